From an optimization exercise on the open Yosys and OpenROAD flow, aimed at a short achievable clock period and few clock cycles per item; shortcuts taken in it are not production practice. At most, simulation tests tie the RTL to the original design; equivalence was not proved. The runs stand in the order in which they began. Some may have run side by side, so a run need not build on the results above it, and the first need not be the original design. The series may have gaps, and a smaller design here may also do less where the tests do not look. For run 2, only the layout was checked, not whether the RTL still works. Power is estimated from default activity; no workload was simulated.

`design/flow/design.v`:
```
module x10_ctrl (
    input  wire       clk,
    input  wire       load,
    input  wire [2:0] cfg_sel,
    input  wire [2:0] cfg_max,
    input  wire [2:0] cfg_mult,
    input  wire [1:0] cfg_idle,
    input  wire       init_od,
    input  wire       act_valid,
    input  wire [4:0] act_unit,
    input  wire       act_on,
    input  wire       slow_tick,
    output reg        od_valid,
    output reg  [2:0] od_slot,
    output reg  [2:0] mux_slot
);
    localparam IDLE_SCAN = 2'd0;
    localparam IDLE_PRIO = 2'd1;
    localparam [7:0] INACTIVITY_THRESHOLD = 8'd12;
    reg [2:0] max_camera;
    reg [2:0] scan_mult;
    reg [1:0] idle_mode;
    reg [2:0] current_camera;
    reg       scan_active;
    reg [7:0] scan_cycle_counter;
    reg [7:0] inactivity_counter;
    function [2:0] prev_cam(input [2:0] c, input [2:0] m);
        prev_cam = (c <= 3'd1) ? m : c - 3'd1;
    endfunction
    function [2:0] next_cam(input [2:0] c, input [2:0] m);
        next_cam = (c >= m) ? 3'd1 : c + 3'd1;
    endfunction
    wire [7:0] scan_threshold = {5'd0, scan_mult} + 8'd1;
    wire [7:0] scan_cnt_inc  = scan_cycle_counter + 8'd1;
    wire [7:0] inact_cnt_inc = inactivity_counter + 8'd1;
    wire act_row = (act_unit != 5'd0) && (act_unit <= 5'd6) &&
                   !((act_unit <= 5'd4) && (act_unit > {2'b00, max_camera}));
    reg [2:0] nx_cam;
    reg       nx_scan;
    reg [7:0] nx_scan_cnt;
    reg [7:0] nx_inact;
    reg       nx_od;
    task automatic do_select(input [2:0] c);
        begin
            nx_scan = 1'b0;
            if (c != current_camera) begin
                nx_cam = c;
                nx_od  = 1'b1;
            end
        end
    endtask
    task automatic do_enable_scan;
        begin
            if (!scan_active) begin
                nx_scan     = 1'b1;
                nx_scan_cnt = 8'd0;
            end
        end
    endtask
    task automatic do_idle_policy;
        begin
            case (idle_mode)
                IDLE_SCAN: do_enable_scan();
                IDLE_PRIO: do_select(3'd1);
                default:   ;
            endcase
        end
    endtask
    always @(*) begin
        nx_cam      = current_camera;
        nx_scan     = scan_active;
        nx_scan_cnt = scan_cycle_counter;
        nx_inact    = inactivity_counter;
        nx_od       = 1'b0;
        if (act_valid) begin
            if (act_row) begin
                nx_inact = 8'd0;
                case ({act_unit[2:0], act_on})
                    {3'd5, 1'b1}: do_enable_scan();
                    {3'd5, 1'b0}: do_select(3'd0);
                    {3'd6, 1'b1}: do_select(prev_cam(current_camera, max_camera));
                    {3'd6, 1'b0}: do_select(next_cam(current_camera, max_camera));
                    default: begin
                        if (act_on)
                            do_select(act_unit[2:0]);
                        else if (current_camera == act_unit[2:0])
                            do_idle_policy();
                    end
                endcase
            end
        end else if (slow_tick) begin
            if (scan_active) begin
                nx_scan_cnt = scan_cnt_inc;
                if (scan_cnt_inc >= scan_threshold) begin
                    nx_cam      = next_cam(current_camera, max_camera);
                    nx_od       = 1'b1;
                    nx_scan_cnt = 8'd0;
                end
            end else begin
                nx_inact = inact_cnt_inc;
                if (inact_cnt_inc > INACTIVITY_THRESHOLD) begin
                    do_idle_policy();
                    nx_inact = 8'd0;
                end
            end
        end
    end
    always @(posedge clk) begin
        if (load) begin
            max_camera         <= cfg_max;
            scan_mult          <= cfg_mult;
            idle_mode          <= cfg_idle;
            scan_cycle_counter <= 8'd0;
            inactivity_counter <= 8'd0;
            current_camera     <= (cfg_idle == IDLE_PRIO) ? 3'd1 : cfg_sel;
            scan_active        <= (cfg_idle == IDLE_SCAN);
            od_valid           <= 1'b0;
        end else begin
            current_camera     <= nx_cam;
            scan_active        <= nx_scan;
            scan_cycle_counter <= nx_scan_cnt;
            inactivity_counter <= nx_inact;
            od_valid           <= nx_od | init_od;
            if (nx_od | init_od) begin
                od_slot  <= nx_cam;
                mux_slot <= nx_cam;
            end
        end
    end
endmodule
module x10_core (
    input  wire       clk,
    input  wire       rst,             
    input  wire       cfg_variant_b,   
    input  wire [2:0] cfg_sel,         
    input  wire [2:0] cfg_max,         
    input  wire [2:0] cfg_mult,        
    input  wire [3:0] cfg_house,       
    input  wire [1:0] cfg_idle,        
    input  wire       ev_valid,
    input  wire [1:0] ev_kind,         
    input  wire [7:0] ev_data,
    output wire       ev_ready,
    output reg        tx_valid,
    output reg  [7:0] tx_data,
    input  wire       tx_ready,
    output wire       od_valid,
    output wire [2:0] od_slot,
    output wire [2:0] mux_slot,
    output reg        rep_valid,
    output reg  [7:0] rep_byte,
    output reg        want_resync
);
    localparam EV_BYTE   = 2'd0;
    localparam EV_TICK   = 2'd1;
    localparam EV_RESYNC = 2'd2;
    localparam EV_RESUME = 2'd3;
    localparam S_INIT  = 2'd0;    
    localparam S_IDLE  = 2'd1;    
    localparam S_FRAME = 2'd2;    
    localparam S_TX    = 2'd3;    
    localparam A_IDLE    = 2'd0;
    localparam A_COLLECT = 2'd1;
    localparam A_DISCARD = 2'd2;
    localparam [7:0] RECOVERY_WINDOW  = 8'd10;
    localparam [7:0] RESYNC_THRESHOLD = 8'd60;
    localparam [2:0] PRESCALE         = 3'd5;
    localparam [3:0] FUNC_ON_A        = 4'h2;
    localparam [3:0] FUNC_OFF_A       = 4'h3;
    function [3:0] house_a(input [3:0] raw);
        case (raw)
            4'h0: house_a = 4'd12;  
            4'h1: house_a = 4'd4;   
            4'h2: house_a = 4'd2;   
            4'h3: house_a = 4'd10;  
            4'h4: house_a = 4'd14;  
            4'h5: house_a = 4'd6;   
            4'h6: house_a = 4'd0;   
            4'h7: house_a = 4'd8;   
            4'h8: house_a = 4'd13;  
            4'h9: house_a = 4'd5;   
            4'hA: house_a = 4'd3;   
            4'hB: house_a = 4'd11;  
            4'hC: house_a = 4'd15;  
            4'hD: house_a = 4'd7;   
            4'hE: house_a = 4'd1;   
            default: house_a = 4'd9;  
        endcase
    endfunction
    function [4:0] device_a(input [3:0] raw);
        case (raw)
            4'h0: device_a = 5'd13;
            4'h1: device_a = 5'd5;
            4'h2: device_a = 5'd3;
            4'h3: device_a = 5'd11;
            4'h4: device_a = 5'd15;
            4'h5: device_a = 5'd7;
            4'h6: device_a = 5'd1;
            4'h7: device_a = 5'd9;
            4'h8: device_a = 5'd14;
            4'h9: device_a = 5'd6;
            4'hA: device_a = 5'd4;
            4'hB: device_a = 5'd12;
            4'hC: device_a = 5'd16;
            4'hD: device_a = 5'd8;
            4'hE: device_a = 5'd2;
            default: device_a = 5'd10;
        endcase
    endfunction
    function [3:0] house_b(input [3:0] raw);
        case (raw)
            4'h0: house_b = 4'd12;  
            4'h1: house_b = 4'd13;  
            4'h2: house_b = 4'd14;  
            4'h3: house_b = 4'd15;  
            4'h4: house_b = 4'd2;   
            4'h5: house_b = 4'd3;   
            4'h6: house_b = 4'd0;   
            4'h7: house_b = 4'd1;   
            4'h8: house_b = 4'd4;   
            4'h9: house_b = 4'd5;   
            4'hA: house_b = 4'd6;   
            4'hB: house_b = 4'd7;   
            4'hC: house_b = 4'd10;  
            4'hD: house_b = 4'd11;  
            4'hE: house_b = 4'd8;   
            default: house_b = 4'd9;  
        endcase
    endfunction
    function [4:0] unit_b(input [7:0] raw);
        case (raw)
            8'h00: unit_b = {1'b1, 1'b1, 3'd1};
            8'h10: unit_b = {1'b1, 1'b1, 3'd2};
            8'h08: unit_b = {1'b1, 1'b1, 3'd3};
            8'h18: unit_b = {1'b1, 1'b1, 3'd4};
            8'h40: unit_b = {1'b1, 1'b1, 3'd5};
            8'h50: unit_b = {1'b1, 1'b1, 3'd6};
            8'h20: unit_b = {1'b1, 1'b0, 3'd1};
            8'h30: unit_b = {1'b1, 1'b0, 3'd2};
            8'h28: unit_b = {1'b1, 1'b0, 3'd3};
            8'h38: unit_b = {1'b1, 1'b0, 3'd4};
            8'h60: unit_b = {1'b1, 1'b0, 3'd5};
            8'h70: unit_b = {1'b1, 1'b0, 3'd6};
            default: unit_b = 5'd0;
        endcase
    endfunction
    reg       variant_b;
    reg [3:0] house_code;
    reg [1:0] state;
    reg [1:0] a_state;
    reg [3:0] a_len;
    reg [3:0] a_idx;
    reg [7:0] a_discard_rem;
    reg [7:0] a_buf [0:8];
    reg [3:0] f_idx;            
    reg [4:0] last_unit;        
    reg [7:0] resync_counter;
    reg [2:0] b_idx;
    reg [3:0] b_letter;         
    reg [7:0] b_u;
    reg       dup_valid;
    reg [7:0] dup_value;
    reg [2:0] prescale_counter;
    reg [2:0] tx_left;
    assign ev_ready = (state == S_IDLE);
    wire accept = ev_valid && ev_ready;
    reg       act_valid;
    reg [4:0] act_unit;
    reg       act_on;
    reg       slow_tick;
    wire [7:0] pay      = a_buf[f_idx];
    wire [3:0] pay_bit  = f_idx - 4'd1;
    wire       pay_func = a_buf[0][pay_bit[2:0]];
    wire       pay_mine = (house_a(pay[7:4]) == house_code);
    wire [4:0] ub       = unit_b(b_u);
    wire       b_mine   = (b_letter == house_code);
    wire       b_dup    = dup_valid && (dup_value == b_u);
    wire       b_emit   = accept && (ev_kind == EV_BYTE) && variant_b &&
                          (b_idx == 3'd4) && (ev_data == 8'hAD);
    always @(*) begin
        act_valid = 1'b0;
        act_unit  = 5'd0;
        act_on    = 1'b0;
        slow_tick = 1'b0;
        if (state == S_FRAME) begin
            if (pay_mine && pay_func &&
                (pay[3:0] == FUNC_ON_A || pay[3:0] == FUNC_OFF_A)) begin
                act_valid = 1'b1;
                act_unit  = last_unit;
                act_on    = (pay[3:0] == FUNC_ON_A);
            end
        end else if (b_emit) begin
            if (b_mine && !b_dup && ub[4]) begin
                act_valid = 1'b1;
                act_unit  = {2'b00, ub[2:0]};
                act_on    = ub[3];
            end
        end else if (accept && ev_kind == EV_TICK) begin
            slow_tick = variant_b ? (prescale_counter == PRESCALE - 3'd1) : 1'b1;
        end
    end
    wire load_cfg = rst || (accept && ev_kind == EV_RESUME);
    x10_ctrl u_ctrl (
        .clk       (clk),
        .load      (load_cfg),
        .cfg_sel   (cfg_sel),
        .cfg_max   (cfg_max),
        .cfg_mult  (cfg_mult),
        .cfg_idle  (cfg_idle),
        .init_od   (state == S_INIT),
        .act_valid (act_valid),
        .act_unit  (act_unit),
        .act_on    (act_on),
        .slow_tick (slow_tick),
        .od_valid  (od_valid),
        .od_slot   (od_slot),
        .mux_slot  (mux_slot)
    );
    always @(posedge clk) begin
        if (load_cfg) begin
            variant_b        <= cfg_variant_b;
            house_code       <= cfg_house;
            state            <= S_INIT;
            a_state          <= A_IDLE;
            a_len            <= 4'd0;
            a_idx            <= 4'd0;
            a_discard_rem    <= 8'd0;
            f_idx            <= 4'd0;
            last_unit        <= 5'd0;
            resync_counter   <= 8'd0;
            want_resync      <= 1'b0;
            b_idx            <= 3'd0;
            dup_valid        <= 1'b0;
            prescale_counter <= 3'd0;
            tx_valid         <= 1'b0;
            tx_left          <= 3'd0;
            rep_valid        <= 1'b0;
        end else begin
            rep_valid <= 1'b0;
            case (state)
                S_INIT: state <= S_IDLE;
                S_IDLE: if (ev_valid) begin
                    case (ev_kind)
                        EV_BYTE: if (!variant_b) begin
                            case (a_state)
                                A_IDLE: begin
                                    if (ev_data == 8'h5A) begin
                                        tx_valid <= 1'b1;
                                        tx_data  <= 8'hC3;
                                        tx_left  <= 3'd1;
                                        state    <= S_TX;
                                    end else if (ev_data == 8'h00) begin
                                        tx_valid <= 1'b1;
                                        tx_data  <= 8'h00;
                                        tx_left  <= 3'd1;
                                        state    <= S_TX;
                                    end else if (ev_data == 8'hA5) begin
                                        tx_valid <= 1'b1;
                                        tx_data  <= 8'h9B;
                                        tx_left  <= 3'd7;
                                        state    <= S_TX;
                                    end else if (ev_data == 8'h55) begin
                                    end else if (ev_data <= 8'd9) begin
                                        a_len   <= ev_data[3:0];
                                        a_idx   <= 4'd0;
                                        a_state <= A_COLLECT;
                                    end else begin
                                        rep_valid     <= 1'b1;
                                        rep_byte      <= ev_data;
                                        a_discard_rem <= RECOVERY_WINDOW;
                                        a_state       <= (RECOVERY_WINDOW == 8'd0) ? A_IDLE : A_DISCARD;
                                    end
                                end
                                A_COLLECT: begin
                                    a_buf[a_idx] <= ev_data;
                                    a_idx        <= a_idx + 4'd1;
                                    if (a_idx + 4'd1 == a_len) begin
                                        a_state <= A_IDLE;
                                        if (a_len > 4'd1) begin
                                            f_idx <= 4'd1;
                                            state <= S_FRAME;
                                        end
                                    end
                                end
                                default: begin
                                    a_discard_rem <= a_discard_rem - 8'd1;
                                    if (a_discard_rem == 8'd1)
                                        a_state <= A_IDLE;
                                end
                            endcase
                        end else begin
                            case (b_idx)
                                3'd0: b_idx <= (ev_data == 8'hD5) ? 3'd1 : 3'd0;
                                3'd1: b_idx <= (ev_data == 8'hAA) ? 3'd2 : 3'd0;
                                3'd2: begin b_letter <= house_b(ev_data[7:4]); b_idx <= 3'd3; end
                                3'd3: begin b_u <= ev_data; b_idx <= 3'd4; end
                                default: begin
                                    b_idx <= 3'd0;
                                    if (ev_data == 8'hAD && b_mine && !b_dup) begin
                                        dup_valid <= 1'b1;
                                        dup_value <= b_u;
                                    end
                                end
                            endcase
                        end
                        EV_TICK: begin
                            if (variant_b) begin
                                dup_valid <= 1'b0;
                                if (prescale_counter == PRESCALE - 3'd1)
                                    prescale_counter <= 3'd0;
                                else
                                    prescale_counter <= prescale_counter + 3'd1;
                            end else begin
                                if (resync_counter + 8'd1 >= RESYNC_THRESHOLD) begin
                                    want_resync    <= 1'b1;
                                    resync_counter <= 8'd0;
                                end else begin
                                    resync_counter <= resync_counter + 8'd1;
                                end
                            end
                        end
                        EV_RESYNC: begin
                            if (!variant_b && want_resync && a_state == A_IDLE)
                                want_resync <= 1'b0;
                        end
                        default: ;  
                    endcase
                end
                S_FRAME: begin
                    if (pay_mine && !pay_func)
                        last_unit <= device_a(pay[3:0]);
                    if (f_idx + 4'd1 == a_len)
                        state <= S_IDLE;
                    else
                        f_idx <= f_idx + 4'd1;
                end
                S_TX: if (tx_ready) begin
                    tx_data <= 8'h00;
                    tx_left <= tx_left - 3'd1;
                    if (tx_left == 3'd1) begin
                        tx_valid <= 1'b0;
                        state    <= S_IDLE;
                    end
                end
            endcase
        end
    end
endmodule
```
`design/flow/run.sh`:
```
#!/bin/bash
# synth_recipe.tcl (not shown) runs the flow's synth.tcl, then flattens the netlist and writes it again
# the make line also repeats each setting of config.mk as NAME=value (left out here)
make -C /OpenROAD-flow-scripts/flow DESIGN_CONFIG=/design/flow/config.mk WORK_HOME=/design/flow/orfs CLKGATE_MAP_FILE= SYNTH_SCRIPT=/design/flow/synth_recipe.tcl finish
```
`design/flow/config.mk`:
```
export PLATFORM = sky130hd
export DESIGN_NAME = x10_core
export DESIGN_NICKNAME = x10_core
export VERILOG_FILES = /design/flow/design.v
export SDC_FILE = /design/flow/constraint.sdc
export NUM_CORES = 4
export LEC_CHECK = 0
export CAP_MARGIN = 20
export CORE_MARGIN = 2
export CORE_UTILIZATION = 40
export SLEW_MARGIN = 20
```
`design/flow/constraint.sdc`:
```
create_clock -name core_clock -period 5.0 [get_ports {clk}]
set_input_delay 1.0000 -clock core_clock [delete_from_list [all_inputs] [get_ports {clk}]]
set_output_delay 1.0000 -clock core_clock [all_outputs]
set_load 0.01 [all_outputs]
```
==> results of run 1 <==
==> cells in the mapped netlist, drive strengths merged, types with 7 or more instances <==
| library cell | n |
|---|---|
| a211oi | 12 |
| a21o | 7 |
| a21oi | 54 |
| a31oi | 7 |
| and2 | 13 |
| and3 | 16 |
| buf | 16 |
| clkbuf | 22 |
| dfxtp | 74 |
| edfxtp | 120 |
| ha | 44 |
| inv | 43 |
| mux2i | 31 |
| mux4 | 14 |
| nand2 | 68 |
| nand2b | 11 |
| nand3 | 29 |
| nand3b | 7 |
| nand4 | 12 |
| nor2 | 105 |
| nor2b | 7 |
| nor3 | 28 |
| nor4 | 9 |
| o21ai | 46 |
| or2 | 10 |
| or3 | 7 |
| xnor2 | 26 |
| xor2 | 19 |
==> power by group <==
| part | total [uW] | switching (uW) | internal, uW |
|---|---|---|---|
| clock network | 1380 | 663 | 713 |
| logic | 659 | 377 | 282 |
| registers | 1800 | 53.9 | 1750 |
==> per-layer routing <==
metal | share of wire [%] | GRT usage (%) | vias up
met2 | 46 | 30.5 | 191
met4 | 1.7 | 5.91 | 0
met3 | 4.6 | 3.06 | 31
met1 | 48 | 26.5 | 3553
met5 | 0 | 0 | -
li1 | - | - | 3651
==> final cells by class <==
class | count | area share (%)
multi-input combinational | 674 | 39.3
sequential | 194 | 43.5
inverter | 43 | 1.38
timing repair buffer | 95 | 7.28
clock inverter | 14 | 1.37
tap | 324 | 3.47
clock buffer | 18 | 3.67
==> sequential cells by signal (all words and copies together), names as in the netlist, 8 cells and up, named ones only <==
register and count:
u_ctrl.inactivity_counter 8, b_u 8, u_ctrl.scan_cycle_counter 8, a_discard_rem 8
a_buf 72, resync_counter 8, rep_byte 8, dup_value 8
==> critical path, cell delays in order, from the launching register on <==
cell       delay [ns]
dfxtp_1          0.40
inv_1            0.06
ha_1             0.44
mux4_2           0.56
mux2_2           0.32
nand2_1          0.17
nor2_2           0.09
nand4_1          0.15
nor2_1           0.08
nor2_1           0.14
nor2_1           0.07
ha_1             0.32
a21o_1           0.18
a21oi_1          0.14
a31oi_1          0.07
a211oi_1         0.26
buf_4            0.17
a2bb2oi_4        0.20
o221ai_2         0.14
or2_1            0.36
a31o_1           0.26
==> cells by family after synthesis <==
| logic type | Yosys count |
|---|---|
| adder cells (fa/ha/maj) | 44 |
| buffers and inverters | 81 |
| AO/OA/AOI/OAI | 191 |
| XOR/XNOR | 45 |
| flip-flops | 194 |
| multiplexers | 47 |
| other | 1 |
| AND/OR/NAND/NOR | 345 |
==> cells in the final DEF, fill, tap and decap left out, drive strengths merged, types with 5 or more instances in the layout <==
master,n
a211oi,12
a21o,7
a21oi,54
a22oi,6
a31oi,7
and2,13
and3,16
buf,41
clkbuf,18
clkdlybuf4s50,54
dfxtp,74
edfxtp,120
ha,44
inv,51
mux2i,31
mux4,14
nand2,68
nand2b,11
nand3,29
nand3b,7
nand4,12
nor2,105
nor2b,7
nor3,28
nor3b,5
nor4,9
o211ai,6
o21ai,46
o22ai,5
o31ai,6
or2,10
or3,7
xnor2,26
xor2,19
==> path summary, 6_finish.rpt <==
kind              startpoint                      endpoint  slack [ns]  cells after the start
hold reg to reg    dup_valid                     dup_valid        0.47                      2
setup / recovery    f_idx[1]  u_ctrl.scan_cycle_counter[2]        0.30                     20
hold / removal     dup_valid                     dup_valid        0.47                      2
setup reg to reg    f_idx[1]  u_ctrl.scan_cycle_counter[2]        0.30                     20
==> stage by stage <==
stage | TNS (ns) | setup slack (ns) | utilization, % | power (uW)
after floorplan | 0 | 0.293 | - | 2260
after global placement | 0 | 0.0598 | 45.4 | 2490
after detailed placement | -0.460 | -0.0643 | 45.4 | 2500
after CTS | 0 | 0.211 | 47.8 | 3880
after global routing | 0 | 0.00257 | 47.8 | 4020
final | 0 | 0.297 | 47.8 | 3840
==> impl_metrics.toml, run 1 <==
[outcome]
status = "no timing/DRC/antenna violations"

[sta]
hold_viol_final = 0
rsz0062_at_grt = "false"
tightest_slew_ns = 0.803
whs_ns = 0.473
period_share_pct = 94.1
min_period_ns = 4.70
setup_violations = 0
fmax_ghz = 0.213
drv_slew = 0
relSlewSlack_pct = 46.0
finClkSkew_ns = 0.0156

[synth]
synth_edf_count = 120
yosys.area.top_type = "edfxtp_1"
synth_cell_types = 79
synth-compound-area-share_pct = 12.6
synth-seq-cells = 194
async_flop_share_pct = 0
synth-seq-area-share_pct = 50.7
synthFlopType = "edfxtp_1"
avgSynthCellArea_um2 = 10.6
synth_comb_area_leader = "simple AND/OR/NAND/NOR gates"
synthMuxAreaShare_pct = 6.49
syn_area_mm2 = 0.0100
synth.area.top_cells = "edfxtp_1, dfxtp_1, ha_1, nor2_1, mux4_2"
synth_adder_area_share_pct = 5.48
synth_xor_area_share_pct = 3.93
yosys_warnings = 2
synthSimpleGateAreaFrac_pct = 17.2
synth_top_area_share_pct = 35.9
syn_inst = 948

[pwr]
p_per_area_mw_per_mm2 = 328
p_leak_uw = 0.00415
peakVddDrop_mv = 0.216

[layout]
register_area_mm2 = 0.00509
syn_to_final_growth_pct = 16.5
antenna_cells = 0
finalInstanceArea_mm2 = 0.0117
drive_above_1_share_pct = 10.8
final_cells = 1362
fillers = 2272
multi_input_area_mm2 = 0.00460
layout.nets = 1099

[clocking]
cts_tree = "done"
clock_path_buffers = 2
clock_latency_ns = 0.45
post-cts-setup-buffer-count = 0
cts_resized = 0
cts_max_level = 4
cts_hold_buf = 0
clk_pin_slew_worst_paths_ns = 0.08
root_buffer = "clkbuf_16"
cts_inserted_buffers = 17
clkSinkCount = 194

[floorplan]
core_region_area_mm2 = 0.0245
dieArea_mm2 = 0.0264
die_x_um = 162
rows = 57
ios = 57
initial_core_util_pct = 41.0
die_h_um = 162

[global_routing]
grt.overflow.total = 0
grt_pass1_wl_um = 39000
grt_pass1_vias = 7174
grt_use_total_pct = 19.0
grt_max_degree = 28
antenna_found_initial = 0

[setup_path]
crit_arrival_ns = 5.04
setup.worst_path.end_class = "flop"
crit_path_max_fanout = 8
critPathKind = "flop to flop"
worst_setup_path_start_kind = "flop"
required_ns = 5.34

[route]
first_pass_iters = 5
finalWirelength_um = 23900
num_vias = 7426
drt_iter0_markers = 547
drt_drc_violations_left = 0
ant_nets = 0
wire_per_inst_um = 17.6
avgViaCountPerCell = 5.45

[placed_design]
dp_cells = 1330
placed_area_mm2 = 0.0111
hpwl_um = 17400
place.gp.congestion = 0.836
port_buffers = 54

[worst_hold_path]
hold_path.class = "flop to flop"

[job]
max_cap_violations = 0
Testbench counts, summed over its fixed seeds: cycles 27,289, events 24,000.
==> run 2, diff against run 1 <==
==> design/flow/design.v (replaced) <==
module x10_ctrl (
    input  wire [2:0] cam,
    input  wire       scan,
    input  wire [2:0] scnt,
    input  wire [3:0] inact,
    input  wire [2:0] max_cam,
    input  wire [1:0] idle_mode,
    input  wire [2:0] unit,
    input  wire       on,
    output reg  [2:0] n_cam,
    output reg        n_scan,
    output reg  [2:0] n_scnt,
    output reg  [3:0] n_inact,
    output reg        call
);
    localparam IDLE_SCAN = 2'd0;
    localparam IDLE_PRIO = 2'd1;
    wire [2:0] prev_c = (cam <= 3'd1) ? max_cam : cam - 3'd1;
    wire [2:0] next_c = (cam >= max_cam) ? 3'd1 : cam + 3'd1;
    task automatic do_select(input [2:0] c);
        begin
            n_scan = 1'b0;
            if (c != cam) begin
                n_cam = c;
                call  = 1'b1;
            end
        end
    endtask
    task automatic do_enable_scan;
        begin
            if (!scan) begin
                n_scan = 1'b1;
                n_scnt = 3'd0;
            end
        end
    endtask
    always @(*) begin
        n_cam   = cam;
        n_scan  = scan;
        n_scnt  = scnt;
        n_inact = inact;
        call    = 1'b0;
        if (unit != 3'd0) begin
            n_inact = 4'd0;
            case (unit)
                3'd5: if (on) do_enable_scan(); else do_select(3'd0);
                3'd6: do_select(on ? prev_c : next_c);
                default: begin
                    if (on)
                        do_select(unit);
                    else if (cam == unit) begin
                        case (idle_mode)
                            IDLE_SCAN: do_enable_scan();
                            IDLE_PRIO: do_select(3'd1);
                            default:   ;
                        endcase
                    end
                end
            endcase
        end
    end
endmodule
module x10_core (
    input  wire       clk,
    input  wire       rst,             
    input  wire       cfg_variant_b,   
    input  wire [2:0] cfg_sel,         
    input  wire [2:0] cfg_max,         
    input  wire [2:0] cfg_mult,        
    input  wire [3:0] cfg_house,       
    input  wire [1:0] cfg_idle,        
    input  wire       ev_valid,
    input  wire [1:0] ev_kind,         
    input  wire [7:0] ev_data,
    output wire       ev_ready,
    output reg        tx_valid,
    output reg  [7:0] tx_data,
    input  wire       tx_ready,
    output reg        od_valid,
    output reg  [2:0] od_slot,
    output reg  [2:0] mux_slot,
    output reg        rep_valid,
    output reg  [7:0] rep_byte,
    output reg        want_resync
);
    localparam EV_BYTE   = 2'd0;
    localparam EV_TICK   = 2'd1;
    localparam EV_RESYNC = 2'd2;
    localparam EV_RESUME = 2'd3;
    localparam IDLE_SCAN = 2'd0;
    localparam IDLE_PRIO = 2'd1;
    localparam M_READY  = 2'd0;    
    localparam M_TX     = 2'd1;    
    localparam M_EMIT   = 2'd2;    
    localparam M_REPLAY = 2'd3;    
    localparam A_IDLE    = 2'd0;
    localparam A_COLLECT = 2'd1;
    localparam A_DISCARD = 2'd2;
    localparam [3:0] RECOVERY_WINDOW = 4'd10;
    localparam [5:0] RESYNC_LAST     = 6'd59;    
    localparam [2:0] PRESCALE_LAST   = 3'd4;     
    localparam [3:0] INACT_LAST      = 4'd12;    
    function [3:0] raw_house_a(input [3:0] l);
        case (l)
            4'd0:  raw_house_a = 4'h6;  4'd1:  raw_house_a = 4'hE;
            4'd2:  raw_house_a = 4'h2;  4'd3:  raw_house_a = 4'hA;
            4'd4:  raw_house_a = 4'h1;  4'd5:  raw_house_a = 4'h9;
            4'd6:  raw_house_a = 4'h5;  4'd7:  raw_house_a = 4'hD;
            4'd8:  raw_house_a = 4'h7;  4'd9:  raw_house_a = 4'hF;
            4'd10: raw_house_a = 4'h3;  4'd11: raw_house_a = 4'hB;
            4'd12: raw_house_a = 4'h0;  4'd13: raw_house_a = 4'h8;
            4'd14: raw_house_a = 4'h4;  default: raw_house_a = 4'hC;
        endcase
    endfunction
    function [3:0] raw_house_b(input [3:0] l);
        case (l)
            4'd0:  raw_house_b = 4'h6;  4'd1:  raw_house_b = 4'h7;
            4'd2:  raw_house_b = 4'h4;  4'd3:  raw_house_b = 4'h5;
            4'd4:  raw_house_b = 4'h8;  4'd5:  raw_house_b = 4'h9;
            4'd6:  raw_house_b = 4'hA;  4'd7:  raw_house_b = 4'hB;
            4'd8:  raw_house_b = 4'hE;  4'd9:  raw_house_b = 4'hF;
            4'd10: raw_house_b = 4'hC;  4'd11: raw_house_b = 4'hD;
            4'd12: raw_house_b = 4'h0;  4'd13: raw_house_b = 4'h1;
            4'd14: raw_house_b = 4'h2;  default: raw_house_b = 4'h3;
        endcase
    endfunction
    function [2:0] dev_a(input [3:0] raw);
        case (raw)
            4'h6: dev_a = 3'd1;
            4'hE: dev_a = 3'd2;
            4'h2: dev_a = 3'd3;
            4'hA: dev_a = 3'd4;
            4'h1: dev_a = 3'd5;
            4'h9: dev_a = 3'd6;
            default: dev_a = 3'd0;
        endcase
    endfunction
    function [3:0] unit_b(input [7:0] raw);
        case (raw)
            8'h00: unit_b = {1'b1, 3'd1};
            8'h10: unit_b = {1'b1, 3'd2};
            8'h08: unit_b = {1'b1, 3'd3};
            8'h18: unit_b = {1'b1, 3'd4};
            8'h40: unit_b = {1'b1, 3'd5};
            8'h50: unit_b = {1'b1, 3'd6};
            8'h20: unit_b = {1'b0, 3'd1};
            8'h30: unit_b = {1'b0, 3'd2};
            8'h28: unit_b = {1'b0, 3'd3};
            8'h38: unit_b = {1'b0, 3'd4};
            8'h60: unit_b = {1'b0, 3'd5};
            8'h70: unit_b = {1'b0, 3'd6};
            default: unit_b = 4'd0;
        endcase
    endfunction
    reg       variant_b;
    reg [3:0] raw_ha;           
    reg [3:0] raw_hb;           
    reg [2:0] max_cam;
    reg       max_ge3, max_ge4;
    reg [2:0] scan_mult;
    reg [1:0] idle_mode;
    reg [2:0] r_cam,   s_cam;
    reg       r_scan,  s_scan;
    reg [2:0] r_scnt,  s_scnt;
    reg [3:0] r_inact, s_inact;
    reg       rdy;
    reg [1:0] mode;
    reg [1:0] a_state;
    reg [3:0] a_rem;            
    reg       a_first;          
    reg [7:0] a_mask;           
    reg [2:0] a_unit;           
    reg       a_dirty;          
    reg [5:0] resync_counter;
    reg [2:0] q_slot [0:7];
    reg [3:0] q_n;
    reg [2:0] q_ptr;
    reg [3:0] q_end;
    reg [3:0] e_act [0:7];
    reg [3:0] e_n;
    reg [2:0] b_idx;
    reg       b_mine;           
    reg       b_hit;            
    reg [7:0] b_u;
    reg [2:0] b_unit;           
    reg       b_on;
    reg       dup_valid;
    reg [7:0] dup_value;
    reg [2:0] prescale_counter;
    reg [2:0] tx_left;
    assign ev_ready = rdy;
    wire [2:0] so_cam, sf_cam, sf_scnt_u, so_scnt;
    wire       so_scan, sf_scan, so_call, sf_call;
    wire [2:0] sf_scnt;
    wire [3:0] so_inact, sf_inact;
    x10_ctrl u_s_on (
        .cam(s_cam), .scan(s_scan), .scnt(s_scnt), .inact(s_inact),
        .max_cam(max_cam), .idle_mode(idle_mode), .unit(a_unit), .on(1'b1),
        .n_cam(so_cam), .n_scan(so_scan), .n_scnt(so_scnt), .n_inact(so_inact),
        .call(so_call));
    x10_ctrl u_s_off (
        .cam(s_cam), .scan(s_scan), .scnt(s_scnt), .inact(s_inact),
        .max_cam(max_cam), .idle_mode(idle_mode), .unit(a_unit), .on(1'b0),
        .n_cam(sf_cam), .n_scan(sf_scan), .n_scnt(sf_scnt), .n_inact(sf_inact),
        .call(sf_call));
    wire [2:0] bb_cam, bb_scnt;
    wire       bb_scan, bb_call;
    wire [3:0] bb_inact;
    x10_ctrl u_b (
        .cam(r_cam), .scan(r_scan), .scnt(r_scnt), .inact(r_inact),
        .max_cam(max_cam), .idle_mode(idle_mode), .unit(b_unit), .on(b_on),
        .n_cam(bb_cam), .n_scan(bb_scan), .n_scnt(bb_scnt), .n_inact(bb_inact),
        .call(bb_call));
    reg  [2:0] rp_ptr;
    reg  [3:0] rp_end;
    wire [3:0] rp_act = e_act[rp_ptr];
    wire [2:0] rr_cam, rr_scnt;
    wire       rr_scan, rr_call;
    wire [3:0] rr_inact;
    x10_ctrl u_rp (
        .cam(r_cam), .scan(r_scan), .scnt(r_scnt), .inact(r_inact),
        .max_cam(max_cam), .idle_mode(idle_mode), .unit(rp_act[2:0]), .on(rp_act[3]),
        .n_cam(rr_cam), .n_scan(rr_scan), .n_scnt(rr_scnt), .n_inact(rr_inact),
        .call(rr_call));
    reg [2:0] t_cam, t_scnt;
    reg       t_scan, t_call;
    reg [3:0] t_inact;
    always @(*) begin
        t_cam   = r_cam;
        t_scan  = r_scan;
        t_scnt  = r_scnt;
        t_inact = r_inact;
        t_call  = 1'b0;
        if (r_scan) begin
            if (r_scnt == scan_mult) begin
                t_cam  = (r_cam >= max_cam) ? 3'd1 : r_cam + 3'd1;
                t_call = 1'b1;
                t_scnt = 3'd0;
            end else begin
                t_scnt = r_scnt + 3'd1;
            end
        end else begin
            if (r_inact == INACT_LAST) begin
                t_inact = 4'd0;
                case (idle_mode)
                    IDLE_SCAN: begin
                        t_scan = 1'b1;
                        t_scnt = 3'd0;
                    end
                    IDLE_PRIO: begin
                        if (r_cam != 3'd1) begin
                            t_cam  = 3'd1;
                            t_call = 1'b1;
                        end
                    end
                    default: ;
                endcase
            end else begin
                t_inact = r_inact + 4'd1;
            end
        end
    end
    wire [2:0] init_cam = (cfg_idle == IDLE_PRIO) ? 3'd1 : cfg_sel;
    wire accept   = ev_valid && rdy;
    wire k_byte   = accept && (ev_kind == EV_BYTE);
    wire k_tick   = accept && (ev_kind == EV_TICK);
    wire k_resync = accept && (ev_kind == EV_RESYNC);
    wire k_resume = accept && (ev_kind == EV_RESUME);
    wire load     = rst || k_resume;
    wire       a_pay    = k_byte && !variant_b && (a_state == A_COLLECT) && !a_first;
    wire       a_last   = (a_rem == 4'd1);
    wire       p_mine   = (ev_data[7:4] == raw_ha);
    wire       p_func   = a_mask[0];
    wire       p_on     = (ev_data[3:0] == 4'h2);
    wire       p_off    = (ev_data[3:0] == 4'h3);
    wire       p_act    = a_pay && p_func && p_mine && (p_on || p_off) && (a_unit != 3'd0);
    wire [2:0] p_dev    = dev_a(ev_data[3:0]);
    wire       p_dev_ok = !((p_dev == 3'd3 && !max_ge3) || (p_dev == 3'd4 && !max_ge4));
    wire       p_call   = p_act && (p_on ? so_call : sf_call);
    wire [2:0] p_slot   = p_on ? so_cam : sf_cam;
    wire [3:0] u_dec    = unit_b(ev_data);
    wire       u_ok     = !((u_dec[2:0] == 3'd3 && !max_ge3) || (u_dec[2:0] == 3'd4 && !max_ge4));
    wire       b_pkt    = k_byte && variant_b && (b_idx == 3'd4) && (ev_data == 8'hAD)
                          && b_mine && !b_hit;
    wire       slow     = k_tick && (!variant_b || prescale_counter == PRESCALE_LAST);
    wire [3:0] q_total  = q_n + {3'd0, p_call};
    wire [3:0] e_total  = e_n + {3'd0, p_act};
    always @(posedge clk) begin
        rep_valid <= 1'b0;
        od_valid  <= 1'b0;
        if (load) begin
            variant_b        <= cfg_variant_b;
            raw_ha           <= raw_house_a(cfg_house);
            raw_hb           <= raw_house_b(cfg_house);
            max_cam          <= cfg_max;
            max_ge3          <= (cfg_max >= 3'd3);
            max_ge4          <= (cfg_max >= 3'd4);
            scan_mult        <= cfg_mult;
            idle_mode        <= cfg_idle;
            r_cam            <= init_cam;
            r_scan           <= (cfg_idle == IDLE_SCAN);
            r_scnt           <= 3'd0;
            r_inact          <= 4'd0;
            rdy              <= 1'b1;
            mode             <= M_READY;
            a_state          <= A_IDLE;
            a_unit           <= 3'd0;
            resync_counter   <= 6'd0;
            want_resync      <= 1'b0;
            b_idx            <= 3'd0;
            b_hit            <= 1'b0;
            dup_valid        <= 1'b0;
            prescale_counter <= 3'd0;
            tx_valid         <= 1'b0;
            od_valid         <= 1'b1;
            od_slot          <= init_cam;
            mux_slot         <= init_cam;
        end else begin
            case (mode)
                M_READY: begin
                    if (k_byte && !variant_b) begin
                        case (a_state)
                            A_IDLE: begin
                                if (ev_data == 8'h5A) begin
                                    tx_valid <= 1'b1;
                                    tx_data  <= 8'hC3;
                                    tx_left  <= 3'd1;
                                    rdy      <= 1'b0;
                                    mode     <= M_TX;
                                end else if (ev_data == 8'h00) begin
                                    tx_valid <= 1'b1;
                                    tx_data  <= 8'h00;
                                    tx_left  <= 3'd1;
                                    rdy      <= 1'b0;
                                    mode     <= M_TX;
                                end else if (ev_data == 8'hA5) begin
                                    tx_valid <= 1'b1;
                                    tx_data  <= 8'h9B;
                                    tx_left  <= 3'd7;
                                    rdy      <= 1'b0;
                                    mode     <= M_TX;
                                end else if (ev_data == 8'h55) begin
                                end else if (ev_data <= 8'd9) begin
                                    a_rem   <= ev_data[3:0];
                                    a_first <= 1'b1;
                                    a_dirty <= 1'b0;
                                    q_n     <= 4'd0;
                                    e_n     <= 4'd0;
                                    a_state <= A_COLLECT;
                                end else begin
                                    rep_valid <= 1'b1;
                                    rep_byte  <= ev_data;
                                    a_rem     <= RECOVERY_WINDOW;
                                    a_state   <= A_DISCARD;
                                end
                            end
                            A_COLLECT: begin
                                a_rem <= a_rem - 4'd1;
                                if (a_last)
                                    a_state <= A_IDLE;
                                if (a_first) begin
                                    a_mask  <= ev_data;
                                    a_first <= 1'b0;
                                end else begin
                                    a_mask <= {1'b0, a_mask[7:1]};
                                    if (!p_func && p_mine)
                                        a_unit <= p_dev_ok ? p_dev : 3'd0;
                                    if (p_act) begin
                                        e_act[e_n[2:0]] <= {p_on, a_unit};
                                        e_n <= e_n + 4'd1;
                                    end
                                    if (p_act && !a_dirty) begin
                                        s_cam   <= p_on ? so_cam   : sf_cam;
                                        s_scan  <= p_on ? so_scan  : sf_scan;
                                        s_scnt  <= p_on ? so_scnt  : sf_scnt;
                                        s_inact <= p_on ? so_inact : sf_inact;
                                    end
                                    if (p_call && !a_dirty) begin
                                        q_slot[q_n[2:0]] <= p_slot;
                                        q_n <= q_n + 4'd1;
                                    end
                                    if (a_last) begin
                                        if (!a_dirty) begin
                                            if (p_act) begin
                                                r_cam   <= p_on ? so_cam   : sf_cam;
                                                r_scan  <= p_on ? so_scan  : sf_scan;
                                                r_scnt  <= p_on ? so_scnt  : sf_scnt;
                                                r_inact <= p_on ? so_inact : sf_inact;
                                            end else begin
                                                r_cam   <= s_cam;
                                                r_scan  <= s_scan;
                                                r_scnt  <= s_scnt;
                                                r_inact <= s_inact;
                                            end
                                            if (q_total != 4'd0) begin
                                                od_valid <= 1'b1;
                                                od_slot  <= (q_n != 4'd0) ? q_slot[0] : p_slot;
                                                mux_slot <= (q_n != 4'd0) ? q_slot[0] : p_slot;
                                            end
                                            if (q_total >= 4'd2) begin
                                                rdy   <= 1'b0;
                                                mode  <= M_EMIT;
                                                q_ptr <= 3'd1;
                                                q_end <= q_total - 4'd1;
                                            end
                                        end else if (e_total != 4'd0) begin
                                            rdy    <= 1'b0;
                                            mode   <= M_REPLAY;
                                            rp_ptr <= 3'd0;
                                            rp_end <= e_total - 4'd1;
                                        end
                                    end
                                end
                            end
                            default: begin
                                a_rem <= a_rem - 4'd1;
                                if (a_last)
                                    a_state <= A_IDLE;
                            end
                        endcase
                    end
                    if (k_byte && variant_b) begin
                        case (b_idx)
                            3'd0: b_idx <= (ev_data == 8'hD5) ? 3'd1 : 3'd0;
                            3'd1: b_idx <= (ev_data == 8'hAA) ? 3'd2 : 3'd0;
                            3'd2: begin
                                b_mine <= (ev_data[7:4] == raw_hb);
                                b_idx  <= 3'd3;
                            end
                            3'd3: begin
                                b_u    <= ev_data;
                                b_hit  <= dup_valid && (dup_value == ev_data);
                                b_on   <= u_dec[3];
                                b_unit <= u_ok ? u_dec[2:0] : 3'd0;
                                b_idx  <= 3'd4;
                            end
                            default: begin
                                b_idx <= 3'd0;
                                if (b_pkt) begin
                                    dup_valid <= 1'b1;
                                    dup_value <= b_u;
                                    r_cam     <= bb_cam;
                                    r_scan    <= bb_scan;
                                    r_scnt    <= bb_scnt;
                                    r_inact   <= bb_inact;
                                    if (bb_call) begin
                                        od_valid <= 1'b1;
                                        od_slot  <= bb_cam;
                                        mux_slot <= bb_cam;
                                    end
                                end
                            end
                        endcase
                    end
                    if (k_tick) begin
                        if (variant_b) begin
                            dup_valid <= 1'b0;
                            b_hit     <= 1'b0;
                            if (prescale_counter == PRESCALE_LAST)
                                prescale_counter <= 3'd0;
                            else
                                prescale_counter <= prescale_counter + 3'd1;
                        end else begin
                            if (a_state == A_COLLECT)
                                a_dirty <= 1'b1;
                            if (resync_counter == RESYNC_LAST) begin
                                want_resync    <= 1'b1;
                                resync_counter <= 6'd0;
                            end else begin
                                resync_counter <= resync_counter + 6'd1;
                            end
                        end
                    end
                    if (slow) begin
                        r_cam   <= t_cam;
                        r_scan  <= t_scan;
                        r_scnt  <= t_scnt;
                        r_inact <= t_inact;
                        if (t_call) begin
                            od_valid <= 1'b1;
                            od_slot  <= t_cam;
                            mux_slot <= t_cam;
                        end
                    end
                    if (k_resync && !variant_b && want_resync && a_state == A_IDLE)
                        want_resync <= 1'b0;
                end
                M_TX: if (tx_ready) begin
                    tx_data <= 8'h00;
                    tx_left <= tx_left - 3'd1;
                    if (tx_left == 3'd1) begin
                        tx_valid <= 1'b0;
                        rdy      <= 1'b1;
                        mode     <= M_READY;
                    end
                end
                M_EMIT: begin
                    od_valid <= 1'b1;
                    od_slot  <= q_slot[q_ptr];
                    mux_slot <= q_slot[q_ptr];
                    q_ptr    <= q_ptr + 3'd1;
                    if ({1'b0, q_ptr} == q_end) begin
                        rdy  <= 1'b1;
                        mode <= M_READY;
                    end
                end
                default: begin
                    r_cam   <= rr_cam;
                    r_scan  <= rr_scan;
                    r_scnt  <= rr_scnt;
                    r_inact <= rr_inact;
                    if (rr_call) begin
                        od_valid <= 1'b1;
                        od_slot  <= rr_cam;
                        mux_slot <= rr_cam;
                    end
                    rp_ptr <= rp_ptr + 3'd1;
                    if ({1'b0, rp_ptr} == rp_end) begin
                        rdy  <= 1'b1;
                        mode <= M_READY;
                    end
                end
            endcase
        end
        if (a_state != A_COLLECT) begin
            s_cam   <= r_cam;
            s_scan  <= r_scan;
            s_scnt  <= r_scnt;
            s_inact <= r_inact;
        end
    end
endmodule
==> impl_metrics.toml, run 2 <==
[sta]
tightest_slew_ns = 1.04
rsz0062_at_grt = "false"
period_share_pct = 89.9
hold_viol_final = 0
relSlewSlack_pct = 30.0
fmax_ghz = 0.222
setup_violations = 0
finClkSkew_ns = 0.0130
min_period_ns = 4.50
drv_slew = 0

[setup_path]
path_delay_family = "simple AND/OR/NAND/NOR gates"
setup.worst_path.end_class = "flop"
slowest_stage = "or4_1"
crit_path_max_fanout = 4
critPathMaxStageDelay_ns = 0.46
worst_setup_path_start_kind = "input pin"
required_ns = 5.26
crit_arrival_ns = 4.76
worst-path-buf-inv = 4
crit_chain = "clkdlybuf4s50_1 -> nand4bb_1 -> or4_1 -> or3_4 -> clkinv_2 -> o221ai_2 -> inv_1 -> ha_1 -> ha_1 -> inv_1 -> ha_1 -> nor4b_1 -> a41o_1 -> nor3_1 -> a311o_1 -> o21ai_0 -> nand2_1"
critPathKind = "input pin to flop"
critPathMostFrequentCell = "ha_1"

[layout]
finalInstanceArea_mm2 = 0.0139
syn_to_final_growth_pct = 15.9
drive_above_1_share_pct = 11.5
layout.nets = 1311
largest_reg_flops = 32
final_cells = 1645
fillers = 2736
final_cell_mix = "edfxtp_1, nor2_1, nand2_1"
multi_input_area_mm2 = 0.00576
antenna_cells = 0
mostFrequentLayoutCell = "edfxtp_1"
register_area_mm2 = 0.00568

[synth]
syn_inst = 1189
synth.most_common_cell = "edfxtp_1"
synth.area.top_cells = "edfxtp_1, dfxtp_1, ha_1, o21ai_0, nor2_1"
synth_cell_types = 87
async_flop_share_pct = 0
yosys_warnings = 2
synth-seq-area-share_pct = 47.5
synth_edf_count = 163
yosys.area.top_type = "edfxtp_1"
syn_area_mm2 = 0.0120
avgSynthCellArea_um2 = 10.1
synthTopCellsByCount = "edfxtp_1, nor2_1, nand2_1"
synthFlopType = "edfxtp_1"
synth_top_area_share_pct = 40.9
synth-seq-cells = 202

[outcome]
status = "no timing/DRC/antenna violations"

[clocking]
cts_tree = "done"
clk_pin_slew_worst_paths_ns = 0.06
cts_max_level = 1
root_buffer = "clkbuf_16"
cts_inserted_buffers = 23
clock_path_buffers = 3
clock_latency_ns = 0.52
post-cts-setup-buffer-count = 0
clkSinkCount = 202
cts_resized = 0
cts_hold_buf = 0

[route]
finalWirelength_um = 33400
drt_drc_violations_left = 0
first_pass_iters = 5
ant_nets = 0
drt_iter0_markers = 1015
avgViaCountPerCell = 5.96
num_vias = 9797
wire_per_inst_um = 20.3

[placed_design]
port_buffers = 54
placed_area_mm2 = 0.0130
hpwl_um = 24300
place.gp.congestion = 0.901
dp_cells = 1604

[floorplan]
dieArea_mm2 = 0.0313
core_region_area_mm2 = 0.0296
die_h_um = 177
ios = 57
die_x_um = 177
initial_core_util_pct = 40.5
rows = 63

[global_routing]
grt_max_degree = 30
antenna_found_initial = 0
grt_pass1_vias = 9326
grt.overflow.total = 0
grt_use_total_pct = 21.4
grt_pass1_wl_um = 52500

[job]
max_cap_violations = 0

[pwr]
p_leak_uw = 0.00489
p_per_area_mw_per_mm2 = 298
peakVddDrop_mv = 0.176

[worst_hold_path]
hold_path.class = "flop to flop"
run 2: cell types whose count changed after synthesis, moves of 16 or more:
cell,change
edfxtp_1,+43
a21oi_1,+18
mux2i_1,-17
nand2_1,+25
dfxtp_1,-35
o21ai_0,+33
clkbuf_1,+41
mux2_2,+18
nand3_1,+16
run 2: worst reg2reg max path: cells and delay by family, from the launching register on:
| kind | cells | cell delay, ns |
|---|---|---|
| AOI/OAI and AO/OA | 7 | 1.60 |
| buffers and inverters | 3 | 0.40 |
| DFF | 1 | 0.61 |
| adders and majority gates | 4 | 0.93 |
| and+or+nand+nor | 4 | 0.53 |
run 2: cells by family (layout without fill, tap and decap cells):
| group | Yosys count | in the layout | synth area share [%] |
|---|---|---|---|
| xor+xnor | 64 | 64 | 4.69 |
| compound gates | 301 | 301 | 16.7 |
| other cells | 1 | 2 | 0.0314 |
| mux | 47 | 47 | 5.60 |
| buf+inv | 132 | 197 | 4.48 |
| flops | 202 | 202 | 47.5 |
| fa+ha+maj | 43 | 43 | 4.48 |
| simple gates | 399 | 399 | 16.6 |
run 2: final cells by class:
class                           instances  share of cell area (%)
Multi-Input combinational cell        856                    41.6
Sequential cell                       202                    40.9
Timing Repair Buffer                  103                    6.55
Clock buffer                           25                    4.28
Tap cell                              390                    3.52
Clock inverter                         16                    1.70
Inverter                               53                    1.46
run 2: metrics by stage:
step	hold WS [ns]	TNS, ns	setup slack (ns)	power [uW]	util [%]
floorplan	0.400	0	0.294	2150	-
finish	0.417	0	0.503	4130	46.9
detailed placement	0.405	-0.0318	-0.0268	2320	44.1
global placement	0.400	0	0.0981	2320	44.1
CTS	0.417	0	0.516	4150	46.9
global route	0.424	0	0.258	4270	46.9
run 2: power breakdown:
group	total, uW	internal, uW	switching (uW)
clock	1830	1130	706
sequential	1880	1840	42.3
combinational	410	159	251
run 2: final timing paths:
kind	start	slack [ns]	end	cells past startpoint
worst min register to register	b_u[4]	0.42	dup_value[4]	0
worst max register to register	s_cam[0]	0.66	od_slot[0]	18
worst min-delay path	b_u[4]	0.42	dup_value[4]	0
worst max-delay path	ev_kind[1]	0.50	od_slot[0]	17
run 2: per-layer routing:
layer | routed length [um] | vias to the layer above | share of wire (%) | global-route usage, %
met5 | 0 | - | 0 | 0
met4 | 986 | 0 | 3.0 | 7.02
met3 | 2130 | 72 | 6.4 | 2.68
met2 | 15100 | 386 | 45 | 33.9
met1 | 15100 | 4767 | 45 | 30.6
li1 | - | 4572 | - | -
==> run 3, diff against run 2 <==
==> design/flow/design.v (replaced) <==
module x10_ctrl (
    input  wire [4:0] cam,
    input  wire       scan,
    input  wire [2:0] scnt,         
    input  wire [3:0] inact,        
    input  wire [2:0] scan_mult,
    input  wire [4:2] mx,
    input  wire       idle_scan,
    input  wire       idle_prio,
    input  wire [6:1] unit,
    input  wire       on,
    output reg  [4:0] n_cam,
    output reg        n_scan,
    output reg  [2:0] n_scnt,
    output reg  [3:0] n_inact,
    output reg        call,
    output wire [2:0] n_slot        
);
    localparam [3:0] INACT_LOAD = 4'd12;
    wire [4:0] ucam   = {unit[4:1], 1'b0};
    wire       u14    = |unit[4:1];
    wire       at_u   = |(cam & ucam);            
    wire       c_lo   = cam[0] | cam[1];
    wire       c_at_m = (mx[2] & cam[2]) | (mx[3] & cam[3]) | (mx[4] & cam[4]);
    wire [4:0] prev_c = {mx[4] & c_lo, cam[4] | (mx[3] & c_lo), cam[3] | (mx[2] & c_lo), cam[2], 1'b0};
    wire [4:0] next_c = {cam[3] & !mx[3], cam[2] & !mx[2], cam[1], cam[0] | c_at_m, 1'b0};
    always @(*) begin
        n_cam   = cam;
        n_scan  = scan;
        n_scnt  = scnt;
        n_inact = inact;
        call    = 1'b0;
        if (|unit)
            n_inact = INACT_LOAD;
        if (u14 && on) begin
            n_scan = 1'b0;
            if (!at_u) begin
                n_cam = ucam;
                call  = 1'b1;
            end
        end else if (u14 && at_u) begin
            if (idle_scan) begin
                if (!scan) begin
                    n_scan = 1'b1;
                    n_scnt = scan_mult;
                end
            end else if (idle_prio) begin
                n_scan = 1'b0;
                if (!cam[1]) begin
                    n_cam = 5'b00010;
                    call  = 1'b1;
                end
            end
        end else if (unit[5] && on) begin
            if (!scan) begin
                n_scan = 1'b1;
                n_scnt = scan_mult;
            end
        end else if (unit[5]) begin
            n_scan = 1'b0;
            if (!cam[0]) begin
                n_cam = 5'b00001;
                call  = 1'b1;
            end
        end else if (unit[6]) begin
            n_scan = 1'b0;
            n_cam  = on ? prev_c : next_c;
            call   = 1'b1;
        end
    end
    assign n_slot = {n_cam[4], n_cam[3] | n_cam[2], n_cam[3] | n_cam[1]};
endmodule
module x10_core (
    input  wire       clk,
    input  wire       rst,             
    input  wire       cfg_variant_b,   
    input  wire [2:0] cfg_sel,         
    input  wire [2:0] cfg_max,         
    input  wire [2:0] cfg_mult,        
    input  wire [3:0] cfg_house,       
    input  wire [1:0] cfg_idle,        
    input  wire       ev_valid,
    input  wire [1:0] ev_kind,         
    input  wire [7:0] ev_data,
    output wire       ev_ready,
    output reg        tx_valid,
    output reg  [7:0] tx_data,
    input  wire       tx_ready,
    output reg        od_valid,
    output reg  [2:0] od_slot,
    output reg  [2:0] mux_slot,
    output reg        rep_valid,
    output reg  [7:0] rep_byte,
    output reg        want_resync
);
    localparam EV_BYTE   = 2'd0;
    localparam EV_TICK   = 2'd1;
    localparam EV_RESYNC = 2'd2;
    localparam EV_RESUME = 2'd3;
    localparam IDLE_SCAN = 2'd0;
    localparam IDLE_PRIO = 2'd1;
    localparam M_READY  = 2'd0;    
    localparam M_TX     = 2'd1;    
    localparam M_EMIT   = 2'd2;    
    localparam M_REPLAY = 2'd3;    
    localparam A_IDLE    = 2'd0;
    localparam A_COLLECT = 2'd1;
    localparam A_DISCARD = 2'd2;
    localparam [3:0] RECOVERY_WINDOW = 4'd10;
    localparam [5:0] RESYNC_LAST     = 6'd59;    
    localparam [2:0] PRESCALE_LAST   = 3'd4;     
    localparam [3:0] INACT_LAST      = 4'd12;    
    function [3:0] raw_house_a(input [3:0] l);
        case (l)
            4'd0:  raw_house_a = 4'h6;  4'd1:  raw_house_a = 4'hE;
            4'd2:  raw_house_a = 4'h2;  4'd3:  raw_house_a = 4'hA;
            4'd4:  raw_house_a = 4'h1;  4'd5:  raw_house_a = 4'h9;
            4'd6:  raw_house_a = 4'h5;  4'd7:  raw_house_a = 4'hD;
            4'd8:  raw_house_a = 4'h7;  4'd9:  raw_house_a = 4'hF;
            4'd10: raw_house_a = 4'h3;  4'd11: raw_house_a = 4'hB;
            4'd12: raw_house_a = 4'h0;  4'd13: raw_house_a = 4'h8;
            4'd14: raw_house_a = 4'h4;  default: raw_house_a = 4'hC;
        endcase
    endfunction
    function [3:0] raw_house_b(input [3:0] l);
        case (l)
            4'd0:  raw_house_b = 4'h6;  4'd1:  raw_house_b = 4'h7;
            4'd2:  raw_house_b = 4'h4;  4'd3:  raw_house_b = 4'h5;
            4'd4:  raw_house_b = 4'h8;  4'd5:  raw_house_b = 4'h9;
            4'd6:  raw_house_b = 4'hA;  4'd7:  raw_house_b = 4'hB;
            4'd8:  raw_house_b = 4'hE;  4'd9:  raw_house_b = 4'hF;
            4'd10: raw_house_b = 4'hC;  4'd11: raw_house_b = 4'hD;
            4'd12: raw_house_b = 4'h0;  4'd13: raw_house_b = 4'h1;
            4'd14: raw_house_b = 4'h2;  default: raw_house_b = 4'h3;
        endcase
    endfunction
    function [6:1] dev_a(input [3:0] raw);
        case (raw)
            4'h6: dev_a = 6'b000001;
            4'hE: dev_a = 6'b000010;
            4'h2: dev_a = 6'b000100;
            4'hA: dev_a = 6'b001000;
            4'h1: dev_a = 6'b010000;
            4'h9: dev_a = 6'b100000;
            default: dev_a = 6'b000000;
        endcase
    endfunction
    function [6:0] unit_b(input [7:0] raw);
        case (raw)
            8'h00: unit_b = {1'b1, 6'b000001};
            8'h10: unit_b = {1'b1, 6'b000010};
            8'h08: unit_b = {1'b1, 6'b000100};
            8'h18: unit_b = {1'b1, 6'b001000};
            8'h40: unit_b = {1'b1, 6'b010000};
            8'h50: unit_b = {1'b1, 6'b100000};
            8'h20: unit_b = {1'b0, 6'b000001};
            8'h30: unit_b = {1'b0, 6'b000010};
            8'h28: unit_b = {1'b0, 6'b000100};
            8'h38: unit_b = {1'b0, 6'b001000};
            8'h60: unit_b = {1'b0, 6'b010000};
            8'h70: unit_b = {1'b0, 6'b100000};
            default: unit_b = 7'd0;
        endcase
    endfunction
    reg       variant_b;
    reg [3:0] raw_ha;           
    reg [3:0] raw_hb;           
    reg [4:2] max_cam;          
    reg [2:0] scan_mult;
    reg       idle_scan, idle_prio;
    reg [4:0] r_cam,   s_cam;
    reg       r_scan,  s_scan;
    reg [2:0] r_scnt,  s_scnt;
    reg [3:0] r_inact, s_inact;
    reg       rdy;
    reg       m_tx;             
    reg       m_emit;           
    reg       m_rep;            
    reg       a_idle, a_col, a_disc;
    reg [3:0] a_rem;            
    reg       a_last;           
    reg       a_first;          
    reg [7:0] a_mask;           
    reg [6:1] a_unit;           
    reg       a_dirty;          
    reg [5:0] resync_left;      
    reg [2:0] q_slot [0:7];
    reg [3:0] q_n;
    reg [2:0] q_ptr;
    reg [2:0] q_last;
    reg [6:0] e_act [0:7];
    reg [3:0] e_n;
    reg [3:0] rp_cnt;
    reg [4:0] b_pos;            
    reg       b_mine;           
    reg       b_hit;            
    reg [7:0] b_u;
    reg [6:1] b_unit;           
    reg       b_on;
    reg       dup_valid;
    reg [7:0] dup_value;
    reg [2:0] prescale_left;    
    reg [2:0] tx_left;
    assign ev_ready = rdy;
    wire [4:0] so_cam, sf_cam;
    wire [2:0] so_scnt, sf_scnt, so_slot, sf_slot;
    wire       so_scan, sf_scan, so_call, sf_call;
    wire [3:0] so_inact, sf_inact;
    x10_ctrl u_s_on (
        .cam(s_cam), .scan(s_scan), .scnt(s_scnt), .inact(s_inact),
        .scan_mult(scan_mult), .mx(max_cam), .idle_scan(idle_scan), .idle_prio(idle_prio),
        .unit(a_unit), .on(1'b1),
        .n_cam(so_cam), .n_scan(so_scan), .n_scnt(so_scnt), .n_inact(so_inact),
        .call(so_call), .n_slot(so_slot));
    x10_ctrl u_s_off (
        .cam(s_cam), .scan(s_scan), .scnt(s_scnt), .inact(s_inact),
        .scan_mult(scan_mult), .mx(max_cam), .idle_scan(idle_scan), .idle_prio(idle_prio),
        .unit(a_unit), .on(1'b0),
        .n_cam(sf_cam), .n_scan(sf_scan), .n_scnt(sf_scnt), .n_inact(sf_inact),
        .call(sf_call), .n_slot(sf_slot));
    wire [4:0] bb_cam;
    wire [2:0] bb_scnt, bb_slot;
    wire       bb_scan, bb_call;
    wire [3:0] bb_inact;
    x10_ctrl u_b (
        .cam(r_cam), .scan(r_scan), .scnt(r_scnt), .inact(r_inact),
        .scan_mult(scan_mult), .mx(max_cam), .idle_scan(idle_scan), .idle_prio(idle_prio),
        .unit(b_unit), .on(b_on),
        .n_cam(bb_cam), .n_scan(bb_scan), .n_scnt(bb_scnt), .n_inact(bb_inact),
        .call(bb_call), .n_slot(bb_slot));
    wire [6:0] rp_act = e_act[0];
    wire [4:0] rr_cam;
    wire [2:0] rr_scnt, rr_slot;
    wire       rr_scan, rr_call;
    wire [3:0] rr_inact;
    x10_ctrl u_rp (
        .cam(r_cam), .scan(r_scan), .scnt(r_scnt), .inact(r_inact),
        .scan_mult(scan_mult), .mx(max_cam), .idle_scan(idle_scan), .idle_prio(idle_prio),
        .unit(rp_act[5:0]), .on(rp_act[6]),
        .n_cam(rr_cam), .n_scan(rr_scan), .n_scnt(rr_scnt), .n_inact(rr_inact),
        .call(rr_call), .n_slot(rr_slot));
    wire [4:0] r_next = {r_cam[3] & !max_cam[3], r_cam[2] & !max_cam[2], r_cam[1],
                         r_cam[0] | (max_cam[2] & r_cam[2]) | (max_cam[3] & r_cam[3]) |
                         (max_cam[4] & r_cam[4]), 1'b0};
    reg [4:0] t_cam;
    reg [2:0] t_scnt;
    reg       t_scan, t_call;
    reg [3:0] t_inact;
    always @(*) begin
        t_cam   = r_cam;
        t_scan  = r_scan;
        t_scnt  = r_scnt;
        t_inact = r_inact;
        t_call  = 1'b0;
        if (r_scan) begin
            if (r_scnt == 3'd0) begin
                t_cam  = r_next;
                t_call = 1'b1;
                t_scnt = scan_mult;
            end else begin
                t_scnt = r_scnt - 3'd1;
            end
        end else begin
            if (r_inact == 4'd0) begin
                t_inact = INACT_LAST;
                if (idle_scan) begin
                    t_scan = 1'b1;
                    t_scnt = scan_mult;
                end else if (idle_prio && !r_cam[1]) begin
                    t_cam  = 5'b00010;
                    t_call = 1'b1;
                end
            end else begin
                t_inact = r_inact - 4'd1;
            end
        end
    end
    wire [2:0] t_slot = {t_cam[4], t_cam[3] | t_cam[2], t_cam[3] | t_cam[1]};
    wire       init_prio = (cfg_idle == IDLE_PRIO);
    wire [2:0] init_slot = init_prio ? 3'd1 : cfg_sel;
    wire [4:0] init_cam  = init_prio ? 5'b00010 : (5'b00001 << cfg_sel);
    wire accept   = ev_valid && rdy;
    wire k_byte   = (ev_kind == EV_BYTE);
    wire k_tick   = (ev_kind == EV_TICK);
    wire e_byte   = accept && k_byte;
    wire e_tick   = accept && k_tick;
    wire e_resync = accept && (ev_kind == EV_RESYNC);
    wire e_resume = accept && (ev_kind == EV_RESUME);
    wire load     = rst || e_resume;
    wire d_5a   = (ev_data == 8'h5A);
    wire d_a5   = (ev_data == 8'hA5);
    wire d_hi0  = (ev_data[7:4] == 4'h0);
    wire d_len  = d_hi0 && (ev_data[3:0] != 4'h0) && (ev_data[3:0] <= 4'h9);
    wire d_tx   = d_5a || d_a5 || (ev_data == 8'h00);
    wire d_rep  = !(d_tx || (ev_data == 8'h55) || d_len);
    wire d_on   = (ev_data[3:0] == 4'h2);
    wire d_off  = (ev_data[3:0] == 4'h3);
    wire d_mine = (ev_data[7:4] == raw_ha);
    wire d_act  = d_mine && (d_on || d_off);
    wire d_call = d_mine && ((d_on && so_call) || (d_off && sf_call));
    wire d_ad   = (ev_data == 8'hAD);
    wire c_pay    = a_col && !a_first;
    wire c_func   = c_pay && a_mask[0] && (|a_unit);     
    wire c_sfunc  = c_func && !a_dirty;                  
    wire c_addr   = c_pay && !a_mask[0];
    wire c_fe_cl  = c_pay && a_last && !a_dirty;         
    wire c_fe_dt  = c_pay && a_last && a_dirty;          
    wire c_q0     = (q_n != 4'd0);
    wire c_q1     = (q_n == 4'd1);
    wire c_q2     = (q_n >= 4'd2);
    wire c_e0     = (e_n != 4'd0);
    wire [6:1] p_dev = dev_a(ev_data[3:0]) & {2'b11, max_cam[4], max_cam[4] | max_cam[3], 2'b11};
    wire [2:0] p_slot = ev_data[0] ? sf_slot : so_slot;
    wire [6:0] u_dec = unit_b(ev_data);
    wire c_b4   = b_pos[4] && b_mine && !b_hit;
    wire c_slow = !variant_b || (prescale_left == 3'd0);
    wire ev_slow  = e_tick && c_slow;
    wire ev_b     = e_byte && c_b4 && d_ad;
    wire ev_fe    = e_byte && c_fe_cl;
    wire ev_sact  = e_byte && c_sfunc && d_act;
    wire tx_start = e_byte && a_idle && d_tx;
    wire fe_emit  = ev_fe && (c_q2 || (c_q1 && c_func && d_call));
    wire fe_rep   = e_byte && c_fe_dt && (c_e0 || (c_func && d_act));
    wire       f_act   = c_func && d_act;
    wire [4:0] f_cam   = f_act ? (ev_data[0] ? sf_cam   : so_cam)   : s_cam;
    wire       f_scan  = f_act ? (ev_data[0] ? sf_scan  : so_scan)  : s_scan;
    wire [2:0] f_scnt  = f_act ? (ev_data[0] ? sf_scnt  : so_scnt)  : s_scnt;
    wire [3:0] f_inact = f_act ? (ev_data[0] ? sf_inact : so_inact) : s_inact;
    always @(posedge clk) begin
        if (load) begin
            r_cam   <= init_cam;
            r_scan  <= (cfg_idle == IDLE_SCAN);
            r_scnt  <= cfg_mult;
            r_inact <= INACT_LAST;
        end else if (m_rep) begin
            r_cam   <= rr_cam;
            r_scan  <= rr_scan;
            r_scnt  <= rr_scnt;
            r_inact <= rr_inact;
        end else if (ev_slow) begin
            r_cam   <= t_cam;
            r_scan  <= t_scan;
            r_scnt  <= t_scnt;
            r_inact <= t_inact;
        end else if (ev_b) begin
            r_cam   <= bb_cam;
            r_scan  <= bb_scan;
            r_scnt  <= bb_scnt;
            r_inact <= bb_inact;
        end else if (ev_fe) begin
            r_cam   <= f_cam;
            r_scan  <= f_scan;
            r_scnt  <= f_scnt;
            r_inact <= f_inact;
        end
    end
    always @(posedge clk) begin
        if (!a_col) begin
            s_cam   <= r_cam;
            s_scan  <= r_scan;
            s_scnt  <= r_scnt;
            s_inact <= r_inact;
        end else if (ev_sact) begin
            s_cam   <= ev_data[0] ? sf_cam   : so_cam;
            s_scan  <= ev_data[0] ? sf_scan  : so_scan;
            s_scnt  <= ev_data[0] ? sf_scnt  : so_scnt;
            s_inact <= ev_data[0] ? sf_inact : so_inact;
        end
    end
    wire od_next = load || m_emit || (m_rep && rr_call) || (ev_slow && t_call) ||
                   (ev_b && bb_call) || (ev_fe && (c_q0 || (c_func && d_call)));
    reg [2:0] od_slot_d;
    always @(*) begin
        if (load)
            od_slot_d = init_slot;
        else if (m_emit)
            od_slot_d = q_slot[q_ptr];
        else if (m_rep)
            od_slot_d = rr_slot;
        else if (ev_kind[0])
            od_slot_d = t_slot;
        else if (variant_b)
            od_slot_d = bb_slot;
        else if (c_q0)
            od_slot_d = q_slot[0];
        else
            od_slot_d = p_slot;
    end
    always @(posedge clk) begin
        od_valid <= od_next;
        od_slot  <= od_slot_d;
        if (od_next)
            mux_slot <= od_slot_d;
    end
    always @(posedge clk) begin
        if (load) begin
            rdy    <= 1'b1;
            m_tx   <= 1'b0;
            m_emit <= 1'b0;
            m_rep  <= 1'b0;
        end else if (rdy) begin
            rdy    <= !(tx_start || fe_emit || fe_rep);
            m_tx   <= tx_start;
            m_emit <= fe_emit;
            m_rep  <= fe_rep;
        end else if (m_tx) begin
            if (tx_ready && tx_left == 3'd1) begin
                rdy  <= 1'b1;
                m_tx <= 1'b0;
            end
        end else if (m_emit) begin
            if (q_ptr == q_last) begin
                rdy    <= 1'b1;
                m_emit <= 1'b0;
            end
        end else begin
            if (rp_cnt == 4'd1) begin
                rdy   <= 1'b1;
                m_rep <= 1'b0;
            end
        end
    end
    always @(posedge clk) begin
        if (rst)
            tx_valid <= 1'b0;
        else if (tx_start)
            tx_valid <= 1'b1;
        else if (m_tx && tx_ready && tx_left == 3'd1)
            tx_valid <= 1'b0;
        if (!m_tx) begin
            tx_data <= d_5a ? 8'hC3 : d_a5 ? 8'h9B : 8'h00;
            tx_left <= d_a5 ? 3'd7 : 3'd1;
        end else if (tx_ready) begin
            tx_data <= 8'h00;
            tx_left <= tx_left - 3'd1;
        end
    end
    always @(posedge clk) begin
        rep_valid <= !rst && e_byte && a_idle && d_rep;
        rep_byte  <= ev_data;
    end
    integer i;
    always @(posedge clk) begin
        if (load) begin
            a_idle <= !cfg_variant_b;
            a_col  <= 1'b0;
            a_disc <= 1'b0;
            a_unit <= 6'd0;
        end else if (e_byte) begin
            if (a_idle && d_len) begin
                a_idle <= 1'b0;
                a_col  <= 1'b1;
            end else if (a_idle && d_rep) begin
                a_idle <= 1'b0;
                a_disc <= 1'b1;
            end else if ((a_col || a_disc) && a_last) begin
                a_idle <= 1'b1;
                a_col  <= 1'b0;
                a_disc <= 1'b0;
            end
            if (c_addr && d_mine)
                a_unit <= p_dev;
        end
        if (a_idle) begin
            a_rem  <= d_len ? ev_data[3:0] : RECOVERY_WINDOW;
            a_last <= d_len && (ev_data[3:0] == 4'd1);
        end else if (e_byte) begin
            a_rem  <= a_rem - 4'd1;
            a_last <= (a_rem == 4'd2);
        end
        if (a_idle)
            a_first <= 1'b1;
        else if (e_byte && a_col)
            a_first <= 1'b0;
        if (a_first)
            a_mask <= ev_data;
        else if (e_byte && c_pay)
            a_mask <= {1'b0, a_mask[7:1]};
        if (a_idle)
            a_dirty <= 1'b0;
        else if (e_tick && a_col)
            a_dirty <= 1'b1;
        if (a_idle)
            q_n <= 4'd0;
        else if (e_byte && c_sfunc && d_call)
            q_n <= q_n + 4'd1;
        if (c_pay)
            q_slot[q_n[2:0]] <= p_slot;
        if (!m_emit) begin
            q_ptr  <= 3'd1;
            q_last <= (c_func && d_call) ? q_n[2:0] : q_n[2:0] - 3'd1;
        end else begin
            q_ptr  <= q_ptr + 3'd1;
        end
        if (a_idle)
            e_n <= 4'd0;
        else if (e_byte && c_func && d_act)
            e_n <= e_n + 4'd1;
        if (m_rep) begin
            for (i = 0; i < 7; i = i + 1)
                e_act[i] <= e_act[i + 1];
        end else if (c_pay)
            e_act[e_n[2:0]] <= {d_on, a_unit};
        if (!m_rep)
            rp_cnt <= (c_func && d_act) ? e_n + 4'd1 : e_n;
        else
            rp_cnt <= rp_cnt - 4'd1;
        if (load) begin
            resync_left <= RESYNC_LAST;
            want_resync <= 1'b0;
        end else if (e_tick && !variant_b) begin
            if (resync_left == 6'd0) begin
                want_resync <= 1'b1;
                resync_left <= RESYNC_LAST;
            end else begin
                resync_left <= resync_left - 6'd1;
            end
        end else if (e_resync && a_idle)
            want_resync <= 1'b0;
    end
    always @(posedge clk) begin
        if (load)
            b_pos <= {4'b0000, cfg_variant_b};
        else if (e_byte && variant_b) begin
            b_pos[0] <= (b_pos[0] && ev_data != 8'hD5) || (b_pos[1] && ev_data != 8'hAA) || b_pos[4];
            b_pos[1] <= b_pos[0] && ev_data == 8'hD5;
            b_pos[2] <= b_pos[1] && ev_data == 8'hAA;
            b_pos[3] <= b_pos[2];
            b_pos[4] <= b_pos[3];
        end
        if (b_pos[2])
            b_mine <= (ev_data[7:4] == raw_hb);
        if (b_pos[3]) begin
            b_u    <= ev_data;
            b_on   <= u_dec[6];
            b_unit <= u_dec[5:0] & {2'b11, max_cam[4], max_cam[4] | max_cam[3], 2'b11};
        end
        if (b_pos[3])
            b_hit <= dup_valid && (dup_value == ev_data);
        else if (e_tick)
            b_hit <= 1'b0;
        if (load)
            dup_valid <= 1'b0;
        else if (e_tick)
            dup_valid <= 1'b0;
        else if (ev_b)
            dup_valid <= 1'b1;
        if (ev_b)
            dup_value <= b_u;
        if (load)
            prescale_left <= PRESCALE_LAST;
        else if (e_tick && variant_b)
            prescale_left <= (prescale_left == 3'd0) ? PRESCALE_LAST : prescale_left - 3'd1;
    end
    always @(posedge clk) begin
        if (load) begin
            variant_b <= cfg_variant_b;
            raw_ha    <= raw_house_a(cfg_house);
            raw_hb    <= raw_house_b(cfg_house);
            max_cam   <= {cfg_max == 3'd4, cfg_max == 3'd3, cfg_max == 3'd2};
            scan_mult <= cfg_mult;
            idle_scan <= (cfg_idle == IDLE_SCAN);
            idle_prio <= (cfg_idle == IDLE_PRIO);
        end
    end
endmodule
--- a/design/flow/config.mk
+++ b/design/flow/config.mk
@@ -8,4 +8,5 @@
 export CAP_MARGIN = 20
 export CORE_MARGIN = 2
 export CORE_UTILIZATION = 40
+export SETUP_SLACK_MARGIN = 3.2
 export SLEW_MARGIN = 20
==> impl_metrics.toml, run 3 <==
[outcome]
status = "no timing/DRC/antenna violations"

[clocking]
cts_inserted_buffers = 26
clk_pin_slew_worst_paths_ns = 0.07
cts_tree = "done"
root_buffer = "clkbuf_16"
clkSinkCount = 229
cts_max_level = 1
clock_path_buffers = 3
clock_latency_ns = 0.54

[synth]
avgSynthCellArea_um2 = 10.4
syn_inst = 1168
synth_top_area_share_pct = 41.5
synth-seq-area-share_pct = 51.7
synth-seq-cells = 229
synthFlopType = "edfxtp_1"
synth.most_common_cell = "edfxtp_1"
synth_cell_types = 101
synth.area.top_cells = "edfxtp_1, dfxtp_1, nand2_1, nor2_1, o21ai_0"
yosys_warnings = 2
synthTopCellsByCount = "edfxtp_1, nand2_1, nor2_1"
syn_area_mm2 = 0.0121
async_flop_share_pct = 0
synth_edf_count = 167
yosys.area.top_type = "edfxtp_1"

[setup_path]
critPathKind = "flop to flop"
crit_arrival_ns = 2.75
required_ns = 5.23
setup.worst_path.end_class = "flop"
worst_setup_path_start_kind = "flop"
crit_path_max_fanout = 4

[global_routing]
grt_pass1_vias = 10500
grt.overflow.total = 0
grt_use_total_pct = 24.2
grt_max_degree = 30
antenna_found_initial = 0
grt_pass1_wl_um = 59400

[route]
num_vias = 11000
avgViaCountPerCell = 6.00
wire_per_inst_um = 22.2
drt_drc_violations_left = 0
drt_iter0_markers = 1302
finalWirelength_um = 40500
ant_nets = 0
first_pass_iters = 6

[placed_design]
port_buffers = 54
hpwl_um = 24000
place.gp.congestion = 0.969
preCtsSetupSlack_ns = 1.15

[layout]
antenna_cells = 0
fillers = 2278
layout.nets = 1468
drive_above_1_share_pct = 46.3
mostFrequentLayoutCell = "edfxtp_1"
syn_to_final_growth_pct = 47.1
final_cell_mix = "edfxtp_1, buf_4, nand2_1"
largest_reg_flops = 56

[floorplan]
die_h_um = 178
initial_core_util_pct = 40.7
dieArea_mm2 = 0.0316
core_region_area_mm2 = 0.0297
rows = 63
die_x_um = 178
ios = 57

[sta]
fin_tns_setup_ns = 0
relSlewSlack_pct = 31.4
drv_slew = 0
rsz0062_at_grt = "true"
fin_ws_ns = 2.48
min_period_ns = 2.52
fmax_ghz = 0.397
tightest_slew_ns = 1.03
hold_viol_final = 0
period_share_pct = 50.3
finClkSkew_ns = 0.0155
setup_violations = 0

[pwr]
p_per_area_mw_per_mm2 = 266
peakVddDrop_mv = 0.206
p_leak_uw = 0.00677

[job]
max_cap_violations = 0

[worst_hold_path]
hold_path.class = "flop to flop"
[run 3: cell types whose count changed in the layout (fill, tap and decap cells not counted), moves of 23 or more]
cell / before / now
buf_4: 49 / 148
nand3_1: 44 / 17
buf_6: 0 / 80
nor2_1: 100 / 71
o21ai_2: 0 / 31
buf_2: 0 / 23
clkdlybuf4s50_1: 54 / 17
o21ai_0: 76 / 30
a21oi_1: 71 / 47
[run 3: layer usage]
| metal | vias up | share of wire (%) | global-route usage [%] |
|---|---|---|---|
| met3 | 191 | 8.8 | 4.65 |
| met5 | - | 0 | 0 |
| met4 | 0 | 5.9 | 12.1 |
| met1 | 5310 | 39 | 31.5 |
| li1 | 4826 | - | - |
| met2 | 630 | 46 | 38.5 |
[run 3: final cells by class]
class	count	area [um^2]	share of cell area [%]
Multi-Input combinational cell	820	7210	40.5
Sequential cell	229	6290	35.3
Timing Repair Buffer	292	2750	15.5
Clock buffer	37	764	4.30
Tap cell	390	488	2.74
Inverter	47	188	1.05
Clock inverter	11	114	0.640
[run 3: worst paths after layout]
kind / start / end / slack, ns / cells after the start
worst max-delay path: e_act[0][1] / r_cam[0] / 2.48 / 8
worst min-delay path: b_u[3] / dup_value[3] / 0.41 / 0
worst max register to register: e_act[0][1] / r_cam[0] / 2.48 / 8
worst min register to register: b_u[3] / dup_value[3] / 0.41 / 0
[run 3: cells by family (layout without fill, tap and decap cells)]
logic type      after synthesis  in the layout  synth area share [%]
flops                       229            229                  51.7
fa+ha+maj                    22             22                  2.28
mux                          58             58                  5.68
compound gates              283            283                  15.8
simple gates                410            413                  17.2
buf+inv                     123            387                  4.32
other cells                   1              2                0.0310
xor+xnor                     42             42                  3.04
[run 3: per-stage QoR]
stage          total power [uW]  hold slack, ns  instance area (um^2)  utilization, %  std cells
3_3_place_gp               2570           0.402                 13300            44.6       1549
4_1_cts                    4650           0.422                 16400            55.3       1761
3_5_place_dp               2570           0.406                 13300            44.6       1549
6_report                   4730           0.414                 17800            59.9       1826
2_1_floorplan              2440           0.400                 12700               -       1169
5_1_grt                    4870           0.434                 17800            59.9       1826
[run 3: what timing repair did]
action,CTS,global route
setup buffers,159,64
cloned,5,1
gates resized for setup,418,226
endpoints found under the hold margin,0,0
pin swaps,95,100
hold buffers,0,0
setup endpoints to repair,340,254
[run 3: critical path, stage by stage, from the launching register on]
cell      delay [ns]
edfxtp_1        0.50
a222oi_1        0.47
and2_4          0.30
buf_6           0.13
buf_4           0.13
nand2_1         0.07
a32oi_2         0.30
o21ai_1         0.13
a211oi_2        0.19
[run 3: power breakdown]
| group | internal, uW | leakage (uW) | total, uW | switching, uW |
|---|---|---|---|---|
| registers | 2080 | 0.00209 | 2130 | 48.8 |
| logic | 296 | 0.00424 | 650 | 354 |
| clock network | 1170 | 0.000430 | 1950 | 784 |
Testbench counts for the RTL of run 3, summed over its fixed seeds: cycles 24,602, events 24,000.
==> run 4, diff against run 3 <==
--- a/design/flow/design.v
+++ b/design/flow/design.v
@@ -70,6 +70,56 @@
     end
     assign n_slot = {n_cam[4], n_cam[3] | n_cam[2], n_cam[3] | n_cam[1]};
 endmodule
+module x10_tick (
+    input  wire [4:0] cam,
+    input  wire       scan,
+    input  wire [2:0] scnt,
+    input  wire [3:0] inact,
+    input  wire [2:0] scan_mult,
+    input  wire [4:2] mx,
+    input  wire       idle_scan,
+    input  wire       idle_prio,
+    output reg  [4:0] n_cam,
+    output reg        n_scan,
+    output reg  [2:0] n_scnt,
+    output reg  [3:0] n_inact,
+    output reg        call,
+    output wire [2:0] n_slot
+);
+    localparam [3:0] INACT_LOAD = 4'd12;
+    wire [4:0] next_c = {cam[3] & !mx[3], cam[2] & !mx[2], cam[1],
+                         cam[0] | (mx[2] & cam[2]) | (mx[3] & cam[3]) | (mx[4] & cam[4]), 1'b0};
+    always @(*) begin
+        n_cam   = cam;
+        n_scan  = scan;
+        n_scnt  = scnt;
+        n_inact = inact;
+        call    = 1'b0;
+        if (scan) begin
+            if (scnt == 3'd0) begin
+                n_cam  = next_c;
+                call   = 1'b1;
+                n_scnt = scan_mult;
+            end else begin
+                n_scnt = scnt - 3'd1;
+            end
+        end else begin
+            if (inact == 4'd0) begin
+                n_inact = INACT_LOAD;
+                if (idle_scan) begin
+                    n_scan = 1'b1;
+                    n_scnt = scan_mult;
+                end else if (idle_prio && !cam[1]) begin
+                    n_cam = 5'b00010;
+                    call  = 1'b1;
+                end
+            end else begin
+                n_inact = inact - 4'd1;
+            end
+        end
+    end
+    assign n_slot = {n_cam[4], n_cam[3] | n_cam[2], n_cam[3] | n_cam[1]};
+endmodule
 module x10_core (
     input  wire       clk,
     input  wire       rst,             
@@ -168,14 +218,16 @@
     reg [4:2] max_cam;          
     reg [2:0] scan_mult;
     reg       idle_scan, idle_prio;
-    reg [4:0] r_cam,   s_cam;
-    reg       r_scan,  s_scan;
-    reg [2:0] r_scnt,  s_scnt;
-    reg [3:0] r_inact, s_inact;
+    reg [4:0] r_cam,   k_cam;
+    reg       r_scan,  k_scan;
+    reg [2:0] r_scnt,  k_scnt;
+    reg [3:0] r_inact, k_inact;
     reg       rdy;
     reg       m_tx;             
     reg       m_emit;           
     reg       m_rep;            
+    reg       rp_run;           
+    reg       rp_pend;          
     reg       a_idle, a_col, a_disc;
     reg [3:0] a_rem;            
     reg       a_last;           
@@ -207,13 +259,13 @@
     wire       so_scan, sf_scan, so_call, sf_call;
     wire [3:0] so_inact, sf_inact;
     x10_ctrl u_s_on (
-        .cam(s_cam), .scan(s_scan), .scnt(s_scnt), .inact(s_inact),
+        .cam(r_cam), .scan(r_scan), .scnt(r_scnt), .inact(r_inact),
         .scan_mult(scan_mult), .mx(max_cam), .idle_scan(idle_scan), .idle_prio(idle_prio),
         .unit(a_unit), .on(1'b1),
         .n_cam(so_cam), .n_scan(so_scan), .n_scnt(so_scnt), .n_inact(so_inact),
         .call(so_call), .n_slot(so_slot));
     x10_ctrl u_s_off (
-        .cam(s_cam), .scan(s_scan), .scnt(s_scnt), .inact(s_inact),
+        .cam(r_cam), .scan(r_scan), .scnt(r_scnt), .inact(r_inact),
         .scan_mult(scan_mult), .mx(max_cam), .idle_scan(idle_scan), .idle_prio(idle_prio),
         .unit(a_unit), .on(1'b0),
         .n_cam(sf_cam), .n_scan(sf_scan), .n_scnt(sf_scnt), .n_inact(sf_inact),
@@ -239,43 +291,27 @@
         .unit(rp_act[5:0]), .on(rp_act[6]),
         .n_cam(rr_cam), .n_scan(rr_scan), .n_scnt(rr_scnt), .n_inact(rr_inact),
         .call(rr_call), .n_slot(rr_slot));
-    wire [4:0] r_next = {r_cam[3] & !max_cam[3], r_cam[2] & !max_cam[2], r_cam[1],
-                         r_cam[0] | (max_cam[2] & r_cam[2]) | (max_cam[3] & r_cam[3]) |
-                         (max_cam[4] & r_cam[4]), 1'b0};
-    reg [4:0] t_cam;
-    reg [2:0] t_scnt;
-    reg       t_scan, t_call;
-    reg [3:0] t_inact;
-    always @(*) begin
-        t_cam   = r_cam;
-        t_scan  = r_scan;
-        t_scnt  = r_scnt;
-        t_inact = r_inact;
-        t_call  = 1'b0;
-        if (r_scan) begin
-            if (r_scnt == 3'd0) begin
-                t_cam  = r_next;
-                t_call = 1'b1;
-                t_scnt = scan_mult;
-            end else begin
-                t_scnt = r_scnt - 3'd1;
-            end
-        end else begin
-            if (r_inact == 4'd0) begin
-                t_inact = INACT_LAST;
-                if (idle_scan) begin
-                    t_scan = 1'b1;
-                    t_scnt = scan_mult;
-                end else if (idle_prio && !r_cam[1]) begin
-                    t_cam  = 5'b00010;
-                    t_call = 1'b1;
-                end
-            end else begin
-                t_inact = r_inact - 4'd1;
-            end
-        end
-    end
-    wire [2:0] t_slot = {t_cam[4], t_cam[3] | t_cam[2], t_cam[3] | t_cam[1]};
+    wire [4:0] tr_cam, tk_cam;
+    wire [2:0] tr_scnt, tk_scnt, tr_slot, tk_slot;
+    wire       tr_scan, tk_scan, tr_call, tk_call;
+    wire [3:0] tr_inact, tk_inact;
+    x10_tick u_tr (
+        .cam(r_cam), .scan(r_scan), .scnt(r_scnt), .inact(r_inact),
+        .scan_mult(scan_mult), .mx(max_cam), .idle_scan(idle_scan), .idle_prio(idle_prio),
+        .n_cam(tr_cam), .n_scan(tr_scan), .n_scnt(tr_scnt), .n_inact(tr_inact),
+        .call(tr_call), .n_slot(tr_slot));
+    x10_tick u_tk (
+        .cam(k_cam), .scan(k_scan), .scnt(k_scnt), .inact(k_inact),
+        .scan_mult(scan_mult), .mx(max_cam), .idle_scan(idle_scan), .idle_prio(idle_prio),
+        .n_cam(tk_cam), .n_scan(tk_scan), .n_scnt(tk_scnt), .n_inact(tk_inact),
+        .call(tk_call), .n_slot(tk_slot));
+    wire       t_k     = a_col && !a_dirty;
+    wire [4:0] t_cam   = t_k ? tk_cam   : tr_cam;
+    wire       t_scan  = t_k ? tk_scan  : tr_scan;
+    wire [2:0] t_scnt  = t_k ? tk_scnt  : tr_scnt;
+    wire [3:0] t_inact = t_k ? tk_inact : tr_inact;
+    wire       t_call  = t_k ? tk_call  : tr_call;
+    wire [2:0] t_slot  = t_k ? tk_slot  : tr_slot;
     wire       init_prio = (cfg_idle == IDLE_PRIO);
     wire [2:0] init_slot = init_prio ? 3'd1 : cfg_sel;
     wire [4:0] init_cam  = init_prio ? 5'b00010 : (5'b00001 << cfg_sel);
@@ -321,18 +357,13 @@
     wire tx_start = e_byte && a_idle && d_tx;
     wire fe_emit  = ev_fe && (c_q2 || (c_q1 && c_func && d_call));
     wire fe_rep   = e_byte && c_fe_dt && (c_e0 || (c_func && d_act));
-    wire       f_act   = c_func && d_act;
-    wire [4:0] f_cam   = f_act ? (ev_data[0] ? sf_cam   : so_cam)   : s_cam;
-    wire       f_scan  = f_act ? (ev_data[0] ? sf_scan  : so_scan)  : s_scan;
-    wire [2:0] f_scnt  = f_act ? (ev_data[0] ? sf_scnt  : so_scnt)  : s_scnt;
-    wire [3:0] f_inact = f_act ? (ev_data[0] ? sf_inact : so_inact) : s_inact;
     always @(posedge clk) begin
         if (load) begin
             r_cam   <= init_cam;
             r_scan  <= (cfg_idle == IDLE_SCAN);
             r_scnt  <= cfg_mult;
             r_inact <= INACT_LAST;
-        end else if (m_rep) begin
+        end else if (rp_run) begin
             r_cam   <= rr_cam;
             r_scan  <= rr_scan;
             r_scnt  <= rr_scnt;
@@ -347,50 +378,40 @@
             r_scan  <= bb_scan;
             r_scnt  <= bb_scnt;
             r_inact <= bb_inact;
-        end else if (ev_fe) begin
-            r_cam   <= f_cam;
-            r_scan  <= f_scan;
-            r_scnt  <= f_scnt;
-            r_inact <= f_inact;
+        end else if (ev_sact) begin
+            r_cam   <= ev_data[0] ? sf_cam   : so_cam;
+            r_scan  <= ev_data[0] ? sf_scan  : so_scan;
+            r_scnt  <= ev_data[0] ? sf_scnt  : so_scnt;
+            r_inact <= ev_data[0] ? sf_inact : so_inact;
         end
     end
     always @(posedge clk) begin
         if (!a_col) begin
-            s_cam   <= r_cam;
-            s_scan  <= r_scan;
-            s_scnt  <= r_scnt;
-            s_inact <= r_inact;
-        end else if (ev_sact) begin
-            s_cam   <= ev_data[0] ? sf_cam   : so_cam;
-            s_scan  <= ev_data[0] ? sf_scan  : so_scan;
-            s_scnt  <= ev_data[0] ? sf_scnt  : so_scnt;
-            s_inact <= ev_data[0] ? sf_inact : so_inact;
+            k_cam   <= r_cam;
+            k_scan  <= r_scan;
+            k_scnt  <= r_scnt;
+            k_inact <= r_inact;
         end
     end
-    wire od_next = load || m_emit || (m_rep && rr_call) || (ev_slow && t_call) ||
+    wire od_next = load || m_emit || rp_pend || (ev_slow && t_call) ||
                    (ev_b && bb_call) || (ev_fe && (c_q0 || (c_func && d_call)));
-    reg [2:0] od_slot_d;
-    always @(*) begin
-        if (load)
-            od_slot_d = init_slot;
-        else if (m_emit)
-            od_slot_d = q_slot[q_ptr];
-        else if (m_rep)
-            od_slot_d = rr_slot;
-        else if (ev_kind[0])
-            od_slot_d = t_slot;
-        else if (variant_b)
-            od_slot_d = bb_slot;
-        else if (c_q0)
-            od_slot_d = q_slot[0];
-        else
-            od_slot_d = p_slot;
-    end
+    wire [2:0] r_slot   = {r_cam[4], r_cam[3] | r_cam[2], r_cam[3] | r_cam[1]};
+    wire       f_act    = c_func && d_act;
+    wire [2:0] slot_b   = (c_b4 && d_ad) ? bb_slot : mux_slot;
+    wire [2:0] slot_a   = !c_fe_cl ? mux_slot : c_q0 ? q_slot[0] : f_act ? p_slot : mux_slot;
+    wire [2:0] slot_t   = c_slow ? t_slot : mux_slot;
+    wire [2:0] slot_ev  = (ev_kind == EV_TICK)   ? slot_t :
+                          (ev_kind == EV_RESUME) ? init_slot :
+                          (ev_kind == EV_RESYNC) ? mux_slot :
+                          variant_b ? slot_b : slot_a;
+    wire [2:0] slot_d   = rst ? init_slot :
+                          m_emit ? q_slot[q_ptr] :
+                          m_rep ? r_slot :
+                          (ev_valid && rdy) ? slot_ev : mux_slot;
     always @(posedge clk) begin
         od_valid <= od_next;
-        od_slot  <= od_slot_d;
-        if (od_next)
-            mux_slot <= od_slot_d;
+        od_slot  <= slot_d;
+        mux_slot <= slot_d;
     end
     always @(posedge clk) begin
         if (load) begin
@@ -414,13 +435,22 @@
                 m_emit <= 1'b0;
             end
         end else begin
-            if (rp_cnt == 4'd1) begin
+            if (!rp_run) begin
                 rdy   <= 1'b1;
                 m_rep <= 1'b0;
             end
         end
     end
     always @(posedge clk) begin
+        if (load)
+            rp_run <= 1'b0;
+        else if (rdy)
+            rp_run <= fe_rep;
+        else if (rp_run && rp_cnt == 4'd1)
+            rp_run <= 1'b0;
+        rp_pend <= !load && rp_run && rr_call;
+    end
+    always @(posedge clk) begin
         if (rst)
             tx_valid <= 1'b0;
         else if (tx_start)
==> impl_metrics.toml, run 4 <==
[outcome]
status = "no timing/DRC/antenna violations"

[global_routing]
antenna_found_initial = 0
grt_pass1_wl_um = 58600
grt_max_degree = 33
grt.overflow.total = 0
grt_pass1_vias = 10400
grt_use_total_pct = 22.6

[route]
avgViaCountPerCell = 5.82
first_pass_iters = 5
drt_iter0_markers = 940
num_vias = 10600
ant_nets = 0
drt_drc_violations_left = 0
wire_per_inst_um = 21.1
finalWirelength_um = 38300

[layout]
layout.nets = 1455
largest_reg_flops = 56
drive_above_1_share_pct = 38.1
syn_to_final_growth_pct = 37.7
mostFrequentLayoutCell = "edfxtp_1"
antenna_cells = 0
final_cell_mix = "edfxtp_1, buf_4, nand2_1"
finalInstanceArea_mm2 = 0.0171
final_cells = 1815

[sta]
hold_viol_final = 0
rsz0062_at_grt = "true"
relSlewSlack_pct = 41.4
drv_slew = 0
setup_violations = 0
fin_tns_setup_ns = 0
finClkSkew_ns = 0.0161
fmax_ghz = 0.391
whs_ns = 0.418
tightest_slew_ns = 0.877
min_period_ns = 2.56
period_share_pct = 51.2

[placed_design]
hpwl_um = 24500
placed_area_mm2 = 0.0136
dp_cells = 1593
port_buffers = 54
place.gp.congestion = 0.917

[job]
max_cap_violations = 0

[clocking]
cts_tree = "done"
cts_hold_buf = 0
cts_max_level = 1
clkSinkCount = 228
cts_inserted_buffers = 25
root_buffer = "clkbuf_16"
clock_path_buffers = 3
clock_latency_ns = 0.54
clk_pin_slew_worst_paths_ns = 0.06

[pwr]
p_per_area_mw_per_mm2 = 268
total_power_uw = 4580
peakVddDrop_mv = 0.156
p_leak_uw = 0.00646

[synth]
synth-seq-area-share_pct = 50.2
synth_top_area_share_pct = 40.4
synthTopCellsByCount = "edfxtp_1, nand2_1, nor2_1"
syn_area_mm2 = 0.0124
synth.most_common_cell = "edfxtp_1"
yosys.area.top_type = "edfxtp_1"
synth_edf_count = 167
yosys_warnings = 3
async_flop_share_pct = 0
synth_cell_types = 95
syn_inst = 1213
synthFlopType = "edfxtp_1"
synth.area.top_cells = "edfxtp_1, dfxtp_1, nand2_1, nor2_1, ha_1"
avgSynthCellArea_um2 = 10.2
synth-seq-cells = 228

[setup_path]
crit-reg2reg-launch = "r_scnt[1]"
worst_r2r_endpoint = "mux_slot[1]"
r2r_slack_ns = 2.44
required_ns = 5.34
cp-startpoint = "r_scnt[1]"
crit_end = "mux_slot[1]"
crit_arrival_ns = 2.90
crit_path_max_fanout = 5
critPathKind = "flop to flop"
setup.worst_path.end_class = "flop"
worst_setup_path_start_kind = "flop"
r2r_cells = 10

[floorplan]
core_region_area_mm2 = 0.0306
initial_core_util_pct = 40.6
die_h_um = 180
dieArea_mm2 = 0.0325
ios = 57
die_x_um = 180
rows = 64

[worst_hold_path]
hold_path.class = "flop to flop"
min_path_cells = 0
worstHoldStart = "b_u[6]"
==> run 4: changes by cell type in the layout (fill, tap and decap cells not counted), sizes merged, moves of 6 or more <==
| cell | change |
|---|---|
| o21ai | -23 |
| nand2b | +11 |
| nand2 | -7 |
| a221oi | +7 |
| a211oi | -6 |
| inv | +13 |
| buf | -49 |
==> run 4: what timing repair did <==
item | 4_1_cts | 5_1_grt
pin swaps | 69 | 69
gates cloned | 4 | 1
resized for setup | 386 | 121
setup endpoints to repair | 328 | 205
setup buffers | 119 | 52
==> run 4: cell type report <==
type                            instances  area, um^2
Fill cell                            2540       13500
Multi-Input combinational cell        845        7050
Sequential cell                       228        6270
Timing Repair Buffer                  241        2220
Clock buffer                           32         682
Tap cell                              396         495
Inverter                               58         246
Clock inverter                         14         120
Timing Repair inverter                  1        8.76
==> run 4: worst min path at each step <==
stage / to / slack [ns]
5_1_grt: dup_value[6] / 0.42
2_1_floorplan: dup_value[0] / 0.40
3_5_place_dp: dup_value[6] / 0.41
3_3_place_gp: dup_value[6] / 0.40
6_report: dup_value[6] / 0.42
4_1_cts: dup_value[6] / 0.42
==> run 4: critical path, stage by stage, from the launching register on <==
cell	delay, ns
edfxtp_1	0.37
inv_1	0.07
ha_2	0.21
and3b_2	0.27
a311oi_4	0.42
a222oi_1	0.14
buf_4	0.17
buf_4	0.13
a211o_1	0.27
a41o_1	0.26
o41ai_2	0.06
==> run 4: cell families after synthesis <==
group | count (synthesis) | share of synthesized area, %
AO/OA/AOI/OAI | 284 | 16.1
XOR/XNOR | 44 | 3.10
adder cells (fa/ha/maj) | 25 | 2.52
buffers and inverters | 142 | 4.90
flip-flops | 228 | 50.2
multiplexers | 56 | 5.35
other | 1 | 0.0302
AND/OR/NAND/NOR | 433 | 17.8
==> run 4: layer usage <==
layer  part of all wire, %  global-route usage, %
met5                     0                      0
met1                    42                   29.9
met2                    46                   36.0
met3                   8.3                   4.79
met4                   4.3                   9.97
==> run 4: metrics by stage <==
step	util, %	worst slack [ns]
floorplan	-	2.39
global placement	44.5	1.25
detailed placement	44.5	1.12
CTS	52.8	2.49
global route	55.9	2.40
finish	55.9	2.44
==> run 4: power by group <==
group	switching [uW]	internal, uW
clock	768	1060
combinational	349	290
sequential	43.9	2070
Testbench counts for the RTL of run 4, summed over its fixed seeds: cycles 24,651, events 24,000.
==> run 5, diff against run 4 <==
--- a/design/flow/design.v
+++ b/design/flow/design.v
@@ -9,12 +9,12 @@
     input  wire       idle_prio,
     input  wire [6:1] unit,
     input  wire       on,
-    output reg  [4:0] n_cam,
-    output reg        n_scan,
-    output reg  [2:0] n_scnt,
-    output reg  [3:0] n_inact,
-    output reg        call,
-    output wire [2:0] n_slot        
+    output wire [4:0] n_cam,
+    output wire       n_scan,
+    output wire [2:0] n_scnt,
+    output wire [3:0] n_inact,
+    output wire       call,
+    output wire [2:0] call_slot
 );
     localparam [3:0] INACT_LOAD = 4'd12;
     wire [4:0] ucam   = {unit[4:1], 1'b0};
@@ -24,51 +24,24 @@
     wire       c_at_m = (mx[2] & cam[2]) | (mx[3] & cam[3]) | (mx[4] & cam[4]);
     wire [4:0] prev_c = {mx[4] & c_lo, cam[4] | (mx[3] & c_lo), cam[3] | (mx[2] & c_lo), cam[2], 1'b0};
     wire [4:0] next_c = {cam[3] & !mx[3], cam[2] & !mx[2], cam[1], cam[0] | c_at_m, 1'b0};
-    always @(*) begin
-        n_cam   = cam;
-        n_scan  = scan;
-        n_scnt  = scnt;
-        n_inact = inact;
-        call    = 1'b0;
-        if (|unit)
-            n_inact = INACT_LOAD;
-        if (u14 && on) begin
-            n_scan = 1'b0;
-            if (!at_u) begin
-                n_cam = ucam;
-                call  = 1'b1;
-            end
-        end else if (u14 && at_u) begin
-            if (idle_scan) begin
-                if (!scan) begin
-                    n_scan = 1'b1;
-                    n_scnt = scan_mult;
-                end
-            end else if (idle_prio) begin
-                n_scan = 1'b0;
-                if (!cam[1]) begin
-                    n_cam = 5'b00010;
-                    call  = 1'b1;
-                end
-            end
-        end else if (unit[5] && on) begin
-            if (!scan) begin
-                n_scan = 1'b1;
-                n_scnt = scan_mult;
-            end
-        end else if (unit[5]) begin
-            n_scan = 1'b0;
-            if (!cam[0]) begin
-                n_cam = 5'b00001;
-                call  = 1'b1;
-            end
-        end else if (unit[6]) begin
-            n_scan = 1'b0;
-            n_cam  = on ? prev_c : next_c;
-            call   = 1'b1;
-        end
-    end
-    assign n_slot = {n_cam[4], n_cam[3] | n_cam[2], n_cam[3] | n_cam[1]};
+    wire sel_u   = u14 & on;                      
+    wire policy  = u14 & !on & at_u;              
+    wire sel_1   = policy & idle_prio;            
+    wire sel_0   = unit[5] & !on;                 
+    wire sel_p   = unit[6] & on;                  
+    wire sel_n   = unit[6] & !on;                 
+    wire any_sel = sel_u | sel_1 | sel_0 | unit[6];
+    wire en_scan = (unit[5] & on) | (policy & idle_scan);    
+    assign n_cam   = ({5{sel_u}} & ucam) | ({5{sel_1}} & 5'b00010) | ({5{sel_0}} & 5'b00001) |
+                     ({5{sel_p}} & prev_c) | ({5{sel_n}} & next_c) | ({5{!any_sel}} & cam);
+    assign n_scan  = !any_sel & (scan | en_scan);
+    assign n_scnt  = (en_scan & !scan) ? scan_mult : scnt;
+    assign n_inact = (|unit) ? INACT_LOAD : inact;
+    assign call    = (sel_u & !at_u) | (sel_1 & !cam[1]) | (sel_0 & !cam[0]) | unit[6];
+    wire [2:0] u_slot = {unit[4], unit[3] | unit[2], unit[3] | unit[1]};
+    wire [2:0] p_slot = {prev_c[4], prev_c[3] | prev_c[2], prev_c[3] | prev_c[1]};
+    wire [2:0] n_slot = {next_c[4], next_c[3] | next_c[2], next_c[3] | next_c[1]};
+    assign call_slot = u14 ? (on ? u_slot : 3'd1) : unit[5] ? 3'd0 : on ? p_slot : n_slot;
 endmodule
 module x10_tick (
     input  wire [4:0] cam,
@@ -79,46 +52,26 @@
     input  wire [4:2] mx,
     input  wire       idle_scan,
     input  wire       idle_prio,
-    output reg  [4:0] n_cam,
-    output reg        n_scan,
-    output reg  [2:0] n_scnt,
-    output reg  [3:0] n_inact,
-    output reg        call,
-    output wire [2:0] n_slot
+    output wire [4:0] n_cam,
+    output wire       n_scan,
+    output wire [2:0] n_scnt,
+    output wire [3:0] n_inact,
+    output wire       call,
+    output wire [2:0] call_slot
 );
     localparam [3:0] INACT_LOAD = 4'd12;
     wire [4:0] next_c = {cam[3] & !mx[3], cam[2] & !mx[2], cam[1],
                          cam[0] | (mx[2] & cam[2]) | (mx[3] & cam[3]) | (mx[4] & cam[4]), 1'b0};
-    always @(*) begin
-        n_cam   = cam;
-        n_scan  = scan;
-        n_scnt  = scnt;
-        n_inact = inact;
-        call    = 1'b0;
-        if (scan) begin
-            if (scnt == 3'd0) begin
-                n_cam  = next_c;
-                call   = 1'b1;
-                n_scnt = scan_mult;
-            end else begin
-                n_scnt = scnt - 3'd1;
-            end
-        end else begin
-            if (inact == 4'd0) begin
-                n_inact = INACT_LOAD;
-                if (idle_scan) begin
-                    n_scan = 1'b1;
-                    n_scnt = scan_mult;
-                end else if (idle_prio && !cam[1]) begin
-                    n_cam = 5'b00010;
-                    call  = 1'b1;
-                end
-            end else begin
-                n_inact = inact - 4'd1;
-            end
-        end
-    end
-    assign n_slot = {n_cam[4], n_cam[3] | n_cam[2], n_cam[3] | n_cam[1]};
+    wire step    = scan & (scnt == 3'd0);         
+    wire idle    = !scan & (inact == 4'd0);       
+    wire sel_1   = idle & idle_prio;
+    wire en_scan = idle & idle_scan;
+    assign n_cam   = step ? next_c : sel_1 ? 5'b00010 : cam;
+    assign n_scan  = scan | en_scan;
+    assign n_scnt  = (step | en_scan) ? scan_mult : scan ? scnt - 3'd1 : scnt;
+    assign n_inact = scan ? inact : idle ? INACT_LOAD : inact - 4'd1;
+    assign call    = step | (sel_1 & !cam[1]);
+    assign call_slot = scan ? {next_c[4], next_c[3] | next_c[2], next_c[3] | next_c[1]} : 3'd1;
 endmodule
 module x10_core (
     input  wire       clk,
@@ -237,9 +190,11 @@
     reg       a_dirty;          
     reg [5:0] resync_left;      
     reg [2:0] q_slot [0:7];
-    reg [3:0] q_n;
-    reg [2:0] q_ptr;
-    reg [2:0] q_last;
+    reg [3:0] q_n;              
+    reg [2:0] q_ptr;            
+    reg [3:0] q_rem;            
+    reg       pend;
+    reg       pend_on;
     reg [6:0] e_act [0:7];
     reg [3:0] e_n;
     reg [3:0] rp_cnt;
@@ -254,22 +209,16 @@
     reg [2:0] prescale_left;    
     reg [2:0] tx_left;
     assign ev_ready = rdy;
-    wire [4:0] so_cam, sf_cam;
-    wire [2:0] so_scnt, sf_scnt, so_slot, sf_slot;
-    wire       so_scan, sf_scan, so_call, sf_call;
-    wire [3:0] so_inact, sf_inact;
-    x10_ctrl u_s_on (
+    wire [4:0] ap_cam;
+    wire [2:0] ap_scnt, ap_slot;
+    wire       ap_scan, ap_call;
+    wire [3:0] ap_inact;
+    x10_ctrl u_ap (
         .cam(r_cam), .scan(r_scan), .scnt(r_scnt), .inact(r_inact),
         .scan_mult(scan_mult), .mx(max_cam), .idle_scan(idle_scan), .idle_prio(idle_prio),
-        .unit(a_unit), .on(1'b1),
-        .n_cam(so_cam), .n_scan(so_scan), .n_scnt(so_scnt), .n_inact(so_inact),
-        .call(so_call), .n_slot(so_slot));
-    x10_ctrl u_s_off (
-        .cam(r_cam), .scan(r_scan), .scnt(r_scnt), .inact(r_inact),
-        .scan_mult(scan_mult), .mx(max_cam), .idle_scan(idle_scan), .idle_prio(idle_prio),
-        .unit(a_unit), .on(1'b0),
-        .n_cam(sf_cam), .n_scan(sf_scan), .n_scnt(sf_scnt), .n_inact(sf_inact),
-        .call(sf_call), .n_slot(sf_slot));
+        .unit(a_unit), .on(pend_on),
+        .n_cam(ap_cam), .n_scan(ap_scan), .n_scnt(ap_scnt), .n_inact(ap_inact),
+        .call(ap_call), .call_slot(ap_slot));
     wire [4:0] bb_cam;
     wire [2:0] bb_scnt, bb_slot;
     wire       bb_scan, bb_call;
@@ -279,7 +228,7 @@
         .scan_mult(scan_mult), .mx(max_cam), .idle_scan(idle_scan), .idle_prio(idle_prio),
         .unit(b_unit), .on(b_on),
         .n_cam(bb_cam), .n_scan(bb_scan), .n_scnt(bb_scnt), .n_inact(bb_inact),
-        .call(bb_call), .n_slot(bb_slot));
+        .call(bb_call), .call_slot(bb_slot));
     wire [6:0] rp_act = e_act[0];
     wire [4:0] rr_cam;
     wire [2:0] rr_scnt, rr_slot;
@@ -290,7 +239,7 @@
         .scan_mult(scan_mult), .mx(max_cam), .idle_scan(idle_scan), .idle_prio(idle_prio),
         .unit(rp_act[5:0]), .on(rp_act[6]),
         .n_cam(rr_cam), .n_scan(rr_scan), .n_scnt(rr_scnt), .n_inact(rr_inact),
-        .call(rr_call), .n_slot(rr_slot));
+        .call(rr_call), .call_slot(rr_slot));
     wire [4:0] tr_cam, tk_cam;
     wire [2:0] tr_scnt, tk_scnt, tr_slot, tk_slot;
     wire       tr_scan, tk_scan, tr_call, tk_call;
@@ -299,12 +248,12 @@
         .cam(r_cam), .scan(r_scan), .scnt(r_scnt), .inact(r_inact),
         .scan_mult(scan_mult), .mx(max_cam), .idle_scan(idle_scan), .idle_prio(idle_prio),
         .n_cam(tr_cam), .n_scan(tr_scan), .n_scnt(tr_scnt), .n_inact(tr_inact),
-        .call(tr_call), .n_slot(tr_slot));
+        .call(tr_call), .call_slot(tr_slot));
     x10_tick u_tk (
         .cam(k_cam), .scan(k_scan), .scnt(k_scnt), .inact(k_inact),
         .scan_mult(scan_mult), .mx(max_cam), .idle_scan(idle_scan), .idle_prio(idle_prio),
         .n_cam(tk_cam), .n_scan(tk_scan), .n_scnt(tk_scnt), .n_inact(tk_inact),
-        .call(tk_call), .n_slot(tk_slot));
+        .call(tk_call), .call_slot(tk_slot));
     wire       t_k     = a_col && !a_dirty;
     wire [4:0] t_cam   = t_k ? tk_cam   : tr_cam;
     wire       t_scan  = t_k ? tk_scan  : tr_scan;
@@ -333,7 +282,6 @@
     wire d_off  = (ev_data[3:0] == 4'h3);
     wire d_mine = (ev_data[7:4] == raw_ha);
     wire d_act  = d_mine && (d_on || d_off);
-    wire d_call = d_mine && ((d_on && so_call) || (d_off && sf_call));
     wire d_ad   = (ev_data == 8'hAD);
     wire c_pay    = a_col && !a_first;
     wire c_func   = c_pay && a_mask[0] && (|a_unit);     
@@ -341,12 +289,8 @@
     wire c_addr   = c_pay && !a_mask[0];
     wire c_fe_cl  = c_pay && a_last && !a_dirty;         
     wire c_fe_dt  = c_pay && a_last && a_dirty;          
-    wire c_q0     = (q_n != 4'd0);
-    wire c_q1     = (q_n == 4'd1);
-    wire c_q2     = (q_n >= 4'd2);
     wire c_e0     = (e_n != 4'd0);
     wire [6:1] p_dev = dev_a(ev_data[3:0]) & {2'b11, max_cam[4], max_cam[4] | max_cam[3], 2'b11};
-    wire [2:0] p_slot = ev_data[0] ? sf_slot : so_slot;
     wire [6:0] u_dec = unit_b(ev_data);
     wire c_b4   = b_pos[4] && b_mine && !b_hit;
     wire c_slow = !variant_b || (prescale_left == 3'd0);
@@ -354,8 +298,14 @@
     wire ev_b     = e_byte && c_b4 && d_ad;
     wire ev_fe    = e_byte && c_fe_cl;
     wire ev_sact  = e_byte && c_sfunc && d_act;
+    wire       ap_callp  = pend && ap_call;
+    wire       q_any     = (q_rem != 4'd0);
+    wire       emit_ok   = q_any || ap_callp;
+    wire [2:0] emit_slot = q_any ? q_slot[q_ptr] : ap_slot;
+    wire       emit      = emit_ok && (m_emit || ev_fe);
+    wire       q_done    = !q_any || (q_rem == 4'd1 && !ap_callp);
     wire tx_start = e_byte && a_idle && d_tx;
-    wire fe_emit  = ev_fe && (c_q2 || (c_q1 && c_func && d_call));
+    wire fe_emit  = ev_fe && (!q_done || (c_sfunc && d_act));
     wire fe_rep   = e_byte && c_fe_dt && (c_e0 || (c_func && d_act));
     always @(posedge clk) begin
         if (load) begin
@@ -378,11 +328,11 @@
             r_scan  <= bb_scan;
             r_scnt  <= bb_scnt;
             r_inact <= bb_inact;
-        end else if (ev_sact) begin
-            r_cam   <= ev_data[0] ? sf_cam   : so_cam;
-            r_scan  <= ev_data[0] ? sf_scan  : so_scan;
-            r_scnt  <= ev_data[0] ? sf_scnt  : so_scnt;
-            r_inact <= ev_data[0] ? sf_inact : so_inact;
+        end else if (pend) begin
+            r_cam   <= ap_cam;
+            r_scan  <= ap_scan;
+            r_scnt  <= ap_scnt;
+            r_inact <= ap_inact;
         end
     end
     always @(posedge clk) begin
@@ -393,25 +343,30 @@
             k_inact <= r_inact;
         end
     end
-    wire od_next = load || m_emit || rp_pend || (ev_slow && t_call) ||
-                   (ev_b && bb_call) || (ev_fe && (c_q0 || (c_func && d_call)));
+    wire od_next = load || rp_pend || (ev_slow && t_call) ||
+                   (ev_b && bb_call) || emit;
     wire [2:0] r_slot   = {r_cam[4], r_cam[3] | r_cam[2], r_cam[3] | r_cam[1]};
-    wire       f_act    = c_func && d_act;
-    wire [2:0] slot_b   = (c_b4 && d_ad) ? bb_slot : mux_slot;
-    wire [2:0] slot_a   = !c_fe_cl ? mux_slot : c_q0 ? q_slot[0] : f_act ? p_slot : mux_slot;
-    wire [2:0] slot_t   = c_slow ? t_slot : mux_slot;
-    wire [2:0] slot_ev  = (ev_kind == EV_TICK)   ? slot_t :
+    wire [2:0] mux_b    = (c_b4 && d_ad && bb_call) ? bb_slot : mux_slot;
+    wire [2:0] mux_a    = (c_fe_cl && emit_ok) ? emit_slot : mux_slot;
+    wire [2:0] mux_t    = (c_slow && t_call) ? t_slot : mux_slot;
+    wire [2:0] mux_ev   = (ev_kind == EV_TICK)   ? mux_t :
                           (ev_kind == EV_RESUME) ? init_slot :
                           (ev_kind == EV_RESYNC) ? mux_slot :
-                          variant_b ? slot_b : slot_a;
-    wire [2:0] slot_d   = rst ? init_slot :
-                          m_emit ? q_slot[q_ptr] :
+                          variant_b ? mux_b : mux_a;
+    wire [2:0] mux_d    = rst ? init_slot :
+                          m_emit ? (emit_ok ? emit_slot : mux_slot) :
                           m_rep ? r_slot :
-                          (ev_valid && rdy) ? slot_ev : mux_slot;
+                          (ev_valid && rdy) ? mux_ev : mux_slot;
+    wire [2:0] od_ev    = (ev_kind == EV_TICK)   ? t_slot :
+                          (ev_kind == EV_RESUME) ? init_slot :
+                          variant_b ? bb_slot : emit_slot;
+    wire [2:0] od_d     = rst ? init_slot :
+                          m_emit ? emit_slot :
+                          m_rep ? r_slot : od_ev;
     always @(posedge clk) begin
         od_valid <= od_next;
-        od_slot  <= slot_d;
-        mux_slot <= slot_d;
+        od_slot  <= od_d;
+        mux_slot <= mux_d;
     end
     always @(posedge clk) begin
         if (load) begin
@@ -430,7 +385,7 @@
                 m_tx <= 1'b0;
             end
         end else if (m_emit) begin
-            if (q_ptr == q_last) begin
+            if (q_done) begin
                 rdy    <= 1'b1;
                 m_emit <= 1'b0;
             end
@@ -510,18 +465,24 @@
             a_dirty <= 1'b0;
         else if (e_tick && a_col)
             a_dirty <= 1'b1;
-        if (a_idle)
-            q_n <= 4'd0;
-        else if (e_byte && c_sfunc && d_call)
-            q_n <= q_n + 4'd1;
-        if (c_pay)
-            q_slot[q_n[2:0]] <= p_slot;
-        if (!m_emit) begin
-            q_ptr  <= 3'd1;
-            q_last <= (c_func && d_call) ? q_n[2:0] : q_n[2:0] - 3'd1;
+        if (a_idle && rdy) begin
+            q_n   <= 4'd0;
+            q_ptr <= 3'd0;
+            q_rem <= 4'd0;
         end else begin
-            q_ptr  <= q_ptr + 3'd1;
+            if (ap_callp)
+                q_n <= q_n + 4'd1;
+            if (emit)
+                q_ptr <= q_ptr + 3'd1;
+            if (ap_callp && !emit)
+                q_rem <= q_rem + 4'd1;
+            else if (!ap_callp && emit)
+                q_rem <= q_rem - 4'd1;
         end
+        if (pend)
+            q_slot[q_n[2:0]] <= ap_slot;
+        pend    <= !load && ev_sact;
+        pend_on <= d_on;
         if (a_idle)
             e_n <= 4'd0;
         else if (e_byte && c_func && d_act)
--- a/design/flow/config.mk
+++ b/design/flow/config.mk
@@ -5,8 +5,9 @@
 export SDC_FILE = /design/flow/constraint.sdc
 export NUM_CORES = 4
 export LEC_CHECK = 0
+export ABC_AREA = 1
 export CAP_MARGIN = 20
 export CORE_MARGIN = 2
 export CORE_UTILIZATION = 40
-export SETUP_SLACK_MARGIN = 3.2
+export SETUP_SLACK_MARGIN = 3.0
 export SLEW_MARGIN = 20
==> impl_metrics.toml, run 5 <==
[synth]
synth_xor_area_share_pct = 1.74
synth_comb_area_leader = "simple AND/OR/NAND/NOR gates"
synthMuxAreaShare_pct = 0
yosys_warnings = 1
synthFlopType = "edfxtp_1"
avgSynthCellArea_um2 = 8.62
synthSimpleGateAreaFrac_pct = 23.7
synth_cell_types = 55
synth_edf_count = 164
syn_inst = 1403
synth_top_area_share_pct = 40.7
synth_adder_area_share_pct = 2.69
synth-compound-area-share_pct = 12.6
synth.most_common_cell = "nand2_1"
synth-seq-area-share_pct = 52.6
synth-seq-cells = 236
synthTopCellsByCount = "nand2_1, edfxtp_1, inv_1"
syn_area_mm2 = 0.0121
synth.area.top_cells = "edfxtp_1, dfxtp_1, nand2_1, inv_1, o21ai_0"
async_flop_share_pct = 0
yosys.area.top_type = "edfxtp_1"

[clocking]
clk_pin_slew_worst_paths_ns = 0.06
cts_inserted_buffers = 26
root_buffer = "clkbuf_16"
clkSinkCount = 236
cts_hold_buf = 0
cts_tree = "done"
clock_latency_ns = 0.55
clock_path_buffers = 3
cts_max_level = 1

[layout]
utilization_pct = 53.2
multi_input_area_mm2 = 0.00577
register_area_mm2 = 0.00639
antenna_cells = 0
mostFrequentLayoutCell = "nand2_1"
layout.nets = 1645
largest_reg_flops = 56
syn_to_final_growth_pct = 30.6
drive_above_1_share_pct = 27.8
fillers = 2678
final_cell_mix = "nand2_1, edfxtp_1, buf_4"

[sta]
hold_viol_final = 0
fmax_ghz = 0.450
relSlewSlack_pct = 50.6
period_share_pct = 44.5
rsz0062_at_grt = "true"
fin_ws_ns = 2.78
tightest_slew_ns = 0.740
drv_slew = 0
setup_violations = 0
finClkSkew_ns = 0.0249
fin_tns_setup_ns = 0
min_period_ns = 2.22

[route]
wire_per_inst_um = 17.6
avgViaCountPerCell = 5.30
finalWirelength_um = 35200
ant_nets = 0
num_vias = 10600
drt_drc_violations_left = 0
first_pass_iters = 7
drt_iter0_markers = 891

[setup_path]
crit_arrival_ns = 2.44
crit_path_max_fanout = 5
path_delay_family = "simple AND/OR/NAND/NOR gates"
critPathKind = "input pin to flop"
critPathMaxStageDelay_ns = 0.31
worst_setup_path_start_kind = "input pin"
worst-path-buf-inv = 1
slowest_stage = "nor3_4"
critPathMostFrequentCell = "nor3_4"
required_ns = 5.22
crit_chain = "buf_8 -> nor3_4 -> nand4_1 -> nand2_2 -> nor2_4 -> nand2_1 -> nand3_2 -> nor3_4"
setup.worst_path.end_class = "flop"

[floorplan]
core_region_area_mm2 = 0.0297
initial_core_util_pct = 40.7
die_h_um = 178
ios = 57
dieArea_mm2 = 0.0317
rows = 63
die_x_um = 178

[job]
max_cap_violations = 0

[global_routing]
antenna_found_initial = 0
grt_use_total_pct = 22.1
grt_max_degree = 22
grt_pass1_wl_um = 54000
grt.overflow.total = 0
grt_pass1_vias = 10100

[placed_design]
place.gp.congestion = 0.984
hpwl_um = 24400
preCtsSetupSlack_ns = 1.28
port_buffers = 54

[pwr]
p_per_area_mw_per_mm2 = 285
p_leak_uw = 0.00647
peakVddDrop_mv = 0.283

[outcome]
status = "no timing/DRC/antenna violations"

[worst_hold_path]
hold_path.class = "flop to flop"
[run 5: final cells by class]
cell class                      count  share of cell area [%]
Multi-Input combinational cell    969                    36.5
Timing Repair inverter              1                  0.0317
Inverter                          163                    4.39
Sequential cell                   236                    40.4
Clock buffer                       44                    4.86
Timing Repair Buffer              192                    10.5
Tap cell                          390                    3.09
Clock inverter                      4                   0.198
[run 5: final timing paths]
path / startpoint / to / slack [ns] / cells past startpoint
hold / removal: b_u[7] / dup_value[7] / 0.42 / 0
setup reg to reg: r_cam[1] / q_rem[1] / 2.79 / 13
setup / recovery: ev_kind[0] / r_scnt[0] / 2.78 / 8
hold reg to reg: b_u[7] / dup_value[7] / 0.42 / 0
[run 5: worst reg2reg max path, delay by kind of cell, from the launching register on]
family / cells / cell delay (ns)
AOI/OAI and AO/OA: 2 / 0.22
adders and majority gates: 1 / 0.27
buffers and inverters: 3 / 0.30
DFF: 1 / 0.50
and+or+nand+nor: 7 / 0.80
[run 5: per-stage QoR]
step	hold WS, ns	area (um^2)	total power [uW]	std cells
final	0.421	15800	4510	1999
after floorplan	0.400	12300	2430	1404
after detailed placement	0.405	13100	2580	1815
after CTS	0.419	14900	4450	1936
after global routing	0.439	15800	4660	1999
after global placement	0.405	13100	2580	1815
[run 5: per-layer routing]
metal,vias to the layer above,GRT usage [%],wire [um]
li1,5158,-,-
met1,4906,29.0,15200
met2,420,35.9,16100
met3,118,3.77,2300
met4,0,9.36,1620
met5,-,0,0
[run 5: power breakdown]
part,leakage (uW),switching (uW),internal [uW],total [uW]
combinational,0.00393,304,221,525
sequential,0.00216,43.5,2140,2180
clock,0.000390,761,1040,1800
[run 5: kinds of logic after synthesis]
logic type,Yosys count
AOI/OAI and AO/OA,267
xor gates and xnor gates,24
adders and majority gates,26
buffers and inverters,199
DFF,236
other,1
and+or+nand+nor,650
[run 5: repair_timing]
| action | CTS | global route |
|---|---|---|
| endpoints found under the hold margin | 0 | 0 |
| gates resized for setup | 325 | 111 |
| setup buffers | 72 | 62 |
| endpoints found under the setup margin | 303 | 159 |
| gates cloned | 1 | 1 |
| pin swaps | 42 | 54 |
Testbench counts for the RTL of run 5, summed over its fixed seeds: cycles 24,726, events 24,000.
==> run 6, diff against run 5 <==
--- a/design/flow/design.v
+++ b/design/flow/design.v
@@ -190,11 +190,9 @@
     reg       a_dirty;          
     reg [5:0] resync_left;      
     reg [2:0] q_slot [0:7];
-    reg [3:0] q_n;              
-    reg [2:0] q_ptr;            
-    reg [3:0] q_rem;            
-    reg       pend;
-    reg       pend_on;
+    reg [3:0] q_n;
+    reg [2:0] q_ptr;
+    reg [2:0] q_last;
     reg [6:0] e_act [0:7];
     reg [3:0] e_n;
     reg [3:0] rp_cnt;
@@ -209,16 +207,22 @@
     reg [2:0] prescale_left;    
     reg [2:0] tx_left;
     assign ev_ready = rdy;
-    wire [4:0] ap_cam;
-    wire [2:0] ap_scnt, ap_slot;
-    wire       ap_scan, ap_call;
-    wire [3:0] ap_inact;
-    x10_ctrl u_ap (
+    wire [4:0] so_cam, sf_cam;
+    wire [2:0] so_scnt, sf_scnt, so_slot, sf_slot;
+    wire       so_scan, sf_scan, so_call, sf_call;
+    wire [3:0] so_inact, sf_inact;
+    x10_ctrl u_s_on (
         .cam(r_cam), .scan(r_scan), .scnt(r_scnt), .inact(r_inact),
         .scan_mult(scan_mult), .mx(max_cam), .idle_scan(idle_scan), .idle_prio(idle_prio),
-        .unit(a_unit), .on(pend_on),
-        .n_cam(ap_cam), .n_scan(ap_scan), .n_scnt(ap_scnt), .n_inact(ap_inact),
-        .call(ap_call), .call_slot(ap_slot));
+        .unit(a_unit), .on(1'b1),
+        .n_cam(so_cam), .n_scan(so_scan), .n_scnt(so_scnt), .n_inact(so_inact),
+        .call(so_call), .call_slot(so_slot));
+    x10_ctrl u_s_off (
+        .cam(r_cam), .scan(r_scan), .scnt(r_scnt), .inact(r_inact),
+        .scan_mult(scan_mult), .mx(max_cam), .idle_scan(idle_scan), .idle_prio(idle_prio),
+        .unit(a_unit), .on(1'b0),
+        .n_cam(sf_cam), .n_scan(sf_scan), .n_scnt(sf_scnt), .n_inact(sf_inact),
+        .call(sf_call), .call_slot(sf_slot));
     wire [4:0] bb_cam;
     wire [2:0] bb_scnt, bb_slot;
     wire       bb_scan, bb_call;
@@ -282,6 +286,7 @@
     wire d_off  = (ev_data[3:0] == 4'h3);
     wire d_mine = (ev_data[7:4] == raw_ha);
     wire d_act  = d_mine && (d_on || d_off);
+    wire d_call = d_mine && ((d_on && so_call) || (d_off && sf_call));
     wire d_ad   = (ev_data == 8'hAD);
     wire c_pay    = a_col && !a_first;
     wire c_func   = c_pay && a_mask[0] && (|a_unit);     
@@ -289,8 +294,12 @@
     wire c_addr   = c_pay && !a_mask[0];
     wire c_fe_cl  = c_pay && a_last && !a_dirty;         
     wire c_fe_dt  = c_pay && a_last && a_dirty;          
+    wire c_q0     = (q_n != 4'd0);
+    wire c_q1     = (q_n == 4'd1);
+    wire c_q2     = (q_n >= 4'd2);
     wire c_e0     = (e_n != 4'd0);
     wire [6:1] p_dev = dev_a(ev_data[3:0]) & {2'b11, max_cam[4], max_cam[4] | max_cam[3], 2'b11};
+    wire [2:0] p_slot = ev_data[0] ? sf_slot : so_slot;
     wire [6:0] u_dec = unit_b(ev_data);
     wire c_b4   = b_pos[4] && b_mine && !b_hit;
     wire c_slow = !variant_b || (prescale_left == 3'd0);
@@ -298,14 +307,8 @@
     wire ev_b     = e_byte && c_b4 && d_ad;
     wire ev_fe    = e_byte && c_fe_cl;
     wire ev_sact  = e_byte && c_sfunc && d_act;
-    wire       ap_callp  = pend && ap_call;
-    wire       q_any     = (q_rem != 4'd0);
-    wire       emit_ok   = q_any || ap_callp;
-    wire [2:0] emit_slot = q_any ? q_slot[q_ptr] : ap_slot;
-    wire       emit      = emit_ok && (m_emit || ev_fe);
-    wire       q_done    = !q_any || (q_rem == 4'd1 && !ap_callp);
     wire tx_start = e_byte && a_idle && d_tx;
-    wire fe_emit  = ev_fe && (!q_done || (c_sfunc && d_act));
+    wire fe_emit  = ev_fe && (c_q2 || (c_q1 && c_func && d_call));
     wire fe_rep   = e_byte && c_fe_dt && (c_e0 || (c_func && d_act));
     always @(posedge clk) begin
         if (load) begin
@@ -328,11 +331,11 @@
             r_scan  <= bb_scan;
             r_scnt  <= bb_scnt;
             r_inact <= bb_inact;
-        end else if (pend) begin
-            r_cam   <= ap_cam;
-            r_scan  <= ap_scan;
-            r_scnt  <= ap_scnt;
-            r_inact <= ap_inact;
+        end else if (ev_sact) begin
+            r_cam   <= ev_data[0] ? sf_cam   : so_cam;
+            r_scan  <= ev_data[0] ? sf_scan  : so_scan;
+            r_scnt  <= ev_data[0] ? sf_scnt  : so_scnt;
+            r_inact <= ev_data[0] ? sf_inact : so_inact;
         end
     end
     always @(posedge clk) begin
@@ -343,25 +346,25 @@
             k_inact <= r_inact;
         end
     end
-    wire od_next = load || rp_pend || (ev_slow && t_call) ||
-                   (ev_b && bb_call) || emit;
+    wire od_next = load || m_emit || rp_pend || (ev_slow && t_call) ||
+                   (ev_b && bb_call) || (ev_fe && (c_q0 || (c_func && d_call)));
     wire [2:0] r_slot   = {r_cam[4], r_cam[3] | r_cam[2], r_cam[3] | r_cam[1]};
     wire [2:0] mux_b    = (c_b4 && d_ad && bb_call) ? bb_slot : mux_slot;
-    wire [2:0] mux_a    = (c_fe_cl && emit_ok) ? emit_slot : mux_slot;
+    wire [2:0] mux_a    = !c_fe_cl ? mux_slot : c_q0 ? q_slot[0] : (c_func && d_call) ? p_slot : mux_slot;
     wire [2:0] mux_t    = (c_slow && t_call) ? t_slot : mux_slot;
     wire [2:0] mux_ev   = (ev_kind == EV_TICK)   ? mux_t :
                           (ev_kind == EV_RESUME) ? init_slot :
                           (ev_kind == EV_RESYNC) ? mux_slot :
                           variant_b ? mux_b : mux_a;
     wire [2:0] mux_d    = rst ? init_slot :
-                          m_emit ? (emit_ok ? emit_slot : mux_slot) :
+                          m_emit ? q_slot[q_ptr] :
                           m_rep ? r_slot :
                           (ev_valid && rdy) ? mux_ev : mux_slot;
     wire [2:0] od_ev    = (ev_kind == EV_TICK)   ? t_slot :
                           (ev_kind == EV_RESUME) ? init_slot :
-                          variant_b ? bb_slot : emit_slot;
+                          variant_b ? bb_slot : c_q0 ? q_slot[0] : p_slot;
     wire [2:0] od_d     = rst ? init_slot :
-                          m_emit ? emit_slot :
+                          m_emit ? q_slot[q_ptr] :
                           m_rep ? r_slot : od_ev;
     always @(posedge clk) begin
         od_valid <= od_next;
@@ -385,7 +388,7 @@
                 m_tx <= 1'b0;
             end
         end else if (m_emit) begin
-            if (q_done) begin
+            if (q_ptr == q_last) begin
                 rdy    <= 1'b1;
                 m_emit <= 1'b0;
             end
@@ -465,24 +468,18 @@
             a_dirty <= 1'b0;
         else if (e_tick && a_col)
             a_dirty <= 1'b1;
-        if (a_idle && rdy) begin
-            q_n   <= 4'd0;
-            q_ptr <= 3'd0;
-            q_rem <= 4'd0;
+        if (a_idle)
+            q_n <= 4'd0;
+        else if (e_byte && c_sfunc && d_call)
+            q_n <= q_n + 4'd1;
+        if (c_pay)
+            q_slot[q_n[2:0]] <= p_slot;
+        if (!m_emit) begin
+            q_ptr  <= 3'd1;
+            q_last <= (c_func && d_call) ? q_n[2:0] : q_n[2:0] - 3'd1;
         end else begin
-            if (ap_callp)
-                q_n <= q_n + 4'd1;
-            if (emit)
-                q_ptr <= q_ptr + 3'd1;
-            if (ap_callp && !emit)
-                q_rem <= q_rem + 4'd1;
-            else if (!ap_callp && emit)
-                q_rem <= q_rem - 4'd1;
+            q_ptr  <= q_ptr + 3'd1;
         end
-        if (pend)
-            q_slot[q_n[2:0]] <= ap_slot;
-        pend    <= !load && ev_sact;
-        pend_on <= d_on;
         if (a_idle)
             e_n <= 4'd0;
         else if (e_byte && c_func && d_act)
==> impl_metrics.toml, run 6 <==
[clocking]
clock_path_buffers = 3
clock_latency_ns = 0.56
clkSinkCount = 231
root_buffer = "clkbuf_16"
cts_inserted_buffers = 26
cts_tree = "done"
cts_hold_buf = 0
cts_max_level = 1
clk_pin_slew_worst_paths_ns = 0.06

[synth]
synth-seq-area-share_pct = 51.8
yosys_warnings = 1
synth.area.top_cells = "edfxtp_1, nand2_1, dfxtp_1, inv_1, nor2_1"
synth-seq-cells = 231
syn_inst = 1423
avgSynthCellArea_um2 = 8.54
synth_top_area_share_pct = 41.3
synth_edf_count = 167
syn_area_mm2 = 0.0122
synth.most_common_cell = "nand2_1"
yosys.area.top_type = "edfxtp_1"
synth_cell_types = 60
synthFlopType = "edfxtp_1"
synthTopCellsByCount = "nand2_1, edfxtp_1, inv_1"
async_flop_share_pct = 0

[pwr]
power_frac_seq_pct = 47.7
p_leak_uw = 0.00675
swShare_pct = 25.1
total_power_uw = 4490
power_frac_comb_pct = 12.1
clkPwrFrac_pct = 40.2
power_switching_uw = 1130
p_int_uw = 3370
peakVddDrop_mv = 0.240
p_per_area_mw_per_mm2 = 276

[placed_design]
placed_area_mm2 = 0.0132
port_buffers = 54
hpwl_um = 25000
dp_cells = 1828
place.gp.congestion = 0.940

[route]
drt_iter0_markers = 822
wire_per_inst_um = 18.2
ant_nets = 0
first_pass_iters = 5
drt_drc_violations_left = 0
num_vias = 10800
finalWirelength_um = 37000
avgViaCountPerCell = 5.30

[layout]
layout.nets = 1675
finalInstanceArea_mm2 = 0.0163
final_cell_mix = "nand2_1, edfxtp_1, buf_4"
final_cells = 2030
syn_to_final_growth_pct = 34.0
fillers = 2669
largest_reg_flops = 56
mostFrequentLayoutCell = "nand2_1"
drive_above_1_share_pct = 30.2

[sta]
fin_tns_setup_ns = 0
period_share_pct = 42.1
tightest_slew_ns = 0.693
drv_slew = 0
setup_violations = 0
hold_viol_final = 0
rsz0062_at_grt = "true"
relSlewSlack_pct = 53.7
min_period_ns = 2.10
finClkSkew_ns = 0.0258
fmax_ghz = 0.475
whs_ns = 0.416

[setup_path]
required_ns = 4.00
crit_arrival_ns = 1.10
worst_setup_path_start_kind = "flop"
slowest_stage = "edfxtp_1"
crit_path_max_fanout = 3
crit_chain = "buf_2"
critPathMaxStageDelay_ns = 0.39
setup.worst_path.end_class = "output port"
path_delay_family = "flip-flops"
worst-path-buf-inv = 1
critPathKind = "flop to output port"

[job]
max_cap_violations = 0

[floorplan]
rows = 63
core_region_area_mm2 = 0.0298
die_x_um = 178
initial_core_util_pct = 40.8
ios = 57
dieArea_mm2 = 0.0318
die_h_um = 178

[global_routing]
grt_max_degree = 26
grt_use_total_pct = 22.6
grt.overflow.total = 0
grt_pass1_wl_um = 55200
grt_pass1_vias = 9989
antenna_found_initial = 0

[outcome]
status = "no timing/DRC/antenna violations"

[worst_hold_path]
hold_path.class = "flop to flop"
[run 6: changes by cell type after synthesis, moves of 5 or more]
cell and change:
a21oi_1 +10, buf_4 +8, clkbuf_1 -5, dfxtp_1 -8, nand2_1 +23, nand3_1 -12
o21ai_0 -14, o21ai_1 -12, o21ai_2 +5, o221ai_1 +6
[run 6: cell type report]
class	instances	area (um^2)	share of cell area, %
antenna	1	2.50	0.0154
clock buffer	40	713	4.38
clock inverter	8	92.6	0.569
inverter	172	822	5.05
multi-input combinational	980	5940	36.5
sequential	231	6330	38.9
tap	390	488	3.00
timing repair buffer	207	1880	11.6
timing repair inverter	1	5.00	0.0307
[run 6: logic make-up after synthesis]
group / synth area share [%]
XOR/XNOR: 1.80
adder cells (fa/ha/maj): 2.68
AND/OR/NAND/NOR: 23.9
AO/OA/AOI/OAI: 12.5
flip-flops: 51.8
other: 0.0309
buffers and inverters: 7.29
[run 6: final timing paths]
path                            cells past startpoint  startpoint            to  slack (ns)
worst min-delay path                                0      b_u[2]  dup_value[2]        0.42
worst min register to register                      0      b_u[2]  dup_value[2]        0.42
worst max-delay path                                1  tx_data[1]    tx_data[0]        2.90
worst max register to register                     15    r_cam[2]   mux_slot[2]        2.93
[run 6: metal layers]
metal / GRT usage [%] / vias up / part of all wire [%]
met2: 36.9 / 351 / 47
met4: 9.28 / 0 / 4.3
li1: - / 5218 / -
met5: 0 / - / 0
met3: 3.35 / 93 / 5.8
met1: 30.3 / 5102 / 43
[run 6: power groups by stage]
stage	registers, uW	clock network [uW]	logic, uW
3_5_place_dp	2210	0	346
5_1_grt	2150	1910	582
2_1_floorplan	2170	0	240
6_report	2140	1810	545
4_1_cts	2140	1840	463
3_3_place_gp	2210	0	342
[run 6: what timing repair did]
item                       in CTS  in global routing
setup buffers                  78                 70
pin swaps                      43                 64
setup endpoints to repair     295                164
cloned                          3                  2
gates resized for setup       292                200
[run 6: metrics by stage]
stage	utilization (%)	setup WS, ns
global route	54.6	2.83
detailed placement	44.3	1.16
floorplan	-	2.58
CTS	50.1	2.86
finish	54.6	2.90
global placement	44.3	1.23
Testbench counts for the RTL of run 6, summed over its fixed seeds: cycles 24,651, events 24,000.
==> run 7, diff against run 6 <==
--- a/design/flow/design.v
+++ b/design/flow/design.v
@@ -206,6 +206,8 @@
     reg [7:0] dup_value;
     reg [2:0] prescale_left;    
     reg [2:0] tx_left;
+    reg       tx_first;         
+    reg       tx_c3, tx_9b;     
     assign ev_ready = rdy;
     wire [4:0] so_cam, sf_cam;
     wire [2:0] so_scnt, sf_scnt, so_slot, sf_slot;
@@ -349,17 +351,19 @@
     wire od_next = load || m_emit || rp_pend || (ev_slow && t_call) ||
                    (ev_b && bb_call) || (ev_fe && (c_q0 || (c_func && d_call)));
     wire [2:0] r_slot   = {r_cam[4], r_cam[3] | r_cam[2], r_cam[3] | r_cam[1]};
-    wire [2:0] mux_b    = (c_b4 && d_ad && bb_call) ? bb_slot : mux_slot;
-    wire [2:0] mux_a    = !c_fe_cl ? mux_slot : c_q0 ? q_slot[0] : (c_func && d_call) ? p_slot : mux_slot;
-    wire [2:0] mux_t    = (c_slow && t_call) ? t_slot : mux_slot;
+    wire [2:0] k_slot   = {k_cam[4], k_cam[3] | k_cam[2], k_cam[3] | k_cam[1]};
+    wire [2:0] hold     = (a_col && !a_dirty) ? k_slot : r_slot;
+    wire [2:0] mux_b    = (c_b4 && d_ad && bb_call) ? bb_slot : hold;
+    wire [2:0] mux_a    = !c_fe_cl ? hold : c_q0 ? q_slot[0] : (c_func && d_call) ? p_slot : hold;
+    wire [2:0] mux_t    = (c_slow && t_call) ? t_slot : hold;
     wire [2:0] mux_ev   = (ev_kind == EV_TICK)   ? mux_t :
                           (ev_kind == EV_RESUME) ? init_slot :
-                          (ev_kind == EV_RESYNC) ? mux_slot :
+                          (ev_kind == EV_RESYNC) ? hold :
                           variant_b ? mux_b : mux_a;
     wire [2:0] mux_d    = rst ? init_slot :
                           m_emit ? q_slot[q_ptr] :
                           m_rep ? r_slot :
-                          (ev_valid && rdy) ? mux_ev : mux_slot;
+                          (ev_valid && rdy) ? mux_ev : hold;
     wire [2:0] od_ev    = (ev_kind == EV_TICK)   ? t_slot :
                           (ev_kind == EV_RESUME) ? init_slot :
                           variant_b ? bb_slot : c_q0 ? q_slot[0] : p_slot;
@@ -416,11 +420,17 @@
         else if (m_tx && tx_ready && tx_left == 3'd1)
             tx_valid <= 1'b0;
         if (!m_tx) begin
-            tx_data <= d_5a ? 8'hC3 : d_a5 ? 8'h9B : 8'h00;
-            tx_left <= d_a5 ? 3'd7 : 3'd1;
-        end else if (tx_ready) begin
-            tx_data <= 8'h00;
-            tx_left <= tx_left - 3'd1;
+            tx_data  <= d_5a ? 8'hC3 : d_a5 ? 8'h9B : 8'h00;
+            tx_left  <= d_a5 ? 3'd7 : 3'd1;
+            tx_first <= 1'b1;
+            tx_c3    <= d_5a;
+            tx_9b    <= d_a5;
+        end else begin
+            tx_data  <= (tx_first && !tx_ready) ? (tx_c3 ? 8'hC3 : tx_9b ? 8'h9B : 8'h00) : 8'h00;
+            if (tx_ready) begin
+                tx_left  <= tx_left - 3'd1;
+                tx_first <= 1'b0;
+            end
         end
     end
     always @(posedge clk) begin
==> impl_metrics.toml, run 7 <==
[synth]
async_flop_share_pct = 0
synth_xor_area_share_pct = 1.61
synth_top_area_share_pct = 39.1
yosys_warnings = 1
avgSynthCellArea_um2 = 8.47
synth-compound-area-share_pct = 14.5
syn_area_mm2 = 0.0125
synthMuxAreaShare_pct = 0.320
yosys.area.top_type = "edfxtp_1"
synthFlopType = "edfxtp_1"
synth_cell_types = 64
synth_adder_area_share_pct = 2.70
synth_comb_area_leader = "simple AND/OR/NAND/NOR gates"
synth.area.top_cells = "edfxtp_1, dfxtp_1, nand2_1, inv_1, o21ai_0"
synth-seq-cells = 234
syn_inst = 1478
synth-seq-area-share_pct = 50.5
synthTopCellsByCount = "nand2_1, inv_1, edfxtp_1"
synth_edf_count = 163
synth.most_common_cell = "nand2_1"
synthSimpleGateAreaFrac_pct = 22.7

[sta]
min_period_ns = 2.44
tightest_slew_ns = 0.782
setup_violations = 0
hold_viol_final = 0
drv_slew = 0
relSlewSlack_pct = 47.9
fmax_ghz = 0.409
finClkSkew_ns = 0.0166
fin_tns_setup_ns = 0
period_share_pct = 48.9
rsz0062_at_grt = "true"

[global_routing]
grt.overflow.total = 0
grt_use_met2_pct = 37.9
use_met3_pct = 3.97
antenna_found_initial = 0
grt_pass1_wl_um = 62000
grt_use_total_pct = 23.9
top_usage_layer = "met2"
globalRouteMet1Util_pct = 32.2
grt_max_degree = 19
grt_pass1_vias = 11200

[placed_design]
port_buffers = 54
place.gp.congestion = 0.961
hpwl_um = 26500
placed_area_mm2 = 0.0136
dp_cells = 1896

[layout]
final_cells = 2161
syn_to_final_growth_pct = 39.7
final_cell_mix = "nand2_1, buf_4, edfxtp_1"
largest_reg_flops = 56
drive_above_1_share_pct = 34.4
antenna_cells = 0
mostFrequentLayoutCell = "nand2_1"
fillers = 2617
layout.nets = 1802
finalInstanceArea_mm2 = 0.0175

[route]
avgViaCountPerCell = 5.48
wire_per_inst_um = 18.9
ant_nets = 0
finalWirelength_um = 40900
first_pass_iters = 6
drt_drc_violations_left = 0
drt_iter0_markers = 1261
num_vias = 11800

[setup_path]
path_delay_family = "simple AND/OR/NAND/NOR gates"
worst_setup_path_start_kind = "flop"
critPathMaxStageDelay_ns = 0.41
critPathKind = "flop to flop"
slowest_stage = "edfxtp_1"
crit_arrival_ns = 2.88
crit_path_max_fanout = 4
setup.worst_path.end_class = "flop"
required_ns = 5.43
critPathMostFrequentCell = "nand2_1"
worst-path-buf-inv = 2
crit_chain = "buf_4 -> inv_4 -> nand2_2 -> a21oi_4 -> nand2_2 -> o21ai_1 -> nor2_1 -> o21ai_2 -> nand3_1 -> nand2_1 -> nand2_1 -> nand2_1 -> nand2_1 -> nand2_1 -> nand2_1 -> nand2_1 -> nand2_1 -> nand2_1 -> nand2_1 -> nand2_1 -> nand2_1"

[job]
max_cap_violations = 0

[floorplan]
ios = 57
die_h_um = 181
die_x_um = 181
dieArea_mm2 = 0.0327
rows = 64
initial_core_util_pct = 40.8
core_region_area_mm2 = 0.0307

[outcome]
status = "no timing/DRC/antenna violations"

[clocking]
cts_hold_buf = 0
clock_latency_ns = 0.56
cts_inserted_buffers = 26
clock_path_buffers = 3
cts_max_level = 1
clk_pin_slew_worst_paths_ns = 0.06
cts_tree = "done"
root_buffer = "clkbuf_16"
clkSinkCount = 234

[pwr]
peakVddDrop_mv = 0.238
total_power_uw = 4790
p_per_area_mw_per_mm2 = 274
p_leak_uw = 0.00724

[worst_hold_path]
hold_path.class = "flop to flop"
==> run 7: final timing paths <==
kind             from      endpoint  slack, ns  cells past startpoint
max          r_cam[0]   mux_slot[0]       2.56                     21
min reg2reg    b_u[4]  dup_value[4]       0.42                      0
min            b_u[4]  dup_value[4]       0.42                      0
max reg2reg  r_cam[0]   mux_slot[0]       2.56                     21
==> run 7: power breakdown <==
group | switching [uW] | internal (uW) | total (uW)
clock | 796 | 1120 | 1920
combinational | 405 | 296 | 702
sequential | 49.0 | 2120 | 2170
total | 1250 | 3540 | 4790
==> run 7: stage by stage <==
stage               hold slack [ns]  worst slack (ns)  utilization [%]
global placement              0.401              1.17             44.5
floorplan                     0.400              2.30                -
CTS                           0.420              2.60             53.5
global route                  0.421              2.43             57.0
detailed placement            0.406              1.09             44.5
finish                        0.419              2.56             57.0
==> run 7: area by class of cell <==
cell class	count	area [um^2]	share of cell area, %
Clock inverter	15	151	0.866
Inverter	189	823	4.71
Clock buffer	33	718	4.11
Sequential cell	234	6350	36.3
Timing Repair Buffer	274	2510	14.4
Tap cell	396	495	2.84
Timing Repair inverter	3	21.3	0.122
Multi-Input combinational cell	1017	6410	36.7
==> run 7: worst register-to-register path, stage by stage (launching register included) <==
cell and delay [ns]:
edfxtp_1 0.41, buf_4 0.17, inv_4 0.05, nand2_2 0.09
a21oi_4 0.21, nand2_2 0.08, o21ai_1 0.20, nor2_1 0.09
o21ai_2 0.23, nand3_1 0.11, nand2_1 0.09, nand2_1 0.06
nand2_1 0.07, nand2_1 0.05, nand2_1 0.06, nand2_1 0.05
nand2_1 0.05, nand2_1 0.05, nand2_1 0.06, nand2_1 0.05
nand2_1 0.06, nand2_1 0.05
==> run 7: cells by family after synthesis <==
| family | after synthesis |
|---|---|
| muxes | 4 |
| other | 1 |
| adders and majority gates | 27 |
| DFF | 234 |
| AOI/OAI and AO/OA | 305 |
| buffers and inverters | 229 |
| and+or+nand+nor | 655 |
| xor gates and xnor gates | 23 |
==> run 7: metal layers <==
layer	vias up	wire, um
li1	5569	-
met1	5601	17300
met2	539	18500
met3	127	3170
met4	0	1890
met5	-	0
==> run 7: what timing repair did <==
action | 4_1_cts | 5_1_grt
gates resized for setup | 396 | 152
pin swaps | 79 | 73
setup buffers | 152 | 59
endpoints found under the setup margin | 268 | 176
cloned | 4 | 2
Testbench counts for the RTL of run 7, summed over its fixed seeds: cycles 24,651, events 24,000.
==> run 8, diff against run 7 <==
--- a/design/flow/design.v
+++ b/design/flow/design.v
@@ -1,9 +1,7 @@
 module x10_ctrl (
     input  wire [4:0] cam,
     input  wire       scan,
-    input  wire [2:0] scnt,         
     input  wire [3:0] inact,        
-    input  wire [2:0] scan_mult,
     input  wire [4:2] mx,
     input  wire       idle_scan,
     input  wire       idle_prio,
@@ -11,7 +9,6 @@
     input  wire       on,
     output wire [4:0] n_cam,
     output wire       n_scan,
-    output wire [2:0] n_scnt,
     output wire [3:0] n_inact,
     output wire       call,
     output wire [2:0] call_slot
@@ -35,7 +32,6 @@
     assign n_cam   = ({5{sel_u}} & ucam) | ({5{sel_1}} & 5'b00010) | ({5{sel_0}} & 5'b00001) |
                      ({5{sel_p}} & prev_c) | ({5{sel_n}} & next_c) | ({5{!any_sel}} & cam);
     assign n_scan  = !any_sel & (scan | en_scan);
-    assign n_scnt  = (en_scan & !scan) ? scan_mult : scnt;
     assign n_inact = (|unit) ? INACT_LOAD : inact;
     assign call    = (sel_u & !at_u) | (sel_1 & !cam[1]) | (sel_0 & !cam[0]) | unit[6];
     wire [2:0] u_slot = {unit[4], unit[3] | unit[2], unit[3] | unit[1]};
@@ -68,7 +64,7 @@
     wire en_scan = idle & idle_scan;
     assign n_cam   = step ? next_c : sel_1 ? 5'b00010 : cam;
     assign n_scan  = scan | en_scan;
-    assign n_scnt  = (step | en_scan) ? scan_mult : scan ? scnt - 3'd1 : scnt;
+    assign n_scnt  = (scan & !step) ? scnt - 3'd1 : scan_mult;
     assign n_inact = scan ? inact : idle ? INACT_LOAD : inact - 4'd1;
     assign call    = step | (sel_1 & !cam[1]);
     assign call_slot = scan ? {next_c[4], next_c[3] | next_c[2], next_c[3] | next_c[1]} : 3'd1;
@@ -210,41 +206,41 @@
     reg       tx_c3, tx_9b;     
     assign ev_ready = rdy;
     wire [4:0] so_cam, sf_cam;
-    wire [2:0] so_scnt, sf_scnt, so_slot, sf_slot;
+    wire [2:0] so_slot, sf_slot;
     wire       so_scan, sf_scan, so_call, sf_call;
     wire [3:0] so_inact, sf_inact;
     x10_ctrl u_s_on (
-        .cam(r_cam), .scan(r_scan), .scnt(r_scnt), .inact(r_inact),
-        .scan_mult(scan_mult), .mx(max_cam), .idle_scan(idle_scan), .idle_prio(idle_prio),
+        .cam(r_cam), .scan(r_scan), .inact(r_inact),
+        .mx(max_cam), .idle_scan(idle_scan), .idle_prio(idle_prio),
         .unit(a_unit), .on(1'b1),
-        .n_cam(so_cam), .n_scan(so_scan), .n_scnt(so_scnt), .n_inact(so_inact),
+        .n_cam(so_cam), .n_scan(so_scan), .n_inact(so_inact),
         .call(so_call), .call_slot(so_slot));
     x10_ctrl u_s_off (
-        .cam(r_cam), .scan(r_scan), .scnt(r_scnt), .inact(r_inact),
-        .scan_mult(scan_mult), .mx(max_cam), .idle_scan(idle_scan), .idle_prio(idle_prio),
+        .cam(r_cam), .scan(r_scan), .inact(r_inact),
+        .mx(max_cam), .idle_scan(idle_scan), .idle_prio(idle_prio),
         .unit(a_unit), .on(1'b0),
-        .n_cam(sf_cam), .n_scan(sf_scan), .n_scnt(sf_scnt), .n_inact(sf_inact),
+        .n_cam(sf_cam), .n_scan(sf_scan), .n_inact(sf_inact),
         .call(sf_call), .call_slot(sf_slot));
     wire [4:0] bb_cam;
-    wire [2:0] bb_scnt, bb_slot;
+    wire [2:0] bb_slot;
     wire       bb_scan, bb_call;
     wire [3:0] bb_inact;
     x10_ctrl u_b (
-        .cam(r_cam), .scan(r_scan), .scnt(r_scnt), .inact(r_inact),
-        .scan_mult(scan_mult), .mx(max_cam), .idle_scan(idle_scan), .idle_prio(idle_prio),
+        .cam(r_cam), .scan(r_scan), .inact(r_inact),
+        .mx(max_cam), .idle_scan(idle_scan), .idle_prio(idle_prio),
         .unit(b_unit), .on(b_on),
-        .n_cam(bb_cam), .n_scan(bb_scan), .n_scnt(bb_scnt), .n_inact(bb_inact),
+        .n_cam(bb_cam), .n_scan(bb_scan), .n_inact(bb_inact),
         .call(bb_call), .call_slot(bb_slot));
     wire [6:0] rp_act = e_act[0];
     wire [4:0] rr_cam;
-    wire [2:0] rr_scnt, rr_slot;
+    wire [2:0] rr_slot;
     wire       rr_scan, rr_call;
     wire [3:0] rr_inact;
     x10_ctrl u_rp (
-        .cam(r_cam), .scan(r_scan), .scnt(r_scnt), .inact(r_inact),
-        .scan_mult(scan_mult), .mx(max_cam), .idle_scan(idle_scan), .idle_prio(idle_prio),
+        .cam(r_cam), .scan(r_scan), .inact(r_inact),
+        .mx(max_cam), .idle_scan(idle_scan), .idle_prio(idle_prio),
         .unit(rp_act[5:0]), .on(rp_act[6]),
-        .n_cam(rr_cam), .n_scan(rr_scan), .n_scnt(rr_scnt), .n_inact(rr_inact),
+        .n_cam(rr_cam), .n_scan(rr_scan), .n_inact(rr_inact),
         .call(rr_call), .call_slot(rr_slot));
     wire [4:0] tr_cam, tk_cam;
     wire [2:0] tr_scnt, tk_scnt, tr_slot, tk_slot;
@@ -312,35 +308,32 @@
     wire tx_start = e_byte && a_idle && d_tx;
     wire fe_emit  = ev_fe && (c_q2 || (c_q1 && c_func && d_call));
     wire fe_rep   = e_byte && c_fe_dt && (c_e0 || (c_func && d_act));
+    wire nr      = !rst;
+    wire sr_rep  = nr && rp_run;
+    wire sr_t    = nr && ev_slow;
+    wire sr_b    = nr && ev_b;
+    wire sr_on   = nr && ev_sact && !ev_data[0];
+    wire sr_off  = nr && ev_sact && ev_data[0];
+    wire r_upd   = load || rp_run || ev_slow || ev_b || ev_sact;
     always @(posedge clk) begin
-        if (load) begin
-            r_cam   <= init_cam;
-            r_scan  <= (cfg_idle == IDLE_SCAN);
-            r_scnt  <= cfg_mult;
-            r_inact <= INACT_LAST;
-        end else if (rp_run) begin
-            r_cam   <= rr_cam;
-            r_scan  <= rr_scan;
-            r_scnt  <= rr_scnt;
-            r_inact <= rr_inact;
-        end else if (ev_slow) begin
-            r_cam   <= t_cam;
-            r_scan  <= t_scan;
-            r_scnt  <= t_scnt;
-            r_inact <= t_inact;
-        end else if (ev_b) begin
-            r_cam   <= bb_cam;
-            r_scan  <= bb_scan;
-            r_scnt  <= bb_scnt;
-            r_inact <= bb_inact;
-        end else if (ev_sact) begin
-            r_cam   <= ev_data[0] ? sf_cam   : so_cam;
-            r_scan  <= ev_data[0] ? sf_scan  : so_scan;
-            r_scnt  <= ev_data[0] ? sf_scnt  : so_scnt;
-            r_inact <= ev_data[0] ? sf_inact : so_inact;
+        if (r_upd) begin
+            r_cam   <= ({5{load}}   & init_cam) | ({5{sr_rep}} & rr_cam) | ({5{sr_t}} & t_cam) |
+                       ({5{sr_b}}   & bb_cam)   | ({5{sr_on}}  & so_cam) | ({5{sr_off}} & sf_cam);
+            r_scan  <= (load & (cfg_idle == IDLE_SCAN)) | (sr_rep & rr_scan) | (sr_t & t_scan) |
+                       (sr_b & bb_scan) | (sr_on & so_scan) | (sr_off & sf_scan);
+            r_inact <= ({4{load}}   & INACT_LAST) | ({4{sr_rep}} & rr_inact) | ({4{sr_t}} & t_inact) |
+                       ({4{sr_b}}   & bb_inact)   | ({4{sr_on}}  & so_inact) | ({4{sr_off}} & sf_inact);
         end
     end
     always @(posedge clk) begin
+        if (load)
+            r_scnt <= cfg_mult;
+        else if (ev_slow)
+            r_scnt <= t_scnt;
+        else if (!r_scan)
+            r_scnt <= scan_mult;
+    end
+    always @(posedge clk) begin
         if (!a_col) begin
             k_cam   <= r_cam;
             k_scan  <= r_scan;
@@ -353,23 +346,25 @@
     wire [2:0] r_slot   = {r_cam[4], r_cam[3] | r_cam[2], r_cam[3] | r_cam[1]};
     wire [2:0] k_slot   = {k_cam[4], k_cam[3] | k_cam[2], k_cam[3] | k_cam[1]};
     wire [2:0] hold     = (a_col && !a_dirty) ? k_slot : r_slot;
-    wire [2:0] mux_b    = (c_b4 && d_ad && bb_call) ? bb_slot : hold;
-    wire [2:0] mux_a    = !c_fe_cl ? hold : c_q0 ? q_slot[0] : (c_func && d_call) ? p_slot : hold;
-    wire [2:0] mux_t    = (c_slow && t_call) ? t_slot : hold;
-    wire [2:0] mux_ev   = (ev_kind == EV_TICK)   ? mux_t :
-                          (ev_kind == EV_RESUME) ? init_slot :
-                          (ev_kind == EV_RESYNC) ? hold :
-                          variant_b ? mux_b : mux_a;
-    wire [2:0] mux_d    = rst ? init_slot :
-                          m_emit ? q_slot[q_ptr] :
-                          m_rep ? r_slot :
-                          (ev_valid && rdy) ? mux_ev : hold;
-    wire [2:0] od_ev    = (ev_kind == EV_TICK)   ? t_slot :
-                          (ev_kind == EV_RESUME) ? init_slot :
-                          variant_b ? bb_slot : c_q0 ? q_slot[0] : p_slot;
-    wire [2:0] od_d     = rst ? init_slot :
-                          m_emit ? q_slot[q_ptr] :
-                          m_rep ? r_slot : od_ev;
+    wire sm_emit = nr && m_emit;
+    wire sm_rep  = nr && m_rep;
+    wire sm_t    = nr && ev_slow && t_call;
+    wire sm_b    = nr && ev_b && bb_call;
+    wire sm_q0   = nr && ev_fe && c_q0;
+    wire sm_p    = nr && ev_fe && !c_q0 && c_func && d_call;
+    wire sm_hold = !(load || sm_emit || sm_rep || sm_t || sm_b || sm_q0 || sm_p);
+    wire [2:0] q_head = q_slot[q_ptr];
+    wire [2:0] mux_d  = ({3{load}}  & init_slot) | ({3{sm_emit}} & q_head) | ({3{sm_rep}} & r_slot) |
+                        ({3{sm_t}}  & t_slot)    | ({3{sm_b}}    & bb_slot) | ({3{sm_q0}} & q_slot[0]) |
+                        ({3{sm_p}}  & p_slot)    | ({3{sm_hold}} & hold);
+    wire os_ev   = nr && rdy && !load;
+    wire os_t    = os_ev && (ev_kind == EV_TICK);
+    wire os_b    = os_ev && !ev_kind[0] && variant_b;
+    wire os_q0   = os_ev && !ev_kind[0] && !variant_b && c_q0;
+    wire os_p    = os_ev && !ev_kind[0] && !variant_b && !c_q0;
+    wire [2:0] od_d   = ({3{load}}  & init_slot) | ({3{sm_emit}} & q_head) | ({3{sm_rep}} & r_slot) |
+                        ({3{os_t}}  & t_slot)    | ({3{os_b}}    & bb_slot) | ({3{os_q0}} & q_slot[0]) |
+                        ({3{os_p}}  & p_slot);
     always @(posedge clk) begin
         od_valid <= od_next;
         od_slot  <= od_d;
==> impl_metrics.toml, run 8 <==
[placed_design]
placed_area_mm2 = 0.0137
port_buffers = 54
hpwl_um = 26000
place.gp.congestion = 0.938

[sta]
tightest_slew_ns = 0.585
period_share_pct = 40.3
relSlewSlack_pct = 60.8
drv_slew = 0
hold_viol_final = 0
finClkSkew_ns = 0.0111
setup_violations = 0
fmax_ghz = 0.497
fin_tns_setup_ns = 0
min_period_ns = 2.01
rsz0062_at_grt = "true"

[setup_path]
required_ns = 4.00
crit_path_max_fanout = 2
crit_arrival_ns = 1.01
setup.worst_path.end_class = "output port"
slowest_stage = "dfxtp_4"
critPathKind = "flop to output port"
path_delay_family = "flip-flops"
worst-path-buf-inv = 1
crit_chain = "buf_6"
r2r_slack_ns = 2.99
critPathMaxStageDelay_ns = 0.36
worst_setup_path_start_kind = "flop"

[synth]
synth-seq-area-share_pct = 49.9
synthTopCellsByCount = "nand2_1, edfxtp_1, inv_1"
syn_area_mm2 = 0.0127
synth.area.top_cells = "edfxtp_1, nand2_1, dfxtp_1, inv_1, nor2_1"
synth_edf_count = 167
synth_top_area_share_pct = 39.4
synth_cell_types = 66
yosys.area.top_type = "edfxtp_1"
async_flop_share_pct = 0
syn_inst = 1503
yosys_warnings = 1
avgSynthCellArea_um2 = 8.48
synth.most_common_cell = "nand2_1"
synth-seq-cells = 234
synthFlopType = "edfxtp_1"

[clocking]
cts_inserted_buffers = 27
clock_latency_ns = 0.54
cts_max_level = 1
clkSinkCount = 234
clk_pin_slew_worst_paths_ns = 0.06
clock_path_buffers = 3
cts_tree = "done"
root_buffer = "clkbuf_16"

[route]
first_pass_iters = 7
finalWirelength_um = 36700
drt_iter0_markers = 834
avgViaCountPerCell = 5.27
num_vias = 10800
wire_per_inst_um = 17.9
ant_nets = 0
drt_drc_violations_left = 0

[floorplan]
ios = 57
dieArea_mm2 = 0.0333
die_h_um = 182
core_region_area_mm2 = 0.0315
die_x_um = 182
initial_core_util_pct = 40.5
rows = 65

[layout]
finalInstanceArea_mm2 = 0.0158
layout.nets = 1679
final_cell_mix = "nand2_1, edfxtp_1, inv_1"
antenna_cells = 0
mostFrequentLayoutCell = "nand2_1"
fillers = 2924
largest_reg_flops = 56
syn_to_final_growth_pct = 23.9
drive_above_1_share_pct = 22.3

[global_routing]
grt_max_degree = 25
grt_pass1_wl_um = 57400
grt_pass1_vias = 10200
antenna_found_initial = 0
grt_use_total_pct = 21.9
grt.overflow.total = 0

[outcome]
status = "no timing/DRC/antenna violations"

[worst_hold_path]
hold_path.class = "flop to flop"

[pwr]
p_leak_uw = 0.00659
peakVddDrop_mv = 0.241
p_per_area_mw_per_mm2 = 294

[job]
max_cap_violations = 0
## run 8: through the flow
step	util, %	total power [uW]	hold slack, ns	setup slack [ns]	std cells
2_1_floorplan	-	2440	0.400	2.84	1504
3_3_place_gp	43.6	2570	0.404	1.52	1917
3_5_place_dp	43.6	2580	0.409	1.47	1917
4_1_cts	48.3	4640	0.421	2.97	2011
5_1_grt	50.2	4790	0.421	2.95	2045
6_report	50.2	4640	0.420	2.99	2045
## run 8: final cells by class
class	count	area [um^2]	area share, %
flip-flops and latches	234	6380	40.4
inverters	173	746	4.72
well taps	402	503	3.19
multi-input cells	1053	6060	38.4
repair inverters	1	5.00	0.0317
clock buffers	42	802	5.08
repair buffers	133	1180	7.47
clock inverters	7	109	0.690
## run 8: logic make-up after synthesis
group | synth area share (%)
buffers and inverters | 7.07
AO/OA/AOI/OAI | 10.2
adder cells (fa/ha/maj) | 2.55
XOR/XNOR | 2.06
AND/OR/NAND/NOR | 28.1
other | 0.0294
flip-flops | 49.9
multiplexers | 0.0884
## run 8: routing by layer
layer | global-route usage [%] | vias to the layer above | routed length, um
met2 | 35.8 | 378 | 16700
met1 | 30.0 | 5047 | 16400
li1 | - | 5272 | -
met4 | 6.32 | 0 | 1120
met5 | 0 | - | 0
met3 | 3.81 | 82 | 2460
## run 8: final timing paths
check                               from            to  cells past startpoint
worst max-delay path                 rdy      ev_ready                      1
worst max register to register  r_cam[1]    od_slot[1]                      8
worst min-delay path              b_u[4]  dup_value[4]                      0
worst min register to register    b_u[4]  dup_value[4]                      0
## run 8: timing repair
action | in CTS | in global routing
pin swaps | 25 | 22
endpoints found under the setup margin | 295 | 172
hold buffers | 0 | 0
gates cloned | 4 | 0
resized for setup | 239 | 93
setup buffers | 41 | 34
## run 8: report_power, final
part / switching (uW) / internal, uW
Sequential: 45.1 / 2130
Combinational: 277 / 162
Clock: 786 / 1250
Testbench counts for the RTL of run 8, summed over its fixed seeds: cycles 24,651, events 24,000.
==> run 9, diff against run 8 <==
--- a/design/flow/design.v
+++ b/design/flow/design.v
@@ -34,10 +34,13 @@
     assign n_scan  = !any_sel & (scan | en_scan);
     assign n_inact = (|unit) ? INACT_LOAD : inact;
     assign call    = (sel_u & !at_u) | (sel_1 & !cam[1]) | (sel_0 & !cam[0]) | unit[6];
-    wire [2:0] u_slot = {unit[4], unit[3] | unit[2], unit[3] | unit[1]};
-    wire [2:0] p_slot = {prev_c[4], prev_c[3] | prev_c[2], prev_c[3] | prev_c[1]};
-    wire [2:0] n_slot = {next_c[4], next_c[3] | next_c[2], next_c[3] | next_c[1]};
-    assign call_slot = u14 ? (on ? u_slot : 3'd1) : unit[5] ? 3'd0 : on ? p_slot : n_slot;
+    assign call_slot[2] = (on & unit[4]) | (sel_p & mx[4] & c_lo) | (sel_n & cam[3] & !mx[3]);
+    assign call_slot[1] = (on & (unit[3] | unit[2])) |
+                          (sel_p & (cam[4] | cam[3] | ((mx[3] | mx[2]) & c_lo))) |
+                          (sel_n & ((cam[2] & !mx[2]) | cam[1]));
+    assign call_slot[0] = (on & (unit[3] | unit[1])) | (u14 & !on) |
+                          (sel_p & (cam[4] | cam[2] | (mx[3] & c_lo))) |
+                          (sel_n & ((cam[2] & !mx[2]) | cam[0] | c_at_m));
 endmodule
 module x10_tick (
     input  wire [4:0] cam,
@@ -187,10 +190,12 @@
     reg [5:0] resync_left;      
     reg [2:0] q_slot [0:7];
     reg [3:0] q_n;
+    reg [7:0] q_wp;             
     reg [2:0] q_ptr;
     reg [2:0] q_last;
     reg [6:0] e_act [0:7];
     reg [3:0] e_n;
+    reg [7:0] e_wp;             
     reg [3:0] rp_cnt;
     reg [4:0] b_pos;            
     reg       b_mine;           
@@ -473,27 +478,37 @@
             a_dirty <= 1'b0;
         else if (e_tick && a_col)
             a_dirty <= 1'b1;
-        if (a_idle)
-            q_n <= 4'd0;
-        else if (e_byte && c_sfunc && d_call)
-            q_n <= q_n + 4'd1;
-        if (c_pay)
-            q_slot[q_n[2:0]] <= p_slot;
+        if (a_idle) begin
+            q_n  <= 4'd0;
+            q_wp <= 8'd1;
+        end else if (e_byte && c_sfunc && d_call) begin
+            q_n  <= q_n + 4'd1;
+            q_wp <= {q_wp[6:0], 1'b0};
+        end
+        for (i = 0; i < 8; i = i + 1)
+            if (c_pay && q_wp[i])
+                q_slot[i] <= p_slot;
         if (!m_emit) begin
             q_ptr  <= 3'd1;
             q_last <= (c_func && d_call) ? q_n[2:0] : q_n[2:0] - 3'd1;
         end else begin
             q_ptr  <= q_ptr + 3'd1;
         end
-        if (a_idle)
-            e_n <= 4'd0;
-        else if (e_byte && c_func && d_act)
-            e_n <= e_n + 4'd1;
+        if (a_idle) begin
+            e_n  <= 4'd0;
+            e_wp <= 8'd1;
+        end else if (e_byte && c_func && d_act) begin
+            e_n  <= e_n + 4'd1;
+            e_wp <= {e_wp[6:0], 1'b0};
+        end
         if (m_rep) begin
             for (i = 0; i < 7; i = i + 1)
                 e_act[i] <= e_act[i + 1];
-        end else if (c_pay)
-            e_act[e_n[2:0]] <= {d_on, a_unit};
+        end else begin
+            for (i = 0; i < 8; i = i + 1)
+                if (c_pay && e_wp[i])
+                    e_act[i] <= {d_on, a_unit};
+        end
         if (!m_rep)
             rp_cnt <= (c_func && d_act) ? e_n + 4'd1 : e_n;
         else
==> impl_metrics.toml, run 9 <==
[outcome]
status = "no timing/DRC/antenna violations"

[clocking]
root_buffer = "clkbuf_16"
cts_max_level = 1
cts_inserted_buffers = 28
cts_hold_buf = 0
clk_pin_slew_worst_paths_ns = 0.06
cts_tree = "done"
clock_path_buffers = 3
clkSinkCount = 250
clock_latency_ns = 0.54

[floorplan]
die_h_um = 181
ios = 57
dieArea_mm2 = 0.0327
die_x_um = 181
core_region_area_mm2 = 0.0307
rows = 64
initial_core_util_pct = 40.8

[synth]
yosys_warnings = 3
synth.most_common_cell = "nand2_1"
synth_top_area_share_pct = 40.1
synth_edf_count = 167
synth-seq-cells = 250
synthFlopType = "edfxtp_1"
syn_inst = 1468
synth.area.top_cells = "edfxtp_1, dfxtp_1, nand2_1, inv_1, nand3_1"
avgSynthCellArea_um2 = 8.52
synth_cell_types = 53
syn_area_mm2 = 0.0125
yosys.area.top_type = "edfxtp_1"
async_flop_share_pct = 0
synthTopCellsByCount = "nand2_1, inv_1, edfxtp_1"
synth-seq-area-share_pct = 53.4

[setup_path]
crit_path_max_fanout = 1
cp-startpoint = "mux_slot[0]"
slowest_stage = "dfxtp_2"
worst_setup_path_start_kind = "flop"
crit-reg2reg-launch = "a_col"
critPathMaxStageDelay_ns = 0.36
setup.worst_path.end_class = "output port"
required_ns = 4.00
critPathKind = "flop to output port"
worst-path-buf-inv = 1
crit_arrival_ns = 1.02
crit_chain = "buf_6"
path_delay_family = "flip-flops"

[sta]
fin_tns_setup_ns = 0
whs_ns = 0.409
hold_viol_final = 0
fmax_ghz = 0.495
relSlewSlack_pct = 44.9
fin_ws_ns = 2.98
period_share_pct = 40.4
drv_slew = 0
setup_violations = 0
tightest_slew_ns = 0.825
finClkSkew_ns = 0.0102
min_period_ns = 2.02
rsz0062_at_grt = "true"

[pwr]
p_leak_uw = 0.00694
p_per_area_mw_per_mm2 = 296
peakVddDrop_mv = 0.244

[global_routing]
antenna_found_initial = 0
grt_max_degree = 56
grt.overflow.total = 0
grt_pass1_vias = 10400
grt_use_total_pct = 21.7
grt_pass1_wl_um = 56400

[worst_hold_path]
worstHoldStart = "b_u[6]"
hold_path.class = "flop to flop"

[route]
finalWirelength_um = 36700
first_pass_iters = 5
avgViaCountPerCell = 5.41
num_vias = 11100
drt_drc_violations_left = 0
drt_iter0_markers = 824
ant_nets = 0
wire_per_inst_um = 17.8

[placed_design]
preCtsSetupSlack_ns = 1.02
hpwl_um = 24700
port_buffers = 54
place.gp.congestion = 0.902

[layout]
largest_reg_flops = 56
layout.nets = 1699
final_cell_mix = "nand2_1, edfxtp_1, inv_1"
mostFrequentLayoutCell = "nand2_1"
antenna_cells = 0
drive_above_1_share_pct = 24.8
syn_to_final_growth_pct = 30.4

[job]
max_cap_violations = 0
## run 9: cell types whose count changed after synthesis, sizes merged, moves of 4 or more
cell,before,now
clkbuf,14,23
dfxtp,67,83
ha,26,31
xor2,16,12
o21ai,94,111
nor2,164,149
nand2,433,378
o22ai,10,5
o211ai,10,14
inv,168,172
buf,31,19
nand3,107,113
## run 9: cell families after synthesis
family	Yosys count	synth area share, %
AND/OR/NAND/NOR	712	24.3
other	1	0.0300
flip-flops	250	53.4
adder cells (fa/ha/maj)	31	3.10
buffers and inverters	217	6.88
XOR/XNOR	25	1.75
AO/OA/AOI/OAI	230	10.4
multiplexers	2	0.160
## run 9: what timing repair did
| action | in CTS | in global routing |
|---|---|---|
| cloned | 4 | 1 |
| setup buffers | 77 | 39 |
| endpoints found under the setup margin | 268 | 129 |
| gates resized for setup | 290 | 130 |
| pin swaps | 26 | 58 |
## run 9: area by class of cell
class / instances / area (um^2)
clock buffer: 41 / 852
clock inverter: 11 / 86.3
fill: 2769 / 14400
inverter: 175 / 763
multi-input combinational: 1003 / 5670
sequential: 250 / 6720
tap: 396 / 495
timing repair buffer: 177 / 1700
timing repair inverter: 3 / 28.8
## run 9: where the power goes
group / leakage, uW / internal (uW) / switching, uW
registers: 0.00228 / 2250 / 42.3
clock network: 0.000469 / 1230 / 844
logic: 0.00419 / 186 / 275
total: 0.00694 / 3670 / 1160
## run 9: routing by layer
layer | part of all wire [%] | global-route usage, % | routed length, um
met5 | 0 | 0 | 0
met4 | 4.1 | 8.10 | 1490
met3 | 7.1 | 2.98 | 2620
met2 | 45 | 34.8 | 16700
met1 | 43 | 29.8 | 15900
## run 9: through the flow
step / utilization, % / cells / cell area, um^2 / power (uW)
3_3_place_gp: 44.4 / 1883 / 13600 / 2680
5_1_grt: 53.2 / 2056 / 16300 / 4980
4_1_cts: 50.8 / 2016 / 15600 / 4810
2_1_floorplan: - / 1469 / 12800 / 2550
6_report: 53.2 / 2056 / 16300 / 4830
3_5_place_dp: 44.4 / 1883 / 13600 / 2680
## run 9: final timing paths
check	endpoint	slack (ns)	cells past startpoint
setup / recovery	mux_slot[0]	2.98	1
hold / removal	dup_value[6]	0.41	0
setup reg to reg	r_cam[1]	3.02	9
hold reg to reg	dup_value[6]	0.41	0
Testbench counts for the RTL of run 9, summed over its fixed seeds: cycles 24,651, events 24,000.

==> static timing again, ports no longer ideal <==
No port has a modelled driver above. Below, the same layouts with a new extraction and two added sets of constraints. Step 1: set_driving_cell puts a clkbuf_16 on clk and a buf_2 on each other input, an assumption about the parent block. Step 2 moves the port delays by t, midway between the first and last clock arrival at a register: inputs arrive t later, outputs are due t later. That takes back most of the time a late clock gives input paths. Three values: ideal ports, drivers, drivers and shift; two values: the first two.
| run | t, ns | slack for setup (ns) | worst slew at a driven data input, ns |
|---|---|---|---|
| run 1 | 0.486 | 0.297 / 0.297 / -0.138 | 0.05 |
| run 2 | 0.569 | 0.503 / 0.525 / -0.045 | 0.04 |
| run 3 | 0.579 | 2.483 / 2.483 / 1.964 | 0.07 |
| run 4 | 0.589 | 2.442 / 2.442 / 2.125 | 0.10 |
| run 5 | 0.587 | 2.776 / 2.765 / 2.178 | 0.08 |
| run 6 | 0.594 | 2.896 / 2.845 / 2.347 | 0.11 |
| run 7 | 0.595 | 2.557 / 2.535 / 1.939 | 0.11 |
| run 8 | 0.583 | 2.986 / 2.939 / 2.466 | 0.05 |
| run 9 | 0.587 | 2.982 / 2.934 / 2.400 | 0.06 |
Met with ideal ports but missed after step 2: setup timing in run 1 and run 2. For run 7, which loses most, drivers alone change the setup slack by -0.022 ns; drivers and shift together by -0.618 ns.
